Context: an optimization exercise on an open-source flow, tuned for small area, a short achievable clock period and few clock cycles. The choices shown serve that exercise and are no tape-out recipe. At most, simulation tests tie the RTL to the original design; equivalence was not proved. Order is by start time. A run may have started before the one above it ended, and the first run may already hold edits. Not every run is shown, and edits may drop behaviour that the tests do not exercise. For runs 6 to 9, only the layout was checked, not whether the RTL still works. No activity file was given, so power comes from the tool's default toggle rates.

[flow/design.v]
module sic_engine (
    input  wire         clk,
    input  wire         rst,
    input  wire         cmd_valid,
    output wire         cmd_ready,
    input  wire [31:0]  cmd_word,
    input  wire [63:0]  cmd_opnd,
    input  wire [127:0] cmd_iv,
    input  wire [7:0]   cmd_iv_len,
    input  wire [63:0]  cmd_in_len,
    input  wire [63:0]  cmd_out_cap,
    output reg          done,
    output reg  [63:0]  result,
    output reg  [2:0]   err,
    input  wire         in_valid,
    output wire         in_ready,
    input  wire [7:0]   in_data,
    output wire         out_valid,
    input  wire         out_ready,
    output wire [7:0]   out_data,
    output wire         bc_req_valid,
    input  wire         bc_req_ready,
    output reg  [1:0]   bc_req_op,
    output wire [127:0] bc_req_block,
    input  wire         bc_rsp_valid,
    input  wire         bc_rsp_err,
    input  wire [127:0] bc_rsp_data
);
    localparam [1:0] BC_PROCESS = 2'd0, BC_RESET = 2'd1, BC_INIT = 2'd2;
    localparam [2:0] E_OK = 3'd0, E_CONFIG = 3'd1, E_LENGTH = 3'd2,
                     E_COLLAB = 3'd3, E_ILLEGAL = 3'd4;
    localparam [3:0] OP_RESET = 4'h0, OP_INIT = 4'h1, OP_XBYTE = 4'h2,
                     OP_XBLOCK = 4'h3, OP_XRANGE = 4'h4, OP_SKIP = 4'h5,
                     OP_SEEK = 4'h6, OP_GETPOS = 4'h7;
    localparam [2:0] SU_INC  = 3'd0,    
                     SU_SKIP = 3'd1,    
                     SU_SEEK = 3'd2,    
                     SU_LDIV = 3'd3,    
                     SU_GPOS = 3'd4;    
    reg         s_idle, s_rst, s_xbyte, s_xfer, s_skip, s_seek, s_gpos;
    reg [127:0] iv;
    reg [127:0] ctr;
    reg [103:0] ks_lo;        
    reg [23:0]  ks_t0;        
    reg [23:0]  ks_t1;        
    reg         sel;          
    reg [3:0]   cur;
    reg [63:0]  opq;          
    reg [63:0]  rem;          
    reg         req_v;        
    reg         req_out;      
    reg         r_k;          
    reg         r_fin;        
    reg         q_rst_ok;     
    reg         q_su_done;    
    reg         q_proc;       
    reg         su_busy;
    reg [2:0]   su_op;
    reg [1:0]   su_k;
    reg         su_c;
    reg         inc_pend;     
    reg         cop_pend;     
    reg [2:0]   cop;
    reg         avail;        
    reg         ctr_ok;       
    reg         reqd;         
    reg         nready;       
    reg         perr;         
    reg         in_rdy;
    reg         ov;           
    reg         full;         
    reg [7:0]   ob0, ob1;
    assign cmd_ready    = s_idle;
    assign in_ready     = in_rdy;
    assign out_valid    = ov;
    assign out_data     = ob0;
    assign bc_req_valid = req_v;
    assign bc_req_block = ctr;
    wire [3:0] op    = cmd_word[3:0];
    wire       k_bit = cmd_word[4];
    wire       v_bit = cmd_word[5];
    reg illegal;
    always @(*) begin
        if (cmd_word[3] || (|cmd_word[31:16]) || (|cmd_word[7:6]))
            illegal = 1'b1;
        else if (op == OP_INIT)
            illegal = |cmd_word[15:8];
        else if (op == OP_XBYTE)
            illegal = |cmd_word[5:4];
        else
            illegal = (|cmd_word[5:4]) || (|cmd_word[15:8]);
    end
    wire acc      = cmd_valid & s_idle;
    wire acc_ok   = acc & ~illegal;
    wire is_reset = (op == OP_RESET);
    wire is_init  = (op == OP_INIT);
    wire is_xbyte = (op == OP_XBYTE);
    wire is_xblk  = (op == OP_XBLOCK);
    wire is_xrng  = (op == OP_XRANGE);
    wire is_skip  = (op == OP_SKIP);
    wire is_seek  = (op == OP_SEEK);
    wire is_gpos  = (op == OP_GETPOS);
    wire init_bad = ~v_bit | (cmd_iv_len != 8'd16);
    wire xblk_bad = ~(|cmd_in_len[63:4]) | ~(|cmd_out_cap[63:4]);
    wire xrng_bad = (cmd_in_len < cmd_opnd) | (cmd_out_cap < cmd_opnd);
    wire xrng_0   = ~(|cmd_opnd);
    wire cur0     = (cur == 4'd0);
    wire [4:0] dd      = 5'd16 - {1'b0, cur};
    wire       acc_rch = is_xblk | (|cmd_opnd[63:5]) | (cmd_opnd[4:0] >= dd);
    wire go_xfer  = acc_ok & ((is_xblk & ~xblk_bad) | (is_xrng & ~xrng_bad & ~xrng_0));
    wire go_rst   = acc_ok & (is_reset | (is_init & ~init_bad));
    wire [127:0] ks_cur = {ks_lo, sel ? ks_t1 : ks_t0};
    wire [7:0]   kbyte  = ks_cur[127 - 8*cur -: 8];
    wire [31:0] ctr_ch = ctr[32*su_k +: 32];
    wire [31:0] iv_ch  = iv[32*su_k +: 32];
    wire        su_iv  = (su_op == SU_SEEK) | (su_op == SU_LDIV);
    wire        su_sgn = (su_op == SU_SKIP) & opq[63];
    reg  [31:0] su_ob;
    always @(*) begin
        case (su_k)
        2'd0:    su_ob = opq[35:4];
        2'd1:    su_ob = {{4{su_sgn}}, opq[63:36]};
        default: su_ob = {32{su_sgn}};
        endcase
    end
    wire [31:0] su_a = su_iv ? iv_ch : ctr_ch;
    wire [31:0] su_b = (su_op == SU_GPOS) ? ~iv_ch :
                       ((su_op == SU_SKIP) | (su_op == SU_SEEK)) ? su_ob : 32'd0;
    wire [4:0]  c4   = {1'b0, opq[3:0]} + {1'b0, cur};
    wire        cin0 = (su_op == SU_INC) | (su_op == SU_GPOS) | ((su_op == SU_SKIP) & c4[4]);
    wire        su_ci = (su_k == 2'd0) ? cin0 : su_c;
    wire [32:0] su_sum = {1'b0, su_a} + {1'b0, su_b} + {32'd0, su_ci};
    wire        su_last = (su_op == SU_INC)  ? (~su_sum[32] | (su_k == 2'd3)) :
                          (su_op == SU_GPOS) ? (su_k == 2'd1) : (su_k == 2'd3);
    wire        su_fin  = su_busy & su_last;
    wire take   = in_rdy & in_valid;
    wire give   = ov & out_ready;
    wire wrap   = take & (cur == 4'd15);
    wire rsp    = bc_rsp_valid & req_out;
    wire rsp_ok = rsp & ~bc_rsp_err;
    wire rsp_bd = rsp & bc_rsp_err;
    wire [7:0] nb = kbyte ^ in_data;
    wire rem0    = ~(|rem);
    wire rem1    = (rem == 64'd1);
    wire remnz_n = ~rem0 & ~(take & rem1);
    wire remhi   = |rem[63:5];
    wire reach   = remhi | (rem[4:0] >= dd);
    wire need    = remhi | (rem[4:0] > dd);
    wire [3:0] cur_n = take ? cur + 4'd1 : cur;
    wire x_new   = wrap & (nready | (rsp_ok & avail));        
    wire x_fill  = s_xfer & rsp_ok & ~avail;                   
    wire avail_n = wrap ? x_new : (avail | rsp_ok);
    wire perr_n  = perr | rsp_bd;
    wire ov_n    = take | (ov & ~(give & ~full));
    wire full_n  = (ov & ~full & take & ~give) | (full & ~give);
    wire trig    = s_xfer & avail & ~ctr_ok & reach & ~perr;   
    wire x_req   = s_xfer & ctr_ok & ~reqd & ~su_busy & ~inc_pend & ~req_v & ~req_out & ~perr_n &
                   ((avail_n & (cur_n >= 4'd13) & need) | (~avail_n & remnz_n));
    wire x_done  = s_xfer & ~ov_n & (~remnz_n | (perr_n & ~avail_n));
    wire inc_now  = trig | (acc_ok & is_xbyte & (cur == 4'd15)) |
                    (go_xfer & ~cur0 & acc_rch);
    wire inc_any  = inc_pend | inc_now;
    wire su_free  = ~su_busy & ~(req_v & (bc_req_op == BC_PROCESS));
    wire start_inc = inc_any & su_free;
    wire cop_now  = acc_ok & (is_skip | is_seek | is_gpos | is_reset | (is_init & ~init_bad));
    wire [2:0] cop_sel = cop_now ? (is_skip ? SU_SKIP : is_seek ? SU_SEEK : is_gpos ? SU_GPOS : SU_LDIV) : cop;
    wire start_cop = (cop_pend | cop_now) & su_free & ~inc_any;
    wire cop_pend_n = (cop_pend | cop_now) & ~start_cop;
    wire ctr_free = ~su_busy & ~inc_pend;
    always @(posedge clk) begin
        if (rst) begin
            s_idle   <= 1'b1;
            s_rst    <= 1'b0;
            s_xbyte  <= 1'b0;
            s_xfer   <= 1'b0;
            s_skip   <= 1'b0;
            s_seek   <= 1'b0;
            s_gpos   <= 1'b0;
            done     <= 1'b0;
            err      <= E_OK;
            req_v    <= 1'b0;
            req_out  <= 1'b0;
            su_busy  <= 1'b0;
            inc_pend <= 1'b0;
            cop_pend <= 1'b0;
            in_rdy   <= 1'b0;
            ov       <= 1'b0;
            full     <= 1'b0;
            sel      <= 1'b0;
            bc_req_op <= BC_PROCESS;
        end else begin
            done <= 1'b0;
            if (req_v & bc_req_ready) begin
                req_v   <= 1'b0;
                req_out <= 1'b1;
            end
            if (rsp)
                req_out <= 1'b0;
            if (start_inc) begin
                su_busy <= 1'b1;
                su_op   <= SU_INC;
                su_k    <= 2'd0;
            end else if (start_cop) begin
                su_busy <= 1'b1;
                su_op   <= cop_sel;
                su_k    <= 2'd0;
            end else if (su_fin) begin
                su_busy <= 1'b0;
            end
            if (su_busy & ~su_last)
                su_k <= su_k + 2'd1;
            if (su_busy)
                su_c <= su_sum[32];
            inc_pend <= inc_any & ~start_inc;
            cop_pend <= cop_pend_n;
            if (cop_now)
                cop <= cop_sel;
            if (su_busy) begin
                if (su_op == SU_GPOS) begin
                    if (su_k == 2'd0) result[35:0] <= {su_sum[31:0], cur};
                    else              result[63:36] <= su_sum[27:0];
                end else begin
                    ctr[32*su_k +: 32] <= su_sum[31:0];
                end
                if (su_k == 2'd0) begin
                    if (su_op == SU_SKIP) cur <= c4[3:0];
                    if (su_op == SU_SEEK) cur <= opq[3:0];
                end
            end
            if (acc) begin
                if (illegal) begin
                    err  <= E_ILLEGAL;
                    done <= 1'b1;
                end else begin
                    case (op)
                    OP_RESET, OP_INIT: begin
                        if (is_init & init_bad) begin
                            err  <= E_CONFIG;
                            done <= 1'b1;
                        end else begin
                            if (is_init) iv <= cmd_iv;
                            cur       <= 4'd0;
                            r_k       <= is_init & k_bit;
                            r_fin     <= 1'b0;
                            req_v     <= 1'b1;
                            bc_req_op <= (is_init & k_bit) ? BC_INIT : BC_RESET;
                            s_idle    <= 1'b0;
                            s_rst     <= 1'b1;
                        end
                    end
                    OP_XBYTE: begin
                        opq[7:0] <= cmd_word[15:8];
                        if (~cur0) begin
                            result <= {56'd0, kbyte ^ cmd_word[15:8]};
                            cur    <= cur + 4'd1;
                            err    <= E_OK;
                            done   <= 1'b1;
                        end else begin
                            if (ctr_free) begin
                                req_v     <= 1'b1;
                                bc_req_op <= BC_PROCESS;
                            end
                            s_idle  <= 1'b0;
                            s_xbyte <= 1'b1;
                        end
                    end
                    OP_XBLOCK, OP_XRANGE: begin
                        if (is_xblk ? xblk_bad : xrng_bad) begin
                            err  <= E_LENGTH;
                            done <= 1'b1;
                        end else if (is_xrng & xrng_0) begin
                            result <= 64'd0;
                            err    <= E_OK;
                            done   <= 1'b1;
                        end else begin
                            opq    <= is_xblk ? 64'd16 : cmd_opnd;
                            rem    <= is_xblk ? 64'd16 : cmd_opnd;
                            avail  <= ~cur0;
                            ctr_ok <= cur0 | acc_rch;
                            reqd   <= cur0 & ctr_free;
                            if (cur0 & ctr_free) begin
                                req_v     <= 1'b1;
                                bc_req_op <= BC_PROCESS;
                            end
                            nready <= 1'b0;
                            perr   <= 1'b0;
                            in_rdy <= ~cur0;
                            s_idle <= 1'b0;
                            s_xfer <= 1'b1;
                        end
                    end
                    OP_SKIP: begin
                        opq    <= cmd_opnd;
                        s_idle <= 1'b0;
                        s_skip <= 1'b1;
                    end
                    OP_SEEK: begin
                        opq       <= cmd_opnd;
                        q_rst_ok  <= 1'b0;
                        q_su_done <= 1'b0;
                        q_proc    <= 1'b0;
                        req_v     <= 1'b1;
                        bc_req_op <= BC_RESET;
                        s_idle    <= 1'b0;
                        s_seek    <= 1'b1;
                    end
                    default: begin  
                        s_idle <= 1'b0;
                        s_gpos <= 1'b1;
                    end
                    endcase
                end
            end
            if (s_rst) begin
                if (rsp_bd) begin
                    err      <= E_COLLAB;
                    done     <= 1'b1;
                    cop_pend <= 1'b0;
                    s_rst    <= 1'b0;
                    s_idle   <= 1'b1;
                end else begin
                    if (rsp_ok & r_k) begin
                        r_k       <= 1'b0;
                        req_v     <= 1'b1;
                        bc_req_op <= BC_RESET;
                    end
                    if (rsp_ok & ~r_k)
                        r_fin <= 1'b1;
                    if (((rsp_ok & ~r_k) | r_fin) & ~cop_pend_n) begin
                        err    <= E_OK;
                        done   <= 1'b1;
                        s_rst  <= 1'b0;
                        s_idle <= 1'b1;
                    end
                end
            end
            if (s_xbyte) begin
                if (~req_v & ~req_out & ctr_free & ~rsp) begin
                    req_v     <= 1'b1;
                    bc_req_op <= BC_PROCESS;
                end
                if (rsp_bd) begin
                    err     <= E_COLLAB;
                    done    <= 1'b1;
                    s_xbyte <= 1'b0;
                    s_idle  <= 1'b1;
                end else if (rsp_ok) begin
                    result  <= {56'd0, bc_rsp_data[127:120] ^ opq[7:0]};
                    cur     <= 4'd1;
                    err     <= E_OK;
                    done    <= 1'b1;
                    s_xbyte <= 1'b0;
                    s_idle  <= 1'b1;
                end
            end
            if (s_skip) begin
                if (su_fin & (su_op == SU_SKIP)) begin
                    req_v     <= 1'b1;
                    bc_req_op <= BC_PROCESS;
                end
                if (rsp_bd) begin
                    err    <= E_COLLAB;
                    done   <= 1'b1;
                    s_skip <= 1'b0;
                    s_idle <= 1'b1;
                end else if (rsp_ok) begin
                    result <= opq;
                    err    <= E_OK;
                    done   <= 1'b1;
                    s_skip <= 1'b0;
                    s_idle <= 1'b1;
                end
            end
            if (s_seek) begin
                if (su_fin & (su_op == SU_SEEK))
                    q_su_done <= 1'b1;
                if (rsp_ok & ~q_proc)
                    q_rst_ok <= 1'b1;
                if ((q_rst_ok | (rsp_ok & ~q_proc)) & (q_su_done | (su_fin & (su_op == SU_SEEK))) & ~q_proc) begin
                    q_proc    <= 1'b1;
                    req_v     <= 1'b1;
                    bc_req_op <= BC_PROCESS;
                end
                if (rsp_bd) begin
                    err      <= E_COLLAB;
                    done     <= 1'b1;
                    cop_pend <= 1'b0;
                    s_seek   <= 1'b0;
                    s_idle   <= 1'b1;
                end else if (rsp_ok & q_proc) begin
                    result <= opq;
                    err    <= E_OK;
                    done   <= 1'b1;
                    s_seek <= 1'b0;
                    s_idle <= 1'b1;
                end
            end
            if (s_gpos & su_fin & (su_op == SU_GPOS)) begin
                err    <= E_OK;
                done   <= 1'b1;
                s_gpos <= 1'b0;
                s_idle <= 1'b1;
            end
            if (rsp_ok & (s_xbyte | s_skip | (s_seek & q_proc) | s_xfer)) begin
                ks_lo <= bc_rsp_data[127:24];
                if (sel) ks_t0 <= bc_rsp_data[23:0];
                else     ks_t1 <= bc_rsp_data[23:0];
            end
            if ((rsp_ok & (s_xbyte | s_skip | (s_seek & q_proc))) | x_new | x_fill)
                sel <= ~sel;
            if (s_xfer) begin
                if (take) begin
                    cur <= cur + 4'd1;
                    rem <= rem - 64'd1;
                    if (~ov | (give & ~full)) ob0 <= nb;
                    else                      ob1 <= nb;
                end else if (give & full) begin
                    ob0 <= ob1;
                end
                ov     <= ov_n;
                full   <= full_n;
                avail  <= avail_n;
                perr   <= perr_n;
                in_rdy <= avail_n & remnz_n & ~full_n;
                if (x_new | x_fill) begin
                    ctr_ok <= 1'b0;
                    reqd   <= 1'b0;
                    nready <= 1'b0;
                end else begin
                    if (rsp_ok & avail & ~wrap) nready <= 1'b1;
                    if (trig)  ctr_ok <= 1'b1;
                    if (x_req) reqd   <= 1'b1;
                end
                if (x_req) begin
                    req_v     <= 1'b1;
                    bc_req_op <= BC_PROCESS;
                end
                if (x_done) begin
                    err    <= perr_n ? E_COLLAB : E_OK;
                    if (~perr_n) result <= opq;
                    done   <= 1'b1;
                    in_rdy <= 1'b0;
                    s_xfer <= 1'b0;
                    s_idle <= 1'b1;
                end
            end
        end
    end
endmodule
[flow/run.sh]
#!/bin/bash
# synth_recipe.tcl (not shown) runs the flow's synth.tcl, then flattens the netlist and writes it again
# the make line also repeats each setting of config.mk as NAME=value (left out here)
make -C /OpenROAD-flow-scripts/flow DESIGN_CONFIG=/design/flow/config.mk WORK_HOME=/design/flow/orfs CLKGATE_MAP_FILE= SYNTH_SCRIPT=/design/flow/synth_recipe.tcl finish
[flow/config.mk]
export PLATFORM = sky130hd
export DESIGN_NAME = sic_engine
export DESIGN_NICKNAME = sic_engine
export VERILOG_FILES = /design/flow/design.v
export SDC_FILE = /design/flow/constraint.sdc
export NUM_CORES = 4
export LEC_CHECK = 0
export CAP_MARGIN = 20
export CORE_MARGIN = 2
export CORE_UTILIZATION = 40
export SLEW_MARGIN = 20
[flow/constraint.sdc]
create_clock -name core_clock -period 10.0 [get_ports {clk}]
set_input_delay 2.0000 -clock core_clock [delete_from_list [all_inputs] [get_ports {clk}]]
set_output_delay 2.0000 -clock core_clock [all_outputs]
set_load 0.01 [all_outputs]
==> out/results.tsv, run 1 <==
stage	metric	value	unit
run_status	outcome	timing/DRC/antenna clean	
yosys	Synth Net Count	3924	
place	number of I/O port buffers	713	
yosys	portion of synthesized cell area occupied by the leading cell type	52.3	%
floorplanning	Die ar.	94200	um^2
clock_network	clock tree from TritonCTS	built	
place	placer congestion estimate	1.02	
setup_path	launching element type of the critical path	primary input	
floorplanning	horizontal extent of the die	307	um
yosys	most frequent cells after synthesis	sky130_fd_sc_hd__edfxtp_1 (639), sky130_fd_sc_hd__nor2_1 (295), sky130_fd_sc_hd__nand2_1 (258)	
yosys	Mapped Area	36700	um^2
setup_path	number of buffers and inverters on the critical path	2	
setup_path	crit-path max cell delay	0.90	ns
sta	final sum of negative setup slack	0	ns
clock_network	post-CTS setup buffers	0	
setup_path	Worst Path Max Fanout	35	
sta	final-report max-slew violation count	0	
yosys	Yosys cell types	92	
yosys	dominant cells by area after synthesis	sky130_fd_sc_hd__edfxtp_1 (52%), sky130_fd_sc_hd__ha_1 (6.2%), sky130_fd_sc_hd__mux4_2 (5.9%)	
routing	length of the first detailed-routing pass in iterations	6	
power_and_ir_drop	Final Total Pwr	6.56	mW
floorplanning	standard-cell row count	111	
sta	Final Hold Violating Endpoints	0	
setup_path	category of the critical setup timing path	in2reg	
setup_path	Largest delay share family, worst path	simple AND/OR/NAND/NOR gates	
worst_hold_path	cell depth of the worst min-delay path	2	
grt	wire length of the first global-routing pass	205	mm
sta	final worst clock skew	0.0286	ns
yosys	sequential-to-total area share from yosys stat	53.5	%
setup_path	Setup crit end kind	flop	
sta	crit share post-route	65.9	%
routing	length of routed met3 wiring	13.4	mm
layout	proportion of layout cells with a drive suffix above 1	8.82	%
grt	total global routing overflow	0	
layout	number of standard cells in the layout, taps in and fillers out	5159	
clock_network	total number of H-tree levels	3	
flow_run	count of max-cap constraint violations	0	
sta	setup violation total in the final timing report	0	
yosys	synthesized instance count	3236	
routing	routed wl met2	66.3	mm
sta	Slew headroom	21.4	%
sta	actual slew at the worst max-slew pin	1.18	ns
routing	number of nets with antenna violations after routing	0	
yosys	Yosys warning count	1	
grt	via count of the first global-routing pass	29500	
floorplanning	Vert. Die Dim	307	um
routing	number of design rule violations left after detail routing	0	
routing	number of vias per cell after detailed routing	5.95	
yosys	biggest area consumer among synthesized cells	sky130_fd_sc_hd__edfxtp_1	
clock_network	master cell of the clock root buffer	sky130_fd_sc_hd__clkbuf_16	
grt	all-layer global routing usage	29.6	%
setup_path	arrival time at the worst endpoint	6.94	ns
setup_path	cells along the critical path	clkdlybuf4s50_1 -> or3b_1 -> nor2_2 -> a21oi_1 -> and3b_1 -> nand2_2 -> nor3_1 -> o311a_1 -> nand2b_1 -> buf_4 -> or2_1 -> o21ai_0	
yosys	most common cell in the synthesized netlist	sky130_fd_sc_hd__edfxtp_1	
power_and_ir_drop	Power Dens Cells	138	nW/um^2
power_and_ir_drop	Static Leak	17.3	nW
power_and_ir_drop	IR drop worst, VDD	0.110	mV
setup_path	number of cells on the critical path	12	
yosys	average instance area after synthesis	11.3	um^2
clock_network	CTS Hold Bufs	0	
clock_network	TritonCTS Sinks	661	
setup_path	slowest stage cell, crit path	sky130_fd_sc_hd__clkdlybuf4s50_1	
floorplanning	area of the core region	91200	um^2
clock_network	clock-pin slew of the registers on the worst-case setup and hold paths	0.06	ns
grt	initial antenna violation count	12	
worst_hold_path	min-delay worst type	reg2reg	
yosys	EDFF count, synth	639	
place	half-perimeter wire length of the detailed placement result	110	mm
setup_path	worst path required time	10.35	ns
setup_path	logic depth of the worst register-to-register path	21	
place	Post-Place Cells	5013	
sta	shortest clock period the worst path allows after layout	6.59	ns
sta	highest clock rate	152	MHz
layout	design area	47600	um^2
clock_network	post_cts resized	0	
yosys	flip-flop cell with the highest count after synthesis	sky130_fd_sc_hd__edfxtp_1	
place	cell area after placement	45100	um^2
layout	Syn-to-layout area delta	29.7	%
routing	routed via count	30700	
yosys	ys async rst share	0	%
yosys	total of flip-flops plus latches after synthesis	661	
layout	count of nets after finishing	4596	
routing	routed length on met1	59.7	mm
layout	number of fillers in the final layout	8015	
routing	iteration-0 DRC count of the detailed router	3781	
clock_network	number of CTS-inserted buffers	78	
routing	highest routed layer	met5	
grt	pin count of the biggest net entering global routing	129	
routing	final routed wirelength across all metal layers	143	mm
routing	average wire per standard cell	27.8	um
floorplanning	number of I/O pins	714	
clock_network	maximum buffer depth of the clock tree	3	
floorplanning	Initial Util	40.2	%
clock_network	clock latency reported for the late side of the worst-skew pair	0.64	ns
sta	RSZ-0062 raised after global routing	false	
==> metrics by stage <==
step | utilization, % | hold slack, ns | setup slack (ns)
floorplan | - | 0.471 | 0.470
global placement | 49.5 | 0.481 | 2.98
detailed placement | 49.5 | 0.485 | 3.00
CTS | 52.2 | 0.505 | 3.43
global route | 52.2 | 0.532 | 3.31
finish | 52.2 | 0.509 | 3.41
==> state kept, by name, indices dropped and copies added (netlist names), 2 cells and up <==
signal and count:
rem 64, ctr 128, su_k 2, ks_lo 104, ob0 8, cop 3, ob1 8, su_op 3
ks_t1 24, opq 64, bc_req_op 2, ks_t0 24, err 3, cur 4, iv 128, result 64
==> worst min-delay path: cells and delay by family (launching register included) <==
| kind | cells | cell delay, ns |
|---|---|---|
| simple gates | 2 | 0.15 |
| flops | 1 | 0.31 |
==> kinds of logic after synthesis <==
kind of cell | share of synthesized area, %
AO/OA/AOI/OAI | 14.9
AND/OR/NAND/NOR | 12.5
buffers and inverters | 4.15
adder cells (fa/ha/maj) | 6.33
flip-flops | 53.5
multiplexers | 7.37
XOR/XNOR | 1.22
==> where the power goes <==
group          switching [mW]  leakage, nW  total [mW]  internal (mW)
sequential             0.0287         5.58        3.10           3.07
clock                    1.17         1.19        2.81           1.63
combinational           0.329         10.6       0.656          0.327
==> worst paths after layout <==
check / from / end / slack, ns
worst max-delay path: cmd_word[1] / result[29]$_DFFE_PN_ / 3.41
worst min-delay path: s_gpos$_SDFFE_PP0P_ / s_gpos$_SDFFE_PP0P_ / 0.51
worst max register to register: su_k[1]$_SDFFCE_PN0P_ / result[62]$_DFFE_PN_ / 3.76
worst min register to register: s_gpos$_SDFFE_PP0P_ / s_gpos$_SDFFE_PP0P_ / 0.51
==> layout by cell type (no fill, tap or decap), types with 15 or more instances in the layout <==
cell                                n
sky130_fd_sc_hd__a211oi_1          32
sky130_fd_sc_hd__a21o_1            31
sky130_fd_sc_hd__a21oi_1          181
sky130_fd_sc_hd__a22o_1            48
sky130_fd_sc_hd__a31oi_1           19
sky130_fd_sc_hd__and2_1            15
sky130_fd_sc_hd__and3_1            19
sky130_fd_sc_hd__buf_4             41
sky130_fd_sc_hd__clkbuf_1          23
sky130_fd_sc_hd__clkbuf_16         82
sky130_fd_sc_hd__clkdlybuf4s50_1  713
sky130_fd_sc_hd__dfxtp_1           22
sky130_fd_sc_hd__edfxtp_1         639
sky130_fd_sc_hd__ha_1             177
sky130_fd_sc_hd__inv_1            232
sky130_fd_sc_hd__mux2_2            43
sky130_fd_sc_hd__mux4_2            96
sky130_fd_sc_hd__nand2_1          257
sky130_fd_sc_hd__nand2b_1          27
sky130_fd_sc_hd__nand3_1           68
sky130_fd_sc_hd__nand4_1           35
sky130_fd_sc_hd__nor2_1           293
sky130_fd_sc_hd__nor2b_1           17
sky130_fd_sc_hd__nor3_1            64
sky130_fd_sc_hd__nor4_1            72
sky130_fd_sc_hd__o211ai_1          27
sky130_fd_sc_hd__o21ai_0          160
sky130_fd_sc_hd__o22ai_1          169
sky130_fd_sc_hd__or3_1             18
sky130_fd_sc_hd__xnor2_1           24
sky130_fd_sc_hd__xor2_1            24
==> cell type report <==
cell class | count | area [um^2] | share of cell area [%]
antenna | 5 | 12.5 | 0.0263
clock buffer | 105 | 2140 | 4.49
clock inverter | 35 | 329 | 0.691
inverter | 234 | 883 | 1.86
multi-input combinational | 2177 | 15700 | 32.9
sequential | 661 | 19600 | 41.2
tap | 1186 | 1480 | 3.12
timing repair buffer | 756 | 7470 | 15.7
==> per-layer routing <==
layer | GRT usage, % | vias up
li1 | - | 13800
met1 | 40.8 | 15100
met2 | 47.3 | 1597
met3 | 6.00 | 201
met4 | 8.34 | 10
met5 | 0 | -
Testbench counts, summed over its fixed seeds: cycles 76,692.
==> run 2: changes to the inputs <==
--- a/flow/config.mk
+++ b/flow/config.mk
@@ -7,5 +7,7 @@
 export LEC_CHECK = 0
+export ABC_CLOCK_PERIOD_IN_PS = 3000
 export CAP_MARGIN = 20
 export CORE_MARGIN = 2
-export CORE_UTILIZATION = 40
+export CORE_UTILIZATION = 50
+export SETUP_SLACK_MARGIN = 5
 export SLEW_MARGIN = 20
==> out/results.tsv, run 2 <==
stage	metric	value	unit	change
setup_path	crit-path max cell delay	0.32	ns	was 0.90 ns
layout	largest registers ranked by flip-flop count	ctr (128), iv (128), ks_lo (104)		unchanged
yosys	sequential-to-total area share from yosys stat	53.5	%	unchanged
floorplanning	Die ar.	75600	um^2	was 94,200 um^2
routing	number of design rule violations left after detail routing	0		unchanged
sta	final-report max-slew violation count	0		unchanged
yosys	post-synthesis share of cell area spent on full adders, half adders and majority gates	6.33	%	unchanged
sta	Slew headroom	23.7	%	was 21.4%
setup_path	Setup crit end kind	flop		unchanged
yosys	synthesized instance count	3236		unchanged
setup_path	reg-to-reg setup timing slack	5.04	ns	was 3.76 ns
sta	crit share post-route	50.3	%	was 65.9%
sta	Final Hold Violating Endpoints	0		unchanged
sta	actual slew at the worst max-slew pin	1.14	ns	was 1.18 ns
power_and_ir_drop	Power Dens Cells	133	nW/um^2	was 138 nW/um^2
yosys	share of synthesized area spent on multiplexers	7.37	%	unchanged
routing	number of nets with antenna violations after routing	0		unchanged
setup_path	arrival time at the worst endpoint	5.41	ns	was 6.94 ns
flow_run	count of max-cap constraint violations	0		unchanged
clock_network	clock tree from TritonCTS	built		unchanged
worst_hold_path	Worst Min Path Start	bc_req_op[1]$_SDFF_PP0_		was s_gpos$_SDFFE_PP0P_
sta	final sum of negative setup slack	0	ns	unchanged
yosys	Yosys warning count	1		unchanged
yosys	Mapped Area	36700	um^2	unchanged
grt	via count of the first global-routing pass	31100		was 29.5k
setup_path	slowest stage cell, crit path	sky130_fd_sc_hd__a221o_1		was sky130_fd_sc_hd__clkdlybuf4s50_1
clock_network	total number of H-tree levels	3		unchanged
yosys	flip-flop cell with the highest count after synthesis	sky130_fd_sc_hd__edfxtp_1		unchanged
clock_network	master cell of the clock root buffer	sky130_fd_sc_hd__clkbuf_16		unchanged
floorplanning	standard-cell row count	99		was 111
clock_network	clock-pin slew of the registers on the worst-case setup and hold paths	0.07	ns	was 0.06 ns
yosys	most frequent cells after synthesis	sky130_fd_sc_hd__edfxtp_1 (639), sky130_fd_sc_hd__nor2_1 (295), sky130_fd_sc_hd__nand2_1 (258)		unchanged
sta	RSZ-0062 raised after global routing	true		was false
power_and_ir_drop	IR drop worst, VDD	0.140	mV	was 0.110 mV
clock_network	maximum buffer depth of the clock tree	3		unchanged
routing	average wire per standard cell	29.2	um	was 27.8 um
layout	commonest cells after routing, fill and taps aside	sky130_fd_sc_hd__clkdlybuf4s50_1 (650), sky130_fd_sc_hd__edfxtp_1 (639), sky130_fd_sc_hd__nor2_1 (287), sky130_fd_sc_hd__nand2_1 (252), sky130_fd_sc_hd__inv_1 (202)		was sky130_fd_sc_hd__clkdlybuf4s50_1 (713), sky130_fd_sc_hd__edfxtp_1 (639), sky130_fd_sc_hd__nor2_1 (293), sky130_fd_sc_hd__nand2_1 (257), sky130_fd_sc_hd__inv_1 (232)
yosys	most common cell in the synthesized netlist	sky130_fd_sc_hd__edfxtp_1		unchanged
sta	highest clock rate	199	MHz	was 152 MHz
yosys	EDFF count, synth	639		unchanged
routing	length of the first detailed-routing pass in iterations	6		unchanged
setup_path	number of buffers and inverters on the critical path	8		was 2
setup_path	worst path required time	10.38	ns	was 10.35 ns
setup_path	launching element type of the critical path	primary input		unchanged
sta	shortest clock period the worst path allows after layout	5.03	ns	was 6.59 ns
routing	iteration-0 DRC count of the detailed router	4901		was 3,781
place	placer congestion estimate	1.03		was 1.02
yosys	Yosys cell types	92		unchanged
layout	Syn-to-layout area delta	35.4	%	was 29.7%
setup_path	cells along the critical path	dlygate4sd2_1 -> inv_1 -> ha_4 -> nand2_1 -> nor4_4 -> buf_4 -> nand4_1 -> buf_4 -> nor3_4 -> a221oi_4 -> buf_12 -> a21oi_4 -> buf_6 -> nand3_4 -> buf_4 -> nor2_4 -> buf_6 -> a311oi_1 -> a221o_1		was clkdlybuf4s50_1 -> or3b_1 -> nor2_2 -> a21oi_1 -> and3b_1 -> nand2_2 -> nor3_1 -> o311a_1 -> nand2b_1 -> buf_4 -> or2_1 -> o21ai_0
yosys	ys async rst share	0	%	unchanged
layout	design area	49700	um^2	was 47,600 um^2
setup_path	logic depth of the worst register-to-register path	23		was 21
worst_hold_path	min-delay worst type	reg2reg		unchanged
routing	number of vias per cell after detailed routing	6.52		was 5.95
floorplanning	horizontal extent of the die	275	um	was 307 um
yosys	portion of synthesized cell area occupied by the leading cell type	52.3	%	unchanged
worst_hold_path	Worst Hold Path EP	bc_req_op[1]$_SDFF_PP0_		was s_gpos$_SDFFE_PP0P_
yosys	main combinational cell family by area after synthesis	compound AO/OA/AOI/OAI gates		unchanged
grt	pin count of the biggest net entering global routing	87		was 129
place	number of I/O port buffers	713		unchanged
clock_network	number of CTS-inserted buffers	74		was 78
grt	all-layer global routing usage	37.2	%	was 29.6%
routing	final routed wirelength across all metal layers	147	mm	was 143 mm
place	half-perimeter wire length of the detailed placement result	106	mm	was 110 mm
yosys	average instance area after synthesis	11.3	um^2	unchanged
routing	routed via count	32700		was 30.7k
grt	wire length of the first global-routing pass	206	mm	was 205 mm
layout	proportion of layout cells with a drive suffix above 1	15.0	%	was 8.82%
yosys	dominant cells by area after synthesis	sky130_fd_sc_hd__edfxtp_1 (52%), sky130_fd_sc_hd__ha_1 (6.2%), sky130_fd_sc_hd__mux4_2 (5.9%)		unchanged
setup_path	cell seen most often among critical-path stages	sky130_fd_sc_hd__buf_4		
layout	number of fillers in the final layout	5376		was 8,015
layout	commonest non-fill, non-tap cell in the layout	sky130_fd_sc_hd__clkdlybuf4s50_1		unchanged
place	cell area after placement	44900	um^2	was 45,100 um^2
setup_path	Worst Path Max Fanout	10		was 35
clock_network	TritonCTS Sinks	661		unchanged
sta	setup violation total in the final timing report	0		unchanged
setup_path	worst reg2reg startpoint	su_k[0]$_SDFFCE_PN0P_		was su_k[1]$_SDFFCE_PN0P_
yosys	total of flip-flops plus latches after synthesis	661		unchanged
setup_path	category of the critical setup timing path	in2reg		unchanged
floorplanning	number of I/O pins	714		unchanged
yosys	xor-xnor portion of the synthesized cell area	1.22	%	unchanged
yosys	synthesized-area fraction occupied by and/or/nand/nor cells	12.5	%	unchanged
yosys	biggest area consumer among synthesized cells	sky130_fd_sc_hd__edfxtp_1		unchanged
clock_network	clock latency reported for the late side of the worst-skew pair	0.65	ns	was 0.64 ns
floorplanning	Initial Util	50.4	%	was 40.2%
floorplanning	Vert. Die Dim	275	um	was 307 um
setup_path	Largest delay share family, worst path	buffers and inverters		was simple AND/OR/NAND/NOR gates
worst_hold_path	cell depth of the worst min-delay path	2		unchanged
grt	initial antenna violation count	9		was 12
floorplanning	area of the core region	72800	um^2	was 91,200 um^2
run_status	outcome	timing/DRC/antenna clean		unchanged
yosys	fraction of the mapped netlist area in compound gates	14.9	%	unchanged
setup_path	reg-to-reg endpoint	result[32]$_DFFE_PN_		was result[62]$_DFFE_PN_
yosys	Synth Net Count	3924		unchanged
clock_network	CTS Hold Bufs	0		unchanged
sta	final worst clock skew	0.0414	ns	was 0.0286 ns
power_and_ir_drop	Static Leak	18.6	nW	was 17.3 nW
grt	total global routing overflow	0		unchanged
layout	count of nets after finishing	4689		was 4,596
run 2: cells by family (layout without fill, tap and decap cells):
group / after synthesis / count (layout)
muxes: 145 / 145
adders and majority gates: 184 / 184
and+or+nand+nor: 955 / 957
buffers and inverters: 398 / 1218
AOI/OAI and AO/OA: 842 / 842
DFF: 661 / 661
xor gates and xnor gates: 51 / 51
other: 0 / 7
run 2: per-layer routing:
metal	vias to the layer above	GRT usage [%]	share of wire (%)
li1	14000	-	-
met1	16100	49.1	37
met2	2235	60.4	47
met3	386	7.23	11
met4	8	15.7	4.9
met5	-	0	0.040
run 2: per-stage QoR:
step | util (%) | std cells | setup slack (ns) | hold slack (ns) | total power [mW]
finish | 68.2 | 5024 | 4.97 | 0.496 | 6.62
floorplan | - | 3236 | 4.33 | 0.471 | 3.40
CTS | 66.9 | 4975 | 4.91 | 0.493 | 6.60
detailed placement | 61.7 | 4781 | 3.15 | 0.485 | 3.81
global route | 68.2 | 5023 | 4.91 | 0.521 | 6.77
global placement | 61.7 | 4781 | 3.07 | 0.485 | 3.80
run 2: cell type report:
class	instances	area, um^2	share of cell area [%]
inverters	234	943	1.90
flip-flops and latches	661	19600	39.5
diodes	7	17.5	0.0352
clock inverters	42	559	1.13
repair buffers	851	8760	17.6
clock buffers	91	1960	3.93
well taps	959	1200	2.41
multi-input cells	2179	16600	33.5
run 2: worst max path at each step:
stage	cells past startpoint	start	slack, ns	endpoint
after floorplan	6	bc_rsp_err	4.33	ks_t1[0]$_DFFE_PP_
after global placement	13	cmd_opnd[61]	3.07	rem[9]$_DFFE_PN_
after detailed placement	8	cmd_word[1]	3.15	iv[48]$_DFFE_PP_
after CTS	23	su_k[0]$_SDFFCE_PN0P_	4.91	result[34]$_DFFE_PN_
after global routing	19	cmd_opnd[60]	4.91	rem[27]$_DFFE_PN_
final	19	cmd_opnd[60]	4.97	rem[27]$_DFFE_PN_
run 2: worst min-delay path, cell delays in order (launching register included):
cell and delay [ns]:
sky130_fd_sc_hd__dfxtp_1 0.33, sky130_fd_sc_hd__o41ai_1 0.06, sky130_fd_sc_hd__a21oi_1 0.06
run 2: what timing repair did:
action                                  4_1_cts  5_1_grt
resized for setup                           173      153
gates cloned                                 15        5
setup buffers                                46       37
endpoints found under the setup margin      470      323
pin swaps                                    39       45
run 2: power by group:
group          internal [mW]  switching [mW]  leakage [nW]
logic                  0.338           0.361          11.8
clock network           1.62            1.20          1.21
registers               3.07          0.0316          5.58
total                   5.03            1.59          18.6
==> run 3: changes to the inputs <==
--- a/flow/design.v
+++ b/flow/design.v
@@ -109,3 +109,4 @@
     wire       acc_rch = is_xblk | (|cmd_opnd[63:5]) | (cmd_opnd[4:0] >= dd);
-    wire go_xfer  = acc_ok & ((is_xblk & ~xblk_bad) | (is_xrng & ~xrng_bad & ~xrng_0));
+    wire go_xfer  = acc_ok & ((is_xblk & ~xblk_bad) | (is_xrng & ~xrng_bad));
+    wire go_fetch = go_xfer & cur0 & ~(is_xrng & xrng_0);
     wire go_rst   = acc_ok & (is_reset | (is_init & ~init_bad));
@@ -133,3 +134,5 @@
     wire        su_last = (su_op == SU_INC)  ? (~su_sum[32] | (su_k == 2'd3)) :
-                          (su_op == SU_GPOS) ? (su_k == 2'd1) : (su_k == 2'd3);
+                          (su_op == SU_GPOS) ? (su_k == 2'd1) :
+                          (su_op == SU_SKIP) ? ((su_k == 2'd3) | ((su_k == 2'd1) & (su_sum[32] == su_sgn))) :
+                          (su_k == 2'd3);
     wire        su_fin  = su_busy & su_last;
@@ -230,2 +233,5 @@
             if (acc) begin
+                opq <= is_xblk ? 64'd16 : cmd_opnd;
+                rem <= is_xblk ? 64'd16 : cmd_opnd;
+                if (is_xbyte) opq[7:0] <= cmd_word[15:8];
                 if (illegal) begin
@@ -251,3 +257,2 @@
                     OP_XBYTE: begin
-                        opq[7:0] <= cmd_word[15:8];
                         if (~cur0) begin
@@ -267,2 +272,7 @@
                     OP_XBLOCK, OP_XRANGE: begin
+                        avail  <= ~cur0;
+                        ctr_ok <= cur0 | acc_rch;
+                        reqd   <= go_fetch & ctr_free;
+                        nready <= 1'b0;
+                        perr   <= 1'b0;
                         if (is_xblk ? xblk_bad : xrng_bad) begin
@@ -270,13 +280,4 @@
                             done <= 1'b1;
-                        end else if (is_xrng & xrng_0) begin
-                            result <= 64'd0;
-                            err    <= E_OK;
-                            done   <= 1'b1;
                         end else begin
-                            opq    <= is_xblk ? 64'd16 : cmd_opnd;
-                            rem    <= is_xblk ? 64'd16 : cmd_opnd;
-                            avail  <= ~cur0;
-                            ctr_ok <= cur0 | acc_rch;
-                            reqd   <= cur0 & ctr_free;
-                            if (cur0 & ctr_free) begin
+                            if (go_fetch & ctr_free) begin
                                 req_v     <= 1'b1;
@@ -284,5 +285,3 @@
                             end
-                            nready <= 1'b0;
-                            perr   <= 1'b0;
-                            in_rdy <= ~cur0;
+                            in_rdy <= ~cur0 & ~(is_xrng & xrng_0);
                             s_idle <= 1'b0;
@@ -292,3 +291,2 @@
                     OP_SKIP: begin
-                        opq    <= cmd_opnd;
                         s_idle <= 1'b0;
@@ -297,3 +295,2 @@
                     OP_SEEK: begin
-                        opq       <= cmd_opnd;
                         q_rst_ok  <= 1'b0;
==> flow/flow/run.sh (new file) <==
#!/bin/bash
# Own layout flow: the standard layout (standard.sh, standard synthesis
# unchanged), with a tighter setup-repair target for the resizer and the
# smallest buffer cell on the ports.  make's full output goes to
# standard_flow.log; each ORFS step keeps its own log under orfs/logs.
set -euo pipefail
cd "$(dirname "$0")/.."
bash standard.sh SETUP_SLACK_MARGIN=6.3 \
    'BUFFER_PORTS_ARGS=-buffer_cell sky130_fd_sc_hd__buf_1' \
    finish > standard_flow.log 2>&1
==> flow/standard.sh (new file) <==
#!/bin/bash
# synth_recipe.tcl (not shown) runs the flow's synth.tcl, then flattens the netlist and writes it again
# the make line also repeats each setting of config.mk as NAME=value (left out here)
make -C /OpenROAD-flow-scripts/flow DESIGN_CONFIG=/design/flow/config.mk WORK_HOME=/design/flow/orfs CLKGATE_MAP_FILE= SYNTH_SCRIPT=/design/flow/synth_recipe.tcl "${@:-finish}"
--- a/flow/config.mk
+++ b/flow/config.mk
@@ -7,3 +7,2 @@
 export LEC_CHECK = 0
-export ABC_CLOCK_PERIOD_IN_PS = 3000
 export CAP_MARGIN = 20
@@ -11,3 +10,2 @@
 export CORE_UTILIZATION = 50
-export SETUP_SLACK_MARGIN = 5
 export SLEW_MARGIN = 20
removed: flow/run.sh
==> out/results.tsv, run 3 <==
stage	metric	value	unit	change
layout	Syn-to-layout area delta	38.3	%	was 35.4%
setup_path	Critical path destination	result[25]$_DFFE_PN_		was rem[27]$_DFFE_PN_
layout	number of standard cells in the layout, taps in and fillers out	5207		was 5,024
yosys	Mapped Area	36600	um^2	was 36,700 um^2
layout	commonest non-fill, non-tap cell in the layout	sky130_fd_sc_hd__edfxtp_1		was sky130_fd_sc_hd__clkdlybuf4s50_1
yosys	portion of synthesized cell area occupied by the leading cell type	52.5	%	was 52.3%
yosys	Synth Net Count	3870		was 3,924
floorplanning	standard-cell row count	99		unchanged
yosys	EDFF count, synth	639		unchanged
power_and_ir_drop	Static Leak	18.2	nW	was 18.6 nW
sta	crit share post-route	46.7	%	was 50.3%
clock_network	total number of H-tree levels	3		unchanged
clock_network	TritonCTS Sinks	661		unchanged
grt	pin count of the biggest net entering global routing	97		was 87
sta	highest clock rate	214	MHz	was 199 MHz
setup_path	launching element type of the critical path	flop		was primary input
sta	final-report max-slew violation count	0		unchanged
clock_network	number of CTS-inserted buffers	72		was 74
floorplanning	Die ar.	75300	um^2	was 75,600 um^2
yosys	ys async rst share	0	%	unchanged
setup_path	reg-to-reg endpoint	result[25]$_DFFE_PN_		was result[32]$_DFFE_PN_
grt	initial antenna violation count	11		was 9
place	half-perimeter wire length of the detailed placement result	106	mm	about the same
yosys	average instance area after synthesis	11.5	um^2	was 11.3 um^2
clock_network	clock tree from TritonCTS	built		unchanged
yosys	flip-flop cell with the highest count after synthesis	sky130_fd_sc_hd__edfxtp_1		unchanged
sta	final worst clock skew	0.0408	ns	was 0.0414 ns
setup_path	worst reg2reg startpoint	su_k[0]$_SDFFCE_PN0P_		unchanged
clock_network	maximum buffer depth of the clock tree	3		unchanged
power_and_ir_drop	switching power of the nets	1.62	mW	was 1.59 mW
setup_path	worst path required time	10.40	ns	was 10.38 ns
layout	number of fillers in the final layout	5182		was 5,376
yosys	Yosys warning count	1		unchanged
sta	final sum of negative setup slack	0	ns	unchanged
yosys	biggest area consumer among synthesized cells	sky130_fd_sc_hd__edfxtp_1		unchanged
clock_network	clock-pin slew of the registers on the worst-case setup and hold paths	0.06	ns	was 0.07 ns
clock_network	master cell of the clock root buffer	sky130_fd_sc_hd__clkbuf_16		unchanged
power_and_ir_drop	sequential cell fraction of total power	48.4	%	was 46.8%
sta	RSZ-0062 raised after global routing	true		unchanged
flow_run	count of max-cap constraint violations	0		unchanged
place	number of I/O port buffers	713		unchanged
worst_hold_path	min-delay worst type	reg2reg		unchanged
sta	shortest clock period the worst path allows after layout	4.67	ns	was 5.03 ns
layout	commonest cells after routing, fill and taps aside	sky130_fd_sc_hd__edfxtp_1 (639), sky130_fd_sc_hd__buf_1 (635), sky130_fd_sc_hd__nor2_1 (250), sky130_fd_sc_hd__nand2_1 (241), sky130_fd_sc_hd__buf_4 (201)		was sky130_fd_sc_hd__clkdlybuf4s50_1 (650), sky130_fd_sc_hd__edfxtp_1 (639), sky130_fd_sc_hd__nor2_1 (287), sky130_fd_sc_hd__nand2_1 (252), sky130_fd_sc_hd__inv_1 (202)
routing	final routed wirelength across all metal layers	158	mm	was 147 mm
routing	iteration-0 DRC count of the detailed router	4796		was 4,901
yosys	total of flip-flops plus latches after synthesis	661		unchanged
floorplanning	horizontal extent of the die	274	um	was 275 um
setup_path	reg-to-reg setup timing slack	5.33	ns	was 5.04 ns
place	placer congestion estimate	1.01		was 1.03
run_status	outcome	timing/DRC/antenna clean		unchanged
layout	count of nets after finishing	4875		was 4,689
grt	via count of the first global-routing pass	32100		was 31.1k
clock_network	clock latency reported for the late side of the worst-skew pair	0.66	ns	was 0.65 ns
yosys	Yosys cell types	88		was 92
yosys	most frequent cells after synthesis	sky130_fd_sc_hd__edfxtp_1 (639), sky130_fd_sc_hd__nor2_1 (279), sky130_fd_sc_hd__nand2_1 (260)		was sky130_fd_sc_hd__edfxtp_1 (639), sky130_fd_sc_hd__nor2_1 (295), sky130_fd_sc_hd__nand2_1 (258)
routing	length of the first detailed-routing pass in iterations	9		was 6
floorplanning	area of the core region	72700	um^2	was 72,800 um^2
power_and_ir_drop	part of the total power dissipated in the clock network	41.1	%	was 42.7%
sta	setup violation total in the final timing report	0		unchanged
layout	proportion of layout cells with a drive suffix above 1	28.6	%	was 15.0%
routing	number of design rule violations left after detail routing	0		unchanged
setup_path	category of the critical setup timing path	reg2reg		was in2reg
setup_path	critical path startpoint	su_k[0]$_SDFFCE_PN0P_		was cmd_opnd[60]
floorplanning	number of I/O pins	714		unchanged
yosys	dominant cells by area after synthesis	sky130_fd_sc_hd__edfxtp_1 (52%), sky130_fd_sc_hd__ha_1 (6.2%), sky130_fd_sc_hd__mux4_2 (5.9%)		unchanged
sta	Slew headroom	16.2	%	was 23.7%
yosys	synthesized instance count	3182		was 3,236
power_and_ir_drop	Int Power	4.89	mW	was 5.03 mW
setup_path	Worst Path Max Fanout	8		was 10
setup_path	arrival time at the worst endpoint	5.07	ns	was 5.41 ns
power_and_ir_drop	IR drop worst, VDD	0.145	mV	was 0.140 mV
routing	number of vias per cell after detailed routing	6.64		was 6.52
sta	actual slew at the worst max-slew pin	1.26	ns	was 1.14 ns
routing	number of nets with antenna violations after routing	0		unchanged
power_and_ir_drop	part of the power in combinational logic	10.4	%	was 10.6%
place	Post-Place Cells	4725		was 4,781
grt	all-layer global routing usage	38.8	%	was 37.2%
floorplanning	Initial Util	50.3	%	was 50.4%
setup_path	logic depth of the worst register-to-register path	20		was 23
layout	largest registers ranked by flip-flop count	ctr (128), iv (128), ks_lo (104)		unchanged
power_and_ir_drop	net switching share of the total power	24.9	%	was 24.1%
yosys	most common cell in the synthesized netlist	sky130_fd_sc_hd__edfxtp_1		unchanged
routing	routed via count	34600		was 32.7k
floorplanning	Vert. Die Dim	274	um	was 275 um
power_and_ir_drop	Power Dens Cells	129	nW/um^2	was 133 nW/um^2
grt	wire length of the first global-routing pass	214	mm	was 206 mm
routing	average wire per standard cell	30.3	um	was 29.2 um
grt	total global routing overflow	0		unchanged
setup_path	Setup crit end kind	flop		unchanged
sta	Final Hold Violating Endpoints	0		unchanged
clock_network	CTS Hold Bufs	0		unchanged
yosys	sequential-to-total area share from yosys stat	53.7	%	was 53.5%
-- run 3: cell types whose count changed after synthesis, sizes merged, moves of 8 or more --
| cell | change |
|---|---|
| nand2b | -10 |
| o22ai | -34 |
| a32oi | +8 |
| a221o | +12 |
| o21ai | -14 |
| a21o | +12 |
| nand4 | +10 |
| nor2 | -19 |
| inv | -28 |
| o2bb2ai | +33 |
| o221ai | -9 |
| nor3 | -12 |
-- run 3: stage by stage --
step / cell area, um^2 / power, mW / worst slack [ns] / util, % / hold slack [ns]
floorplan: 37400 / 3.47 / 4.26 / - / 0.488
global placement: 40700 / 3.73 / 3.84 / 55.9 / 0.494
detailed placement: 40700 / 3.75 / 3.58 / 55.9 / 0.516
CTS: 47600 / 6.43 / 5.42 / 65.5 / 0.530
global route: 50600 / 6.66 / 5.25 / 69.5 / 0.538
finish: 50600 / 6.50 / 5.33 / 69.5 / 0.528
-- run 3: worst max-delay path: stages, from the launching register on --
cell	delay, ns
sky130_fd_sc_hd__edfxtp_1	0.45
sky130_fd_sc_hd__buf_6	0.16
sky130_fd_sc_hd__buf_12	0.14
sky130_fd_sc_hd__buf_12	0.14
sky130_fd_sc_hd__buf_16	0.15
sky130_fd_sc_hd__buf_6	0.12
sky130_fd_sc_hd__mux4_2	0.51
sky130_fd_sc_hd__mux2_4	0.33
sky130_fd_sc_hd__ha_4	0.26
sky130_fd_sc_hd__a21o_1	0.19
sky130_fd_sc_hd__a21o_1	0.19
sky130_fd_sc_hd__a21oi_2	0.21
sky130_fd_sc_hd__o21ai_2	0.12
sky130_fd_sc_hd__o211ai_1	0.31
sky130_fd_sc_hd__buf_4	0.19
sky130_fd_sc_hd__nor3b_4	0.25
sky130_fd_sc_hd__buf_6	0.15
sky130_fd_sc_hd__xor2_4	0.22
sky130_fd_sc_hd__o21a_1	0.14
sky130_fd_sc_hd__o22a_1	0.15
sky130_fd_sc_hd__a21oi_2	0.04
-- run 3: area by class of cell --
type	instances	area (um^2)	share of cell area (%)
Antenna cell	3	7.51	0.0148
Clock buffer	89	1950	3.85
Clock inverter	43	399	0.789
Inverter	205	913	1.81
Multi-Input combinational cell	2162	19200	37.9
Sequential cell	661	19600	38.8
Tap cell	959	1200	2.37
Timing Repair Buffer	1085	7320	14.5
-- run 3: power by group through the flow --
| stage | clock network, mW | registers (mW) | logic [mW] |
|---|---|---|---|
| 2_1_floorplan | 0 | 3.19 | 0.285 |
| 3_3_place_gp | 0 | 3.20 | 0.535 |
| 3_5_place_dp | 0 | 3.20 | 0.545 |
| 4_1_cts | 2.67 | 3.14 | 0.618 |
| 5_1_grt | 2.78 | 3.15 | 0.724 |
| 6_report | 2.68 | 3.15 | 0.679 |
-- run 3: what timing repair did --
action	4_1_cts	5_1_grt
pin swaps	163	187
gates cloned	18	18
resized for setup	600	365
endpoints found under the setup margin	745	550
setup buffers	201	110
-- run 3: kinds of logic (layout without fill, tap and decap cells) --
group           count (synthesis)  in the layout  share of synthesized area (%)
simple gates                  924            934                           12.0
fa+ha+maj                     184            184                           6.36
mux                           151            151                           7.57
flops                         661            661                           53.7
xor+xnor                       52             52                           1.25
other cells                     0              3                              0
buf+inv                       369           1422                           3.93
compound gates                841            841                           15.2
-- run 3: per-layer routing --
| metal | GRT usage [%] | share of wire (%) | up-vias |
|---|---|---|---|
| met1 | 52.2 | 37 | 16900 |
| met5 | 0 | 0.049 | - |
| li1 | - | - | 14400 |
| met2 | 62.7 | 47 | 2641 |
| met3 | 7.15 | 11 | 588 |
| met4 | 14.9 | 5.7 | 14 |
-- run 3: worst min-delay path by stage --
| stage | start | depth (start not counted) | slack, ns | to |
|---|---|---|---|---|
| after CTS | ob1[4]$_DFFE_PP_ | 2 | 0.53 | ob0[4]$_DFFE_PP_ |
| after global routing | ob1[7]$_DFFE_PP_ | 2 | 0.54 | ob0[7]$_DFFE_PP_ |
| after global placement | ob1[5]$_DFFE_PP_ | 2 | 0.49 | ob0[5]$_DFFE_PP_ |
| final | ob1[1]$_DFFE_PP_ | 2 | 0.53 | ob0[1]$_DFFE_PP_ |
| after detailed placement | ob1[4]$_DFFE_PP_ | 2 | 0.52 | ob0[4]$_DFFE_PP_ |
| after floorplan | s_gpos$_SDFFE_PP0P_ | 2 | 0.49 | s_gpos$_SDFFE_PP0P_ |
Testbench counts for the RTL of run 3, summed over its fixed seeds: cycles 76,302.
==> run 4: changes to the inputs <==
==> flow/run.sh (new file) <==
#!/bin/bash
# synth_recipe.tcl (not shown) runs the flow's synth.tcl, then flattens the netlist and writes it again
# the make line also repeats each setting of config.mk as NAME=value (left out here)
make -C /OpenROAD-flow-scripts/flow DESIGN_CONFIG=/design/flow/config.mk WORK_HOME=/design/flow/orfs CLKGATE_MAP_FILE= SYNTH_SCRIPT=/design/flow/synth_recipe.tcl finish
--- a/flow/config.mk
+++ b/flow/config.mk
@@ -10,2 +10,3 @@
 export CORE_UTILIZATION = 50
+export SETUP_SLACK_MARGIN = 5
 export SLEW_MARGIN = 20
removed: flow/flow/run.sh
removed: flow/standard.sh
==> out/results.tsv, run 4 <==
stage	metric	value	unit	change
power_and_ir_drop	Final Total Pwr	6.60	mW	was 6.50 mW
clock_network	clock latency reported for the late side of the worst-skew pair	0.65	ns	was 0.66 ns
layout	commonest cells after routing, fill and taps aside	sky130_fd_sc_hd__clkdlybuf4s50_1 (690), sky130_fd_sc_hd__edfxtp_1 (639), sky130_fd_sc_hd__nor2_1 (272), sky130_fd_sc_hd__nand2_1 (250), sky130_fd_sc_hd__inv_1 (194)		was sky130_fd_sc_hd__edfxtp_1 (639), sky130_fd_sc_hd__buf_1 (635), sky130_fd_sc_hd__nor2_1 (250), sky130_fd_sc_hd__nand2_1 (241), sky130_fd_sc_hd__buf_4 (201)
floorplanning	standard-cell row count	99		unchanged
sta	actual slew at the worst max-slew pin	1.11	ns	was 1.26 ns
clock_network	TritonCTS Sinks	661		unchanged
clock_network	maximum buffer depth of the clock tree	3		unchanged
setup_path	worst path required time	10.33	ns	was 10.40 ns
yosys	Yosys warning count	1		unchanged
routing	routed length on met1	53.4	mm	was 57.6 mm
routing	number of nets with antenna violations after routing	0		unchanged
routing	number of design rule violations left after detail routing	0		unchanged
sta	highest clock rate	197	MHz	was 214 MHz
layout	count of nets after finishing	4584		was 4,875
setup_path	logic depth of the worst register-to-register path	22		was 20
layout	area taken by multi-input logic gates	16300	um^2	was 19,200 um^2
floorplanning	number of I/O pins	714		unchanged
routing	final routed wirelength across all metal layers	143	mm	was 158 mm
setup_path	cells along the critical path	clkdlybuf4s50_1 -> nor2_1 -> nand3_1 -> a211oi_2 -> a21oi_4 -> o41ai_4 -> o21a_2 -> a21o_1		was buf_6 -> buf_12 -> buf_12 -> buf_16 -> buf_6 -> mux4_2 -> mux2_4 -> ha_4 -> a21o_1 -> a21o_1 -> a21oi_2 -> o21ai_2 -> o211ai_1 -> buf_4 -> nor3b_4 -> buf_6 -> xor2_4 -> o21a_1 -> o22a_1 -> a21oi_2
floorplanning	Initial Util	50.3	%	unchanged
yosys	ys async rst share	0	%	unchanged
flow_run	count of max-cap constraint violations	0		unchanged
grt	via count of the first global-routing pass	30800		was 32.1k
routing	highest routed layer	met5		unchanged
layout	commonest non-fill, non-tap cell in the layout	sky130_fd_sc_hd__clkdlybuf4s50_1		was sky130_fd_sc_hd__edfxtp_1
yosys	most frequent cells after synthesis	sky130_fd_sc_hd__edfxtp_1 (639), sky130_fd_sc_hd__nor2_1 (279), sky130_fd_sc_hd__nand2_1 (260)		unchanged
grt	pin count of the biggest net entering global routing	98		was 97
setup_path	arrival time at the worst endpoint	5.40	ns	was 5.07 ns
clock_network	clock tree from TritonCTS	built		unchanged
yosys	portion of synthesized cell area occupied by the leading cell type	52.5	%	unchanged
clock_network	number of CTS-inserted buffers	72		unchanged
power_and_ir_drop	Static Leak	17.7	nW	was 18.2 nW
setup_path	Critical path destination	su_k[0]$_SDFFCE_PN0P_		was result[25]$_DFFE_PN_
grt	all-layer global routing usage	36.5	%	was 38.8%
setup_path	category of the critical setup timing path	in2reg		was reg2reg
setup_path	reg-to-reg setup timing slack	4.99	ns	was 5.33 ns
power_and_ir_drop	IR drop worst, VDD	0.146	mV	was 0.145 mV
sta	final sum of negative setup slack	0	ns	unchanged
routing	number of vias per cell after detailed routing	6.54		was 6.64
yosys	total of flip-flops plus latches after synthesis	661		unchanged
clock_network	clock-pin slew of the registers on the worst-case setup and hold paths	0.06	ns	about the same
yosys	most common cell in the synthesized netlist	sky130_fd_sc_hd__edfxtp_1		unchanged
grt	initial antenna violation count	11		unchanged
setup_path	crit-path max cell delay	0.86	ns	was 0.51 ns
power_and_ir_drop	Power Dens Cells	136	nW/um^2	was 129 nW/um^2
routing	iteration-0 DRC count of the detailed router	4660		was 4,796
routing	average wire per standard cell	29.0	um	was 30.3 um
clock_network	master cell of the clock root buffer	sky130_fd_sc_hd__clkbuf_16		unchanged
sta	shortest clock period the worst path allows after layout	5.07	ns	was 4.67 ns
sta	RSZ-0062 raised after global routing	true		unchanged
yosys	Yosys cell types	88		unchanged
setup_path	worst reg2reg startpoint	su_k[1]$_SDFFCE_PN0P_		was su_k[0]$_SDFFCE_PN0P_
sta	Final Hold Violating Endpoints	0		unchanged
worst_hold_path	min-delay worst type	reg2reg		unchanged
sta	Slew headroom	25.9	%	was 16.2%
floorplanning	area of the core region	72700	um^2	unchanged
layout	number of fillers in the final layout	5386		was 5,182
setup_path	critical path startpoint	cmd_word[2]		was su_k[0]$_SDFFCE_PN0P_
yosys	EDFF count, synth	639		unchanged
layout	area used by sequential logic in the layout	19600	um^2	unchanged
yosys	sequential-to-total area share from yosys stat	53.7	%	unchanged
layout	proportion of layout cells with a drive suffix above 1	12.2	%	was 28.6%
setup_path	Worst Path Max Fanout	13		was 8
routing	length of routed met3 wiring	15.8	mm	was 17.7 mm
sta	final worst clock skew	0.0648	ns	was 0.0408 ns
place	half-perimeter wire length of the detailed placement result	106	mm	about the same
routing	routed via count	32200		was 34.6k
run_status	outcome	timing/DRC/antenna clean		unchanged
sta	crit share post-route	50.7	%	was 46.7%
grt	total global routing overflow	0		unchanged
place	placer congestion estimate	1.05		was 1.01
yosys	average instance area after synthesis	11.5	um^2	unchanged
floorplanning	Vert. Die Dim	274	um	unchanged
layout	largest registers ranked by flip-flop count	ctr (128), iv (128), ks_lo (104)		unchanged
clock_network	CTS Hold Bufs	0		unchanged
setup_path	reg-to-reg endpoint	bc_req_op[1]$_SDFF_PP0_		was result[25]$_DFFE_PN_
yosys	Mapped Area	36600	um^2	unchanged
routing	length of the first detailed-routing pass in iterations	7		was 9
yosys	Synth Net Count	3870		unchanged
yosys	dominant cells by area after synthesis	sky130_fd_sc_hd__edfxtp_1 (52%), sky130_fd_sc_hd__ha_1 (6.2%), sky130_fd_sc_hd__mux4_2 (5.9%)		unchanged
floorplanning	horizontal extent of the die	274	um	unchanged
floorplanning	Die ar.	75300	um^2	unchanged
setup_path	Largest delay share family, worst path	compound AO/OA/AOI/OAI gates		unchanged
sta	setup violation total in the final timing report	0		unchanged
yosys	flip-flop cell with the highest count after synthesis	sky130_fd_sc_hd__edfxtp_1		unchanged
layout	number of standard cells in the layout, taps in and fillers out	4918		was 5,207
clock_network	total number of H-tree levels	3		unchanged
setup_path	slowest stage cell, crit path	sky130_fd_sc_hd__a211oi_2		was sky130_fd_sc_hd__mux4_2
place	number of I/O port buffers	713		unchanged
layout	Syn-to-layout area delta	32.5	%	was 38.3%
place	Post-Place Cells	4730		was 4,725
sta	final-report max-slew violation count	0		unchanged
yosys	biggest area consumer among synthesized cells	sky130_fd_sc_hd__edfxtp_1		unchanged
routing	routed wl met2	67.3	mm	was 73.4 mm
setup_path	Setup crit end kind	flop		unchanged
worst_hold_path	Worst Min Path Start	ob1[2]$_DFFE_PP_		was ob1[1]$_DFFE_PP_
setup_path	launching element type of the critical path	primary input		was flop
setup_path	number of buffers and inverters on the critical path	1		was 7
setup_path	number of cells on the critical path	8		was 20
grt	wire length of the first global-routing pass	203	mm	was 214 mm
yosys	synthesized instance count	3182		unchanged
==> run 4: area by class of cell <==
class                      instances  share of cell area [%]
clock inverter                    44                    1.14
inverter                         205                    1.60
sequential                       661                    40.5
multi-input combinational       2154                    33.6
clock buffer                      87                    3.88
timing repair buffer             802                    16.7
antenna                            6                  0.0310
tap                              959                    2.48
==> run 4: where the power goes <==
part           internal [mW]  switching (mW)
Combinational          0.346           0.370
Clock                   1.55            1.19
Sequential              3.09          0.0521
Total                   4.99            1.61
==> run 4: worst min path at each step <==
stage | slack [ns] | cells past startpoint | to
after detailed placement | 0.50 | 2 | ob0[6]$_DFFE_PP_
after global placement | 0.51 | 2 | ob0[4]$_DFFE_PP_
after global routing | 0.56 | 2 | ob0[3]$_DFFE_PP_
final | 0.53 | 2 | ob0[2]$_DFFE_PP_
after CTS | 0.53 | 2 | ob0[5]$_DFFE_PP_
after floorplan | 0.49 | 2 | s_gpos$_SDFFE_PP0P_
==> run 4: repair_timing <==
action,4_1_cts,5_1_grt
gates cloned,7,1
resized for setup,95,75
pin swaps,19,25
endpoints found under the setup margin,274,185
setup buffers,24,19
==> run 4: worst register-to-register path: stages (launching register included) <==
cell	delay, ns
sky130_fd_sc_hd__edfxtp_1	0.43
sky130_fd_sc_hd__buf_12	0.14
sky130_fd_sc_hd__clkinvlp_4	0.15
sky130_fd_sc_hd__ha_4	0.23
sky130_fd_sc_hd__buf_12	0.16
sky130_fd_sc_hd__nor2_4	0.15
sky130_fd_sc_hd__buf_12	0.16
sky130_fd_sc_hd__a21oi_1	0.07
sky130_fd_sc_hd__nor2_2	0.16
sky130_fd_sc_hd__buf_4	0.17
sky130_fd_sc_hd__bufbuf_16	0.30
sky130_fd_sc_hd__o22ai_1	0.08
sky130_fd_sc_hd__ha_1	0.43
sky130_fd_sc_hd__nand4_1	0.27
sky130_fd_sc_hd__inv_1	0.14
sky130_fd_sc_hd__nand3_2	0.14
sky130_fd_sc_hd__a31oi_4	0.28
sky130_fd_sc_hd__a21o_1	0.21
sky130_fd_sc_hd__a21bo_2	0.30
sky130_fd_sc_hd__nand2_1	0.19
sky130_fd_sc_hd__a311oi_4	0.40
sky130_fd_sc_hd__and2_4	0.22
sky130_fd_sc_hd__o2111a_1	0.18
==> run 4: cells by family (layout without fill, tap and decap cells) <==
logic type / Yosys count / in the layout / synth area share (%)
flops: 661 / 661 / 53.7
fa+ha+maj: 184 / 184 / 6.36
buf+inv: 369 / 1138 / 3.93
other cells: 0 / 6 / 0
xor+xnor: 52 / 52 / 1.25
compound gates: 841 / 841 / 15.2
simple gates: 924 / 926 / 12.0
mux: 151 / 151 / 7.57
==> run 4: layer usage <==
metal	vias to the layer above	track usage, %
met4	10	13.9
li1	13800	-
met5	-	0
met3	362	7.79
met1	15800	48.4
met2	2284	58.9
==> run 4: metrics by stage <==
step                utilization, %  instance area [um^2]  worst slack, ns  hold WS, ns
finish                        66.6                 48500             4.93        0.531
floorplan                        -                 36700             4.26        0.488
global placement              61.4                 44700             3.51        0.506
global route                  66.6                 48500             4.97        0.561
CTS                           66.0                 48000             5.00        0.532
detailed placement            61.4                 44700             3.38        0.503
==> run 5: changes to the inputs <==
--- a/flow/design.v
+++ b/flow/design.v
@@ -57,5 +57,6 @@
     reg         su_busy;
-    reg [2:0]   su_op;
-    reg [1:0]   su_k;
+    reg [3:0]   su_h;         
     reg         su_c;
+    reg         f_inc, f_skip, f_seek, f_gpos;    
+    reg         f_aiv;        
     reg         inc_pend;     
@@ -114,25 +115,39 @@
     wire [7:0]   kbyte  = ks_cur[127 - 8*cur -: 8];
-    wire [31:0] ctr_ch = ctr[32*su_k +: 32];
-    wire [31:0] iv_ch  = iv[32*su_k +: 32];
-    wire        su_iv  = (su_op == SU_SEEK) | (su_op == SU_LDIV);
-    wire        su_sgn = (su_op == SU_SKIP) & opq[63];
-    reg  [31:0] su_ob;
-    always @(*) begin
-        case (su_k)
-        2'd0:    su_ob = opq[35:4];
-        2'd1:    su_ob = {{4{su_sgn}}, opq[63:36]};
-        default: su_ob = {32{su_sgn}};
-        endcase
-    end
-    wire [31:0] su_a = su_iv ? iv_ch : ctr_ch;
-    wire [31:0] su_b = (su_op == SU_GPOS) ? ~iv_ch :
-                       ((su_op == SU_SKIP) | (su_op == SU_SEEK)) ? su_ob : 32'd0;
+    wire [31:0] ctr_ch = ({32{su_h[0]}} & ctr[31:0])  | ({32{su_h[1]}} & ctr[63:32]) |
+                         ({32{su_h[2]}} & ctr[95:64]) | ({32{su_h[3]}} & ctr[127:96]);
+    wire [31:0] iv_ch  = ({32{su_h[0]}} & iv[31:0])  | ({32{su_h[1]}} & iv[63:32]) |
+                         ({32{su_h[2]}} & iv[95:64]) | ({32{su_h[3]}} & iv[127:96]);
+    wire        su_sgn = f_skip & opq[63];
+    wire        f_opb  = f_skip | f_seek;
+    wire [31:0] su_ob  = ({32{su_h[0]}} & opq[35:4]) |
+                         ({32{su_h[1]}} & {{4{su_sgn}}, opq[63:36]}) |
+                         ({32{su_h[2] | su_h[3]}} & {32{su_sgn}});
+    wire [31:0] su_a = f_aiv ? iv_ch : ctr_ch;
+    wire [31:0] su_b = ({32{f_gpos}} & ~iv_ch) | ({32{f_opb}} & su_ob);
     wire [4:0]  c4   = {1'b0, opq[3:0]} + {1'b0, cur};
-    wire        cin0 = (su_op == SU_INC) | (su_op == SU_GPOS) | ((su_op == SU_SKIP) & c4[4]);
-    wire        su_ci = (su_k == 2'd0) ? cin0 : su_c;
-    wire [32:0] su_sum = {1'b0, su_a} + {1'b0, su_b} + {32'd0, su_ci};
-    wire        su_last = (su_op == SU_INC)  ? (~su_sum[32] | (su_k == 2'd3)) :
-                          (su_op == SU_GPOS) ? (su_k == 2'd1) :
-                          (su_op == SU_SKIP) ? ((su_k == 2'd3) | ((su_k == 2'd1) & (su_sum[32] == su_sgn))) :
-                          (su_k == 2'd3);
+    wire [31:0] pp = su_a ^ su_b;
+    wire [31:0] gg = su_a & su_b;
+    wire [31:0] pg_g [0:5];
+    wire [31:0] pg_p [0:5];
+    assign pg_g[0] = {gg[31:1], gg[0] | (pp[0] & su_c)};
+    assign pg_p[0] = pp;
+    genvar gl, gi;
+    generate
+        for (gl = 0; gl < 5; gl = gl + 1) begin : pfx_l
+            for (gi = 0; gi < 32; gi = gi + 1) begin : pfx_i
+                if ((gi >> gl) & 1) begin : cmb
+                    assign pg_g[gl+1][gi] = pg_g[gl][gi] | (pg_p[gl][gi] & pg_g[gl][((gi >> gl) << gl) - 1]);
+                    assign pg_p[gl+1][gi] = pg_p[gl][gi] & pg_p[gl][((gi >> gl) << gl) - 1];
+                end else begin : pas
+                    assign pg_g[gl+1][gi] = pg_g[gl][gi];
+                    assign pg_p[gl+1][gi] = pg_p[gl][gi];
+                end
+            end
+        end
+    endgenerate
+    wire [32:0] su_sum = {pg_g[5][31], pp ^ {pg_g[5][30:0], su_c}};
+    wire        su_last = su_h[3] |
+                          (f_inc  & (~su_c | ~(&ctr_ch))) |
+                          (f_gpos & su_h[1]) |
+                          (f_skip & su_h[2] & (su_c == su_sgn));
     wire        su_fin  = su_busy & su_last;
@@ -171,2 +186,4 @@
     wire cop_pend_n = (cop_pend | cop_now) & ~start_cop;
+    wire [4:0] sk_sum = {1'b0, cop_now ? cmd_opnd[3:0] : opq[3:0]} + {1'b0, cur};
+    wire       sk_c4  = sk_sum[4];
     wire ctr_free = ~su_busy & ~inc_pend;
@@ -201,10 +218,10 @@
                 req_out <= 1'b0;
-            if (start_inc) begin
-                su_busy <= 1'b1;
-                su_op   <= SU_INC;
-                su_k    <= 2'd0;
-            end else if (start_cop) begin
+            if (start_inc | start_cop) begin
                 su_busy <= 1'b1;
-                su_op   <= cop_sel;
-                su_k    <= 2'd0;
+                f_inc   <= start_inc;
+                f_skip  <= ~start_inc & (cop_sel == SU_SKIP);
+                f_seek  <= ~start_inc & (cop_sel == SU_SEEK);
+                f_gpos  <= ~start_inc & (cop_sel == SU_GPOS);
+                f_aiv   <= ~start_inc & ((cop_sel == SU_SEEK) | (cop_sel == SU_LDIV));
+                su_h    <= 4'b0001;
             end else if (su_fin) begin
@@ -213,4 +230,8 @@
             if (su_busy & ~su_last)
-                su_k <= su_k + 2'd1;
-            if (su_busy)
+                su_h <= {su_h[2:0], 1'b0};
+            if (start_inc)
+                su_c <= 1'b1;
+            else if (start_cop)
+                su_c <= (cop_sel == SU_GPOS) | ((cop_sel == SU_SKIP) & sk_c4);
+            else if (su_busy)
                 su_c <= su_sum[32];
@@ -221,11 +242,14 @@
             if (su_busy) begin
-                if (su_op == SU_GPOS) begin
-                    if (su_k == 2'd0) result[35:0] <= {su_sum[31:0], cur};
-                    else              result[63:36] <= su_sum[27:0];
+                if (f_gpos) begin
+                    if (su_h[0]) result[35:0] <= {su_sum[31:0], cur};
+                    if (su_h[1]) result[63:36] <= su_sum[27:0];
                 end else begin
-                    ctr[32*su_k +: 32] <= su_sum[31:0];
+                    if (su_h[0]) ctr[31:0]   <= su_sum[31:0];
+                    if (su_h[1]) ctr[63:32]  <= su_sum[31:0];
+                    if (su_h[2]) ctr[95:64]  <= su_sum[31:0];
+                    if (su_h[3]) ctr[127:96] <= su_sum[31:0];
                 end
-                if (su_k == 2'd0) begin
-                    if (su_op == SU_SKIP) cur <= c4[3:0];
-                    if (su_op == SU_SEEK) cur <= opq[3:0];
+                if (su_h[0]) begin
+                    if (f_skip) cur <= c4[3:0];
+                    if (f_seek) cur <= opq[3:0];
                 end
@@ -353,3 +377,3 @@
             if (s_skip) begin
-                if (su_fin & (su_op == SU_SKIP)) begin
+                if (su_fin & f_skip) begin
                     req_v     <= 1'b1;
@@ -371,3 +395,3 @@
             if (s_seek) begin
-                if (su_fin & (su_op == SU_SEEK))
+                if (su_fin & f_seek)
                     q_su_done <= 1'b1;
@@ -375,3 +399,3 @@
                     q_rst_ok <= 1'b1;
-                if ((q_rst_ok | (rsp_ok & ~q_proc)) & (q_su_done | (su_fin & (su_op == SU_SEEK))) & ~q_proc) begin
+                if ((q_rst_ok | (rsp_ok & ~q_proc)) & (q_su_done | (su_fin & f_seek)) & ~q_proc) begin
                     q_proc    <= 1'b1;
@@ -394,3 +418,3 @@
             end
-            if (s_gpos & su_fin & (su_op == SU_GPOS)) begin
+            if (s_gpos & su_fin & f_gpos) begin
                 err    <= E_OK;
==> flow/flow/run.sh (new file) <==
#!/bin/bash
# Own layout flow: the standard layout (standard.sh, standard synthesis
# unchanged), with a tighter setup-repair target for the resizer and the
# smallest buffer cell on the ports.  make's full output goes to
# standard_flow.log; each ORFS step keeps its own log under orfs/logs.
set -euo pipefail
cd "$(dirname "$0")/.."
bash standard.sh SETUP_SLACK_MARGIN=5.8 \
    'BUFFER_PORTS_ARGS=-buffer_cell sky130_fd_sc_hd__buf_1' \
    finish > standard_flow.log 2>&1
==> flow/standard.sh (new file) <==
#!/bin/bash
# synth_recipe.tcl (not shown) runs the flow's synth.tcl, then flattens the netlist and writes it again
# the make line also repeats each setting of config.mk as NAME=value (left out here)
make -C /OpenROAD-flow-scripts/flow DESIGN_CONFIG=/design/flow/config.mk WORK_HOME=/design/flow/orfs CLKGATE_MAP_FILE= SYNTH_SCRIPT=/design/flow/synth_recipe.tcl "${@:-finish}"
--- a/flow/config.mk
+++ b/flow/config.mk
@@ -9,4 +9,4 @@
 export CORE_MARGIN = 2
-export CORE_UTILIZATION = 50
-export SETUP_SLACK_MARGIN = 5
+export CORE_UTILIZATION = 55
 export SLEW_MARGIN = 20
+export TNS_END_PERCENT = 0
removed: flow/run.sh
==> out/results.tsv, run 5 <==
stage	metric	value	unit	change
run_status	outcome	timing/DRC/antenna clean		unchanged
layout	Syn-to-layout area delta	20.2	%	was 32.5%
routing	number of vias per cell after detailed routing	6.59		was 6.54
grt	via count of the first global-routing pass	29600		was 30.8k
yosys	ys async rst share	0	%	unchanged
floorplanning	area of the core region	63000	um^2	was 72,700 um^2
yosys	Yosys cell types	82		was 88
clock_network	CTS Hold Bufs	0		unchanged
grt	total global routing overflow	0		unchanged
yosys	Mapped Area	34900	um^2	was 36,600 um^2
yosys	Synth Net Count	3744		was 3,870
setup_path	arrival time at the worst endpoint	4.84	ns	was 5.40 ns
setup_path	worst path required time	10.29	ns	was 10.33 ns
routing	number of nets with antenna violations after routing	0		unchanged
yosys	portion of synthesized cell area occupied by the leading cell type	55.3	%	was 52.5%
setup_path	number of buffers and inverters on the critical path	2		was 1
floorplanning	Vert. Die Dim	256	um	was 274 um
sta	final worst clock skew	0.0213	ns	was 0.0648 ns
power_and_ir_drop	part of the total power dissipated in the clock network	41.0	%	was 41.5%
sta	highest clock rate	220	MHz	was 197 MHz
place	Placement Setup Slack	3.70	ns	was 3.38 ns
floorplanning	Die ar.	65600	um^2	was 75,300 um^2
clock_network	TritonCTS Sinks	665		was 661
layout	commonest cells after routing, fill and taps aside	sky130_fd_sc_hd__buf_1 (695), sky130_fd_sc_hd__edfxtp_1 (643), sky130_fd_sc_hd__nand2_1 (339), sky130_fd_sc_hd__nor2_1 (248), sky130_fd_sc_hd__o21ai_0 (193)		was sky130_fd_sc_hd__clkdlybuf4s50_1 (690), sky130_fd_sc_hd__edfxtp_1 (639), sky130_fd_sc_hd__nor2_1 (272), sky130_fd_sc_hd__nand2_1 (250), sky130_fd_sc_hd__inv_1 (194)
setup_path	Worst Path Max Fanout	4		was 13
power_and_ir_drop	Power Dens Cells	150	nW/um^2	was 136 nW/um^2
yosys	most frequent cells after synthesis	sky130_fd_sc_hd__edfxtp_1 (643), sky130_fd_sc_hd__nand2_1 (348), sky130_fd_sc_hd__nor2_1 (257)		was sky130_fd_sc_hd__edfxtp_1 (639), sky130_fd_sc_hd__nor2_1 (279), sky130_fd_sc_hd__nand2_1 (260)
layout	count of nets after finishing	4462		was 4,584
power_and_ir_drop	sequential cell fraction of total power	50.1	%	was 47.6%
routing	length of the first detailed-routing pass in iterations	6		was 7
grt	initial antenna violation count	4		was 11
layout	commonest non-fill, non-tap cell in the layout	sky130_fd_sc_hd__buf_1		was sky130_fd_sc_hd__clkdlybuf4s50_1
layout	area used by sequential logic in the layout	19800	um^2	was 19,600 um^2
worst_hold_path	min-delay worst type	reg2reg		unchanged
grt	pin count of the biggest net entering global routing	84		was 98
setup_path	crit-path max cell delay	0.37	ns	was 0.86 ns
setup_path	Setup crit end kind	flop		unchanged
sta	setup violation total in the final timing report	0		unchanged
yosys	flip-flop cell with the highest count after synthesis	sky130_fd_sc_hd__edfxtp_1		unchanged
setup_path	launching element type of the critical path	primary input		unchanged
clock_network	clock tree from TritonCTS	built		unchanged
grt	wire length of the first global-routing pass	193	mm	was 203 mm
yosys	total of flip-flops plus latches after synthesis	665		was 661
sta	Slew headroom	23.1	%	was 25.9%
sta	Final Hold Violating Endpoints	0		unchanged
layout	number of fillers in the final layout	4882		was 5,386
sta	crit share post-route	45.4	%	was 50.7%
sta	shortest clock period the worst path allows after layout	4.54	ns	was 5.07 ns
layout	area taken by multi-input logic gates	14800	um^2	was 16,300 um^2
layout	largest registers ranked by flip-flop count	ctr (128), iv (128), ks_lo (104)		unchanged
setup_path	Largest delay share family, worst path	compound AO/OA/AOI/OAI gates		unchanged
power_and_ir_drop	switching power of the nets	1.53	mW	was 1.61 mW
yosys	sequential-to-total area share from yosys stat	56.5	%	was 53.7%
setup_path	cells along the critical path	buf_1 -> inv_1 -> ha_1 -> nand4_1 -> nor4_2 -> nand2_1 -> a311o_1 -> a21oi_4 -> nand4_1 -> nand2_2 -> o21ai_2 -> a21oi_2		was clkdlybuf4s50_1 -> nor2_1 -> nand3_1 -> a211oi_2 -> a21oi_4 -> o41ai_4 -> o21a_2 -> a21o_1
sta	RSZ-0062 raised after global routing	true		unchanged
place	placer congestion estimate	1.01		was 1.05
yosys	EDFF count, synth	643		was 639
clock_network	total number of H-tree levels	3		unchanged
layout	proportion of layout cells with a drive suffix above 1	9.95	%	was 12.2%
routing	routed via count	30800		was 32.2k
floorplanning	standard-cell row count	92		was 99
grt	all-layer global routing usage	39.9	%	was 36.5%
setup_path	slowest stage cell, crit path	sky130_fd_sc_hd__ha_1		was sky130_fd_sc_hd__a211oi_2
sta	final-report max-slew violation count	0		unchanged
place	number of I/O port buffers	713		unchanged
power_and_ir_drop	part of the power in combinational logic	8.9	%	was 10.8%
power_and_ir_drop	net switching share of the total power	24.3	%	was 24.4%
yosys	average instance area after synthesis	11.4	um^2	was 11.5 um^2
routing	average wire per standard cell	28.9	um	was 29.0 um
clock_network	maximum buffer depth of the clock tree	3		unchanged
yosys	most common cell in the synthesized netlist	sky130_fd_sc_hd__edfxtp_1		unchanged
yosys	Yosys warning count	1		unchanged
power_and_ir_drop	Static Leak	14.8	nW	was 17.7 nW
power_and_ir_drop	Int Power	4.77	mW	was 4.99 mW
clock_network	number of CTS-inserted buffers	71		was 72
power_and_ir_drop	IR drop worst, VDD	0.128	mV	was 0.146 mV
floorplanning	Initial Util	55.5	%	was 50.3%
clock_network	clock-pin slew of the registers on the worst-case setup and hold paths	0.07	ns	was 0.06 ns
setup_path	cell seen most often among critical-path stages	sky130_fd_sc_hd__nand4_1		
sta	final sum of negative setup slack	0	ns	unchanged
floorplanning	number of I/O pins	714		unchanged
routing	iteration-0 DRC count of the detailed router	4548		was 4,660
sta	actual slew at the worst max-slew pin	1.15	ns	was 1.11 ns
setup_path	category of the critical setup timing path	in2reg		unchanged
clock_network	master cell of the clock root buffer	sky130_fd_sc_hd__clkbuf_16		unchanged
flow_run	count of max-cap constraint violations	0		unchanged
yosys	biggest area consumer among synthesized cells	sky130_fd_sc_hd__edfxtp_1		unchanged
routing	final routed wirelength across all metal layers	135	mm	was 143 mm
yosys	synthesized instance count	3057		was 3,182
power_and_ir_drop	Final Total Pwr	6.31	mW	was 6.60 mW
clock_network	clock latency reported for the late side of the worst-skew pair	0.62	ns	was 0.65 ns
floorplanning	horizontal extent of the die	256	um	was 274 um
sta	crit path setup slack, layout	5.46	ns	was 4.93 ns
yosys	dominant cells by area after synthesis	sky130_fd_sc_hd__edfxtp_1 (55%), sky130_fd_sc_hd__ha_1 (6.3%), sky130_fd_sc_hd__nand2_1 (3.7%)		was sky130_fd_sc_hd__edfxtp_1 (52%), sky130_fd_sc_hd__ha_1 (6.2%), sky130_fd_sc_hd__mux4_2 (5.9%)
routing	number of design rule violations left after detail routing	0		unchanged
place	half-perimeter wire length of the detailed placement result	101	mm	was 106 mm
[run 5: per-layer routing]
metal | up-vias | part of all wire (%) | global-route usage [%]
met5 | - | 0.010 | 0
met4 | 2 | 6.3 | 21.2
met3 | 404 | 11 | 7.86
met2 | 2195 | 47 | 63.9
met1 | 15000 | 36 | 51.5
li1 | 13200 | - | -
[run 5: stage by stage]
stage / instance area [um^2] / cells / hold WS [ns] / utilization (%)
after CTS: 41800 / 4670 / 0.476 / 66.4
after global routing: 42000 / 4677 / 0.508 / 66.7
after floorplan: 35000 / 3057 / 0.441 / -
final: 42000 / 4680 / 0.478 / 66.7
after global placement: 38500 / 4507 / 0.454 / 61.1
after detailed placement: 38500 / 4507 / 0.461 / 61.2
[run 5: layout make-up]
type / count / share of cell area [%]
Antenna cell: 5 / 0.0298
Clock buffer: 89 / 4.59
Clock inverter: 38 / 0.781
Inverter: 133 / 1.20
Multi-Input combinational cell: 2110 / 35.4
Sequential cell: 665 / 47.0
Tap cell: 846 / 2.52
Timing Repair Buffer: 794 / 8.49
[run 5: logic make-up (layout without fill, tap and decap cells)]
| kind of cell | after synthesis | count (layout) | share of synthesized area (%) |
|---|---|---|---|
| adders and majority gates | 183 | 183 | 6.70 |
| DFF | 665 | 665 | 56.5 |
| muxes | 72 | 72 | 3.53 |
| buffers and inverters | 285 | 1054 | 3.13 |
| other | 0 | 5 | 0 |
| and+or+nand+nor | 971 | 974 | 13.1 |
| xor gates and xnor gates | 47 | 47 | 1.18 |
| AOI/OAI and AO/OA | 834 | 834 | 15.9 |
[run 5: what timing repair did]
item                       4_1_cts  5_1_grt
pin swaps                       30        1
cloned                           6        0
setup endpoints to repair      427      426
setup buffers                   30        4
resized for setup              160       11
[run 5: power by group through the flow]
stage	Clock, mW	Sequential, mW	Combinational [mW]
global route	2.69	3.16	0.598
floorplan	0	3.20	0.270
detailed placement	0	3.22	0.524
finish	2.59	3.16	0.559
CTS	2.60	3.16	0.543
global placement	0	3.21	0.510
[run 5: final timing paths]
path	start	cells past startpoint	end	slack, ns
max reg2reg	su_h[0]$_SDFFCE_PP0P_	15	result[32]$_DFFE_PN_	5.46
min	s_gpos$_SDFFE_PP0P_	1	s_gpos$_SDFFE_PP0P_	0.48
max	cmd_opnd[33]	12	su_h[2]$_SDFFCE_PN0P_	5.46
min reg2reg	s_gpos$_SDFFE_PP0P_	1	s_gpos$_SDFFE_PP0P_	0.48
Testbench counts for the RTL of run 5, summed over its fixed seeds: cycles 76,497.
==> run 6: changes to the inputs <==
--- a/flow/design.v
+++ b/flow/design.v
@@ -61,2 +61,4 @@
     reg         f_aiv;        
+    reg         f_spec;       
+    reg         xok;          
     reg         inc_pend;     
@@ -105,3 +107,32 @@
     wire xblk_bad = ~(|cmd_in_len[63:4]) | ~(|cmd_out_cap[63:4]);
-    wire xrng_bad = (cmd_in_len < cmd_opnd) | (cmd_out_cap < cmd_opnd);
+    wire [63:0] lt_a0 = ~cmd_in_len & cmd_opnd;
+    wire [63:0] eq_a0 = ~(cmd_in_len ^ cmd_opnd);
+    wire [63:0] lt_b0 = ~cmd_out_cap & cmd_opnd;
+    wire [63:0] eq_b0 = ~(cmd_out_cap ^ cmd_opnd);
+    wire [63:0] lt_a [0:6];
+    wire [63:0] eq_a [0:6];
+    wire [63:0] lt_b [0:6];
+    wire [63:0] eq_b [0:6];
+    assign lt_a[0] = lt_a0;
+    assign eq_a[0] = eq_a0;
+    assign lt_b[0] = lt_b0;
+    assign eq_b[0] = eq_b0;
+    genvar cl, ci;
+    generate
+        for (cl = 0; cl < 6; cl = cl + 1) begin : cmp_l
+            for (ci = 0; ci < (64 >> (cl + 1)); ci = ci + 1) begin : cmp_i
+                assign lt_a[cl+1][ci] = lt_a[cl][2*ci+1] | (eq_a[cl][2*ci+1] & lt_a[cl][2*ci]);
+                assign eq_a[cl+1][ci] = eq_a[cl][2*ci+1] & eq_a[cl][2*ci];
+                assign lt_b[cl+1][ci] = lt_b[cl][2*ci+1] | (eq_b[cl][2*ci+1] & lt_b[cl][2*ci]);
+                assign eq_b[cl+1][ci] = eq_b[cl][2*ci+1] & eq_b[cl][2*ci];
+            end
+            for (ci = (64 >> (cl + 1)); ci < 64; ci = ci + 1) begin : cmp_z
+                assign lt_a[cl+1][ci] = 1'b0;
+                assign eq_a[cl+1][ci] = 1'b0;
+                assign lt_b[cl+1][ci] = 1'b0;
+                assign eq_b[cl+1][ci] = 1'b0;
+            end
+        end
+    endgenerate
+    wire xrng_bad = lt_a[6][0] | lt_b[6][0];
     wire xrng_0   = ~(|cmd_opnd);
@@ -148,3 +179,4 @@
     wire [32:0] su_sum = {pg_g[5][31], pp ^ {pg_g[5][30:0], su_c}};
-    wire        su_last = su_h[3] |
+    wire        su_drop = f_spec & ~xok;
+    wire        su_last = su_h[3] | su_drop |
                           (f_inc  & (~su_c | ~(&ctr_ch))) |
@@ -177,4 +209,5 @@
     wire x_done  = s_xfer & ~ov_n & (~remnz_n | (perr_n & ~avail_n));
-    wire inc_now  = trig | (acc_ok & is_xbyte & (cur == 4'd15)) |
-                    (go_xfer & ~cur0 & acc_rch);
+    wire acc_inc  = acc_ok & (is_xblk | is_xrng) & ~cur0 & acc_rch;
+    wire inc_keep = trig | (acc_ok & is_xbyte & (cur == 4'd15)) | (acc_inc & go_xfer);
+    wire inc_now  = trig | (acc_ok & is_xbyte & (cur == 4'd15)) | acc_inc;
     wire inc_any  = inc_pend | inc_now;
@@ -226,2 +259,3 @@
                 su_h    <= 4'b0001;
+                f_spec  <= start_inc & acc_inc;
             end else if (su_fin) begin
@@ -237,3 +271,3 @@
                 su_c <= su_sum[32];
-            inc_pend <= inc_any & ~start_inc;
+            inc_pend <= (inc_pend | inc_keep) & ~start_inc;
             cop_pend <= cop_pend_n;
@@ -241,3 +275,3 @@
                 cop <= cop_sel;
-            if (su_busy) begin
+            if (su_busy & ~su_drop) begin
                 if (f_gpos) begin
@@ -297,2 +331,3 @@
                         avail  <= ~cur0;
+                        xok    <= ~(is_xblk ? xblk_bad : xrng_bad);
                         ctr_ok <= cur0 | acc_rch;
--- a/flow/flow/run.sh
+++ b/flow/flow/run.sh
@@ -7,3 +7,3 @@
 cd "$(dirname "$0")/.."
-bash standard.sh SETUP_SLACK_MARGIN=5.8 \
+bash standard.sh SETUP_SLACK_MARGIN=6.1 \
     'BUFFER_PORTS_ARGS=-buffer_cell sky130_fd_sc_hd__buf_1' \
==> out/results.tsv, run 6 <==
stage	metric	value	unit	change
clock_network	maximum buffer depth of the clock tree	3		unchanged
power_and_ir_drop	sequential cell fraction of total power	48.8	%	was 50.1%
yosys	synthesized instance count	3079		was 3,057
power_and_ir_drop	IR drop worst, VDD	0.139	mV	was 0.128 mV
sta	crit share post-route	44.4	%	was 45.4%
yosys	flip-flop cell with the highest count after synthesis	sky130_fd_sc_hd__edfxtp_1		unchanged
run_status	outcome	timing/DRC/antenna clean		unchanged
yosys	Yosys cell types	82		unchanged
layout	commonest cells after routing, fill and taps aside	sky130_fd_sc_hd__buf_1 (649), sky130_fd_sc_hd__edfxtp_1 (645), sky130_fd_sc_hd__nand2_1 (323), sky130_fd_sc_hd__nor2_1 (194), sky130_fd_sc_hd__a21oi_1 (183)		was sky130_fd_sc_hd__buf_1 (695), sky130_fd_sc_hd__edfxtp_1 (643), sky130_fd_sc_hd__nand2_1 (339), sky130_fd_sc_hd__nor2_1 (248), sky130_fd_sc_hd__o21ai_0 (193)
place	half-perimeter wire length of the detailed placement result	94.0	mm	was 101 mm
worst_hold_path	Worst Min Path Start	s_gpos$_SDFFE_PP0P_		unchanged
grt	GR Util met3	7.15	%	was 7.86%
setup_path	reg-to-reg endpoint	result[53]$_DFFE_PN_		was result[32]$_DFFE_PN_
power_and_ir_drop	Power Dens Cells	152	nW/um^2	was 150 nW/um^2
power_and_ir_drop	switching power of the nets	1.55	mW	was 1.53 mW
grt	pin count of the biggest net entering global routing	77		was 84
floorplanning	number of I/O pins	714		unchanged
power_and_ir_drop	net switching share of the total power	23.9	%	was 24.3%
yosys	Mapped Area	35100	um^2	was 34,900 um^2
clock_network	master cell of the clock root buffer	sky130_fd_sc_hd__clkbuf_16		unchanged
setup_path	logic depth of the worst register-to-register path	18		was 15
grt	total global routing overflow	0		unchanged
clock_network	clock latency reported for the late side of the worst-skew pair	0.65	ns	was 0.62 ns
yosys	biggest area consumer among synthesized cells	sky130_fd_sc_hd__edfxtp_1		unchanged
yosys	ys async rst share	0	%	unchanged
setup_path	arrival time at the worst endpoint	4.97	ns	was 4.84 ns
grt	all-layer global routing usage	38.2	%	was 39.9%
floorplanning	horizontal extent of the die	257	um	was 256 um
sta	highest clock rate	225	MHz	was 220 MHz
grt	initial antenna violation count	9		was 4
layout	largest registers ranked by flip-flop count	ctr (128), iv (128), ks_lo (104)		unchanged
power_and_ir_drop	part of the power in combinational logic	9.1	%	was 8.9%
setup_path	critical path startpoint	cmd_opnd[5]		was cmd_opnd[33]
layout	commonest non-fill, non-tap cell in the layout	sky130_fd_sc_hd__buf_1		unchanged
floorplanning	area of the core region	63100	um^2	was 63,000 um^2
setup_path	worst path required time	10.52	ns	was 10.29 ns
flow_run	count of max-cap constraint violations	0		unchanged
routing	average wire per standard cell	27.5	um	was 28.9 um
routing	length of the first detailed-routing pass in iterations	7		was 6
setup_path	Critical path destination	done$_SDFF_PP0_		was su_h[2]$_SDFFCE_PN0P_
floorplanning	Die ar.	65900	um^2	was 65,600 um^2
sta	final sum of negative setup slack	0	ns	unchanged
yosys	Yosys warning count	1		unchanged
setup_path	reg-to-reg setup timing slack	5.69	ns	was 5.46 ns
power_and_ir_drop	Int Power	4.95	mW	was 4.77 mW
sta	actual slew at the worst max-slew pin	1.15	ns	about the same
sta	smallest hold slack	0.516	ns	was 0.478 ns
yosys	most common cell in the synthesized netlist	sky130_fd_sc_hd__edfxtp_1		unchanged
routing	number of vias per cell after detailed routing	6.48		was 6.59
clock_network	total number of H-tree levels	3		unchanged
setup_path	Worst Path Max Fanout	5		was 4
layout	proportion of layout cells with a drive suffix above 1	11.3	%	was 9.95%
routing	number of design rule violations left after detail routing	0		unchanged
grt	wire length of the first global-routing pass	188	mm	was 193 mm
sta	Slew headroom	23.5	%	was 23.1%
grt	via count of the first global-routing pass	29700		was 29.6k
sta	final-report max-slew violation count	0		unchanged
clock_network	clock-pin slew of the registers on the worst-case setup and hold paths	0.06	ns	was 0.07 ns
clock_network	clock tree from TritonCTS	built		unchanged
sta	setup violation total in the final timing report	0		unchanged
routing	iteration-0 DRC count of the detailed router	3982		was 4,548
layout	number of fillers in the final layout	4774		was 4,882
clock_network	number of CTS-inserted buffers	72		was 71
setup_path	Setup crit end kind	flop		unchanged
sta	shortest clock period the worst path allows after layout	4.44	ns	was 4.54 ns
grt	global routing's busiest layer	met2		unchanged
place	number of I/O port buffers	713		unchanged
yosys	average instance area after synthesis	11.4	um^2	about the same
floorplanning	Initial Util	55.7	%	was 55.5%
layout	Syn-to-layout area delta	21.6	%	was 20.2%
routing	number of nets with antenna violations after routing	0		unchanged
yosys	portion of synthesized cell area occupied by the leading cell type	55.1	%	was 55.3%
yosys	sequential-to-total area share from yosys stat	56.4	%	was 56.5%
setup_path	worst reg2reg startpoint	su_h[3]$_SDFFCE_PN0P_		was su_h[0]$_SDFFCE_PP0P_
sta	RSZ-0062 raised after global routing	true		unchanged
place	placer congestion estimate	0.999		was 1.01
floorplanning	Vert. Die Dim	257	um	was 256 um
setup_path	category of the critical setup timing path	in2reg		unchanged
sta	final worst clock skew	0.0485	ns	was 0.0213 ns
power_and_ir_drop	part of the total power dissipated in the clock network	42.1	%	was 41.0%
setup_path	launching element type of the critical path	primary input		unchanged
layout	count of nets after finishing	4500		was 4,462
routing	final routed wirelength across all metal layers	130	mm	was 135 mm
power_and_ir_drop	Static Leak	15.0	nW	was 14.8 nW
worst_hold_path	min-delay worst type	reg2reg		unchanged
layout	design area	42700	um^2	was 42,000 um^2
grt	global-route track usage on met1	51.7	%	was 51.5%
yosys	dominant cells by area after synthesis	sky130_fd_sc_hd__edfxtp_1 (55%), sky130_fd_sc_hd__ha_1 (6.3%), sky130_fd_sc_hd__nand2_1 (3.5%)		was sky130_fd_sc_hd__edfxtp_1 (55%), sky130_fd_sc_hd__ha_1 (6.3%), sky130_fd_sc_hd__nand2_1 (3.7%)
routing	routed via count	30600		was 30.8k
yosys	Synth Net Count	3766		was 3,744
sta	Final Hold Violating Endpoints	0		unchanged
floorplanning	standard-cell row count	92		unchanged
yosys	total of flip-flops plus latches after synthesis	667		was 665
place	cell area after placement	38700	um^2	was 38,500 um^2
yosys	EDFF count, synth	645		was 643
grt	M2 GR Usage	60.8	%	was 63.9%
yosys	most frequent cells after synthesis	sky130_fd_sc_hd__edfxtp_1 (645), sky130_fd_sc_hd__nand2_1 (325), sky130_fd_sc_hd__nor2_1 (202)		was sky130_fd_sc_hd__edfxtp_1 (643), sky130_fd_sc_hd__nand2_1 (348), sky130_fd_sc_hd__nor2_1 (257)
clock_network	TritonCTS Sinks	667		was 665
-- run 6: timing repair --
item                                   4_1_cts  5_1_grt
endpoints found under the hold margin        0        0
setup endpoints to repair                  555      483
gates cloned                                 3        3
pin swaps                                   29       11
setup buffers                               36       12
hold buffers                                 0        0
gates resized for setup                    200       63
-- run 6: power groups by stage --
stage	combinational (mW)	clock [mW]	sequential [mW]
finish	0.593	2.74	3.17
global route	0.639	2.85	3.17
CTS	0.572	2.75	3.17
detailed placement	0.540	0	3.22
global placement	0.522	0	3.22
floorplan	0.278	0	3.22
-- run 6: area by class of cell --
class / instances / area, um^2 / area share (%)
Sequential cell: 667 / 19800 / 46.4
Antenna cell: 8 / 20.0 / 0.0469
Multi-Input combinational cell: 2080 / 14900 / 34.9
Tap cell: 846 / 1060 / 2.48
Inverter: 186 / 721 / 1.69
Clock inverter: 39 / 513 / 1.20
Clock buffer: 90 / 1900 / 4.45
Timing Repair Buffer: 806 / 3810 / 8.91
-- run 6: worst min path at each step --
stage                                    to  slack [ns]  depth (start not counted)
finish                  s_gpos$_SDFFE_PP0P_        0.52                          2
global route               ob0[4]$_DFFE_PP_        0.54                          2
CTS                     s_gpos$_SDFFE_PP0P_        0.51                          2
detailed placement      s_gpos$_SDFFE_PP0P_        0.50                          2
global placement    bc_req_op[0]$_SDFF_PP0_        0.50                          2
floorplan               s_gpos$_SDFFE_PP0P_        0.48                          2
-- run 6: critical path, stage by stage --
cell	delay, ns
sky130_fd_sc_hd__buf_2	0.21
sky130_fd_sc_hd__ha_1	0.35
sky130_fd_sc_hd__nand4_1	0.13
sky130_fd_sc_hd__a211oi_2	0.30
sky130_fd_sc_hd__o31ai_4	0.14
sky130_fd_sc_hd__a311oi_2	0.38
sky130_fd_sc_hd__nor2_1	0.12
sky130_fd_sc_hd__o41ai_2	0.36
sky130_fd_sc_hd__buf_4	0.26
sky130_fd_sc_hd__nor3_4	0.06
sky130_fd_sc_hd__o311ai_2	0.37
sky130_fd_sc_hd__nand2_1	0.09
sky130_fd_sc_hd__a31oi_1	0.19
-- run 6: cell families after synthesis --
logic type / synth area share [%]
buffers and inverters: 3.60
XOR/XNOR: 1.12
multiplexers: 3.57
flip-flops: 56.4
adder cells (fa/ha/maj): 6.66
AO/OA/AOI/OAI: 15.1
AND/OR/NAND/NOR: 13.6
-- run 6: through the flow --
stage | total power, mW | instances | worst slack, ns | util [%]
6_report | 6.50 | 4722 | 5.56 | 67.7
5_1_grt | 6.66 | 4718 | 5.52 | 67.7
4_1_cts | 6.49 | 4699 | 5.57 | 67.0
3_5_place_dp | 3.77 | 4531 | 3.42 | 61.4
3_3_place_gp | 3.74 | 4531 | 3.68 | 61.4
2_1_floorplan | 3.50 | 3079 | 2.29 | -
-- run 6: per-layer routing --
layer,share of wire (%),wire (um),vias up
met5,0.044,57,-
met4,4.5,5800,6
met3,11,14000,346
met2,47,60700,2085
met1,38,49400,14800
li1,-,-,13300
==> run 7: changes to the inputs <==
--- a/flow/design.v
+++ b/flow/design.v
@@ -63,2 +63,3 @@
     reg         xok;          
+    reg         xb_imm;       
     reg         inc_pend;     
@@ -76,3 +77,3 @@
     assign cmd_ready    = s_idle;
-    assign in_ready     = in_rdy;
+    assign in_ready     = in_rdy & xok;
     assign out_valid    = ov;
@@ -142,3 +143,2 @@
     wire go_xfer  = acc_ok & ((is_xblk & ~xblk_bad) | (is_xrng & ~xrng_bad));
-    wire go_fetch = go_xfer & cur0 & ~(is_xrng & xrng_0);
     wire go_rst   = acc_ok & (is_reset | (is_init & ~init_bad));
@@ -185,3 +185,3 @@
     wire        su_fin  = su_busy & su_last;
-    wire take   = in_rdy & in_valid;
+    wire take   = in_rdy & xok & in_valid;
     wire give   = ov & out_ready;
@@ -205,9 +205,11 @@
     wire full_n  = (ov & ~full & take & ~give) | (full & ~give);
-    wire trig    = s_xfer & avail & ~ctr_ok & reach & ~perr;   
-    wire x_req   = s_xfer & ctr_ok & ~reqd & ~su_busy & ~inc_pend & ~req_v & ~req_out & ~perr_n &
+    wire trig    = s_xfer & xok & avail & ~ctr_ok & reach & ~perr;   
+    wire x_req   = s_xfer & xok & ctr_ok & ~reqd & ~su_busy & ~inc_pend & ~req_v & ~req_out & ~perr_n &
                    ((avail_n & (cur_n >= 4'd13) & need) | (~avail_n & remnz_n));
-    wire x_done  = s_xfer & ~ov_n & (~remnz_n | (perr_n & ~avail_n));
+    wire x_done  = s_xfer & xok & ~ov_n & (~remnz_n | (perr_n & ~avail_n));
+    wire x_res   = s_xfer & xok & ~perr & (rem0 | (rem1 & avail));
     wire acc_inc  = acc_ok & (is_xblk | is_xrng) & ~cur0 & acc_rch;
-    wire inc_keep = trig | (acc_ok & is_xbyte & (cur == 4'd15)) | (acc_inc & go_xfer);
-    wire inc_now  = trig | (acc_ok & is_xbyte & (cur == 4'd15)) | acc_inc;
+    wire xb_inc   = s_xbyte & xb_imm & (cur == 4'd15);
+    wire inc_keep = trig | xb_inc | (acc_inc & go_xfer);
+    wire inc_now  = trig | xb_inc | acc_inc;
     wire inc_any  = inc_pend | inc_now;
@@ -315,15 +317,9 @@
                     OP_XBYTE: begin
-                        if (~cur0) begin
-                            result <= {56'd0, kbyte ^ cmd_word[15:8]};
-                            cur    <= cur + 4'd1;
-                            err    <= E_OK;
-                            done   <= 1'b1;
-                        end else begin
-                            if (ctr_free) begin
-                                req_v     <= 1'b1;
-                                bc_req_op <= BC_PROCESS;
-                            end
-                            s_idle  <= 1'b0;
-                            s_xbyte <= 1'b1;
+                        xb_imm <= ~cur0;
+                        if (cur0 & ctr_free) begin
+                            req_v     <= 1'b1;
+                            bc_req_op <= BC_PROCESS;
                         end
+                        s_idle  <= 1'b0;
+                        s_xbyte <= 1'b1;
                     end
@@ -333,17 +329,8 @@
                         ctr_ok <= cur0 | acc_rch;
-                        reqd   <= go_fetch & ctr_free;
+                        reqd   <= 1'b0;
                         nready <= 1'b0;
                         perr   <= 1'b0;
-                        if (is_xblk ? xblk_bad : xrng_bad) begin
-                            err  <= E_LENGTH;
-                            done <= 1'b1;
-                        end else begin
-                            if (go_fetch & ctr_free) begin
-                                req_v     <= 1'b1;
-                                bc_req_op <= BC_PROCESS;
-                            end
-                            in_rdy <= ~cur0 & ~(is_xrng & xrng_0);
-                            s_idle <= 1'b0;
-                            s_xfer <= 1'b1;
-                        end
+                        in_rdy <= ~cur0 & ~(is_xrng & xrng_0);
+                        s_idle <= 1'b0;
+                        s_xfer <= 1'b1;
                     end
@@ -392,3 +379,11 @@
             end
-            if (s_xbyte) begin
+            if (s_xbyte & xb_imm) begin
+                result  <= {56'd0, kbyte ^ opq[7:0]};
+                cur     <= cur + 4'd1;
+                err     <= E_OK;
+                done    <= 1'b1;
+                s_xbyte <= 1'b0;
+                s_idle  <= 1'b1;
+            end
+            if (s_xbyte & ~xb_imm) begin
                 if (~req_v & ~req_out & ctr_free & ~rsp) begin
@@ -459,3 +454,3 @@
             end
-            if (rsp_ok & (s_xbyte | s_skip | (s_seek & q_proc) | s_xfer)) begin
+            if (rsp_ok & ((s_xbyte & ~xb_imm) | s_skip | (s_seek & q_proc) | s_xfer)) begin
                 ks_lo <= bc_rsp_data[127:24];
@@ -464,3 +459,3 @@
             end
-            if ((rsp_ok & (s_xbyte | s_skip | (s_seek & q_proc))) | x_new | x_fill)
+            if ((rsp_ok & ((s_xbyte & ~xb_imm) | s_skip | (s_seek & q_proc))) | x_new | x_fill)
                 sel <= ~sel;
@@ -493,5 +488,13 @@
                 end
+                if (x_res)
+                    result <= opq;
+                if (~xok) begin
+                    err    <= E_LENGTH;
+                    done   <= 1'b1;
+                    in_rdy <= 1'b0;
+                    s_xfer <= 1'b0;
+                    s_idle <= 1'b1;
+                end
                 if (x_done) begin
                     err    <= perr_n ? E_COLLAB : E_OK;
-                    if (~perr_n) result <= opq;
                     done   <= 1'b1;
--- a/flow/flow/run.sh
+++ b/flow/flow/run.sh
@@ -7,3 +7,3 @@
 cd "$(dirname "$0")/.."
-bash standard.sh SETUP_SLACK_MARGIN=6.1 \
+bash standard.sh SETUP_SLACK_MARGIN=6.2 \
     'BUFFER_PORTS_ARGS=-buffer_cell sky130_fd_sc_hd__buf_1' \
==> out/results.tsv, run 7 <==
stage	metric	value	unit	change
clock_network	master cell of the clock root buffer	sky130_fd_sc_hd__clkbuf_16		unchanged
layout	Syn-to-layout area delta	20.7	%	was 21.6%
clock_network	clock tree from TritonCTS	built		unchanged
sta	highest clock rate	230	MHz	was 225 MHz
power_and_ir_drop	Final Total Pwr	6.46	mW	was 6.50 mW
grt	via count of the first global-routing pass	29700		about the same
yosys	most frequent cells after synthesis	sky130_fd_sc_hd__edfxtp_1 (646), sky130_fd_sc_hd__nand2_1 (329), sky130_fd_sc_hd__a21oi_1 (192), sky130_fd_sc_hd__nor2_1 (192), sky130_fd_sc_hd__o21ai_0 (185)		was sky130_fd_sc_hd__edfxtp_1 (645), sky130_fd_sc_hd__nand2_1 (325), sky130_fd_sc_hd__nor2_1 (202)
floorplanning	Initial Util	55.3	%	was 55.7%
floorplanning	horizontal extent of the die	258	um	was 257 um
yosys	portion of synthesized cell area occupied by the leading cell type	54.7	%	was 55.1%
yosys	Mapped Area	35400	um^2	was 35,100 um^2
power_and_ir_drop	Static Leak	15.2	nW	was 15.0 nW
clock_network	TritonCTS Sinks	668		was 667
layout	largest registers ranked by flip-flop count	ctr (128), iv (128), ks_lo (104)		unchanged
power_and_ir_drop	Power Dens Cells	151	nW/um^2	was 152 nW/um^2
yosys	fraction of the mapped netlist area in compound gates	15.9	%	was 15.1%
setup_path	worst path required time	10.36	ns	was 10.52 ns
routing	number of nets with antenna violations after routing	0		unchanged
yosys	biggest area consumer among synthesized cells	sky130_fd_sc_hd__edfxtp_1		unchanged
grt	wire length of the first global-routing pass	191	mm	was 188 mm
yosys	Synth Net Count	3805		was 3,766
grt	total global routing overflow	0		unchanged
grt	initial antenna violation count	5		was 9
grt	pin count of the biggest net entering global routing	99		was 77
layout	count of nets after finishing	4521		was 4,500
flow_run	count of max-cap constraint violations	0		unchanged
setup_path	arrival time at the worst endpoint	4.71	ns	was 4.97 ns
place	Post-Place Cells	4580		was 4,531
sta	final-report max-slew violation count	0		unchanged
sta	RSZ-0062 raised after global routing	true		unchanged
sta	crit share post-route	43.5	%	was 44.4%
routing	length of the first detailed-routing pass in iterations	8		was 7
setup_path	category of the critical setup timing path	in2reg		unchanged
yosys	post-synthesis share of cell area spent on full adders, half adders and majority gates	6.47	%	was 6.66%
sta	setup violation total in the final timing report	0		unchanged
yosys	main combinational cell family by area after synthesis	compound AO/OA/AOI/OAI gates		unchanged
layout	proportion of layout cells with a drive suffix above 1	9.97	%	was 11.3%
sta	Slew headroom	21.0	%	was 23.5%
routing	final routed wirelength across all metal layers	133	mm	was 130 mm
routing	average wire per standard cell	28.1	um	was 27.5 um
place	number of I/O port buffers	713		unchanged
routing	iteration-0 DRC count of the detailed router	4502		was 3,982
clock_network	maximum buffer depth of the clock tree	3		unchanged
sta	final worst clock skew	0.0433	ns	was 0.0485 ns
floorplanning	standard-cell row count	93		was 92
yosys	synthesized-area fraction occupied by and/or/nand/nor cells	13.6	%	about the same
clock_network	number of CTS-inserted buffers	71		was 72
layout	commonest non-fill, non-tap cell in the layout	sky130_fd_sc_hd__buf_1		unchanged
place	half-perimeter wire length of the detailed placement result	99.0	mm	was 94.0 mm
yosys	sequential-to-total area share from yosys stat	56.0	%	was 56.4%
floorplanning	Vert. Die Dim	258	um	was 257 um
routing	routed via count	31100		was 30.6k
yosys	xor-xnor portion of the synthesized cell area	1.03	%	was 1.12%
setup_path	Setup crit end kind	flop		unchanged
routing	number of design rule violations left after detail routing	0		unchanged
layout	number of standard cells in the layout, taps in and fillers out	4751		was 4,722
yosys	Yosys cell types	88		was 82
layout	post-layout util	66.7	%	was 67.7%
layout	commonest cells after routing, fill and taps aside	sky130_fd_sc_hd__buf_1 (706), sky130_fd_sc_hd__edfxtp_1 (646), sky130_fd_sc_hd__nand2_1 (324), sky130_fd_sc_hd__a21oi_1 (187)		was sky130_fd_sc_hd__buf_1 (649), sky130_fd_sc_hd__edfxtp_1 (645), sky130_fd_sc_hd__nand2_1 (323), sky130_fd_sc_hd__nor2_1 (194), sky130_fd_sc_hd__a21oi_1 (183)
clock_network	total number of H-tree levels	3		unchanged
sta	Final Hold Violating Endpoints	0		unchanged
sta	actual slew at the worst max-slew pin	1.19	ns	was 1.15 ns
floorplanning	area of the core region	64100	um^2	was 63,100 um^2
yosys	Yosys warning count	1		unchanged
sta	shortest clock period the worst path allows after layout	4.35	ns	was 4.44 ns
yosys	ys async rst share	0	%	unchanged
yosys	synthesized instance count	3122		was 3,079
yosys	EDFF count, synth	646		was 645
setup_path	Worst Path Max Fanout	8		was 5
yosys	total of flip-flops plus latches after synthesis	668		was 667
sta	final sum of negative setup slack	0	ns	unchanged
setup_path	launching element type of the critical path	primary input		unchanged
layout	number of fillers in the final layout	4942		was 4,774
yosys	dominant cells by area after synthesis	sky130_fd_sc_hd__edfxtp_1 (55%), sky130_fd_sc_hd__ha_1 (6.1%), sky130_fd_sc_hd__nand2_1 (3.5%)		was sky130_fd_sc_hd__edfxtp_1 (55%), sky130_fd_sc_hd__ha_1 (6.3%), sky130_fd_sc_hd__nand2_1 (3.5%)
run_status	outcome	timing/DRC/antenna clean		unchanged
clock_network	clock latency reported for the late side of the worst-skew pair	0.64	ns	was 0.65 ns
worst_hold_path	min-delay worst type	reg2reg		unchanged
yosys	average instance area after synthesis	11.4	um^2	about the same
clock_network	clock-pin slew of the registers on the worst-case setup and hold paths	0.06	ns	about the same
grt	all-layer global routing usage	38.6	%	was 38.2%
floorplanning	Die ar.	66500	um^2	was 65,900 um^2
yosys	flip-flop cell with the highest count after synthesis	sky130_fd_sc_hd__edfxtp_1		unchanged
routing	number of vias per cell after detailed routing	6.54		was 6.48
floorplanning	number of I/O pins	714		unchanged
power_and_ir_drop	IR drop worst, VDD	0.129	mV	was 0.139 mV
yosys	most common cell in the synthesized netlist	sky130_fd_sc_hd__edfxtp_1		unchanged
yosys	share of synthesized area spent on multiplexers	3.35	%	was 3.57%
place	placer congestion estimate	0.992		was 0.999
-- run 7: cell count changes after synthesis, moves of 10 or more --
cell	previous run	this run
sky130_fd_sc_hd__a21o_1	17	38
sky130_fd_sc_hd__a2bb2oi_1	1	11
sky130_fd_sc_hd__a32oi_1	25	1
sky130_fd_sc_hd__clkbuf_1	122	111
sky130_fd_sc_hd__nor2_1	202	192
sky130_fd_sc_hd__nand4_1	34	45
sky130_fd_sc_hd__xor2_1	10	20
sky130_fd_sc_hd__a22oi_1	70	89
sky130_fd_sc_hd__nand3_1	58	70
sky130_fd_sc_hd__buf_2	4	17
sky130_fd_sc_hd__nor3_1	56	72
sky130_fd_sc_hd__xnor2_1	35	19
-- run 7: critical path, stage by stage --
cell	delay, ns
sky130_fd_sc_hd__buf_6	0.12
sky130_fd_sc_hd__nor4b_4	0.30
sky130_fd_sc_hd__o211a_1	0.24
sky130_fd_sc_hd__and4_4	0.28
sky130_fd_sc_hd__nand2_8	0.06
sky130_fd_sc_hd__mux2_4	0.32
sky130_fd_sc_hd__ha_4	0.21
sky130_fd_sc_hd__and3_4	0.17
sky130_fd_sc_hd__and3_4	0.15
sky130_fd_sc_hd__o311ai_4	0.26
sky130_fd_sc_hd__nand3_1	0.12
sky130_fd_sc_hd__o21ai_1	0.09
sky130_fd_sc_hd__a311o_1	0.26
sky130_fd_sc_hd__a41oi_2	0.13
-- run 7: path summary, 6_finish.rpt --
path / start / end / slack [ns] / cells past startpoint
max: cmd_word[2] / su_c$_SDFFCE_PP1P_ / 5.65 / 14
max reg2reg: su_h[1]$_SDFFCE_PN0P_ / result[31]$_DFFE_PN_ / 5.67 / 16
min reg2reg: err[1]$_SDFF_PP0_ / err[1]$_SDFF_PP0_ / 0.49 / 2
min: err[1]$_SDFF_PP0_ / err[1]$_SDFF_PP0_ / 0.49 / 2
-- run 7: layout make-up --
type / count / area, um^2 / area share [%]
repair buffers: 797 / 3550 / 8.30
inverters: 186 / 704 / 1.65
diodes: 3 / 7.51 / 0.0175
multi-input cells: 2114 / 15200 / 35.6
flip-flops and latches: 668 / 19800 / 46.4
clock inverters: 46 / 534 / 1.25
clock buffers: 82 / 1840 / 4.30
well taps: 855 / 1070 / 2.50
-- run 7: through the flow --
stage / setup WS, ns / area [um^2] / hold WS [ns]
after floorplan: 3.17 / 35500 / 0.454
after global placement: 4.17 / 39000 / 0.470
after detailed placement: 4.06 / 39000 / 0.478
after CTS: 5.74 / 42500 / 0.487
after global routing: 5.57 / 42800 / 0.512
final: 5.65 / 42800 / 0.487
-- run 7: cells by family after synthesis --
| kind of cell | count (synthesis) |
|---|---|
| simple gates | 979 |
| compound gates | 838 |
| flops | 668 |
| buf+inv | 340 |
| fa+ha+maj | 179 |
| mux | 78 |
| xor+xnor | 40 |
-- run 7: per-layer routing --
metal / up-vias / GRT usage (%) / part of all wire [%]
met5: - / 0 / 0.023
met4: 4 / 17.8 / 5.3
met3: 361 / 8.18 / 11
met2: 2162 / 61.2 / 46
met1: 15100 / 51.1 / 37
li1: 13500 / - / -
-- run 7: where the power goes --
part           internal (mW)  switching (mW)  total (mW)
clock                   1.55            1.18        2.73
combinational          0.207           0.347       0.554
sequential              3.12          0.0564        3.18
total                   4.88            1.58        6.46
-- run 7: what timing repair did --
| action | 4_1_cts | 5_1_grt |
|---|---|---|
| pin swaps | 27 | 14 |
| hold buffers | 0 | 0 |
| setup endpoints to repair | 453 | 439 |
| gates resized for setup | 161 | 33 |
| cloned | 3 | 1 |
| setup buffers | 28 | 7 |
==> run 8: changes to the inputs <==
--- a/flow/design.v
+++ b/flow/design.v
@@ -62,2 +62,3 @@
     reg         f_spec;       
+    reg         spec_ok;      
     reg         xok;          
@@ -179,3 +180,3 @@
     wire [32:0] su_sum = {pg_g[5][31], pp ^ {pg_g[5][30:0], su_c}};
-    wire        su_drop = f_spec & ~xok;
+    wire        su_drop = f_spec & ~spec_ok;
     wire        su_last = su_h[3] | su_drop |
@@ -210,5 +211,6 @@
     wire x_res   = s_xfer & xok & ~perr & (rem0 | (rem1 & avail));
-    wire acc_inc  = acc_ok & (is_xblk | is_xrng) & ~cur0 & acc_rch;
+    wire acc_inc  = acc & (is_xblk | is_xrng) & ~cur0;
+    wire acc_keep = go_xfer & acc_rch;
     wire xb_inc   = s_xbyte & xb_imm & (cur == 4'd15);
-    wire inc_keep = trig | xb_inc | (acc_inc & go_xfer);
+    wire inc_keep = trig | xb_inc | (acc_inc & acc_keep);
     wire inc_now  = trig | xb_inc | acc_inc;
@@ -221,4 +223,5 @@
     wire cop_pend_n = (cop_pend | cop_now) & ~start_cop;
-    wire [4:0] sk_sum = {1'b0, cop_now ? cmd_opnd[3:0] : opq[3:0]} + {1'b0, cur};
-    wire       sk_c4  = sk_sum[4];
+    wire [4:0] sk_sum_a = {1'b0, cmd_opnd[3:0]} + {1'b0, cur};
+    wire [4:0] sk_sum_q = {1'b0, opq[3:0]} + {1'b0, cur};
+    wire       sk_c4    = cop_now ? (is_skip & sk_sum_a[4]) : ((cop == SU_SKIP) & sk_sum_q[4]);
     wire ctr_free = ~su_busy & ~inc_pend;
@@ -261,3 +264,3 @@
                 su_h    <= 4'b0001;
-                f_spec  <= start_inc & acc_inc;
+                f_spec  <= start_inc & acc_inc & ~inc_pend;
             end else if (su_fin) begin
@@ -270,3 +273,3 @@
             else if (start_cop)
-                su_c <= (cop_sel == SU_GPOS) | ((cop_sel == SU_SKIP) & sk_c4);
+                su_c <= (cop_sel == SU_GPOS) | sk_c4;
             else if (su_busy)
@@ -274,2 +277,4 @@
             inc_pend <= (inc_pend | inc_keep) & ~start_inc;
+            if (acc)
+                spec_ok <= acc_keep;
             cop_pend <= cop_pend_n;
@@ -371,3 +376,3 @@
                         r_fin <= 1'b1;
-                    if (((rsp_ok & ~r_k) | r_fin) & ~cop_pend_n) begin
+                    if (((rsp_ok & ~r_k) | r_fin) & ~cop_pend) begin
                         err    <= E_OK;
--- a/flow/config.mk
+++ b/flow/config.mk
@@ -9,3 +9,5 @@
 export CORE_MARGIN = 2
-export CORE_UTILIZATION = 55
+export CORE_UTILIZATION = 65
+export CTS_CLUSTER_DIAMETER = 80
+export CTS_CLUSTER_SIZE = 22
 export SLEW_MARGIN = 20
==> out/results.tsv, run 8 <==
stage	metric	value	unit	change
place	cell area after placement	38800	um^2	was 39,000 um^2
routing	number of nets with antenna violations after routing	0		unchanged
clock_network	clock tree from TritonCTS	built		unchanged
routing	number of vias per cell after detailed routing	6.94		was 6.54
sta	Slew headroom	22.1	%	was 21.0%
yosys	ys async rst share	0	%	unchanged
sta	final-report max-slew violation count	0		unchanged
clock_network	clock-pin slew of the registers on the worst-case setup and hold paths	0.10	ns	was 0.06 ns
layout	number of standard cells in the layout, taps in and fillers out	4493		was 4,751
yosys	EDFF count, synth	647		was 646
floorplanning	horizontal extent of the die	237	um	was 258 um
layout	commonest cells after routing, fill and taps aside	sky130_fd_sc_hd__buf_1 (705), sky130_fd_sc_hd__edfxtp_1 (647), sky130_fd_sc_hd__nand2_1 (314), sky130_fd_sc_hd__a21oi_1 (179), sky130_fd_sc_hd__inv_1 (176)		was sky130_fd_sc_hd__buf_1 (706), sky130_fd_sc_hd__edfxtp_1 (646), sky130_fd_sc_hd__nand2_1 (324), sky130_fd_sc_hd__a21oi_1 (187)
clock_network	total number of H-tree levels	2		was 3
place	Placement Setup Slack	4.32	ns	was 4.06 ns
floorplanning	area of the core region	53800	um^2	was 64,100 um^2
setup_path	worst reg2reg startpoint	su_h[3]$_SDFFCE_PN0P_		was su_h[1]$_SDFFCE_PN0P_
yosys	Yosys cell types	86		was 88
sta	highest clock rate	233	MHz	was 230 MHz
yosys	dominant cells by area after synthesis	sky130_fd_sc_hd__edfxtp_1 (55%), sky130_fd_sc_hd__ha_1 (6.3%), sky130_fd_sc_hd__nand2_1 (3.4%)		was sky130_fd_sc_hd__edfxtp_1 (55%), sky130_fd_sc_hd__ha_1 (6.1%), sky130_fd_sc_hd__nand2_1 (3.5%)
layout	design area	41100	um^2	was 42,800 um^2
floorplanning	standard-cell row count	85		was 93
setup_path	launching element type of the critical path	flop		was primary input
yosys	portion of synthesized cell area occupied by the leading cell type	54.8	%	was 54.7%
yosys	Mapped Area	35400	um^2	about the same
sta	setup violation total in the final timing report	0		unchanged
floorplanning	Initial Util	65.8	%	was 55.3%
yosys	average instance area after synthesis	11.4	um^2	about the same
sta	final worst clock skew	0.0440	ns	was 0.0433 ns
place	Post-Place Cells	4398		was 4,580
routing	number of design rule violations left after detail routing	0		unchanged
yosys	Yosys warning count	1		unchanged
clock_network	number of CTS-inserted buffers	39		was 71
place	half-perimeter wire length of the detailed placement result	89.1	mm	was 99.0 mm
run_status	outcome	timing/DRC/antenna clean		unchanged
layout	number of fillers in the final layout	3516		was 4,942
setup_path	crit-path max cell delay	0.52	ns	was 0.32 ns
yosys	most common cell in the synthesized netlist	sky130_fd_sc_hd__edfxtp_1		unchanged
power_and_ir_drop	Static Leak	14.4	nW	was 15.2 nW
floorplanning	number of I/O pins	714		unchanged
setup_path	reg-to-reg endpoint	result[63]$_DFFE_PN_		was result[31]$_DFFE_PN_
layout	Syn-to-layout area delta	16.1	%	was 20.7%
layout	post-layout util	76.5	%	was 66.7%
setup_path	category of the critical setup timing path	reg2reg		was in2reg
setup_path	number of buffers and inverters on the critical path	3		was 1
layout	largest registers ranked by flip-flop count	ctr (128), iv (128), ks_lo (104)		unchanged
yosys	flip-flop cell with the highest count after synthesis	sky130_fd_sc_hd__edfxtp_1		unchanged
layout	proportion of layout cells with a drive suffix above 1	8.36	%	was 9.97%
yosys	biggest area consumer among synthesized cells	sky130_fd_sc_hd__edfxtp_1		unchanged
yosys	most frequent cells after synthesis	sky130_fd_sc_hd__edfxtp_1 (647), sky130_fd_sc_hd__nand2_1 (319), sky130_fd_sc_hd__a21oi_1 (183), sky130_fd_sc_hd__o21ai_0 (183), sky130_fd_sc_hd__nor2_1 (181)		was sky130_fd_sc_hd__edfxtp_1 (646), sky130_fd_sc_hd__nand2_1 (329), sky130_fd_sc_hd__a21oi_1 (192), sky130_fd_sc_hd__nor2_1 (192), sky130_fd_sc_hd__o21ai_0 (185)
clock_network	CTS Hold Bufs	0		unchanged
grt	total global routing overflow	0		unchanged
power_and_ir_drop	Final Total Pwr	5.57	mW	was 6.46 mW
sta	final sum of negative setup slack	0	ns	unchanged
grt	wire length of the first global-routing pass	181	mm	was 191 mm
setup_path	Largest delay share family, worst path	compound AO/OA/AOI/OAI gates		was simple AND/OR/NAND/NOR gates
clock_network	master cell of the clock root buffer	sky130_fd_sc_hd__clkbuf_16		unchanged
clock_network	TritonCTS Sinks	669		was 668
place	placer congestion estimate	1.03		was 0.992
setup_path	worst path required time	10.37	ns	was 10.36 ns
sta	crit path setup slack, layout	5.70	ns	was 5.65 ns
worst_hold_path	cell depth of the worst min-delay path	2		unchanged
yosys	total of flip-flops plus latches after synthesis	669		was 668
clock_network	clock latency reported for the late side of the worst-skew pair	0.61	ns	was 0.64 ns
setup_path	logic depth of the worst register-to-register path	17		was 16
sta	actual slew at the worst max-slew pin	1.16	ns	was 1.19 ns
setup_path	arrival time at the worst endpoint	4.67	ns	was 4.71 ns
floorplanning	Die ar.	56400	um^2	was 66,500 um^2
setup_path	cells along the critical path	buf_12 -> a22o_1 -> a221oi_4 -> a21oi_2 -> fa_2 -> fa_2 -> nor2b_4 -> o2111ai_4 -> a311oi_2 -> buf_4 -> o2111ai_4 -> a21boi_2 -> o21ai_2 -> nor2b_4 -> xnor2_2 -> buf_4 -> a41o_1		was buf_6 -> nor4b_4 -> o211a_1 -> and4_4 -> nand2_8 -> mux2_4 -> ha_4 -> and3_4 -> and3_4 -> o311ai_4 -> nand3_1 -> o21ai_1 -> a311o_1 -> a41oi_2
yosys	synthesized instance count	3099		was 3,122
routing	final routed wirelength across all metal layers	124	mm	was 133 mm
flow_run	count of max-cap constraint violations	0		unchanged
setup_path	Worst Path Max Fanout	4		was 8
grt	pin count of the biggest net entering global routing	97		was 99
worst_hold_path	Worst Min Path Start	s_gpos$_SDFFE_PP0P_		was err[1]$_SDFF_PP0_
place	number of I/O port buffers	713		unchanged
grt	initial antenna violation count	5		unchanged
setup_path	reg-to-reg setup timing slack	5.70	ns	was 5.67 ns
sta	smallest hold slack	0.504	ns	was 0.487 ns
worst_hold_path	Worst Hold Path EP	s_gpos$_SDFFE_PP0P_		was err[1]$_SDFF_PP0_
routing	length of the first detailed-routing pass in iterations	7		was 8
grt	via count of the first global-routing pass	29800		was 29.7k
setup_path	number of cells on the critical path	17		was 14
layout	count of nets after finishing	4468		was 4,521
routing	routed via count	31200		was 31.1k
yosys	Synth Net Count	3788		was 3,805
sta	shortest clock period the worst path allows after layout	4.30	ns	was 4.35 ns
grt	all-layer global routing usage	42.7	%	was 38.6%
power_and_ir_drop	IR drop worst, VDD	0.179	mV	was 0.129 mV
setup_path	Setup crit end kind	flop		unchanged
sta	RSZ-0062 raised after global routing	true		unchanged
clock_network	maximum buffer depth of the clock tree	3		unchanged
power_and_ir_drop	Power Dens Cells	135	nW/um^2	was 151 nW/um^2
worst_hold_path	min-delay worst type	reg2reg		unchanged
sta	Final Hold Violating Endpoints	0		unchanged
yosys	sequential-to-total area share from yosys stat	56.1	%	was 56.0%
floorplanning	Vert. Die Dim	237	um	was 258 um
routing	average wire per standard cell	27.6	um	was 28.1 um
sta	crit share post-route	43.0	%	was 43.5%
routing	iteration-0 DRC count of the detailed router	5154		was 4,502
setup_path	slowest stage cell, crit path	sky130_fd_sc_hd__edfxtp_1		was sky130_fd_sc_hd__mux2_4
layout	commonest non-fill, non-tap cell in the layout	sky130_fd_sc_hd__buf_1		unchanged
==> run 8: cell families after synthesis <==
family / after synthesis / share of synthesized area [%]
xor+xnor: 46 / 1.14
compound gates: 813 / 15.4
buf+inv: 327 / 3.57
mux: 73 / 3.24
simple gates: 986 / 13.9
flops: 669 / 56.1
fa+ha+maj: 185 / 6.68
==> run 8: power breakdown <==
group | total (mW) | leakage (nW) | internal [mW] | switching (mW)
clock | 1.68 | 0.551 | 0.739 | 0.944
combinational | 0.690 | 7.72 | 0.255 | 0.435
sequential | 3.20 | 6.12 | 3.14 | 0.0555
==> run 8: per-layer routing <==
| layer | global-route usage [%] | wire length (um) |
|---|---|---|
| met1 | 54.7 | 42100 |
| met2 | 68.8 | 57400 |
| met3 | 9.38 | 16400 |
| met4 | 22.5 | 8090 |
| met5 | 0 | 23 |
==> run 8: layout make-up <==
| cell class | instances | area, um^2 | area share, % |
|---|---|---|---|
| flip-flops and latches | 669 | 19900 | 48.3 |
| multi-input cells | 2104 | 15100 | 36.7 |
| repair buffers | 788 | 3530 | 8.59 |
| clock buffers | 45 | 1010 | 2.45 |
| well taps | 696 | 871 | 2.12 |
| inverters | 177 | 669 | 1.63 |
| clock inverters | 11 | 104 | 0.252 |
| diodes | 3 | 7.51 | 0.0182 |
==> run 8: tightest hold or removal path: stages, from the launching register on <==
cell,delay (ns)
sky130_fd_sc_hd__dfxtp_1,0.31
sky130_fd_sc_hd__nor2_1,0.10
sky130_fd_sc_hd__a211oi_1,0.05
==> run 8: what timing repair did <==
action | CTS | global route
pin swaps | 21 | 14
gates cloned | 6 | 0
setup buffers | 24 | 6
gates resized for setup | 115 | 51
endpoints found under the setup margin | 558 | 562
==> run 8: how the worst max path moves through the flow <==
stage | start | end
global route | su_h[3]$_SDFFCE_PN0P_ | result[63]$_DFFE_PN_
CTS | su_h[1]$_SDFFCE_PN0P_ | result[59]$_DFFE_PN_
finish | su_h[3]$_SDFFCE_PN0P_ | result[63]$_DFFE_PN_
global placement | cmd_word[1] | iv[124]$_DFFE_PP_
floorplan | cmd_word[3] | iv[0]$_DFFE_PP_
detailed placement | cmd_word[1] | iv[26]$_DFFE_PP_
==> run 9: changes to the inputs <==
--- a/flow/config.mk
+++ b/flow/config.mk
@@ -10,4 +10,2 @@
 export CORE_UTILIZATION = 65
-export CTS_CLUSTER_DIAMETER = 80
-export CTS_CLUSTER_SIZE = 22
 export SLEW_MARGIN = 20
==> out/results.tsv, run 9 <==
stage	metric	value	unit	change
setup_path	Largest delay share family, worst path	compound AO/OA/AOI/OAI gates		unchanged
place	Placement Setup Slack	4.32	ns	unchanged
layout	commonest non-fill, non-tap cell in the layout	sky130_fd_sc_hd__buf_1		unchanged
clock_network	total number of H-tree levels	3		was 2
grt	pin count of the biggest net entering global routing	97		unchanged
place	Post-Place Cells	4398		unchanged
yosys	flip-flop cell with the highest count after synthesis	sky130_fd_sc_hd__edfxtp_1		unchanged
routing	routed via count	31200		about the same
sta	shortest clock period the worst path allows after layout	4.24	ns	was 4.30 ns
sta	actual slew at the worst max-slew pin	1.11	ns	was 1.16 ns
yosys	portion of synthesized cell area occupied by the leading cell type	54.8	%	unchanged
routing	number of vias per cell after detailed routing	6.85		was 6.94
yosys	EDFF count, synth	647		unchanged
setup_path	slowest stage cell, crit path	sky130_fd_sc_hd__a221oi_1		was sky130_fd_sc_hd__edfxtp_1
routing	number of nets with antenna violations after routing	0		unchanged
yosys	Synth Net Count	3788		unchanged
sta	final-report max-slew violation count	0		unchanged
floorplanning	area of the core region	53800	um^2	unchanged
routing	final routed wirelength across all metal layers	125	mm	was 124 mm
grt	initial antenna violation count	5		unchanged
place	placer congestion estimate	1.03		unchanged
sta	crit path setup slack, layout	5.76	ns	was 5.70 ns
routing	length of the first detailed-routing pass in iterations	6		was 7
floorplanning	horizontal extent of the die	237	um	unchanged
power_and_ir_drop	IR drop worst, VDD	0.171	mV	was 0.179 mV
grt	via count of the first global-routing pass	30000		was 29.8k
worst_hold_path	min-delay worst type	reg2reg		unchanged
layout	commonest cells after routing, fill and taps aside	sky130_fd_sc_hd__buf_1 (705), sky130_fd_sc_hd__edfxtp_1 (647), sky130_fd_sc_hd__nand2_1 (314), sky130_fd_sc_hd__a21oi_1 (179), sky130_fd_sc_hd__inv_1 (176)		unchanged
clock_network	maximum buffer depth of the clock tree	3		unchanged
setup_path	Setup crit end kind	flop		unchanged
setup_path	Worst Path Max Fanout	38		was 4
layout	Syn-to-layout area delta	19.0	%	was 16.1%
yosys	synthesized instance count	3099		unchanged
layout	count of nets after finishing	4498		was 4,468
clock_network	CTS Hold Bufs	0		unchanged
sta	RSZ-0062 raised after global routing	true		unchanged
yosys	average instance area after synthesis	11.4	um^2	unchanged
worst_hold_path	cell depth of the worst min-delay path	2		unchanged
sta	smallest hold slack	0.516	ns	was 0.504 ns
clock_network	number of CTS-inserted buffers	70		was 39
sta	crit share post-route	42.4	%	was 43.0%
run_status	outcome	timing/DRC/antenna clean		unchanged
floorplanning	standard-cell row count	85		unchanged
clock_network	clock latency reported for the late side of the worst-skew pair	0.62	ns	was 0.61 ns
place	half-perimeter wire length of the detailed placement result	89.1	mm	unchanged
grt	all-layer global routing usage	43.1	%	was 42.7%
yosys	sequential-to-total area share from yosys stat	56.1	%	unchanged
routing	number of design rule violations left after detail routing	0		unchanged
layout	design area	42200	um^2	was 41,100 um^2
setup_path	reg-to-reg endpoint	result[63]$_DFFE_PN_		unchanged
setup_path	reg-to-reg setup timing slack	5.76	ns	was 5.70 ns
sta	Slew headroom	25.7	%	was 22.1%
sta	final sum of negative setup slack	0	ns	unchanged
sta	Final Hold Violating Endpoints	0		unchanged
place	number of I/O port buffers	713		unchanged
yosys	dominant cells by area after synthesis	sky130_fd_sc_hd__edfxtp_1 (55%), sky130_fd_sc_hd__ha_1 (6.3%), sky130_fd_sc_hd__nand2_1 (3.4%)		unchanged
layout	number of standard cells in the layout, taps in and fillers out	4558		was 4,493
setup_path	number of buffers and inverters on the critical path	2		was 3
layout	number of fillers in the final layout	3317		was 3,516
sta	setup violation total in the final timing report	0		unchanged
clock_network	clock-pin slew of the registers on the worst-case setup and hold paths	0.06	ns	was 0.10 ns
yosys	biggest area consumer among synthesized cells	sky130_fd_sc_hd__edfxtp_1		unchanged
yosys	total of flip-flops plus latches after synthesis	669		unchanged
grt	total global routing overflow	0		unchanged
layout	proportion of layout cells with a drive suffix above 1	9.40	%	was 8.36%
floorplanning	Initial Util	65.8	%	unchanged
power_and_ir_drop	Power Dens Cells	151	nW/um^2	was 135 nW/um^2
power_and_ir_drop	Final Total Pwr	6.38	mW	was 5.57 mW
yosys	Mapped Area	35400	um^2	unchanged
yosys	most frequent cells after synthesis	sky130_fd_sc_hd__edfxtp_1 (647), sky130_fd_sc_hd__nand2_1 (319), sky130_fd_sc_hd__a21oi_1 (183), sky130_fd_sc_hd__o21ai_0 (183), sky130_fd_sc_hd__nor2_1 (181)		unchanged
clock_network	master cell of the clock root buffer	sky130_fd_sc_hd__clkbuf_16		unchanged
layout	largest registers ranked by flip-flop count	ctr (128), iv (128), ks_lo (104)		unchanged
floorplanning	Die ar.	56400	um^2	unchanged
yosys	ys async rst share	0	%	unchanged
setup_path	cells along the critical path	buf_12 -> buf_12 -> a22o_1 -> a221oi_1 -> a21oi_1 -> ha_1 -> a21oi_1 -> o21a_1 -> o221ai_1 -> a21oi_1 -> a21boi_2 -> o21ai_2 -> nor2b_4 -> xnor2_4 -> a41o_1		was buf_12 -> a22o_1 -> a221oi_4 -> a21oi_2 -> fa_2 -> fa_2 -> nor2b_4 -> o2111ai_4 -> a311oi_2 -> buf_4 -> o2111ai_4 -> a21boi_2 -> o21ai_2 -> nor2b_4 -> xnor2_2 -> buf_4 -> a41o_1
clock_network	TritonCTS Sinks	669		unchanged
sta	final worst clock skew	0.0326	ns	was 0.0440 ns
setup_path	worst reg2reg startpoint	su_h[1]$_SDFFCE_PN0P_		was su_h[3]$_SDFFCE_PN0P_
yosys	Yosys cell types	86		unchanged
sta	highest clock rate	236	MHz	was 233 MHz
floorplanning	Vert. Die Dim	237	um	unchanged
grt	wire length of the first global-routing pass	182	mm	was 181 mm
setup_path	category of the critical setup timing path	reg2reg		unchanged
setup_path	cell seen most often among critical-path stages	sky130_fd_sc_hd__a21oi_1		
yosys	most common cell in the synthesized netlist	sky130_fd_sc_hd__edfxtp_1		unchanged
routing	average wire per standard cell	27.4	um	was 27.6 um
setup_path	logic depth of the worst register-to-register path	15		was 17
worst_hold_path	Worst Min Path Start	s_gpos$_SDFFE_PP0P_		unchanged
setup_path	crit-path max cell delay	0.48	ns	was 0.52 ns
floorplanning	number of I/O pins	714		unchanged
routing	iteration-0 DRC count of the detailed router	4879		was 5,154
worst_hold_path	Worst Hold Path EP	s_gpos$_SDFFE_PP0P_		unchanged
flow_run	count of max-cap constraint violations	0		unchanged
setup_path	launching element type of the critical path	flop		unchanged
clock_network	clock tree from TritonCTS	built		unchanged
layout	post-layout util	78.4	%	was 76.5%
place	cell area after placement	38800	um^2	unchanged
setup_path	arrival time at the worst endpoint	4.61	ns	was 4.67 ns
yosys	Yosys warning count	1		unchanged
power_and_ir_drop	Static Leak	14.9	nW	was 14.4 nW
setup_path	worst path required time	10.36	ns	was 10.37 ns
run 9: cell counts after synthesis:
Identical to the previous run, type by type.
run 9: logic make-up after synthesis:
group,share of synthesized area (%)
xor+xnor,1.14
simple gates,13.9
buf+inv,3.57
compound gates,15.4
fa+ha+maj,6.68
mux,3.24
flops,56.1
run 9: tightest hold or removal path, delay by kind of cell (launching register included):
family / cells / cell delay (ns)
AOI/OAI and AO/OA: 1 / 0.05
DFF: 1 / 0.31
and+or+nand+nor: 1 / 0.10
run 9: what timing repair did:
action                                  CTS  global route
cloned                                    4             2
gates resized for setup                 128            50
endpoints found under the setup margin  559           511
setup buffers                            19            10
pin swaps                                15            13
run 9: worst max path at each step:
stage	depth (start not counted)	end	startpoint
2_1_floorplan	7	iv[0]$_DFFE_PP_	cmd_word[3]
3_3_place_gp	7	iv[124]$_DFFE_PP_	cmd_word[1]
3_5_place_dp	7	iv[26]$_DFFE_PP_	cmd_word[1]
4_1_cts	14	result[53]$_DFFE_PN_	su_h[0]$_SDFFCE_PP0P_
5_1_grt	14	result[63]$_DFFE_PN_	su_h[0]$_SDFFCE_PP0P_
6_report	15	result[63]$_DFFE_PN_	su_h[1]$_SDFFCE_PN0P_
run 9: report_power, final:
group | switching, mW | internal [mW]
Sequential | 0.0562 | 3.15
Combinational | 0.435 | 0.253
Clock | 1.11 | 1.38
run 9: layout make-up:
class                   count  area (um^2)  share of cell area, %
clock buffers              86         1810                   4.30
multi-input cells        2104        15100                   35.9
flip-flops and latches    669        19900                   47.1
well taps                 696          871                   2.06
repair buffers            787         3520                   8.34
clock inverters            38          313                  0.742
diodes                      1         2.50                0.00593
inverters                 177          669                   1.59
run 9: layer usage:
layer / track usage, % / vias to the layer above / share of wire, %
li1: - / 13300 / -
met1: 54.5 / 14700 / 34
met2: 69.4 / 2581 / 46
met3: 9.75 / 535 / 13
met4: 23.5 / 6 / 6.9
met5: 0 / - / 0.038
==> run 10: changes to the inputs <==
==> flow/design.v (replaced) <==
module sic_engine (
    input  wire         clk,
    input  wire         rst,
    input  wire         cmd_valid,
    output wire         cmd_ready,
    input  wire [31:0]  cmd_word,
    input  wire [63:0]  cmd_opnd,
    input  wire [127:0] cmd_iv,
    input  wire [7:0]   cmd_iv_len,
    input  wire [63:0]  cmd_in_len,
    input  wire [63:0]  cmd_out_cap,
    output reg          done,
    output reg  [63:0]  result,
    output reg  [2:0]   err,
    input  wire         in_valid,
    output wire         in_ready,
    input  wire [7:0]   in_data,
    output wire         out_valid,
    input  wire         out_ready,
    output wire [7:0]   out_data,
    output wire         bc_req_valid,
    input  wire         bc_req_ready,
    output reg  [1:0]   bc_req_op,
    output wire [127:0] bc_req_block,
    input  wire         bc_rsp_valid,
    input  wire         bc_rsp_err,
    input  wire [127:0] bc_rsp_data
);
    localparam [1:0] BC_PROCESS = 2'd0, BC_RESET = 2'd1, BC_INIT = 2'd2;
    localparam [2:0] E_OK = 3'd0, E_CONFIG = 3'd1, E_LENGTH = 3'd2,
                     E_COLLAB = 3'd3, E_ILLEGAL = 3'd4;
    localparam [3:0] OP_RESET = 4'h0, OP_INIT = 4'h1, OP_XBYTE = 4'h2,
                     OP_XBLOCK = 4'h3, OP_XRANGE = 4'h4, OP_SKIP = 4'h5,
                     OP_SEEK = 4'h6, OP_GETPOS = 4'h7;
    localparam [2:0] SU_INC  = 3'd0,    
                     SU_SKIP = 3'd1,    
                     SU_SEEK = 3'd2,    
                     SU_LDIV = 3'd3,    
                     SU_GPOS = 3'd4;    
    reg         s_idle, s_rst, s_xbyte, s_xfer, s_skip, s_seek, s_gpos;
    reg [127:0] iv;
    reg [127:0] ctr;
    reg [103:0] ks_lo;        
    reg [23:0]  ks_t0;        
    reg [23:0]  ks_t1;        
    reg         sel;          
    reg [3:0]   cur;
    reg [63:0]  opq;          
    reg [63:0]  rem;          
    reg         req_v;        
    reg         req_out;      
    reg         r_k;          
    reg         r_fin;        
    reg         q_rst_ok;     
    reg         q_su_done;    
    reg         q_proc;       
    reg         su_busy;
    reg [3:0]   su_h;         
    reg         su_c;
    reg         f_inc, f_skip, f_seek, f_gpos;    
    reg         f_aiv;        
    reg         f_spec;       
    reg         spec_ok;      
    reg         xok;          
    reg         xb_imm;       
    reg         inc_pend;     
    reg         cop_pend;     
    reg [2:0]   cop;
    reg         avail;        
    reg         ctr_ok;       
    reg         reqd;         
    reg         nready;       
    reg         perr;         
    reg         in_rdy;
    reg         ov;           
    reg         full;         
    reg [7:0]   ob0, ob1;
    assign cmd_ready    = s_idle;
    assign in_ready     = in_rdy & xok;
    assign out_valid    = ov;
    assign out_data     = ob0;
    assign bc_req_valid = req_v;
    assign bc_req_block = ctr;
    wire [3:0] op    = cmd_word[3:0];
    wire       k_bit = cmd_word[4];
    wire       v_bit = cmd_word[5];
    reg illegal;
    always @(*) begin
        if (cmd_word[3] || (|cmd_word[31:16]) || (|cmd_word[7:6]))
            illegal = 1'b1;
        else if (op == OP_INIT)
            illegal = |cmd_word[15:8];
        else if (op == OP_XBYTE)
            illegal = |cmd_word[5:4];
        else
            illegal = (|cmd_word[5:4]) || (|cmd_word[15:8]);
    end
    wire acc      = cmd_valid & s_idle;
    wire acc_ok   = acc & ~illegal;
    wire is_reset = (op == OP_RESET);
    wire is_init  = (op == OP_INIT);
    wire is_xbyte = (op == OP_XBYTE);
    wire is_xblk  = (op == OP_XBLOCK);
    wire is_xrng  = (op == OP_XRANGE);
    wire is_skip  = (op == OP_SKIP);
    wire is_seek  = (op == OP_SEEK);
    wire is_gpos  = (op == OP_GETPOS);
    wire init_bad = ~v_bit | (cmd_iv_len != 8'd16);
    wire xblk_bad = ~(|cmd_in_len[63:4]) | ~(|cmd_out_cap[63:4]);
    wire [63:0] lt_a0 = ~cmd_in_len & cmd_opnd;
    wire [63:0] eq_a0 = ~(cmd_in_len ^ cmd_opnd);
    wire [63:0] lt_b0 = ~cmd_out_cap & cmd_opnd;
    wire [63:0] eq_b0 = ~(cmd_out_cap ^ cmd_opnd);
    wire [63:0] lt_a [0:6];
    wire [63:0] eq_a [0:6];
    wire [63:0] lt_b [0:6];
    wire [63:0] eq_b [0:6];
    assign lt_a[0] = lt_a0;
    assign eq_a[0] = eq_a0;
    assign lt_b[0] = lt_b0;
    assign eq_b[0] = eq_b0;
    genvar cl, ci;
    generate
        for (cl = 0; cl < 6; cl = cl + 1) begin : cmp_l
            for (ci = 0; ci < (64 >> (cl + 1)); ci = ci + 1) begin : cmp_i
                assign lt_a[cl+1][ci] = lt_a[cl][2*ci+1] | (eq_a[cl][2*ci+1] & lt_a[cl][2*ci]);
                assign eq_a[cl+1][ci] = eq_a[cl][2*ci+1] & eq_a[cl][2*ci];
                assign lt_b[cl+1][ci] = lt_b[cl][2*ci+1] | (eq_b[cl][2*ci+1] & lt_b[cl][2*ci]);
                assign eq_b[cl+1][ci] = eq_b[cl][2*ci+1] & eq_b[cl][2*ci];
            end
            for (ci = (64 >> (cl + 1)); ci < 64; ci = ci + 1) begin : cmp_z
                assign lt_a[cl+1][ci] = 1'b0;
                assign eq_a[cl+1][ci] = 1'b0;
                assign lt_b[cl+1][ci] = 1'b0;
                assign eq_b[cl+1][ci] = 1'b0;
            end
        end
    endgenerate
    wire xrng_bad = lt_a[6][0] | lt_b[6][0];
    wire xrng_0   = ~(|cmd_opnd);
    wire cur0     = (cur == 4'd0);
    wire [4:0] dd      = 5'd16 - {1'b0, cur};
    wire       acc_rch = is_xblk | (|cmd_opnd[63:5]) | (cmd_opnd[4:0] >= dd);
    wire go_xfer  = acc_ok & ((is_xblk & ~xblk_bad) | (is_xrng & ~xrng_bad));
    wire go_rst   = acc_ok & (is_reset | (is_init & ~init_bad));
    wire [127:0] ks_cur = {ks_lo, sel ? ks_t1 : ks_t0};
    wire [7:0]   kbyte  = ks_cur[127 - 8*cur -: 8];
    wire [31:0] ctr_ch = ({32{su_h[0]}} & ctr[31:0])  | ({32{su_h[1]}} & ctr[63:32]) |
                         ({32{su_h[2]}} & ctr[95:64]) | ({32{su_h[3]}} & ctr[127:96]);
    wire [31:0] iv_ch  = ({32{su_h[0]}} & iv[31:0])  | ({32{su_h[1]}} & iv[63:32]) |
                         ({32{su_h[2]}} & iv[95:64]) | ({32{su_h[3]}} & iv[127:96]);
    wire        su_sgn = f_skip & opq[63];
    wire        f_opb  = f_skip | f_seek;
    wire [31:0] su_ob  = ({32{su_h[0]}} & opq[35:4]) |
                         ({32{su_h[1]}} & {{4{su_sgn}}, opq[63:36]}) |
                         ({32{su_h[2] | su_h[3]}} & {32{su_sgn}});
    wire [31:0] su_a = f_aiv ? iv_ch : ctr_ch;
    wire [31:0] su_b = ({32{f_gpos}} & ~iv_ch) | ({32{f_opb}} & su_ob);
    wire [4:0]  c4   = {1'b0, opq[3:0]} + {1'b0, cur};
    wire [31:0] pp = su_a ^ su_b;
    wire [31:0] gg = su_a & su_b;
    wire [31:0] pg_g [0:5];
    wire [31:0] pg_p [0:5];
    assign pg_g[0] = {gg[31:1], gg[0] | (pp[0] & su_c)};
    assign pg_p[0] = pp;
    genvar gl, gi;
    generate
        for (gl = 0; gl < 5; gl = gl + 1) begin : pfx_l
            for (gi = 0; gi < 32; gi = gi + 1) begin : pfx_i
                if ((gi >> gl) & 1) begin : cmb
                    assign pg_g[gl+1][gi] = pg_g[gl][gi] | (pg_p[gl][gi] & pg_g[gl][((gi >> gl) << gl) - 1]);
                    assign pg_p[gl+1][gi] = pg_p[gl][gi] & pg_p[gl][((gi >> gl) << gl) - 1];
                end else begin : pas
                    assign pg_g[gl+1][gi] = pg_g[gl][gi];
                    assign pg_p[gl+1][gi] = pg_p[gl][gi];
                end
            end
        end
    endgenerate
    wire [32:0] su_sum = {pg_g[5][31], pp ^ {pg_g[5][30:0], su_c}};
    wire        su_drop = f_spec & ~spec_ok;
    wire        su_last = su_h[3] | su_drop |
                          (f_inc  & (~su_c | ~(&ctr_ch))) |
                          (f_gpos & su_h[1]) |
                          (f_skip & su_h[2] & (su_c == su_sgn));
    wire        su_fin  = su_busy & su_last;
    wire take   = in_rdy & xok & in_valid;
    wire give   = ov & out_ready;
    wire wrap   = take & (cur == 4'd15);
    wire rsp    = bc_rsp_valid & req_out;
    wire rsp_ok = rsp & ~bc_rsp_err;
    wire rsp_bd = rsp & bc_rsp_err;
    wire [7:0] nb = kbyte ^ in_data;
    wire rem0    = ~(|rem);
    wire rem1    = (rem == 64'd1);
    wire remnz_n = ~rem0 & ~(take & rem1);
    wire remhi   = |rem[63:5];
    wire reach   = remhi | (rem[4:0] >= dd);
    wire need    = remhi | (rem[4:0] > dd);
    wire [3:0] cur_n = take ? cur + 4'd1 : cur;
    wire x_new   = wrap & (nready | (rsp_ok & avail));        
    wire x_fill  = s_xfer & rsp_ok & ~avail;                   
    wire avail_n = wrap ? x_new : (avail | rsp_ok);
    wire perr_n  = perr | rsp_bd;
    wire ov_n    = take | (ov & ~(give & ~full));
    wire full_n  = (ov & ~full & take & ~give) | (full & ~give);
    wire trig    = s_xfer & xok & avail & ~ctr_ok & reach & ~perr;   
    wire x_req   = s_xfer & xok & ctr_ok & ~reqd & ~su_busy & ~inc_pend & ~req_v & ~req_out & ~perr_n &
                   ((avail_n & (cur_n >= 4'd13) & need) | (~avail_n & remnz_n));
    wire x_done  = s_xfer & xok & ~ov_n & (~remnz_n | (perr_n & ~avail_n));
    wire x_res   = s_xfer & xok & ~perr & (rem0 | (rem1 & avail));
    wire acc_inc  = acc & (is_xblk | is_xrng) & ~cur0;
    wire acc_keep = go_xfer & acc_rch;
    wire xb_inc   = s_xbyte & xb_imm & (cur == 4'd15);
    wire inc_keep = trig | xb_inc | (acc_inc & acc_keep);
    wire inc_now  = trig | xb_inc | acc_inc;
    wire inc_any  = inc_pend | inc_now;
    wire su_free  = ~su_busy & ~(req_v & (bc_req_op == BC_PROCESS));
    wire start_inc = inc_any & su_free;
    wire cop_now  = acc_ok & (is_skip | is_seek | is_gpos | is_reset | (is_init & ~init_bad));
    wire [2:0] cop_sel = cop_now ? (is_skip ? SU_SKIP : is_seek ? SU_SEEK : is_gpos ? SU_GPOS : SU_LDIV) : cop;
    wire start_cop = (cop_pend | cop_now) & su_free & ~inc_any;
    wire cop_pend_n = (cop_pend | cop_now) & ~start_cop;
    wire [4:0] sk_sum_a = {1'b0, cmd_opnd[3:0]} + {1'b0, cur};
    wire [4:0] sk_sum_q = {1'b0, opq[3:0]} + {1'b0, cur};
    wire       sk_c4    = cop_now ? (is_skip & sk_sum_a[4]) : ((cop == SU_SKIP) & sk_sum_q[4]);
    wire ctr_free = ~su_busy & ~inc_pend;
    wire x_end   = s_xfer & (~xok | x_done);
    wire xb_end  = s_xbyte & (xb_imm | rsp);
    wire sk_end  = s_skip & rsp;
    wire sq_end  = s_seek & (rsp_bd | (rsp_ok & q_proc));
    wire rs_end  = s_rst & (rsp_bd | (((rsp_ok & ~r_k) | r_fin) & ~cop_pend));
    wire gp_end  = s_gpos & su_fin & f_gpos;
    wire cmd_end = x_end | xb_end | sk_end | sq_end | rs_end | gp_end;
    wire acc_fin = acc & (illegal | (is_init & init_bad));    
    wire sq_req  = s_seek & (q_rst_ok | (rsp_ok & ~q_proc)) & (q_su_done | (su_fin & f_seek)) & ~q_proc;
    wire xb_req  = s_xbyte & ~xb_imm & ~req_v & ~req_out & ctr_free & ~rsp;
    always @(posedge clk) begin
        if (rst) begin
            s_idle    <= 1'b1;
            s_rst     <= 1'b0;
            s_xbyte   <= 1'b0;
            s_xfer    <= 1'b0;
            s_skip    <= 1'b0;
            s_seek    <= 1'b0;
            s_gpos    <= 1'b0;
            done      <= 1'b0;
            req_v     <= 1'b0;
            req_out   <= 1'b0;
            su_busy   <= 1'b0;
            inc_pend  <= 1'b0;
            cop_pend  <= 1'b0;
            in_rdy    <= 1'b0;
            ov        <= 1'b0;
            full      <= 1'b0;
            sel       <= 1'b0;
            bc_req_op <= BC_PROCESS;
        end else begin
            done <= acc_fin | cmd_end;
            if (req_v & bc_req_ready) begin
                req_v   <= 1'b0;
                req_out <= 1'b1;
            end
            if (rsp)
                req_out <= 1'b0;
            if (acc & ~illegal & (is_reset | (is_init & ~init_bad))) begin
                req_v     <= 1'b1;
                bc_req_op <= (is_init & k_bit) ? BC_INIT : BC_RESET;
            end
            if (acc & ~illegal & is_seek) begin
                req_v     <= 1'b1;
                bc_req_op <= BC_RESET;
            end
            if (acc & ~illegal & is_xbyte & cur0 & ctr_free) begin
                req_v     <= 1'b1;
                bc_req_op <= BC_PROCESS;
            end
            if (s_rst & rsp_ok & r_k) begin
                req_v     <= 1'b1;
                bc_req_op <= BC_RESET;
            end
            if (xb_req | (s_skip & su_fin & f_skip) | sq_req | x_req) begin
                req_v     <= 1'b1;
                bc_req_op <= BC_PROCESS;
            end
            if (start_inc | start_cop)
                su_busy <= 1'b1;
            else if (su_fin)
                su_busy <= 1'b0;
            inc_pend <= (inc_pend | inc_keep) & ~start_inc;
            cop_pend <= cop_pend_n & ~(s_rst & rsp_bd) & ~(s_seek & rsp_bd);
            if (acc & ~acc_fin) begin
                s_idle  <= 1'b0;
                s_rst   <= is_reset | is_init;
                s_xbyte <= is_xbyte;
                s_xfer  <= is_xblk | is_xrng;
                s_skip  <= is_skip;
                s_seek  <= is_seek;
                s_gpos  <= is_gpos;
            end
            if (cmd_end) begin
                s_idle  <= 1'b1;
                s_rst   <= 1'b0;
                s_xbyte <= 1'b0;
                s_xfer  <= 1'b0;
                s_skip  <= 1'b0;
                s_seek  <= 1'b0;
                s_gpos  <= 1'b0;
            end
            if ((rsp_ok & ((s_xbyte & ~xb_imm) | s_skip | (s_seek & q_proc))) | x_new | x_fill)
                sel <= ~sel;
            if (acc & ~illegal & (is_xblk | is_xrng))
                in_rdy <= ~cur0 & ~(is_xrng & xrng_0);
            if (s_xfer) begin
                ov     <= ov_n;
                full   <= full_n;
                in_rdy <= avail_n & remnz_n & ~full_n & ~x_end;
            end
        end
    end
    always @(posedge clk) begin
        if (start_inc | start_cop) begin
            f_inc  <= start_inc;
            f_skip <= ~start_inc & (cop_sel == SU_SKIP);
            f_seek <= ~start_inc & (cop_sel == SU_SEEK);
            f_gpos <= ~start_inc & (cop_sel == SU_GPOS);
            f_aiv  <= ~start_inc & ((cop_sel == SU_SEEK) | (cop_sel == SU_LDIV));
            f_spec <= start_inc & acc_inc & ~inc_pend;
            su_h   <= 4'b0001;
        end else if (su_busy & ~su_last) begin
            su_h   <= {su_h[2:0], 1'b0};
        end
        if (start_inc)
            su_c <= 1'b1;
        else if (start_cop)
            su_c <= (cop_sel == SU_GPOS) | sk_c4;
        else if (su_busy)
            su_c <= su_sum[32];
        if (acc)
            spec_ok <= acc_keep;
        if (cop_now)
            cop <= cop_sel;
        if (su_busy & ~su_drop) begin
            if (f_gpos) begin
                if (su_h[0]) result[35:0]  <= {su_sum[31:0], cur};
                if (su_h[1]) result[63:36] <= su_sum[27:0];
            end else begin
                if (su_h[0]) ctr[31:0]   <= su_sum[31:0];
                if (su_h[1]) ctr[63:32]  <= su_sum[31:0];
                if (su_h[2]) ctr[95:64]  <= su_sum[31:0];
                if (su_h[3]) ctr[127:96] <= su_sum[31:0];
            end
            if (su_h[0] & f_skip) cur <= c4[3:0];
            if (su_h[0] & f_seek) cur <= opq[3:0];
        end
        if (acc) begin
            opq <= is_xblk ? 64'd16 : cmd_opnd;
            rem <= is_xblk ? 64'd16 : cmd_opnd;
            if (is_xbyte) opq[7:0] <= cmd_word[15:8];
            if (illegal)
                err <= E_ILLEGAL;
            else if (is_init & init_bad)
                err <= E_CONFIG;
            if (~illegal & (is_reset | (is_init & ~init_bad))) begin
                if (is_init) iv <= cmd_iv;
                cur   <= 4'd0;
                r_k   <= is_init & k_bit;
                r_fin <= 1'b0;
            end
            xb_imm <= ~cur0;
            avail     <= ~cur0;
            xok       <= ~(is_xblk ? xblk_bad : xrng_bad);
            ctr_ok    <= cur0 | acc_rch;
            reqd      <= 1'b0;
            nready    <= 1'b0;
            perr      <= 1'b0;
            q_rst_ok  <= 1'b0;
            q_su_done <= 1'b0;
            q_proc    <= 1'b0;
        end
        if (s_rst & rsp_bd)
            err <= E_COLLAB;
        if (s_rst & rsp_ok & r_k)
            r_k <= 1'b0;
        if (s_rst & rsp_ok & ~r_k)
            r_fin <= 1'b1;
        if (rs_end & ~rsp_bd)
            err <= E_OK;
        if (s_xbyte & xb_imm) begin
            result <= {56'd0, kbyte ^ opq[7:0]};
            cur    <= cur + 4'd1;
            err    <= E_OK;
        end
        if (s_xbyte & ~xb_imm & rsp_bd)
            err <= E_COLLAB;
        if (s_xbyte & ~xb_imm & rsp_ok) begin
            result <= {56'd0, bc_rsp_data[127:120] ^ opq[7:0]};
            cur    <= 4'd1;
            err    <= E_OK;
        end
        if (s_skip & rsp_bd)
            err <= E_COLLAB;
        if (s_skip & rsp_ok) begin
            result <= opq;
            err    <= E_OK;
        end
        if (s_seek) begin
            if (su_fin & f_seek)
                q_su_done <= 1'b1;
            if (rsp_ok & ~q_proc)
                q_rst_ok <= 1'b1;
            if (sq_req)
                q_proc <= 1'b1;
            if (rsp_bd)
                err <= E_COLLAB;
            if (rsp_ok & q_proc) begin
                result <= opq;
                err    <= E_OK;
            end
        end
        if (gp_end)
            err <= E_OK;
        if (rsp_ok & ((s_xbyte & ~xb_imm) | s_skip | (s_seek & q_proc) | s_xfer)) begin
            ks_lo <= bc_rsp_data[127:24];
            if (sel) ks_t0 <= bc_rsp_data[23:0];
            else     ks_t1 <= bc_rsp_data[23:0];
        end
        if (s_xfer) begin
            if (take) begin
                cur <= cur + 4'd1;
                rem <= rem - 64'd1;
                if (~ov | (give & ~full)) ob0 <= nb;
                else                      ob1 <= nb;
            end else if (give & full) begin
                ob0 <= ob1;
            end
            avail <= avail_n;
            perr  <= perr_n;
            if (x_new | x_fill) begin
                ctr_ok <= 1'b0;
                reqd   <= 1'b0;
                nready <= 1'b0;
            end else begin
                if (rsp_ok & avail & ~wrap) nready <= 1'b1;
                if (trig)  ctr_ok <= 1'b1;
                if (x_req) reqd   <= 1'b1;
            end
            if (x_res)
                result <= opq;
            if (~xok)
                err <= E_LENGTH;
            else if (x_done)
                err <= perr_n ? E_COLLAB : E_OK;
        end
    end
endmodule
--- a/flow/flow/run.sh
+++ b/flow/flow/run.sh
@@ -7,3 +7,3 @@
 cd "$(dirname "$0")/.."
-bash standard.sh SETUP_SLACK_MARGIN=6.2 \
+bash standard.sh SETUP_SLACK_MARGIN=6.3 \
     'BUFFER_PORTS_ARGS=-buffer_cell sky130_fd_sc_hd__buf_1' \
==> out/results.tsv, run 10 <==
stage	metric	value	unit	change
worst_hold_path	cell depth of the worst min-delay path	2		unchanged
routing	routed via count	33100		was 31.2k
grt	initial antenna violation count	25		was 5
clock_network	clock-pin slew of the registers on the worst-case setup and hold paths	0.07	ns	was 0.06 ns
yosys	most frequent cells after synthesis	sky130_fd_sc_hd__edfxtp_1 (502), sky130_fd_sc_hd__nand2_1 (320), sky130_fd_sc_hd__a21oi_1 (198)		was sky130_fd_sc_hd__edfxtp_1 (647), sky130_fd_sc_hd__nand2_1 (319), sky130_fd_sc_hd__a21oi_1 (183), sky130_fd_sc_hd__o21ai_0 (183), sky130_fd_sc_hd__nor2_1 (181)
sta	Slew headroom	23.5	%	was 25.7%
setup_path	reg-to-reg setup timing slack	5.53	ns	was 5.76 ns
yosys	synthesized-area fraction occupied by and/or/nand/nor cells	13.7	%	was 13.9%
setup_path	arrival time at the worst endpoint	4.96	ns	was 4.61 ns
routing	length of the first detailed-routing pass in iterations	13		was 6
yosys	xor-xnor portion of the synthesized cell area	0.953	%	was 1.14%
sta	actual slew at the worst max-slew pin	1.14	ns	was 1.11 ns
yosys	synthesized instance count	3094		was 3,099
sta	final worst clock skew	0.0517	ns	was 0.0326 ns
power_and_ir_drop	Power Dens Cells	175	nW/um^2	was 151 nW/um^2
grt	pin count of the biggest net entering global routing	97		unchanged
clock_network	total number of H-tree levels	3		unchanged
layout	Syn-to-layout area delta	22.1	%	was 19.0%
yosys	dominant cells by area after synthesis	sky130_fd_sc_hd__edfxtp_1 (44%), sky130_fd_sc_hd__dfxtp_1 (9.8%), sky130_fd_sc_hd__ha_1 (6.5%)		was sky130_fd_sc_hd__edfxtp_1 (55%), sky130_fd_sc_hd__ha_1 (6.3%), sky130_fd_sc_hd__nand2_1 (3.4%)
yosys	ys async rst share	0	%	unchanged
setup_path	Worst Path Max Fanout	15		was 38
layout	commonest cells after routing, fill and taps aside	sky130_fd_sc_hd__buf_1 (690), sky130_fd_sc_hd__edfxtp_1 (502), sky130_fd_sc_hd__nand2_1 (314), sky130_fd_sc_hd__a21oi_1 (192), sky130_fd_sc_hd__inv_1 (187)		was sky130_fd_sc_hd__buf_1 (705), sky130_fd_sc_hd__edfxtp_1 (647), sky130_fd_sc_hd__nand2_1 (314), sky130_fd_sc_hd__a21oi_1 (179), sky130_fd_sc_hd__inv_1 (176)
yosys	fraction of the mapped netlist area in compound gates	16.6	%	was 15.4%
setup_path	worst reg2reg startpoint	su_h[0]$_SDFFE_PP1P_		was su_h[1]$_SDFFCE_PN0P_
layout	commonest non-fill, non-tap cell in the layout	sky130_fd_sc_hd__buf_1		unchanged
yosys	biggest area consumer among synthesized cells	sky130_fd_sc_hd__edfxtp_1		unchanged
floorplanning	area of the core region	51500	um^2	was 53,800 um^2
yosys	share of synthesized area spent on multiplexers	3.75	%	was 3.24%
clock_network	CTS Hold Bufs	0		unchanged
yosys	EDFF count, synth	502		was 647
setup_path	logic depth of the worst register-to-register path	15		unchanged
sta	final-report max-slew violation count	0		unchanged
grt	total global routing overflow	0		unchanged
yosys	main combinational cell family by area after synthesis	compound AO/OA/AOI/OAI gates		unchanged
place	half-perimeter wire length of the detailed placement result	90.7	mm	was 89.1 mm
setup_path	reg-to-reg endpoint	su_c$_SDFFE_PP1P_		was result[63]$_DFFE_PN_
setup_path	launching element type of the critical path	flop		unchanged
power_and_ir_drop	Static Leak	15.1	nW	was 14.9 nW
floorplanning	number of I/O pins	714		unchanged
sta	RSZ-0062 raised after global routing	true		unchanged
place	placer congestion estimate	1.05		was 1.03
sta	Final Hold Violating Endpoints	0		unchanged
routing	average wire per standard cell	30.9	um	was 27.4 um
floorplanning	Vert. Die Dim	233	um	was 237 um
layout	largest registers ranked by flip-flop count	ctr (128), iv (128), ks_lo (104)		unchanged
sta	final sum of negative setup slack	0	ns	unchanged
yosys	Synth Net Count	3783		was 3,788
yosys	flip-flop cell with the highest count after synthesis	sky130_fd_sc_hd__edfxtp_1		unchanged
floorplanning	Initial Util	66.0	%	was 65.8%
layout	proportion of layout cells with a drive suffix above 1	11.3	%	was 9.40%
routing	iteration-0 DRC count of the detailed router	5992		was 4,879
layout	count of nets after finishing	4513		was 4,498
routing	final routed wirelength across all metal layers	142	mm	was 125 mm
floorplanning	horizontal extent of the die	233	um	was 237 um
clock_network	clock latency reported for the late side of the worst-skew pair	0.66	ns	was 0.62 ns
setup_path	category of the critical setup timing path	reg2reg		unchanged
place	cell area after placement	37300	um^2	was 38,800 um^2
yosys	average instance area after synthesis	11.0	um^2	was 11.4 um^2
routing	number of design rule violations left after detail routing	0		unchanged
power_and_ir_drop	IR drop worst, VDD	0.267	mV	was 0.171 mV
place	number of I/O port buffers	713		unchanged
clock_network	clock tree from TritonCTS	built		unchanged
setup_path	Setup crit end kind	flop		unchanged
worst_hold_path	Worst Hold Path EP	r_fin$_SDFFE_PP1P_		was s_gpos$_SDFFE_PP0P_
yosys	post-synthesis share of cell area spent on full adders, half adders and majority gates	6.96	%	was 6.68%
run_status	outcome	timing/DRC/antenna clean		unchanged
clock_network	number of CTS-inserted buffers	68		was 70
floorplanning	standard-cell row count	83		was 85
yosys	most common cell in the synthesized netlist	sky130_fd_sc_hd__edfxtp_1		unchanged
clock_network	TritonCTS Sinks	669		unchanged
routing	number of nets with antenna violations after routing	0		unchanged
grt	via count of the first global-routing pass	30700		was 30.0k
grt	wire length of the first global-routing pass	190	mm	was 182 mm
layout	design area	41500	um^2	was 42,200 um^2
sta	setup violation total in the final timing report	0		unchanged
sta	crit share post-route	44.7	%	was 42.4%
floorplanning	Die ar.	54200	um^2	was 56,400 um^2
sta	shortest clock period the worst path allows after layout	4.47	ns	was 4.24 ns
worst_hold_path	min-delay worst type	reg2reg		unchanged
sta	highest clock rate	224	MHz	was 236 MHz
setup_path	worst path required time	10.49	ns	was 10.36 ns
yosys	Yosys warning count	1		unchanged
yosys	sequential-to-total area share from yosys stat	54.2	%	was 56.1%
yosys	Yosys cell types	91		was 86
clock_network	master cell of the clock root buffer	sky130_fd_sc_hd__clkbuf_16		unchanged
clock_network	maximum buffer depth of the clock tree	3		unchanged
worst_hold_path	Worst Min Path Start	r_fin$_SDFFE_PP1P_		was s_gpos$_SDFFE_PP0P_
flow_run	count of max-cap constraint violations	0		unchanged
grt	all-layer global routing usage	47.9	%	was 43.1%
yosys	portion of synthesized cell area occupied by the leading cell type	44.3	%	was 54.8%
yosys	Mapped Area	34000	um^2	was 35,400 um^2
routing	number of vias per cell after detailed routing	7.23		was 6.85
yosys	total of flip-flops plus latches after synthesis	669		unchanged
==> run 10: changes by cell type after synthesis, moves of 9 or more <==
cell / previous run / this run
sky130_fd_sc_hd__nor4_1: 77 / 86
sky130_fd_sc_hd__edfxtp_1: 647 / 502
sky130_fd_sc_hd__a21oi_1: 183 / 198
sky130_fd_sc_hd__buf_1: 30 / 19
sky130_fd_sc_hd__buf_2: 3 / 12
sky130_fd_sc_hd__xor2_1: 33 / 15
sky130_fd_sc_hd__and2_1: 80 / 70
sky130_fd_sc_hd__xnor2_1: 13 / 22
sky130_fd_sc_hd__a22oi_1: 80 / 96
sky130_fd_sc_hd__inv_1: 177 / 190
sky130_fd_sc_hd__nor2b_1: 26 / 14
sky130_fd_sc_hd__dfxtp_1: 22 / 167
sky130_fd_sc_hd__mux2_2: 13 / 2
==> run 10: final cells by class <==
cell class | instances | area [um^2]
fillers | 2910 | 10000
clock inverters | 36 | 302
diodes | 20 | 50.0
inverters | 192 | 729
multi-input cells | 2085 | 15400
repair buffers | 808 | 3850
well taps | 680 | 851
flip-flops and latches | 669 | 18400
clock buffers | 86 | 1870
==> run 10: worst max-delay path by stage <==
stage                              start                 end  slack (ns)
finish              su_h[0]$_SDFFE_PP1P_   su_c$_SDFFE_PP1P_        5.53
global route        su_h[0]$_SDFFE_PP1P_  result[34]$_DFF_P_        5.60
detailed placement           cmd_word[1]    iv[21]$_DFFE_PP_        3.85
floorplan                    cmd_word[1]     iv[0]$_DFFE_PP_        4.20
CTS                          cmd_word[3]    iv[54]$_DFFE_PP_        6.00
global placement             cmd_word[1]   iv[117]$_DFFE_PP_        4.08
==> run 10: cell families (layout without fill, tap and decap cells) <==
family          count (synthesis)  after routing
compound gates                837            837
xor+xnor                       37             37
fa+ha+maj                     185            185
buf+inv                       344           1122
flops                         669            669
mux                            77             77
other cells                     0             20
simple gates                  945            949
==> run 10: what timing repair did <==
| item | CTS | global route |
|---|---|---|
| setup buffers | 20 | 31 |
| setup endpoints to repair | 523 | 517 |
| cloned | 8 | 4 |
| pin swaps | 11 | 33 |
| resized for setup | 145 | 100 |
==> run 10: critical path: stages (launching register included) <==
cell and delay (ns):
sky130_fd_sc_hd__dfxtp_4 0.41, sky130_fd_sc_hd__buf_12 0.15, sky130_fd_sc_hd__clkbuf_16 0.19, sky130_fd_sc_hd__a22o_1 0.28, sky130_fd_sc_hd__a221oi_4 0.63, sky130_fd_sc_hd__nand2_1 0.15
sky130_fd_sc_hd__o21ai_0 0.14, sky130_fd_sc_hd__ha_1 0.35, sky130_fd_sc_hd__a21o_1 0.24, sky130_fd_sc_hd__a21oi_2 0.29, sky130_fd_sc_hd__o21ai_0 0.18, sky130_fd_sc_hd__a21o_1 0.25
sky130_fd_sc_hd__a21oi_1 0.33, sky130_fd_sc_hd__o21ai_4 0.15, sky130_fd_sc_hd__a2111oi_4 0.45, sky130_fd_sc_hd__o22ai_1 0.13
==> run 10: power breakdown <==
part	internal, mW	leakage [nW]	switching (mW)
Sequential	3.13	5.93	0.0967
Combinational	0.547	8.15	0.945
Clock	1.41	1.06	1.14
Total	5.09	15.1	2.19
==> run 10: metal layers <==
layer	GRT usage [%]	wire length, um	vias up
li1	-	-	13300
met4	33.5	13900	20
met1	56.6	43800	15400
met3	16.6	23000	980
met5	0	294	-
met2	73.6	60600	3412
==> run 10: through the flow <==
step	hold WS, ns	setup WS, ns	std cells	total power [mW]	utilization, %
6_report	0.463	5.53	4576	7.27	80.6
5_1_grt	0.499	5.60	4565	7.39	80.5
4_1_cts	0.463	6.00	4519	6.98	78.7
3_5_place_dp	0.450	3.85	4369	4.47	72.4
3_3_place_gp	0.437	4.08	4368	4.42	72.3
2_1_floorplan	0.420	4.20	3094	3.98	-
Testbench counts for the RTL of run 10, summed over its fixed seeds: cycles 76,932.
==> run 11: changes to the inputs <==
--- a/flow/flow/run.sh
+++ b/flow/flow/run.sh
@@ -7,3 +7,3 @@
 cd "$(dirname "$0")/.."
-bash standard.sh SETUP_SLACK_MARGIN=6.3 \
+bash standard.sh SETUP_SLACK_MARGIN=6.6 \
     'BUFFER_PORTS_ARGS=-buffer_cell sky130_fd_sc_hd__buf_1' \
--- a/flow/config.mk
+++ b/flow/config.mk
@@ -10,2 +10,4 @@
 export CORE_UTILIZATION = 65
+export CTS_CLUSTER_DIAMETER = 80
+export CTS_CLUSTER_SIZE = 22
 export SLEW_MARGIN = 20
==> out/results.tsv, run 11 <==
stage	metric	value	unit	change
run_status	outcome	failed layout checks		was timing/DRC/antenna clean
run_status	Layout Check Fail Reasons	capacitance limit, slew limit		
yosys	total of flip-flops plus latches after synthesis	669		unchanged
routing	number of nets with antenna violations after routing	0		unchanged
floorplanning	Die ar.	54200	um^2	unchanged
setup_path	Worst Path Max Fanout	15		unchanged
floorplanning	Vert. Die Dim	233	um	unchanged
setup_path	launching element type of the critical path	flop		unchanged
layout	proportion of layout cells with a drive suffix above 1	12.4	%	was 11.3%
sta	final-report max-slew violation count	3		was 0
worst_hold_path	min-delay worst type	reg2reg		unchanged
sta	actual slew at the worst max-slew pin	1.88	ns	was 1.14 ns
sta	highest clock rate	197	MHz	was 224 MHz
floorplanning	standard-cell row count	83		unchanged
clock_network	clock latency reported for the late side of the worst-skew pair	0.67	ns	was 0.66 ns
layout	largest registers ranked by flip-flop count	ctr (128), iv (128), ks_lo (104)		unchanged
clock_network	clock tree from TritonCTS	built		unchanged
power_and_ir_drop	IR drop worst, VDD	0.158	mV	was 0.267 mV
sta	final sum of negative setup slack	0	ns	unchanged
routing	iteration-0 DRC count of the detailed router	6681		was 5,992
setup_path	cell seen most often among critical-path stages	sky130_fd_sc_hd__a22oi_1		
setup_path	worst path required time	10.52	ns	was 10.49 ns
setup_path	slowest stage cell, crit path	sky130_fd_sc_hd__a22oi_1		was sky130_fd_sc_hd__a221oi_4
routing	routed via count	33400		was 33.1k
power_and_ir_drop	Power Dens Cells	159	nW/um^2	was 175 nW/um^2
yosys	Synth Net Count	3783		unchanged
setup_path	reg-to-reg setup timing slack	4.92	ns	was 5.53 ns
routing	number of vias per cell after detailed routing	7.34		was 7.23
grt	initial antenna violation count	24		was 25
clock_network	total number of H-tree levels	2		was 3
sta	crit share post-route	50.8	%	was 44.7%
layout	count of nets after finishing	4521		was 4,513
grt	pin count of the biggest net entering global routing	97		unchanged
yosys	Mapped Area	34000	um^2	unchanged
grt	all-layer global routing usage	49.0	%	was 47.9%
worst_hold_path	Worst Hold Path EP	rem[8]$_DFF_P_		was r_fin$_SDFFE_PP1P_
floorplanning	Initial Util	66.0	%	unchanged
setup_path	logic depth of the worst register-to-register path	10		was 15
setup_path	crit-path max cell delay	0.93	ns	was 0.63 ns
grt	via count of the first global-routing pass	31100		was 30.7k
clock_network	maximum buffer depth of the clock tree	3		unchanged
sta	Slew headroom	-25.6	%	was 23.5%
yosys	average instance area after synthesis	11.0	um^2	unchanged
layout	commonest non-fill, non-tap cell in the layout	sky130_fd_sc_hd__buf_1		unchanged
yosys	Yosys warning count	1		unchanged
routing	number of design rule violations left after detail routing	0		unchanged
place	cell area after placement	37300	um^2	unchanged
routing	length of the first detailed-routing pass in iterations	21		was 13
yosys	EDFF count, synth	502		unchanged
routing	final routed wirelength across all metal layers	146	mm	was 142 mm
clock_network	number of CTS-inserted buffers	38		was 68
floorplanning	number of I/O pins	714		unchanged
yosys	biggest area consumer among synthesized cells	sky130_fd_sc_hd__edfxtp_1		unchanged
flow_run	count of max-cap constraint violations	1		was 0
yosys	Yosys cell types	91		unchanged
yosys	dominant cells by area after synthesis	sky130_fd_sc_hd__edfxtp_1 (44%), sky130_fd_sc_hd__dfxtp_1 (9.8%), sky130_fd_sc_hd__ha_1 (6.5%)		unchanged
yosys	most common cell in the synthesized netlist	sky130_fd_sc_hd__edfxtp_1		unchanged
place	placer congestion estimate	1.05		unchanged
setup_path	arrival time at the worst endpoint	5.60	ns	was 4.96 ns
setup_path	reg-to-reg endpoint	s_idle$_SDFFE_PP1P_		was su_c$_SDFFE_PP1P_
clock_network	master cell of the clock root buffer	sky130_fd_sc_hd__clkbuf_16		unchanged
layout	design area	41400	um^2	was 41,500 um^2
sta	shortest clock period the worst path allows after layout	5.08	ns	was 4.47 ns
yosys	most frequent cells after synthesis	sky130_fd_sc_hd__edfxtp_1 (502), sky130_fd_sc_hd__nand2_1 (320), sky130_fd_sc_hd__a21oi_1 (198)		unchanged
yosys	sequential-to-total area share from yosys stat	54.2	%	unchanged
layout	Syn-to-layout area delta	21.8	%	was 22.1%
sta	final worst clock skew	0.0667	ns	was 0.0517 ns
yosys	portion of synthesized cell area occupied by the leading cell type	44.3	%	unchanged
grt	total global routing overflow	0		unchanged
yosys	ys async rst share	0	%	unchanged
worst_hold_path	cell depth of the worst min-delay path	2		unchanged
sta	Final Hold Violating Endpoints	0		unchanged
layout	post-layout util	80.4	%	was 80.6%
setup_path	Setup crit end kind	flop		unchanged
setup_path	cells along the critical path	buf_4 -> bufbuf_16 -> a22oi_1 -> a22oi_1 -> nand4_1 -> nor4_4 -> a21oi_1 -> a31oi_1 -> or4b_1 -> a21o_1		was buf_12 -> clkbuf_16 -> a22o_1 -> a221oi_4 -> nand2_1 -> o21ai_0 -> ha_1 -> a21o_1 -> a21oi_2 -> o21ai_0 -> a21o_1 -> a21oi_1 -> o21ai_4 -> a2111oi_4 -> o22ai_1
floorplanning	horizontal extent of the die	233	um	unchanged
sta	RSZ-0062 raised after global routing	true		unchanged
setup_path	category of the critical setup timing path	reg2reg		unchanged
place	number of I/O port buffers	713		unchanged
power_and_ir_drop	Static Leak	15.0	nW	was 15.1 nW
place	half-perimeter wire length of the detailed placement result	90.7	mm	unchanged
layout	commonest cells after routing, fill and taps aside	sky130_fd_sc_hd__buf_1 (659), sky130_fd_sc_hd__edfxtp_1 (502), sky130_fd_sc_hd__nand2_1 (315), sky130_fd_sc_hd__a21oi_1 (188), sky130_fd_sc_hd__inv_1 (187)		was sky130_fd_sc_hd__buf_1 (690), sky130_fd_sc_hd__edfxtp_1 (502), sky130_fd_sc_hd__nand2_1 (314), sky130_fd_sc_hd__a21oi_1 (192), sky130_fd_sc_hd__inv_1 (187)
clock_network	TritonCTS Sinks	669		unchanged
routing	average wire per standard cell	32.0	um	was 30.9 um
sta	setup violation total in the final timing report	0		unchanged
yosys	flip-flop cell with the highest count after synthesis	sky130_fd_sc_hd__edfxtp_1		unchanged
setup_path	worst reg2reg startpoint	su_h[1]$_SDFFE_PP0P_		was su_h[0]$_SDFFE_PP1P_
grt	wire length of the first global-routing pass	195	mm	was 190 mm
clock_network	clock-pin slew of the registers on the worst-case setup and hold paths	0.09	ns	was 0.07 ns
floorplanning	area of the core region	51500	um^2	unchanged
worst_hold_path	Worst Min Path Start	rem[8]$_DFF_P_		was r_fin$_SDFFE_PP1P_
yosys	synthesized instance count	3094		unchanged
run 11: what timing repair did:
action,4_1_cts,5_1_grt
setup buffers,61,25
setup endpoints to repair,624,566
gates cloned,16,1
pin swaps,54,32
hold buffers,0,0
gates resized for setup,294,50
run 11: cells by family after synthesis:
| family | count (synthesis) | synth area share [%] |
|---|---|---|
| adder cells (fa/ha/maj) | 185 | 6.96 |
| AND/OR/NAND/NOR | 945 | 13.7 |
| flip-flops | 669 | 54.2 |
| multiplexers | 77 | 3.75 |
| XOR/XNOR | 37 | 0.953 |
| AO/OA/AOI/OAI | 837 | 16.6 |
| buffers and inverters | 344 | 3.87 |
run 11: layer usage:
layer	track usage [%]	vias up	share of wire, %
met2	74.9	3560	42
met4	33.7	20	10
met5	0	-	0.14
met1	58.8	15400	30
met3	16.3	1123	17
li1	-	13300	-
run 11: worst max-delay path by stage:
stage / depth (start not counted) / slack [ns] / endpoint / from
6_report: 10 / 4.92 / s_idle$_SDFFE_PP1P_ / su_h[1]$_SDFFE_PP0P_
5_1_grt: 10 / 5.16 / s_idle$_SDFFE_PP1P_ / su_h[1]$_SDFFE_PP0P_
4_1_cts: 15 / 6.25 / ctr[117]$_DFFE_PP_ / su_h[1]$_SDFFE_PP0P_
3_5_place_dp: 9 / 3.85 / iv[21]$_DFFE_PP_ / cmd_word[1]
3_3_place_gp: 9 / 4.08 / iv[117]$_DFFE_PP_ / cmd_word[1]
2_1_floorplan: 8 / 4.20 / iv[0]$_DFFE_PP_ / cmd_word[1]
run 11: through the flow:
step / setup WS [ns] / hold slack (ns) / instances / power [mW]
after floorplan: 4.20 / 0.420 / 3094 / 3.98
after global placement: 4.08 / 0.437 / 4368 / 4.42
after detailed placement: 3.85 / 0.450 / 4369 / 4.47
after CTS: 6.25 / 0.467 / 4516 / 6.28
after global routing: 5.16 / 0.505 / 4547 / 6.70
final: 4.92 / 0.472 / 4555 / 6.60
run 11: critical path, delay by kind of cell (launching register included):
kind,cells,cell delay [ns]
flip-flops,1,0.46
AO/OA/AOI/OAI,5,2.14
buffers and inverters,2,0.59
AND/OR/NAND/NOR,3,1.74
run 11: layout make-up:
| class | instances | area, um^2 |
|---|---|---|
| clock buffers | 62 | 1060 |
| repair buffers | 846 | 4450 |
| diodes | 13 | 32.5 |
| multi-input cells | 2085 | 15800 |
| inverters | 192 | 729 |
| well taps | 680 | 851 |
| clock inverters | 8 | 121 |
| fillers | 2919 | 10100 |
| flip-flops and latches | 669 | 18400 |
run 11: power by group:
| part | leakage [nW] | switching, mW | internal (mW) | total [mW] |
|---|---|---|---|---|
| combinational | 8.55 | 0.996 | 0.597 | 1.59 |
| sequential | 5.93 | 0.0989 | 3.12 | 3.22 |
| clock | 0.560 | 1.00 | 0.783 | 1.78 |
| total | 15.0 | 2.09 | 4.50 | 6.60 |
==> run 12: changes to the inputs <==
--- a/flow/flow/run.sh
+++ b/flow/flow/run.sh
@@ -7,3 +7,3 @@
 cd "$(dirname "$0")/.."
-bash standard.sh SETUP_SLACK_MARGIN=6.6 \
+bash standard.sh SETUP_SLACK_MARGIN=6.2 \
     'BUFFER_PORTS_ARGS=-buffer_cell sky130_fd_sc_hd__buf_1' \
--- a/flow/config.mk
+++ b/flow/config.mk
@@ -9,5 +9,3 @@
 export CORE_MARGIN = 2
-export CORE_UTILIZATION = 65
-export CTS_CLUSTER_DIAMETER = 80
-export CTS_CLUSTER_SIZE = 22
+export CORE_UTILIZATION = 60
 export SLEW_MARGIN = 20
==> out/results.tsv, run 12 <==
stage	metric	value	unit	change
sta	actual slew at the worst max-slew pin	1.56	ns	was 1.88 ns
run_status	outcome	failed layout checks		unchanged
yosys	synthesized-area fraction occupied by and/or/nand/nor cells	13.7	%	unchanged
layout	commonest non-fill, non-tap cell in the layout	sky130_fd_sc_hd__buf_1		unchanged
yosys	fraction of the mapped netlist area in compound gates	16.6	%	unchanged
routing	iteration-0 DRC count of the detailed router	4914		was 6,681
floorplanning	Vert. Die Dim	242	um	was 233 um
setup_path	worst path required time	10.51	ns	was 10.52 ns
sta	RSZ-0062 raised after global routing	true		unchanged
layout	number of standard cells in the layout, taps in and fillers out	4641		was 4,555
yosys	Mapped Area	34000	um^2	unchanged
clock_network	master cell of the clock root buffer	sky130_fd_sc_hd__clkbuf_16		unchanged
yosys	Yosys warning count	1		unchanged
clock_network	TritonCTS Sinks	669		unchanged
grt	pin count of the biggest net entering global routing	97		unchanged
yosys	average instance area after synthesis	11.0	um^2	unchanged
power_and_ir_drop	Power Dens Cells	178	nW/um^2	was 159 nW/um^2
setup_path	worst reg2reg startpoint	su_h[1]$_SDFFE_PP0P_		unchanged
routing	final routed wirelength across all metal layers	139	mm	was 146 mm
worst_hold_path	Worst Min Path Start	r_fin$_SDFFE_PP1P_		was rem[8]$_DFF_P_
sta	Slew headroom	-3.67	%	was -25.6%
worst_hold_path	min-delay worst type	reg2reg		unchanged
clock_network	clock tree from TritonCTS	built		unchanged
setup_path	Setup crit end kind	flop		unchanged
setup_path	Worst Path Max Fanout	32		was 15
yosys	portion of synthesized cell area occupied by the leading cell type	44.3	%	unchanged
place	placer congestion estimate	1.06		was 1.05
routing	number of vias per cell after detailed routing	6.88		was 7.34
yosys	ys async rst share	0	%	unchanged
yosys	EDFF count, synth	502		unchanged
setup_path	critical path startpoint	su_h[1]$_SDFFE_PP0P_		unchanged
yosys	share of synthesized area spent on multiplexers	3.75	%	unchanged
setup_path	crit-path max cell delay	1.19	ns	was 0.93 ns
power_and_ir_drop	Static Leak	15.1	nW	was 15.0 nW
sta	final sum of negative setup slack	0	ns	unchanged
yosys	biggest area consumer among synthesized cells	sky130_fd_sc_hd__edfxtp_1		unchanged
yosys	Yosys cell types	91		unchanged
sta	final-report max-slew violation count	2		was 3
layout	count of nets after finishing	4498		was 4,521
floorplanning	Initial Util	60.5	%	was 66.0%
yosys	post-synthesis share of cell area spent on full adders, half adders and majority gates	6.96	%	unchanged
setup_path	arrival time at the worst endpoint	5.41	ns	was 5.60 ns
yosys	most common cell in the synthesized netlist	sky130_fd_sc_hd__edfxtp_1		unchanged
sta	smallest hold slack	0.466	ns	was 0.472 ns
yosys	main combinational cell family by area after synthesis	compound AO/OA/AOI/OAI gates		unchanged
setup_path	cell seen most often among critical-path stages	sky130_fd_sc_hd__o21ai_0		was sky130_fd_sc_hd__a22oi_1
routing	average wire per standard cell	30.0	um	was 32.0 um
layout	number of fillers in the final layout	3787		was 2,919
floorplanning	standard-cell row count	87		was 83
grt	all-layer global routing usage	43.3	%	was 49.0%
yosys	total of flip-flops plus latches after synthesis	669		unchanged
yosys	flip-flop cell with the highest count after synthesis	sky130_fd_sc_hd__edfxtp_1		unchanged
layout	proportion of layout cells with a drive suffix above 1	10.6	%	was 12.4%
power_and_ir_drop	IR drop worst, VDD	0.177	mV	was 0.158 mV
grt	total global routing overflow	0		unchanged
sta	setup violation total in the final timing report	0		unchanged
layout	Syn-to-layout area delta	22.0	%	was 21.8%
routing	number of nets with antenna violations after routing	1		was 0
sta	Final Hold Violating Endpoints	0		unchanged
place	number of I/O port buffers	713		unchanged
setup_path	category of the critical setup timing path	reg2reg		unchanged
floorplanning	Die ar.	58600	um^2	was 54,200 um^2
floorplanning	area of the core region	56200	um^2	was 51,500 um^2
yosys	most frequent cells after synthesis	sky130_fd_sc_hd__edfxtp_1 (502), sky130_fd_sc_hd__nand2_1 (320), sky130_fd_sc_hd__a21oi_1 (198)		unchanged
yosys	sequential-to-total area share from yosys stat	54.2	%	unchanged
grt	initial antenna violation count	22		was 24
sta	highest clock rate	204	MHz	was 197 MHz
grt	wire length of the first global-routing pass	189	mm	was 195 mm
clock_network	maximum buffer depth of the clock tree	3		unchanged
run_status	Layout Check Fail Reasons	antenna rules		was capacitance limit, slew limit
routing	length of the first detailed-routing pass in iterations	10		was 21
grt	via count of the first global-routing pass	29800		was 31.1k
sta	final worst clock skew	0.0407	ns	was 0.0667 ns
clock_network	number of CTS-inserted buffers	70		was 38
floorplanning	horizontal extent of the die	242	um	was 233 um
routing	routed via count	31900		was 33.4k
clock_network	total number of H-tree levels	3		was 2
place	half-perimeter wire length of the detailed placement result	92.2	mm	was 90.7 mm
yosys	Synth Net Count	3783		unchanged
yosys	xor-xnor portion of the synthesized cell area	0.953	%	unchanged
clock_network	clock-pin slew of the registers on the worst-case setup and hold paths	0.06	ns	was 0.09 ns
setup_path	slowest stage cell, crit path	sky130_fd_sc_hd__a221oi_1		was sky130_fd_sc_hd__a22oi_1
sta	shortest clock period the worst path allows after layout	4.89	ns	was 5.08 ns
layout	largest registers ranked by flip-flop count	ctr (128), iv (128), ks_lo (104)		unchanged
setup_path	launching element type of the critical path	flop		unchanged
sta	crit share post-route	48.9	%	was 50.8%
floorplanning	number of I/O pins	714		unchanged
yosys	dominant cells by area after synthesis	sky130_fd_sc_hd__edfxtp_1 (44%), sky130_fd_sc_hd__dfxtp_1 (9.8%), sky130_fd_sc_hd__ha_1 (6.5%)		unchanged
routing	number of design rule violations left after detail routing	0		unchanged
yosys	synthesized instance count	3094		unchanged
layout	commonest cells after routing, fill and taps aside	sky130_fd_sc_hd__buf_1 (688), sky130_fd_sc_hd__edfxtp_1 (502), sky130_fd_sc_hd__nand2_1 (315), sky130_fd_sc_hd__a21oi_1 (192), sky130_fd_sc_hd__inv_1 (187)		was sky130_fd_sc_hd__buf_1 (659), sky130_fd_sc_hd__edfxtp_1 (502), sky130_fd_sc_hd__nand2_1 (315), sky130_fd_sc_hd__a21oi_1 (188), sky130_fd_sc_hd__inv_1 (187)
setup_path	cells along the critical path	bufbuf_16 -> a22o_1 -> a221oi_1 -> nand2_1 -> o21ai_0 -> ha_1 -> o21ai_0 -> o211ai_1 -> and2_1 -> a211oi_2 -> o21bai_2 -> xor2_2 -> a221o_1		was buf_4 -> bufbuf_16 -> a22oi_1 -> a22oi_1 -> nand4_1 -> nor4_4 -> a21oi_1 -> a31oi_1 -> or4b_1 -> a21o_1
place	Post-Place Cells	4441		was 4,369
flow_run	count of max-cap constraint violations	0		was 1
clock_network	clock latency reported for the late side of the worst-skew pair	0.65	ns	was 0.67 ns
==> run 12: changes by cell type in the layout (fill, tap and decap cells not counted), sizes merged <==
cell,before,now
buf,837,785
clkbuf,63,97
clkinv,1,28
diode,13,19
bufbuf,8,4
bufinv,1,4
inv,195,192
nor2,177,175
clkinvlp,3,4
==> run 12: what timing repair did <==
action                     CTS  global route
cloned                       7             2
setup endpoints to repair  527           340
pin swaps                   18            15
hold buffers                 0             0
setup buffers               25            18
gates resized for setup    168            38
==> run 12: final timing paths <==
path                             end  slack, ns  cells after the start
setup / recovery  result[30]$_DFF_P_       5.11                     13
hold / removal    r_fin$_SDFFE_PP1P_       0.47                      2
setup reg to reg  result[30]$_DFF_P_       5.11                     13
hold reg to reg   r_fin$_SDFFE_PP1P_       0.47                      2
==> run 12: routing by layer <==
metal	up-vias	track usage, %	wire length (um)
met4	18	26.5	12000
met2	2766	69.2	62100
met1	15100	52.6	45900
met3	747	11.9	19300
li1	13300	-	-
met5	-	0	121
==> run 12: cell type report <==
| cell class | count | area, um^2 | area share [%] |
|---|---|---|---|
| diodes | 19 | 47.5 | 0.115 |
| clock buffers | 93 | 2000 | 4.83 |
| clock inverters | 36 | 399 | 0.962 |
| inverters | 192 | 727 | 1.75 |
| multi-input cells | 2083 | 15200 | 36.8 |
| flip-flops and latches | 669 | 18400 | 44.4 |
| well taps | 756 | 946 | 2.28 |
| repair buffers | 793 | 3670 | 8.86 |
==> run 12: per-stage QoR <==
step / power, mW / utilization (%) / area (um^2) / setup WS [ns]
finish: 7.37 / 73.8 / 41500 / 5.11
global placement: 4.43 / 66.4 / 37300 / 3.90
detailed placement: 4.48 / 66.5 / 37300 / 3.69
global route: 7.54 / 73.8 / 41400 / 5.31
floorplan: 3.98 / - / 34100 / 4.20
CTS: 7.20 / 73.0 / 41000 / 6.06
==> run 12: critical path, delay by kind of cell (launching register included) <==
| family | cells | cell delay [ns] |
|---|---|---|
| and+or+nand+nor | 2 | 0.56 |
| DFF | 1 | 0.39 |
| xor gates and xnor gates | 1 | 0.27 |
| AOI/OAI and AO/OA | 8 | 2.89 |
| adders and majority gates | 1 | 0.32 |
| buffers and inverters | 1 | 0.34 |
==> run 12: report_power, final <==
group	internal, mW	switching (mW)	leakage [nW]	total, mW
registers	3.13	0.0955	5.93	3.22
clock network	1.54	1.19	1.17	2.72
logic	0.521	0.897	8.01	1.42
total	5.19	2.18	15.1	7.37
==> run 12: kinds of logic after synthesis <==
kind of cell    after synthesis
fa+ha+maj                   185
xor+xnor                     37
flops                       669
simple gates                945
buf+inv                     344
mux                          77
compound gates              837
==> run 13: changes to the inputs <==
--- a/flow/config.mk
+++ b/flow/config.mk
@@ -9,3 +9,3 @@
 export CORE_MARGIN = 2
-export CORE_UTILIZATION = 60
+export CORE_UTILIZATION = 55
 export SLEW_MARGIN = 20
==> out/results.tsv, run 13 <==
stage	metric	value	unit	change
run_status	outcome	timing/DRC/antenna clean		was failed layout checks
routing	routed length on met1	47.0	mm	was 45.9 mm
sta	final worst clock skew	0.0273	ns	was 0.0407 ns
clock_network	CTS Hold Bufs	0		unchanged
setup_path	Worst Path Max Fanout	4		was 32
place	half-perimeter wire length of the detailed placement result	92.5	mm	was 92.2 mm
clock_network	clock-pin slew of the registers on the worst-case setup and hold paths	0.06	ns	about the same
sta	actual slew at the worst max-slew pin	1.02	ns	was 1.56 ns
floorplanning	Die ar.	63800	um^2	was 58,600 um^2
yosys	total of flip-flops plus latches after synthesis	669		unchanged
layout	count of nets after finishing	4519		was 4,498
layout	number of standard cells in the layout, taps in and fillers out	4681		was 4,641
routing	iteration-0 DRC count of the detailed router	3562		was 4,914
sta	RSZ-0062 raised after global routing	true		unchanged
power_and_ir_drop	Final Total Pwr	7.34	mW	was 7.37 mW
yosys	Synth Net Count	3783		unchanged
routing	number of design rule violations left after detail routing	0		unchanged
routing	length of the first detailed-routing pass in iterations	6		was 10
yosys	biggest area consumer among synthesized cells	sky130_fd_sc_hd__edfxtp_1		unchanged
clock_network	master cell of the clock root buffer	sky130_fd_sc_hd__clkbuf_16		unchanged
worst_hold_path	min-delay worst type	reg2reg		unchanged
yosys	Yosys warning count	1		unchanged
sta	highest clock rate	253	MHz	was 204 MHz
clock_network	TritonCTS Sinks	669		unchanged
yosys	Mapped Area	34000	um^2	unchanged
power_and_ir_drop	Int Power	5.30	mW	was 5.19 mW
place	Placement Setup Slack	3.81	ns	was 3.69 ns
routing	routed via count	30100		was 31.9k
setup_path	cell seen most often among critical-path stages	sky130_fd_sc_hd__a21o_1		was sky130_fd_sc_hd__o21ai_0
clock_network	clock latency reported for the late side of the worst-skew pair	0.61	ns	was 0.65 ns
layout	post-layout util	68.4	%	was 73.8%
layout	Syn-to-layout area delta	23.4	%	was 22.0%
layout	commonest cells after routing, fill and taps aside	sky130_fd_sc_hd__buf_1 (669), sky130_fd_sc_hd__edfxtp_1 (502), sky130_fd_sc_hd__nand2_1 (313), sky130_fd_sc_hd__a21oi_1 (190), sky130_fd_sc_hd__inv_1 (187)		was sky130_fd_sc_hd__buf_1 (688), sky130_fd_sc_hd__edfxtp_1 (502), sky130_fd_sc_hd__nand2_1 (315), sky130_fd_sc_hd__a21oi_1 (192), sky130_fd_sc_hd__inv_1 (187)
yosys	ys async rst share	0	%	unchanged
floorplanning	number of I/O pins	714		unchanged
flow_run	count of max-cap constraint violations	0		unchanged
sta	shortest clock period the worst path allows after layout	3.95	ns	was 4.89 ns
yosys	flip-flop cell with the highest count after synthesis	sky130_fd_sc_hd__edfxtp_1		unchanged
sta	Final Hold Violating Endpoints	0		unchanged
setup_path	Largest delay share family, worst path	compound AO/OA/AOI/OAI gates		unchanged
routing	number of nets with antenna violations after routing	0		was 1
sta	crit path setup slack, layout	6.05	ns	was 5.11 ns
setup_path	cells along the critical path	buf_1 -> ha_1 -> a21o_1 -> a21o_1 -> a21oi_1 -> o31ai_1 -> o31a_1 -> a2111oi_4 -> a41oi_4 -> nor3_2		was bufbuf_16 -> a22o_1 -> a221oi_1 -> nand2_1 -> o21ai_0 -> ha_1 -> o21ai_0 -> o211ai_1 -> and2_1 -> a211oi_2 -> o21bai_2 -> xor2_2 -> a221o_1
grt	total global routing overflow	0		unchanged
yosys	most frequent cells after synthesis	sky130_fd_sc_hd__edfxtp_1 (502), sky130_fd_sc_hd__nand2_1 (320), sky130_fd_sc_hd__a21oi_1 (198)		unchanged
grt	all-layer global routing usage	37.8	%	was 43.3%
yosys	portion of synthesized cell area occupied by the leading cell type	44.3	%	unchanged
yosys	dominant cells by area after synthesis	sky130_fd_sc_hd__edfxtp_1 (44%), sky130_fd_sc_hd__dfxtp_1 (9.8%), sky130_fd_sc_hd__ha_1 (6.5%)		unchanged
sta	crit share post-route	39.5	%	was 48.9%
power_and_ir_drop	switching power of the nets	2.04	mW	was 2.18 mW
sta	Slew headroom	31.7	%	was -3.67%
place	number of I/O port buffers	713		unchanged
clock_network	total number of H-tree levels	3		unchanged
sta	final-report max-slew violation count	0		was 2
setup_path	slowest stage cell, crit path	sky130_fd_sc_hd__ha_1		was sky130_fd_sc_hd__a221oi_1
power_and_ir_drop	Static Leak	15.3	nW	was 15.1 nW
routing	final routed wirelength across all metal layers	126	mm	was 139 mm
setup_path	Setup crit end kind	flop		unchanged
yosys	average instance area after synthesis	11.0	um^2	unchanged
yosys	most common cell in the synthesized netlist	sky130_fd_sc_hd__edfxtp_1		unchanged
grt	wire length of the first global-routing pass	179	mm	was 189 mm
routing	highest routed layer	met5		unchanged
yosys	sequential-to-total area share from yosys stat	54.2	%	unchanged
power_and_ir_drop	part of the total power dissipated in the clock network	37.2	%	was 37.0%
layout	commonest non-fill, non-tap cell in the layout	sky130_fd_sc_hd__buf_1		unchanged
grt	pin count of the biggest net entering global routing	83		was 97
floorplanning	Initial Util	55.4	%	was 60.5%
setup_path	launching element type of the critical path	primary input		was flop
sta	setup violation total in the final timing report	0		unchanged
place	Post-Place Cells	4479		was 4,441
setup_path	category of the critical setup timing path	in2reg		was reg2reg
floorplanning	standard-cell row count	91		was 87
place	cell area after placement	37400	um^2	was 37,300 um^2
clock_network	number of CTS-inserted buffers	70		unchanged
routing	average wire per standard cell	26.9	um	was 30.0 um
yosys	Yosys cell types	91		unchanged
floorplanning	Vert. Die Dim	253	um	was 242 um
routing	number of vias per cell after detailed routing	6.43		was 6.88
power_and_ir_drop	Power Dens Cells	175	nW/um^2	was 178 nW/um^2
power_and_ir_drop	net switching share of the total power	27.8	%	was 29.6%
routing	routed wl met2	58.7	mm	was 62.1 mm
power_and_ir_drop	IR drop worst, VDD	0.158	mV	was 0.177 mV
clock_network	clock tree from TritonCTS	built		unchanged
layout	proportion of layout cells with a drive suffix above 1	12.3	%	was 10.6%
power_and_ir_drop	part of the power in combinational logic	18.8	%	was 19.3%
floorplanning	area of the core region	61400	um^2	was 56,200 um^2
setup_path	arrival time at the worst endpoint	4.39	ns	was 5.41 ns
place	placer congestion estimate	1.01		was 1.06
setup_path	number of buffers and inverters on the critical path	1		unchanged
sta	final sum of negative setup slack	0	ns	unchanged
yosys	synthesized instance count	3094		unchanged
setup_path	worst path required time	10.44	ns	was 10.51 ns
layout	design area	42000	um^2	was 41,500 um^2
layout	largest registers ranked by flip-flop count	ctr (128), iv (128), ks_lo (104)		unchanged
clock_network	maximum buffer depth of the clock tree	3		unchanged
grt	initial antenna violation count	15		was 22
grt	via count of the first global-routing pass	28600		was 29.8k
yosys	EDFF count, synth	502		unchanged
floorplanning	horizontal extent of the die	253	um	was 242 um
sta	smallest hold slack	0.476	ns	was 0.466 ns
power_and_ir_drop	sequential cell fraction of total power	44.0	%	was 43.8%
routing	length of routed met3 wiring	12.9	mm	was 19.3 mm
setup_path	crit-path max cell delay	0.33	ns	was 1.19 ns
==> run 13: cell counts after synthesis <==
Identical to the previous run, type by type.
==> run 13: cell families after synthesis <==
kind of cell	after synthesis	share of synthesized area, %
AOI/OAI and AO/OA	837	16.6
and+or+nand+nor	945	13.7
xor gates and xnor gates	37	0.953
muxes	77	3.75
adders and majority gates	185	6.96
DFF	669	54.2
buffers and inverters	344	3.87
==> run 13: area by class of cell <==
type	instances	area, um^2
Clock buffer	83	1840
Inverter	192	727
Multi-Input combinational cell	2083	15500
Sequential cell	669	18400
Clock inverter	42	539
Antenna cell	8	20.0
Timing Repair Buffer	814	3970
Fill cell	4647	19400
Tap cell	790	988
==> run 13: power groups by stage <==
stage | clock, mW | combinational, mW | sequential, mW
CTS | 2.74 | 1.28 | 3.22
global route | 2.84 | 1.47 | 3.23
detailed placement | 0 | 1.20 | 3.29
global placement | 0 | 1.17 | 3.28
finish | 2.73 | 1.38 | 3.23
floorplan | 0 | 0.724 | 3.26
==> run 13: worst paths after layout <==
path,startpoint,end,slack [ns],cells after the start
worst min register to register,reqd$_DFF_P_,reqd$_DFF_P_,0.48,2
worst min-delay path,reqd$_DFF_P_,reqd$_DFF_P_,0.48,2
worst max register to register,su_h[3]$_SDFFE_PP0P_,result[34]$_DFF_P_,6.08,11
worst max-delay path,cmd_opnd[37],spec_ok$_DFFE_PP_,6.05,10
==> run 13: per-layer routing <==
| layer | GRT usage [%] | up-vias |
|---|---|---|
| met3 | 8.19 | 357 |
| met2 | 60.6 | 1860 |
| met4 | 19.3 | 6 |
| met1 | 48.5 | 14500 |
| met5 | 0 | - |
| li1 | - | 13300 |
==> run 13: repair_timing <==
action	CTS	global route
endpoints found under the setup margin	507	473
setup buffers	20	36
resized for setup	171	124
cloned	8	5
pin swaps	11	38
==> run 13: worst min-delay path, delay by kind of cell, from the launching register on <==
kind               cells  cell delay [ns]
AOI/OAI and AO/OA      1             0.06
and+or+nand+nor        1             0.05
DFF                    1             0.32
==> run 14: changes to the inputs <==
--- a/flow/flow/run.sh
+++ b/flow/flow/run.sh
@@ -7,3 +7,3 @@
 cd "$(dirname "$0")/.."
-bash standard.sh SETUP_SLACK_MARGIN=6.2 \
+bash standard.sh SETUP_SLACK_MARGIN=6.4 \
     'BUFFER_PORTS_ARGS=-buffer_cell sky130_fd_sc_hd__buf_1' \
==> out/results.tsv, run 14 <==
stage	metric	value	unit	change
yosys	sequential-to-total area share from yosys stat	54.2	%	unchanged
sta	highest clock rate	256	MHz	was 253 MHz
place	half-perimeter wire length of the detailed placement result	92.5	mm	unchanged
yosys	Synth Net Count	3783		unchanged
setup_path	reg-to-reg setup timing slack	6.09	ns	was 6.08 ns
flow_run	count of max-cap constraint violations	0		unchanged
power_and_ir_drop	Static Leak	15.5	nW	was 15.3 nW
yosys	average instance area after synthesis	11.0	um^2	unchanged
worst_hold_path	Worst Min Path Start	opq[48]$_DFFE_PP_		was reqd$_DFF_P_
sta	RSZ-0062 raised after global routing	true		unchanged
setup_path	slowest stage cell, crit path	sky130_fd_sc_hd__dfxtp_4		was sky130_fd_sc_hd__ha_1
sta	shortest clock period the worst path allows after layout	3.91	ns	was 3.95 ns
sta	Final Hold Violating Endpoints	0		unchanged
layout	Syn-to-layout area delta	24.0	%	was 23.4%
floorplanning	Initial Util	55.4	%	unchanged
floorplanning	horizontal extent of the die	253	um	unchanged
yosys	most common cell in the synthesized netlist	sky130_fd_sc_hd__edfxtp_1		unchanged
place	Post-Place Cells	4479		unchanged
yosys	post-synthesis share of cell area spent on full adders, half adders and majority gates	6.96	%	unchanged
layout	design area	42200	um^2	was 42,000 um^2
run_status	outcome	timing/DRC/antenna clean		unchanged
routing	number of design rule violations left after detail routing	0		unchanged
routing	routed via count	30200		was 30.1k
sta	crit share post-route	39.1	%	was 39.5%
layout	proportion of layout cells with a drive suffix above 1	12.6	%	was 12.3%
yosys	fraction of the mapped netlist area in compound gates	16.6	%	unchanged
clock_network	number of CTS-inserted buffers	70		unchanged
sta	final sum of negative setup slack	0	ns	unchanged
yosys	xor-xnor portion of the synthesized cell area	0.953	%	unchanged
grt	total global routing overflow	0		unchanged
floorplanning	Die ar.	63800	um^2	unchanged
place	cell area after placement	37400	um^2	unchanged
yosys	total of flip-flops plus latches after synthesis	669		unchanged
floorplanning	standard-cell row count	91		unchanged
clock_network	master cell of the clock root buffer	sky130_fd_sc_hd__clkbuf_16		unchanged
yosys	Mapped Area	34000	um^2	unchanged
yosys	synthesized instance count	3094		unchanged
worst_hold_path	min-delay worst type	reg2reg		unchanged
power_and_ir_drop	IR drop worst, VDD	0.158	mV	about the same
grt	pin count of the biggest net entering global routing	83		unchanged
worst_hold_path	cell depth of the worst min-delay path	2		unchanged
yosys	ys async rst share	0	%	unchanged
setup_path	crit-path max cell delay	0.43	ns	was 0.33 ns
setup_path	worst path required time	10.49	ns	was 10.44 ns
sta	smallest hold slack	0.477	ns	was 0.476 ns
setup_path	Setup crit end kind	flop		unchanged
setup_path	Worst Path Max Fanout	19		was 4
yosys	share of synthesized area spent on multiplexers	3.75	%	unchanged
layout	commonest cells after routing, fill and taps aside	sky130_fd_sc_hd__buf_1 (658), sky130_fd_sc_hd__edfxtp_1 (502), sky130_fd_sc_hd__nand2_1 (313), sky130_fd_sc_hd__a21oi_1 (190), sky130_fd_sc_hd__inv_1 (187)		was sky130_fd_sc_hd__buf_1 (669), sky130_fd_sc_hd__edfxtp_1 (502), sky130_fd_sc_hd__nand2_1 (313), sky130_fd_sc_hd__a21oi_1 (190), sky130_fd_sc_hd__inv_1 (187)
layout	count of nets after finishing	4528		was 4,519
yosys	synthesized-area fraction occupied by and/or/nand/nor cells	13.7	%	unchanged
routing	number of nets with antenna violations after routing	0		unchanged
clock_network	total number of H-tree levels	3		unchanged
setup_path	launching element type of the critical path	flop		was primary input
yosys	Yosys cell types	91		unchanged
grt	via count of the first global-routing pass	28900		was 28.6k
layout	largest registers ranked by flip-flop count	ctr (128), iv (128), ks_lo (104)		unchanged
clock_network	maximum buffer depth of the clock tree	3		unchanged
sta	Slew headroom	32.3	%	was 31.7%
sta	final-report max-slew violation count	0		unchanged
routing	length of the first detailed-routing pass in iterations	7		was 6
sta	setup violation total in the final timing report	0		unchanged
grt	all-layer global routing usage	38.7	%	was 37.8%
layout	number of standard cells in the layout, taps in and fillers out	4690		was 4,681
clock_network	TritonCTS Sinks	669		unchanged
routing	average wire per standard cell	27.1	um	was 26.9 um
power_and_ir_drop	Power Dens Cells	174	nW/um^2	was 175 nW/um^2
yosys	Yosys warning count	1		unchanged
grt	wire length of the first global-routing pass	183	mm	was 179 mm
sta	final worst clock skew	0.0288	ns	was 0.0273 ns
setup_path	reg-to-reg endpoint	result[35]$_DFF_P_		was result[34]$_DFF_P_
routing	iteration-0 DRC count of the detailed router	3389		was 3,562
yosys	dominant cells by area after synthesis	sky130_fd_sc_hd__edfxtp_1 (44%), sky130_fd_sc_hd__dfxtp_1 (9.8%), sky130_fd_sc_hd__ha_1 (6.5%)		unchanged
floorplanning	Vert. Die Dim	253	um	unchanged
yosys	EDFF count, synth	502		unchanged
yosys	most frequent cells after synthesis	sky130_fd_sc_hd__edfxtp_1 (502), sky130_fd_sc_hd__nand2_1 (320), sky130_fd_sc_hd__a21oi_1 (198)		unchanged
setup_path	cells along the critical path	buf_4 -> buf_16 -> a221oi_2 -> nor2_1 -> a21oi_2 -> fa_2 -> fa_2 -> nor2b_4 -> o31a_1 -> o21ai_4 -> o21ai_4 -> buf_6 -> nand3_2 -> and3_1 -> or3_4 -> a21o_1		was buf_1 -> ha_1 -> a21o_1 -> a21o_1 -> a21oi_1 -> o31ai_1 -> o31a_1 -> a2111oi_4 -> a41oi_4 -> nor3_2
clock_network	clock tree from TritonCTS	built		unchanged
routing	final routed wirelength across all metal layers	127	mm	was 126 mm
floorplanning	area of the core region	61400	um^2	unchanged
yosys	main combinational cell family by area after synthesis	compound AO/OA/AOI/OAI gates		unchanged
clock_network	CTS Hold Bufs	0		unchanged
floorplanning	number of I/O pins	714		unchanged
layout	commonest non-fill, non-tap cell in the layout	sky130_fd_sc_hd__buf_1		unchanged
setup_path	worst reg2reg startpoint	su_h[0]$_SDFFE_PP1P_		was su_h[3]$_SDFFE_PP0P_
clock_network	clock latency reported for the late side of the worst-skew pair	0.61	ns	about the same
setup_path	logic depth of the worst register-to-register path	16		was 11
grt	initial antenna violation count	17		was 15
place	number of I/O port buffers	713		unchanged
worst_hold_path	Worst Hold Path EP	result[48]$_DFF_P_		was reqd$_DFF_P_
clock_network	clock-pin slew of the registers on the worst-case setup and hold paths	0.06	ns	about the same
yosys	biggest area consumer among synthesized cells	sky130_fd_sc_hd__edfxtp_1		unchanged
place	placer congestion estimate	1.01		unchanged
routing	number of vias per cell after detailed routing	6.45		was 6.43
yosys	portion of synthesized cell area occupied by the leading cell type	44.3	%	unchanged
yosys	flip-flop cell with the highest count after synthesis	sky130_fd_sc_hd__edfxtp_1		unchanged
setup_path	arrival time at the worst endpoint	4.40	ns	was 4.39 ns
setup_path	category of the critical setup timing path	reg2reg		was in2reg
sta	actual slew at the worst max-slew pin	1.02	ns	about the same
## run 14: changes by cell type in the layout (fill, tap and decap cells not counted), sizes merged
cell	change
bufbuf	+3
clkbuf	-13
buf	+19
## run 14: cell families (layout without fill, tap and decap cells)
kind of cell             count (synthesis)  count (layout)
XOR/XNOR                                37              37
other                                    0               8
buffers and inverters                  344            1140
flip-flops                             669             669
AO/OA/AOI/OAI                          837             837
AND/OR/NAND/NOR                        945             947
multiplexers                            77              77
adder cells (fa/ha/maj)                185             185
## run 14: critical path: cells and delay by family (launching register included)
kind            cells  cell delay (ns)
compound gates      6             1.03
flops               1             0.43
simple gates        5             1.06
buf+inv             3             0.50
fa+ha+maj           2             0.78
## run 14: layout make-up
class / instances / area [um^2]
Inverter: 192 / 727
Antenna cell: 8 / 20.0
Sequential cell: 669 / 18400
Multi-Input combinational cell: 2083 / 15400
Fill cell: 4610 / 19200
Timing Repair Buffer: 823 / 4170
Clock buffer: 83 / 1840
Clock inverter: 42 / 539
Tap cell: 790 / 988
## run 14: routing by layer
| metal | vias up | global-route usage, % | part of all wire, % |
|---|---|---|---|
| met3 | 367 | 8.34 | 10 |
| met4 | 10 | 19.7 | 5.9 |
| met2 | 1865 | 62.2 | 47 |
| met1 | 14600 | 49.5 | 37 |
| li1 | 13400 | - | - |
| met5 | - | 0 | 0.054 |
## run 14: how the worst max path moves through the flow
stage                               from                 end  slack, ns  cells after the start
floorplan                    cmd_word[1]     iv[0]$_DFFE_PP_       4.20                      8
finish              su_h[0]$_SDFFE_PP1P_  result[35]$_DFF_P_       6.09                     16
CTS                          cmd_word[3]    iv[39]$_DFFE_PP_       6.22                     11
global placement             cmd_word[1]    iv[21]$_DFFE_PP_       4.04                     10
detailed placement           cmd_word[1]    iv[21]$_DFFE_PP_       3.81                     10
global route        su_h[0]$_SDFFE_PP1P_  result[30]$_DFF_P_       6.02                     16
## run 14: stage by stage
stage               utilization (%)  total power [mW]  worst slack (ns)
floorplan                         -              3.98              4.20
global placement               60.9              4.45              4.04
detailed placement             60.9              4.49              3.81
CTS                            68.0              7.29              6.22
global route                   68.7              7.56              6.02
finish                         68.7              7.36              6.09
## run 14: where the power goes
part	total (mW)	switching (mW)	internal, mW
Combinational	1.39	0.848	0.543
Clock	2.73	1.10	1.63
Sequential	3.23	0.100	3.13
## run 14: what timing repair did
action / CTS / global route
endpoints found under the setup margin: 527 / 502
gates resized for setup: 252 / 60
gates cloned: 13 / 1
setup buffers: 50 / 14
pin swaps: 31 / 18
==> run 15: changes to the inputs <==
--- a/flow/flow/run.sh
+++ b/flow/flow/run.sh
@@ -7,3 +7,3 @@
 cd "$(dirname "$0")/.."
-bash standard.sh SETUP_SLACK_MARGIN=6.4 \
+bash standard.sh SETUP_SLACK_MARGIN=6.6 \
     'BUFFER_PORTS_ARGS=-buffer_cell sky130_fd_sc_hd__buf_1' \
==> out/results.tsv, run 15 <==
stage	metric	value	unit	change
run_status	outcome	timing/DRC/antenna clean		unchanged
setup_path	Largest delay share family, worst path	simple AND/OR/NAND/NOR gates		unchanged
layout	Syn-to-layout area delta	24.0	%	unchanged
power_and_ir_drop	IR drop worst, VDD	0.158	mV	unchanged
setup_path	arrival time at the worst endpoint	4.40	ns	about the same
sta	final sum of negative setup slack	0	ns	unchanged
flow_run	count of max-cap constraint violations	0		unchanged
power_and_ir_drop	Final Total Pwr	7.36	mW	unchanged
power_and_ir_drop	Static Leak	15.5	nW	unchanged
floorplanning	Initial Util	55.4	%	unchanged
routing	number of nets with antenna violations after routing	0		unchanged
power_and_ir_drop	Power Dens Cells	174	nW/um^2	unchanged
routing	average wire per standard cell	27.1	um	unchanged
yosys	total of flip-flops plus latches after synthesis	669		unchanged
floorplanning	standard-cell row count	91		unchanged
sta	setup violation total in the final timing report	0		unchanged
yosys	Yosys warning count	1		unchanged
sta	smallest hold slack	0.477	ns	unchanged
floorplanning	horizontal extent of the die	253	um	unchanged
layout	proportion of layout cells with a drive suffix above 1	12.6	%	unchanged
grt	via count of the first global-routing pass	28900		unchanged
sta	actual slew at the worst max-slew pin	1.02	ns	unchanged
yosys	Synth Net Count	3783		unchanged
clock_network	master cell of the clock root buffer	sky130_fd_sc_hd__clkbuf_16		unchanged
setup_path	number of buffers and inverters on the critical path	3		unchanged
floorplanning	number of I/O pins	714		unchanged
routing	iteration-0 DRC count of the detailed router	3389		unchanged
layout	largest registers ranked by flip-flop count	ctr (128), iv (128), ks_lo (104)		unchanged
clock_network	clock latency reported for the late side of the worst-skew pair	0.61	ns	about the same
yosys	Yosys cell types	91		unchanged
yosys	EDFF count, synth	502		unchanged
clock_network	total number of H-tree levels	3		unchanged
sta	final worst clock skew	0.0288	ns	unchanged
clock_network	clock-pin slew of the registers on the worst-case setup and hold paths	0.06	ns	about the same
layout	commonest non-fill, non-tap cell in the layout	sky130_fd_sc_hd__buf_1		unchanged
floorplanning	area of the core region	61400	um^2	unchanged
sta	shortest clock period the worst path allows after layout	3.91	ns	unchanged
yosys	synthesized instance count	3094		unchanged
routing	routed via count	30200		unchanged
routing	number of vias per cell after detailed routing	6.45		unchanged
yosys	dominant cells by area after synthesis	sky130_fd_sc_hd__edfxtp_1 (44%), sky130_fd_sc_hd__dfxtp_1 (9.8%), sky130_fd_sc_hd__ha_1 (6.5%)		unchanged
yosys	most common cell in the synthesized netlist	sky130_fd_sc_hd__edfxtp_1		unchanged
clock_network	number of CTS-inserted buffers	70		unchanged
routing	length of the first detailed-routing pass in iterations	7		unchanged
grt	total global routing overflow	0		unchanged
layout	area used by sequential logic in the layout	18400	um^2	unchanged
setup_path	launching element type of the critical path	flop		unchanged
sta	final-report max-slew violation count	0		unchanged
yosys	Mapped Area	34000	um^2	unchanged
clock_network	clock tree from TritonCTS	built		unchanged
setup_path	category of the critical setup timing path	reg2reg		unchanged
floorplanning	Die ar.	63800	um^2	unchanged
place	number of I/O port buffers	713		unchanged
routing	number of design rule violations left after detail routing	0		unchanged
layout	count of nets after finishing	4528		unchanged
yosys	sequential-to-total area share from yosys stat	54.2	%	unchanged
yosys	average instance area after synthesis	11.0	um^2	unchanged
grt	initial antenna violation count	17		unchanged
grt	wire length of the first global-routing pass	183	mm	unchanged
sta	highest clock rate	256	MHz	unchanged
yosys	biggest area consumer among synthesized cells	sky130_fd_sc_hd__edfxtp_1		unchanged
layout	commonest cells after routing, fill and taps aside	sky130_fd_sc_hd__buf_1 (658), sky130_fd_sc_hd__edfxtp_1 (502), sky130_fd_sc_hd__nand2_1 (313), sky130_fd_sc_hd__a21oi_1 (190), sky130_fd_sc_hd__inv_1 (187)		unchanged
layout	number of fillers in the final layout	4610		unchanged
setup_path	crit-path max cell delay	0.43	ns	about the same
yosys	flip-flop cell with the highest count after synthesis	sky130_fd_sc_hd__edfxtp_1		unchanged
sta	crit share post-route	39.1	%	unchanged
routing	final routed wirelength across all metal layers	127	mm	unchanged
clock_network	TritonCTS Sinks	669		unchanged
clock_network	maximum buffer depth of the clock tree	3		unchanged
sta	Final Hold Violating Endpoints	0		unchanged
setup_path	Setup crit end kind	flop		unchanged
grt	pin count of the biggest net entering global routing	83		unchanged
yosys	portion of synthesized cell area occupied by the leading cell type	44.3	%	unchanged
place	half-perimeter wire length of the detailed placement result	92.5	mm	unchanged
grt	all-layer global routing usage	38.7	%	unchanged
sta	Slew headroom	32.3	%	unchanged
setup_path	Worst Path Max Fanout	19		unchanged
setup_path	cells along the critical path	buf_4 -> buf_16 -> a221oi_2 -> nor2_1 -> a21oi_2 -> fa_2 -> fa_2 -> nor2b_4 -> o31a_1 -> o21ai_4 -> o21ai_4 -> buf_6 -> nand3_2 -> and3_1 -> or3_4 -> a21o_1		unchanged
yosys	most frequent cells after synthesis	sky130_fd_sc_hd__edfxtp_1 (502), sky130_fd_sc_hd__nand2_1 (320), sky130_fd_sc_hd__a21oi_1 (198)		unchanged
floorplanning	Vert. Die Dim	253	um	unchanged
layout	area taken by multi-input logic gates	15400	um^2	unchanged
worst_hold_path	min-delay worst type	reg2reg		unchanged
place	placer congestion estimate	1.01		unchanged
yosys	ys async rst share	0	%	unchanged
setup_path	worst path required time	10.49	ns	about the same
setup_path	reg-to-reg setup timing slack	6.09	ns	about the same
setup_path	slowest stage cell, crit path	sky130_fd_sc_hd__dfxtp_4		unchanged
sta	RSZ-0062 raised after global routing	true		unchanged
## run 15: logic make-up after synthesis
group	share of synthesized area [%]
and+or+nand+nor	13.7
adders and majority gates	6.96
buffers and inverters	3.87
AOI/OAI and AO/OA	16.6
muxes	3.75
xor gates and xnor gates	0.953
DFF	54.2
## run 15: where the power goes
| group | internal, mW | switching [mW] |
|---|---|---|
| Sequential | 3.13 | 0.100 |
| Combinational | 0.543 | 0.848 |
| Clock | 1.63 | 1.10 |
| Total | 5.31 | 2.05 |
## run 15: final cells by class
type	instances	share of cell area, %
inverter	192	1.72
tap	790	2.34
clock buffer	83	4.37
antenna	8	0.0475
timing repair buffer	823	9.89
multi-input combinational	2083	36.6
clock inverter	42	1.28
sequential	669	43.7
## run 15: worst paths after layout
| path | to | startpoint | depth (start not counted) |
|---|---|---|---|
| worst min register to register | result[48]$_DFF_P_ | opq[48]$_DFFE_PP_ | 2 |
| worst min-delay path | result[48]$_DFF_P_ | opq[48]$_DFFE_PP_ | 2 |
| worst max register to register | result[35]$_DFF_P_ | su_h[0]$_SDFFE_PP1P_ | 16 |
| worst max-delay path | result[35]$_DFF_P_ | su_h[0]$_SDFFE_PP1P_ | 16 |
## run 15: layer usage
layer  up-vias  global-route usage (%)  wire (um)
li1      13400                       -          -
met1     14600                    49.5      47300
met2      1865                    62.2      59200
met3       367                    8.34      13000
met4        10                    19.7       7480
met5         -                       0         69
## run 15: timing repair
item,in CTS,in global routing
hold buffers,0,0
resized for setup,252,60
cloned,13,1
setup buffers,50,14
pin swaps,31,18
endpoints found under the setup margin,558,541
## run 15: worst reg2reg max path, stage by stage (launching register included)
cell	delay (ns)
sky130_fd_sc_hd__dfxtp_4	0.43
sky130_fd_sc_hd__buf_4	0.16
sky130_fd_sc_hd__buf_16	0.19
sky130_fd_sc_hd__a221oi_2	0.10
sky130_fd_sc_hd__nor2_1	0.26
sky130_fd_sc_hd__a21oi_2	0.07
sky130_fd_sc_hd__fa_2	0.37
sky130_fd_sc_hd__fa_2	0.41
sky130_fd_sc_hd__nor2b_4	0.13
sky130_fd_sc_hd__o31a_1	0.27
sky130_fd_sc_hd__o21ai_4	0.13
sky130_fd_sc_hd__o21ai_4	0.30
sky130_fd_sc_hd__buf_6	0.15
sky130_fd_sc_hd__nand3_2	0.09
sky130_fd_sc_hd__and3_1	0.18
sky130_fd_sc_hd__or3_4	0.40
sky130_fd_sc_hd__a21o_1	0.18
## run 15: metrics by stage
stage / setup slack (ns) / util [%] / cells / area, um^2
floorplan: 4.20 / - / 3094 / 34100
global placement: 4.04 / 60.9 / 4479 / 37400
detailed placement: 3.81 / 60.9 / 4479 / 37400
CTS: 6.22 / 68.0 / 4667 / 41700
global route: 6.02 / 68.7 / 4686 / 42100
finish: 6.09 / 68.7 / 4690 / 42200

re-timing with driven ports:
No port has a modelled driver above. Below, the same layouts with a new extraction and two added sets of constraints.
Step 1 sets driving cells, clkbuf_16 on the clock port and buf_2 on the other inputs (assumed; they add their load-dependent delay and slew).
Step 2 moves the port delays by t, midway between the first and last clock arrival at a register: inputs arrive t later, outputs are due t later. That takes back most of the time a late clock gives input paths.
Three values: no drivers, after step 1, after step 2; two values: the first two.
run	t, ns	setup slack, ns	worst setup path after step 2	worst register clock-pin slew, ns
run 1	0.693	3.412 / 3.393 / 2.700	input to register	0.07 / 0.07
run 2	0.702	4.969 / 4.988 / 4.286	input to register	0.07 / 0.07
run 3	0.708	5.326 / 5.326 / 4.811	input to register	0.07 / 0.07
run 4	0.686	4.926 / 4.921 / 4.234	input to register	0.07 / 0.07
run 5	0.681	5.456 / 5.459 / 4.810	input to register	0.07 / 0.07
run 6	0.689	5.557 / 5.596 / 4.907	input to register	0.06 / 0.06
run 7	0.684	5.654 / 5.673 / 5.003	input to register	0.07 / 0.07
run 8	0.649	5.704 / 5.704 / 5.174	input to register	0.10 / 0.10
run 9	0.674	5.756 / 5.756 / 5.133	input to register	0.07 / 0.07
run 10	0.685	5.533 / 5.533 / 5.245	input to register	0.09 / 0.09
run 11	0.692	4.921 / 4.921 / 4.921	register to register	0.11 / 0.11
run 12	0.696	5.107 / 5.107 / 5.107	register to register	0.07 / 0.07
run 13	0.667	6.053 / 6.079 / 5.421	input to register	0.08 / 0.08
run 14	0.665	6.095 / 6.095 / 5.456	input to register	0.08 / 0.08
run 15	0.665	6.095 / 6.095 / 5.456	input to register	0.08 / 0.08
For run 1, which loses most, drivers alone change the setup slack by -0.019 ns; drivers and shift together by -0.712 ns.
